Context: an optimization exercise on an open-source flow, tuned for small area, a short achievable clock period and few clock cycles. The choices shown serve that exercise and are no tape-out recipe. RTL that was checked went through simulation tests only; none was proved equivalent to the original. The runs stand in the order in which they began. Some may have run side by side, so a run need not build on the results above it, and the first need not be the original design. Not every run is shown, and edits may drop behaviour that the tests do not exercise. The RTL of runs 3 to 6, 9, 11 and 12 was laid out without a check of its function.

--- flow/run.sh ---
#!/bin/bash
# synth_recipe.tcl (not shown) runs the flow's synth.tcl, then flattens the netlist and writes it again
# the make line also repeats each setting of config.mk as NAME=value (left out here)
make -C /OpenROAD-flow-scripts/flow DESIGN_CONFIG=/design/flow/config.mk WORK_HOME=/design/flow/orfs CLKGATE_MAP_FILE= SYNTH_SCRIPT=/design/flow/synth_recipe.tcl finish
--- flow/config.mk ---
export PLATFORM = sky130hd
export DESIGN_NAME = dps_top
export DESIGN_NICKNAME = dps_top
export VERILOG_FILES = /design/flow/design.v
export SDC_FILE = /design/flow/constraint.sdc
export NUM_CORES = 4
export LEC_CHECK = 0
export CAP_MARGIN = 20
export CORE_MARGIN = 2
export CORE_UTILIZATION = 40
export PLACE_DENSITY = 0.6
export SLEW_MARGIN = 20
--- flow/constraint.sdc ---
create_clock -name core_clock -period 11.0 [get_ports {clk}]
set_input_delay 2.2000 -clock core_clock [delete_from_list [all_inputs] [get_ports {clk}]]
set_output_delay 2.2000 -clock core_clock [all_outputs]
set_load 0.01 [all_outputs]
--- flow/design.v ---
module dps_spi (
    input  wire       clk,
    input  wire       rst,
    input  wire       tx_valid,
    output wire       tx_ready,
    input  wire       tx_dc,
    input  wire [7:0] tx_byte,
    input  wire       tx_hold,    
    output wire       idle,
    output reg        spi_cs_n,
    output reg        spi_dc,
    output reg        spi_sclk,
    output reg        spi_mosi
);
    localparam S_IDLE = 3'd0,
               S_RISE = 3'd1,
               S_FALL = 3'd2,
               S_HOLD = 3'd3,
               S_GAP  = 3'd4;
    reg [2:0] state;
    reg [6:0] shreg;
    reg [2:0] bitcnt;
    reg       hold;
    assign tx_ready = (state == S_IDLE) || (state == S_HOLD);
    assign idle     = (state == S_IDLE);
    always @(posedge clk) begin
        if (rst) begin
            state    <= S_IDLE;
            spi_cs_n <= 1'b1;
            spi_dc   <= 1'b0;
            spi_sclk <= 1'b0;
            spi_mosi <= 1'b0;
            shreg    <= 7'd0;
            bitcnt   <= 3'd0;
            hold     <= 1'b0;
        end else begin
            case (state)
                S_IDLE, S_HOLD: begin
                    if (tx_valid) begin
                        if (state == S_IDLE) spi_dc <= tx_dc;
                        spi_cs_n <= 1'b0;
                        spi_mosi <= tx_byte[7];
                        shreg    <= tx_byte[6:0];
                        bitcnt   <= 3'd7;
                        hold     <= tx_hold;
                        state    <= S_RISE;
                    end
                end
                S_RISE: begin
                    spi_sclk <= 1'b1;
                    state    <= S_FALL;
                end
                S_FALL: begin
                    spi_sclk <= 1'b0;
                    if (bitcnt == 3'd0) begin
                        if (hold) begin
                            state <= S_HOLD;
                        end else begin
                            spi_cs_n <= 1'b1;
                            state    <= S_GAP;
                        end
                    end else begin
                        spi_mosi <= shreg[6];
                        shreg    <= {shreg[5:0], 1'b0};
                        bitcnt   <= bitcnt - 3'd1;
                        state    <= S_RISE;
                    end
                end
                default: begin
                    state <= S_IDLE;
                end
            endcase
        end
    end
endmodule
module dps_init_rom (
    input  wire [6:0]  idx,
    output reg  [10:0] entry
);
    localparam K_CMD  = 3'd0,    
               K_DAT  = 3'd1,    
               K_DLY  = 3'd2,    
               K_RSTA = 3'd3,    
               K_RSTD = 3'd4,    
               K_MAD  = 3'd5,    
               K_END  = 3'd6;    
    always @(*) begin
        case (idx)
            7'd0  : entry = {K_RSTA, 8'h00};
            7'd1  : entry = {K_DLY, 8'h00};
            7'd2  : entry = {K_RSTD, 8'h00};
            7'd3  : entry = {K_DLY, 8'h01};
            7'd4  : entry = {K_CMD, 8'h11};
            7'd5  : entry = {K_DLY, 8'h02};
            7'd6  : entry = {K_CMD, 8'h3A};
            7'd7  : entry = {K_DAT, 8'h05};
            7'd8  : entry = {K_CMD, 8'hB0};
            7'd9  : entry = {K_DAT, 8'h00};
            7'd10 : entry = {K_DAT, 8'hE8};
            7'd11 : entry = {K_CMD, 8'hB2};
            7'd12 : entry = {K_DAT, 8'h0C};
            7'd13 : entry = {K_DAT, 8'h0C};
            7'd14 : entry = {K_DAT, 8'h00};
            7'd15 : entry = {K_DAT, 8'h33};
            7'd16 : entry = {K_DAT, 8'h33};
            7'd17 : entry = {K_CMD, 8'hB7};
            7'd18 : entry = {K_DAT, 8'h35};
            7'd19 : entry = {K_CMD, 8'hBB};
            7'd20 : entry = {K_DAT, 8'h35};
            7'd21 : entry = {K_CMD, 8'hC0};
            7'd22 : entry = {K_DAT, 8'h2C};
            7'd23 : entry = {K_CMD, 8'hC2};
            7'd24 : entry = {K_DAT, 8'h01};
            7'd25 : entry = {K_CMD, 8'hC3};
            7'd26 : entry = {K_DAT, 8'h13};
            7'd27 : entry = {K_CMD, 8'hC4};
            7'd28 : entry = {K_DAT, 8'h20};
            7'd29 : entry = {K_CMD, 8'hC6};
            7'd30 : entry = {K_DAT, 8'h0F};
            7'd31 : entry = {K_CMD, 8'hD0};
            7'd32 : entry = {K_DAT, 8'hA4};
            7'd33 : entry = {K_DAT, 8'hA1};
            7'd34 : entry = {K_CMD, 8'hD6};
            7'd35 : entry = {K_DAT, 8'hA1};
            7'd36 : entry = {K_CMD, 8'hE0};
            7'd37 : entry = {K_DAT, 8'hF0};
            7'd38 : entry = {K_DAT, 8'h00};
            7'd39 : entry = {K_DAT, 8'h04};
            7'd40 : entry = {K_DAT, 8'h04};
            7'd41 : entry = {K_DAT, 8'h04};
            7'd42 : entry = {K_DAT, 8'h05};
            7'd43 : entry = {K_DAT, 8'h29};
            7'd44 : entry = {K_DAT, 8'h33};
            7'd45 : entry = {K_DAT, 8'h3E};
            7'd46 : entry = {K_DAT, 8'h38};
            7'd47 : entry = {K_DAT, 8'h12};
            7'd48 : entry = {K_DAT, 8'h12};
            7'd49 : entry = {K_DAT, 8'h28};
            7'd50 : entry = {K_DAT, 8'h30};
            7'd51 : entry = {K_CMD, 8'hE1};
            7'd52 : entry = {K_DAT, 8'hF0};
            7'd53 : entry = {K_DAT, 8'h07};
            7'd54 : entry = {K_DAT, 8'h0A};
            7'd55 : entry = {K_DAT, 8'h0D};
            7'd56 : entry = {K_DAT, 8'h0B};
            7'd57 : entry = {K_DAT, 8'h07};
            7'd58 : entry = {K_DAT, 8'h28};
            7'd59 : entry = {K_DAT, 8'h33};
            7'd60 : entry = {K_DAT, 8'h3E};
            7'd61 : entry = {K_DAT, 8'h36};
            7'd62 : entry = {K_DAT, 8'h14};
            7'd63 : entry = {K_DAT, 8'h14};
            7'd64 : entry = {K_DAT, 8'h29};
            7'd65 : entry = {K_DAT, 8'h32};
            7'd66 : entry = {K_CMD, 8'h36};
            7'd67 : entry = {K_MAD, 8'h00};
            7'd68 : entry = {K_CMD, 8'h21};
            7'd69 : entry = {K_DLY, 8'h03};
            7'd70 : entry = {K_CMD, 8'h29};
            7'd71 : entry = {K_END, 8'h00};
            default: entry = {K_END, 8'h00};
        endcase
    end
endmodule
module dps_top (
    input  wire       clk,
    input  wire       rst,
    input  wire       in_valid,
    input  wire [7:0] in_data,
    output wire       in_ready,
    input  wire       bus_ok,
    output wire       rsp_valid,
    output wire [7:0] rsp_data,
    input  wire       rsp_ready,
    output wire       spi_cs_n,
    output wire       spi_dc,
    output wire       spi_sclk,
    output wire       spi_mosi,
    output reg        lcd_rst_n,
    output reg  [9:0] bl_duty,
    output wire       bl_pwm,
    output reg        diag,
    output reg  [4:0] faults,
    output wire       idle
);
    localparam OP_INIT   = 8'h01, OP_ORIENT = 8'h02, OP_WINDOW = 8'h03,
               OP_PIXELS = 8'h04, OP_RAW    = 8'h05, OP_BRIGHT = 8'h06,
               OP_DIMS   = 8'h07, OP_CMD    = 8'h10, OP_DATA8  = 8'h11,
               OP_DATA16 = 8'h12;
    localparam F_ILLEGAL = 0, F_NOT_READY = 1, F_RANGE = 2,
               F_NOT_PRIMED = 3, F_COUNT = 4;
    localparam [7:0] T_RST_ASSERT  = 8'd64,
                     T_RST_RECOVER = 8'd128,
                     T_SLPOUT      = 8'd96,
                     T_PRE_DISPON  = 8'd32;
    localparam K_CMD = 3'd0, K_DAT = 3'd1, K_DLY = 3'd2, K_RSTA = 3'd3,
               K_RSTD = 3'd4, K_MAD = 3'd5, K_END = 3'd6;
    localparam S_OP = 3'd0, S_ARG = 3'd1, S_EXEC = 3'd2, S_EMIT = 3'd3,
               S_STREAM = 3'd4, S_RSP = 3'd5;
    reg  [2:0]  state;
    reg  [7:0]  op;
    reg  [63:0] arg;
    reg  [3:0]  nargs;
    reg  [6:0]  step;
    reg  [7:0]  timer;
    reg         timer_on;
    reg  [32:0] remain;
    reg  [31:0] rsp_buf;
    reg  [2:0]  rsp_cnt;
    reg         ready;
    reg         orient;       
    reg         primed;
    reg  [32:0] win_area;
    wire [7:0]  imm8  = arg[7:0];
    wire [15:0] x1 = arg[63:48], y1 = arg[47:32], x2 = arg[31:16], y2 = arg[15:0];
    wire [31:0] count = arg[31:0];
    function [3:0] op_len(input [7:0] o);
        case (o)
            OP_INIT, OP_ORIENT, OP_BRIGHT, OP_CMD, OP_DATA8: op_len = 4'd1;
            OP_DATA16:        op_len = 4'd2;
            OP_PIXELS, OP_RAW: op_len = 4'd4;
            OP_WINDOW:        op_len = 4'd8;
            default:          op_len = 4'd0;
        endcase
    endfunction
    wire op_legal = (op >= OP_INIT && op <= OP_DIMS) ||
                    (op >= OP_CMD && op <= OP_DATA16);
    wire [15:0] dim_w = orient ? 16'd172 : 16'd320;
    wire [15:0] dim_h = orient ? 16'd320 : 16'd172;
    wire [15:0] ofs_x = orient ? 16'd34  : 16'd0;
    wire [15:0] ofs_y = orient ? 16'd0   : 16'd34;
    wire [15:0] xw1 = x1 + ofs_x, xw2 = x2 + ofs_x;
    wire [15:0] yw1 = y1 + ofs_y, yw2 = y2 + ofs_y;
    wire [15:0] col_s = orient ? yw1 : xw1;
    wire [15:0] col_e = orient ? yw2 : xw2;
    wire [15:0] row_s = orient ? xw1 : yw1;
    wire [15:0] row_e = orient ? xw2 : yw2;
    wire x_ord = $signed(x1) <= $signed(x2);
    wire y_ord = $signed(y1) <= $signed(y2);
    wire in_range = !x1[15] && !y1[15] && x_ord && y_ord &&
                    ($signed({x2[15], x2}) < $signed({1'b0, dim_w})) &&
                    ($signed({y2[15], y2}) < $signed({1'b0, dim_h}));
    wire [16:0] win_w = {x2[15], x2} - {x1[15], x1} + 17'd1;
    wire [16:0] win_h = {y2[15], y2} - {y1[15], y1} + 17'd1;
    wire [33:0] area_full = win_w * win_h;
    wire [32:0] area_new  = (x_ord && y_ord) ? area_full[32:0] : 33'd0;
    wire count_bad_pix = {1'b0, count} != win_area;
    wire count_bad_raw = {2'b00, count} != {win_area, 1'b0};
    wire [9:0] duty_lin = imm8[6:0] * 4'd10;
    wire [9:0] duty_new = (imm8 == 8'd100) ? 10'd1023 : duty_lin;
    wire [10:0] rom_entry;
    dps_init_rom u_rom (.idx(step), .entry(rom_entry));
    reg [2:0] st_kind;
    reg [7:0] st_val;
    reg       st_hold;
    always @(*) begin
        st_kind = K_END;
        st_val  = 8'h00;
        st_hold = 1'b0;
        case (op)
            OP_INIT: begin
                st_kind = rom_entry[10:8];
                st_val  = rom_entry[7:0];
            end
            OP_ORIENT: begin
                case (step)
                    7'd0: begin st_kind = K_CMD; st_val = 8'h36; end
                    7'd1: begin st_kind = K_MAD; end
                    default: ;
                endcase
            end
            OP_WINDOW: begin
                case (step)
                    7'd0:  begin st_kind = K_CMD; st_val = 8'h2A; end
                    7'd1:  begin st_kind = K_DAT; st_val = col_s[15:8]; end
                    7'd2:  begin st_kind = K_DAT; st_val = col_s[7:0]; end
                    7'd3:  begin st_kind = K_DAT; st_val = col_e[15:8]; end
                    7'd4:  begin st_kind = K_DAT; st_val = col_e[7:0]; end
                    7'd5:  begin st_kind = K_CMD; st_val = 8'h2B; end
                    7'd6:  begin st_kind = K_DAT; st_val = row_s[15:8]; end
                    7'd7:  begin st_kind = K_DAT; st_val = row_s[7:0]; end
                    7'd8:  begin st_kind = K_DAT; st_val = row_e[15:8]; end
                    7'd9:  begin st_kind = K_DAT; st_val = row_e[7:0]; end
                    7'd10: begin st_kind = K_CMD; st_val = 8'h2C; end
                    default: ;
                endcase
            end
            OP_CMD: begin
                if (step == 7'd0) begin st_kind = K_CMD; st_val = imm8; end
            end
            OP_DATA8: begin
                if (step == 7'd0) begin st_kind = K_DAT; st_val = imm8; end
            end
            OP_DATA16: begin
                case (step)
                    7'd0: begin st_kind = K_DAT; st_val = arg[15:8]; st_hold = 1'b1; end
                    7'd1: begin st_kind = K_DAT; st_val = arg[7:0]; end
                    default: ;
                endcase
            end
            default: ;
        endcase
        if (st_kind == K_MAD) st_val = orient ? 8'hA0 : 8'h20;
    end
    wire is_tx_step = (st_kind == K_CMD) || (st_kind == K_DAT) || (st_kind == K_MAD);
    wire       tx_ready, spi_idle;
    wire       tx_valid = (state == S_EMIT && is_tx_step) ||
                          (state == S_STREAM && in_valid);
    wire       tx_dc    = (state == S_STREAM) ? 1'b1 : (st_kind != K_CMD);
    wire [7:0] tx_byte  = (state == S_STREAM) ? in_data : st_val;
    wire       tx_hold  = (state == S_STREAM) ? (remain != 33'd1) : st_hold;
    dps_spi u_spi (
        .clk(clk), .rst(rst),
        .tx_valid(tx_valid), .tx_ready(tx_ready), .tx_dc(tx_dc),
        .tx_byte(tx_byte), .tx_hold(tx_hold), .idle(spi_idle),
        .spi_cs_n(spi_cs_n), .spi_dc(spi_dc), .spi_sclk(spi_sclk),
        .spi_mosi(spi_mosi)
    );
    assign in_ready  = (state == S_OP) || (state == S_ARG) ||
                       (state == S_STREAM && tx_ready);
    assign rsp_valid = (state == S_RSP);
    assign rsp_data  = rsp_buf[31:24];
    assign idle      = (state == S_OP) && spi_idle;
    always @(posedge clk) begin
        if (rst) begin
            state     <= S_OP;
            op        <= 8'h00;
            arg       <= 64'd0;
            nargs     <= 4'd0;
            step      <= 7'd0;
            timer     <= 8'd0;
            timer_on  <= 1'b0;
            remain    <= 33'd0;
            rsp_buf   <= 32'd0;
            rsp_cnt   <= 3'd0;
            ready     <= 1'b0;
            orient    <= 1'b0;
            primed    <= 1'b0;
            win_area  <= 33'd0;
            lcd_rst_n <= 1'b1;
            bl_duty   <= 10'd0;
            diag      <= 1'b0;
            faults    <= 5'd0;
        end else begin
            diag <= 1'b0;
            case (state)
                S_OP: begin
                    if (in_valid) begin
                        op    <= in_data;
                        nargs <= op_len(in_data);
                        state <= (op_len(in_data) == 4'd0) ? S_EXEC : S_ARG;
                    end
                end
                S_ARG: begin
                    if (in_valid) begin
                        arg   <= {arg[55:0], in_data};
                        nargs <= nargs - 4'd1;
                        if (nargs == 4'd1) state <= S_EXEC;
                    end
                end
                S_EXEC: begin
                    step  <= 7'd0;
                    state <= S_OP;
                    if (!op_legal || (op == OP_ORIENT && imm8 > 8'd1)) begin
                        faults[F_ILLEGAL] <= 1'b1;
                    end else begin
                        case (op)
                            OP_INIT: begin
                                primed <= 1'b0;
                                if (!bus_ok) begin
                                    ready   <= 1'b0;
                                    rsp_buf <= 32'h00000000;
                                    rsp_cnt <= 3'd1;
                                    state   <= S_RSP;
                                end else begin
                                    state <= S_EMIT;
                                end
                            end
                            OP_ORIENT: begin
                                if (!ready) faults[F_NOT_READY] <= 1'b1;
                                orient <= imm8[0];
                                primed <= 1'b0;
                                state  <= S_EMIT;
                            end
                            OP_WINDOW: begin
                                if (!ready) faults[F_NOT_READY] <= 1'b1;
                                if (!in_range) faults[F_RANGE] <= 1'b1;
                                win_area <= area_new;
                                primed   <= 1'b1;
                                state    <= S_EMIT;
                            end
                            OP_PIXELS, OP_RAW: begin
                                if (!ready) faults[F_NOT_READY] <= 1'b1;
                                if (!primed) faults[F_NOT_PRIMED] <= 1'b1;
                                else if (op == OP_PIXELS ? count_bad_pix : count_bad_raw)
                                    faults[F_COUNT] <= 1'b1;
                                primed <= 1'b0;
                                remain <= (op == OP_PIXELS) ? {count, 1'b0} : {1'b0, count};
                                if (count != 32'd0) state <= S_STREAM;
                            end
                            OP_BRIGHT: begin
                                if (!ready) faults[F_NOT_READY] <= 1'b1;
                                if (imm8 > 8'd100) diag <= 1'b1;
                                else bl_duty <= duty_new;
                            end
                            OP_DIMS: begin
                                rsp_buf <= {dim_w, dim_h};
                                rsp_cnt <= 3'd4;
                                state   <= S_RSP;
                            end
                            default: begin  
                                primed <= 1'b0;
                                state  <= S_EMIT;
                            end
                        endcase
                    end
                end
                S_EMIT: begin
                    case (st_kind)
                        K_CMD, K_DAT, K_MAD: begin
                            if (tx_ready) step <= step + 7'd1;
                        end
                        K_DLY: begin
                            if (!timer_on) begin
                                if (spi_idle) begin
                                    timer_on <= 1'b1;
                                    case (st_val[1:0])
                                        2'd0: timer <= T_RST_ASSERT;
                                        2'd1: timer <= T_RST_RECOVER;
                                        2'd2: timer <= T_SLPOUT;
                                        default: timer <= T_PRE_DISPON;
                                    endcase
                                end
                            end else if (timer == 8'd0) begin
                                timer_on <= 1'b0;
                                step     <= step + 7'd1;
                            end else begin
                                timer <= timer - 8'd1;
                            end
                        end
                        K_RSTA, K_RSTD: begin
                            if (spi_idle) begin
                                lcd_rst_n <= (st_kind == K_RSTD);
                                step      <= step + 7'd1;
                            end
                        end
                        default: begin  
                            if (spi_idle) begin
                                if (op == OP_INIT) begin
                                    ready   <= 1'b1;
                                    if (imm8 > 8'd100) diag <= 1'b1;
                                    else bl_duty <= duty_new;
                                    rsp_buf <= 32'h01000000;
                                    rsp_cnt <= 3'd1;
                                    state   <= S_RSP;
                                end else begin
                                    state <= S_OP;
                                end
                            end
                        end
                    endcase
                end
                S_STREAM: begin
                    if (in_valid && tx_ready) begin
                        remain <= remain - 33'd1;
                        if (remain == 33'd1) state <= S_OP;
                    end
                end
                S_RSP: begin
                    if (rsp_ready) begin
                        rsp_buf <= {rsp_buf[23:0], 8'h00};
                        rsp_cnt <= rsp_cnt - 3'd1;
                        if (rsp_cnt == 3'd1) state <= S_OP;
                    end
                end
                default: state <= S_OP;
            endcase
        end
    end
    reg [9:0] pwm_cnt;
    always @(posedge clk) begin
        if (rst) pwm_cnt <= 10'd0;
        else     pwm_cnt <= pwm_cnt + 10'd1;
    end
    assign bl_pwm = pwm_cnt < bl_duty;
endmodule
==> run_results.csv, run 1 <==
group,metric,value,unit
critical_path,crit_required,11510,ps
final_layout,fill_cells,7025,
floorplan,core,68200,um^2
critical_path,crit_path_max_fanout,17,
critical_path,path_depth,42,
grt,grt_max_degree,91,
placed_design,gp_congestion,1.00,
critical_path,endpoint_kind,"flip-flop",
synthesis,yosysTopAreaCellShare,0.169,
timing,finalMaxSlewViolations,0,
critical_path,cp_data_arrival_time,10400,ps
synthesis,yosysUniqueCellTypes,92,
clocking,insertion_delay,570,ps
run,cap_violations,0,
grt,grt_antenna_before_repair,1,
timing,tns,0,ps
floorplan,fp.dieW,266,um
synthesis,synth.top_cells.by_count,"nand2_1 (521), inv_1 (418), a21oi_1 (265), ha_1 (257), nor2_1 (247)",
clocking,cts.repair_timing.setup_buffer_count,0,
final_layout,diodes,0,
min_path,hold_path.class,"reg -> reg",
run_status,status,"timing/DRC/antenna clean",
synthesis,synth_largest_area_cell,"dfxtp_1",
synthesis,ys_seq_area_frac,0.169,
placed_design,place_hpwl,62.4,mm
clocking,cts_resized,0,
drt,vias,24751,
synthesis,synth_cells,3573,
timing,fmax,0.101,GHz
drt,wl_per_cell,19.0,um
floorplan,num_rows,96,
clocking,cts_sinks,232,
drt,route.antenna.remaining_nets,0,
critical_path,cp_slowest_cell,"fa_1",
timing,fin_skew,29.8,ps
critical_path,reg2reg_from,"arg[17]$_SDFFE_PP0P_",
synthesis,synthFlopType,"dfxtp_1",
clocking,clkSlewWorstSetupHoldPaths,70,ps
critical_path,critPathBufInv,8,
critical_path,slowest_delay,540,ps
grt,first_global_vias,23280,
synthesis,synth_area_leaders,"dfxtp_1 (17%), fa_1 (16%), ha_1 (12%)",
drt,drt-initial-drc-count,2553,
timing,setup_viol,0,
min_path,holdPathStages,2,
grt,grt_first_pass_wirelength,134,mm
synthesis,syn_avg_cell_area,7.68,um^2
synthesis,async_flop_share,0,
timing,rsz0062_at_grt,"no",
synthesis,yosysMostFrequentCell,"nand2_1",
timing,timing.final.crit_share,0.899,
synthesis,synth_edf_count,0,
synthesis,ys_ff_latch,232,
drt,drc,0,
timing,hold_viol_final,0,
final_layout,multi_input_area,20400,um^2
floorplan,start_util,0.402,
clocking,cts_tree,"built",
critical_path,critPathLaunchType,"flip-flop",
synthesis,yosys_warnings,3,
clocking,cts_root_buf,"clkbuf_16",
final_layout,area_growth,8.17,%
timing,relSlewSlack,0.278,
timing,max_slew.worst_pin.slew,1080,ps
clocking,htreeDepth,1,
grt,grt_use_total,0.236,
synthesis,netlist_area,27400,um^2
grt,globalRoute.totalOverflow,0,
drt,wl,83.5,mm
floorplan,die_y,266,um
critical_path,worst-setup-path-type,"reg -> reg",
placed_design,port_buffers,43,
critical_path,rr_worst_depth,42,
critical_path,cpLargestDelayFamily,"adder cells",
drt,firstDrtPassIters,7,
floorplan,pin_count,46,
drt,vias_per_cell,5.62,
final_layout,final_nets,4000,
clocking,cts_buffer_depth,3,
floorplan,dieArea,70700,um^2
clocking,cts_hold_buf,0,
timing,fin_crit,9890,ps
critical_path,crit_path_start,"arg[17]$_SDFFE_PP0P_",
final_layout,regArea,4650,um^2
min_path,hp-start,"u_spi.shreg[2]$_SDFFE_PP0P_",
clocking,cts_made_buffers,27,
final_layout,drive_gt1_frac,0.0468,
-- worst reg2reg max path, delay by kind of cell, from the launching register on --
family / cells / cell delay (ps)
and+or+nand+nor: 7 / 770
AOI/OAI and AO/OA: 16 / 3410
xor gates and xnor gates: 1 / 120
DFF: 1 / 520
buffers and inverters: 8 / 710
adders and majority gates: 10 / 4320
-- final timing paths --
path / slack (ps) / to
setup / recovery: 1110 / win_area[31]$_SDFFE_PP0P_
hold / removal: 460 / u_spi.shreg[2]$_SDFFE_PP0P_
setup reg to reg: 1110 / win_area[31]$_SDFFE_PP0P_
hold reg to reg: 460 / u_spi.shreg[2]$_SDFFE_PP0P_
-- final cells by class --
type / count / area share
inverter: 421 / 0.0533
multi-input combinational: 2710 / 0.688
timing repair buffer: 112 / 0.0320
sequential: 232 / 0.157
clock inverter: 20 / 0.00932
tap: 882 / 0.0372
clock buffer: 29 / 0.0234
-- routing by layer --
metal  GRT usage  share of wire  wire length, um  vias up
li1            -              -                -    11857
met1       0.344           0.46            38300    11931
met2       0.366           0.44            36900      822
met3      0.0381          0.074             6210      141
met4      0.0534          0.025             2060        0
met5           0              0                0        -
-- logic make-up (layout without fill, tap and decap cells) --
kind of cell | after synthesis | after routing | share of synthesized area
fa+ha+maj | 485 | 485 | 0.283
simple gates | 1271 | 1271 | 0.215
xor+xnor | 164 | 164 | 0.0529
compound gates | 734 | 734 | 0.171
mux | 54 | 54 | 0.0202
buf+inv | 632 | 582 | 0.0883
flops | 232 | 232 | 0.169
other cells | 1 | 2 | 0.000137
-- state kept, by name, indices dropped and copies added (netlist names), 4 cells and up --
register and cells:
u_spi.shreg 7, faults 5, pwm_cnt 10, step 7, nargs 4, rsp_buf 9
arg 64, rom_entry 11, win_area 33, op 8, remain 33, timer 8
bl_duty 10
-- stage by stage --
stage	utilization	setup WS, ps	std cells	hold WS (ps)	instance area (um^2)
floorplan	-	1540	3574	405	27400
global route	0.435	411	4406	474	29700
global placement	0.421	1300	4357	425	28700
CTS	0.435	1150	4406	457	29700
detailed placement	0.421	1190	4357	447	28700
finish	0.435	1110	4406	455	29700
-- layout by cell type (no fill, tap or decap), types with 29 or more instances in the layout --
cell and count:
nand2_1 520, a21o_1 33, nor3_1 90, a211oi_1 40, dfxtp_1 231, mux2i_1 52, nand3_1 101, nor2_1 244
xnor2_1 125, xor2_1 36, buf_4 69, nor4_1 29, nand4_1 30, and2_1 99, a21oi_1 265, ha_1 257
nand2b_1 29, o21ai_0 121, inv_1 418, clkdlybuf4s50_1 42, fa_1 226
Testbench counts, summed over its fixed seeds: cycles 1,082,951.
Power of run 1 is not shown: the default activity estimate is doubtful for this run.
==> inputs of run 2 (changes only) <==
==> flow/design.v (replaced) <==
module dps_spi (
    input  wire       clk,
    input  wire       rst,
    input  wire       go,
    input  wire [7:0] tx_byte,
    input  wire       tx_dc,
    input  wire       tx_last,
    output wire       rdy,
    output wire       idle,
    output wire       act_o,
    output wire [3:0] idx,
    output reg        spi_cs_n,
    output reg        spi_dc,
    output reg        spi_sclk,
    output reg        spi_mosi
);
    reg       act;
    reg       lst;
    reg [6:0] sh;
    reg [2:0] bc;
    wire bdone = act & spi_sclk & (bc == 3'd0);
    assign rdy   = ~act | (bdone & ~lst);
    assign idle  = ~act & spi_cs_n;
    assign act_o = act;
    assign idx   = {~bc, spi_sclk};
    always @(posedge clk) begin
        if (rst) begin
            act      <= 1'b0;
            spi_cs_n <= 1'b1;
            spi_sclk <= 1'b0;
        end else if (go) begin
            act      <= 1'b1;
            spi_cs_n <= 1'b0;
            spi_sclk <= 1'b0;
        end else if (act) begin
            spi_sclk <= ~spi_sclk;
            if (bdone) begin
                act <= 1'b0;
                if (lst) spi_cs_n <= 1'b1;
            end
        end
    end
    always @(posedge clk) begin
        if (go) begin
            spi_mosi <= tx_byte[7];
            sh       <= tx_byte[6:0];
            bc       <= 3'd7;
            lst      <= tx_last;
            spi_dc   <= tx_dc;
        end else if (act & spi_sclk) begin
            spi_mosi <= sh[6];
            sh       <= {sh[5:0], 1'b0};
            bc       <= bc - 3'd1;
        end
    end
endmodule
module dps_init_rom (
    input  wire [8:0]  idx,
    output reg  [12:0] entry
);
    always @(*) begin
        case (idx)
            9'd0: entry = {4'd7, 1'b0, 8'h00};
            9'd64: entry = {4'd8, 1'b0, 8'h00};
            9'd192: entry = {4'd1, 1'b0, 8'h11};
            9'd304: entry = {4'd1, 1'b0, 8'h3A};
            9'd305: entry = {4'd1, 1'b1, 8'h05};
            9'd306: entry = {4'd1, 1'b0, 8'hB0};
            9'd307: entry = {4'd1, 1'b1, 8'h00};
            9'd308: entry = {4'd1, 1'b1, 8'hE8};
            9'd309: entry = {4'd1, 1'b0, 8'hB2};
            9'd310: entry = {4'd1, 1'b1, 8'h0C};
            9'd311: entry = {4'd1, 1'b1, 8'h0C};
            9'd312: entry = {4'd1, 1'b1, 8'h00};
            9'd313: entry = {4'd1, 1'b1, 8'h33};
            9'd314: entry = {4'd1, 1'b1, 8'h33};
            9'd315: entry = {4'd1, 1'b0, 8'hB7};
            9'd316: entry = {4'd1, 1'b1, 8'h35};
            9'd317: entry = {4'd1, 1'b0, 8'hBB};
            9'd318: entry = {4'd1, 1'b1, 8'h35};
            9'd319: entry = {4'd1, 1'b0, 8'hC0};
            9'd320: entry = {4'd1, 1'b1, 8'h2C};
            9'd321: entry = {4'd1, 1'b0, 8'hC2};
            9'd322: entry = {4'd1, 1'b1, 8'h01};
            9'd323: entry = {4'd1, 1'b0, 8'hC3};
            9'd324: entry = {4'd1, 1'b1, 8'h13};
            9'd325: entry = {4'd1, 1'b0, 8'hC4};
            9'd326: entry = {4'd1, 1'b1, 8'h20};
            9'd327: entry = {4'd1, 1'b0, 8'hC6};
            9'd328: entry = {4'd1, 1'b1, 8'h0F};
            9'd329: entry = {4'd1, 1'b0, 8'hD0};
            9'd330: entry = {4'd1, 1'b1, 8'hA4};
            9'd331: entry = {4'd1, 1'b1, 8'hA1};
            9'd332: entry = {4'd1, 1'b0, 8'hD6};
            9'd333: entry = {4'd1, 1'b1, 8'hA1};
            9'd334: entry = {4'd1, 1'b0, 8'hE0};
            9'd335: entry = {4'd1, 1'b1, 8'hF0};
            9'd336: entry = {4'd1, 1'b1, 8'h00};
            9'd337: entry = {4'd1, 1'b1, 8'h04};
            9'd338: entry = {4'd1, 1'b1, 8'h04};
            9'd339: entry = {4'd1, 1'b1, 8'h04};
            9'd340: entry = {4'd1, 1'b1, 8'h05};
            9'd341: entry = {4'd1, 1'b1, 8'h29};
            9'd342: entry = {4'd1, 1'b1, 8'h33};
            9'd343: entry = {4'd1, 1'b1, 8'h3E};
            9'd344: entry = {4'd1, 1'b1, 8'h38};
            9'd345: entry = {4'd1, 1'b1, 8'h12};
            9'd346: entry = {4'd1, 1'b1, 8'h12};
            9'd347: entry = {4'd1, 1'b1, 8'h28};
            9'd348: entry = {4'd1, 1'b1, 8'h30};
            9'd349: entry = {4'd1, 1'b0, 8'hE1};
            9'd350: entry = {4'd1, 1'b1, 8'hF0};
            9'd351: entry = {4'd1, 1'b1, 8'h07};
            9'd352: entry = {4'd1, 1'b1, 8'h0A};
            9'd353: entry = {4'd1, 1'b1, 8'h0D};
            9'd354: entry = {4'd1, 1'b1, 8'h0B};
            9'd355: entry = {4'd1, 1'b1, 8'h07};
            9'd356: entry = {4'd1, 1'b1, 8'h28};
            9'd357: entry = {4'd1, 1'b1, 8'h33};
            9'd358: entry = {4'd1, 1'b1, 8'h3E};
            9'd359: entry = {4'd1, 1'b1, 8'h36};
            9'd360: entry = {4'd1, 1'b1, 8'h14};
            9'd361: entry = {4'd1, 1'b1, 8'h14};
            9'd362: entry = {4'd1, 1'b1, 8'h29};
            9'd363: entry = {4'd1, 1'b1, 8'h32};
            9'd364: entry = {4'd1, 1'b0, 8'h36};
            9'd365: entry = {4'd2, 1'b1, 8'h20};
            9'd366: entry = {4'd1, 1'b0, 8'h21};
            9'd414: entry = {4'd1, 1'b0, 8'h29};
            9'd415: entry = {4'd11, 1'b0, 8'h00};
            9'd448: entry = {4'd1, 1'b0, 8'h2A};
            9'd449: entry = {4'd3, 1'b1, 8'h00};
            9'd450: entry = {4'd3, 1'b1, 8'h00};
            9'd451: entry = {4'd3, 1'b1, 8'h00};
            9'd452: entry = {4'd3, 1'b1, 8'h00};
            9'd453: entry = {4'd1, 1'b0, 8'h2B};
            9'd454: entry = {4'd3, 1'b1, 8'h00};
            9'd455: entry = {4'd3, 1'b1, 8'h00};
            9'd456: entry = {4'd3, 1'b1, 8'h00};
            9'd457: entry = {4'd3, 1'b1, 8'h00};
            9'd458: entry = {4'd1, 1'b0, 8'h2C};
            9'd459: entry = {4'd10, 1'b0, 8'h00};
            9'd464: entry = {4'd1, 1'b0, 8'h36};
            9'd465: entry = {4'd2, 1'b1, 8'h20};
            9'd466: entry = {4'd9, 1'b0, 8'h00};
            9'd468: entry = {4'd5, 1'b0, 8'h00};
            9'd469: entry = {4'd9, 1'b0, 8'h00};
            9'd470: entry = {4'd5, 1'b1, 8'h00};
            9'd471: entry = {4'd9, 1'b0, 8'h00};
            9'd472: entry = {4'd6, 1'b0, 8'h00};
            9'd473: entry = {4'd6, 1'b0, 8'h00};
            9'd474: entry = {4'd6, 1'b0, 8'h00};
            9'd475: entry = {4'd6, 1'b0, 8'h00};
            9'd476: entry = {4'd6, 1'b0, 8'h00};
            9'd477: entry = {4'd6, 1'b0, 8'h00};
            9'd478: entry = {4'd6, 1'b0, 8'h00};
            9'd479: entry = {4'd4, 1'b1, 8'h00};
            9'd480: entry = {4'd5, 1'b1, 8'h00};
            9'd481: entry = {4'd9, 1'b0, 8'h00};
            default: entry = {4'd0, 1'b0, 8'h00};
        endcase
    end
endmodule
module dps_top (
    input  wire       clk,
    input  wire       rst,
    input  wire       in_valid,
    input  wire [7:0] in_data,
    output wire       in_ready,
    input  wire       bus_ok,
    output wire       rsp_valid,
    output wire [7:0] rsp_data,
    input  wire       rsp_ready,
    output wire       spi_cs_n,
    output wire       spi_dc,
    output wire       spi_sclk,
    output wire       spi_mosi,
    output reg        lcd_rst_n,
    output reg  [9:0] bl_duty,
    output reg        bl_pwm,
    output reg        diag,
    output reg  [4:0] faults,
    output reg        idle
);
    localparam ST_OP = 3'd0, ST_ARG = 3'd1, ST_PROG = 3'd2, ST_STRM = 3'd3,
               ST_RSP = 3'd4;
    localparam O_INIT = 3'd0, O_ORI = 3'd1, O_WIN = 3'd2, O_STR = 3'd3,
               O_BRI = 3'd4, O_D16 = 3'd5;
    localparam K_NOP = 4'd0, K_TXC = 4'd1, K_TXM = 4'd2, K_TXR = 4'd3,
               K_TXRH = 4'd4, K_TXI = 4'd5, K_ROT = 4'd6, K_RSTA = 4'd7,
               K_RSTD = 4'd8, K_END = 4'd9, K_ENDW = 4'd10, K_ENDI = 4'd11;
    localparam [8:0] P_INIT = 9'd0, P_WIN = 9'd448, P_ORI = 9'd464,
                     P_CMD = 9'd468, P_D8 = 9'd470, P_D16 = 9'd472;
    localparam R_HOLD = 3'd0, R_SHIN = 3'd1, R_ROT = 3'd2, R_PHA = 3'd3,
               R_PHB = 3'd4, R_MUL = 3'd5, R_DEC = 3'd6;
    reg  [7:0]  ib;           
    reg         ibv;
    reg         in_rdy;
    reg  [2:0]  st;
    reg  [2:0]  opq;
    reg         raw;
    reg  [8:0]  S;            
    reg  [63:0] R;
    reg         ready, orient, primed;
    reg         ord;          
    reg         eq;           
    reg         hf;           
    reg         c1, c2, c3, c4, c5, c6;    
    reg         rspv, r0, r6, rac;
    reg  [9:0]  pcnt;
    assign in_ready  = in_rdy;
    assign rsp_valid = rspv;
    assign rsp_data  = {rac, r6, rac, 1'b0, rac, rac, 1'b0, r0};
    wire take = in_valid & in_rdy;
    wire [12:0] rom;
    dps_init_rom u_rom (.idx(S), .entry(rom));
    wire [3:0] rk    = rom[12:9];
    wire       rdc   = rom[8];
    wire [7:0] rbyte = rom[7:0];
    reg        tx_valid, tx_dc, tx_last;
    reg  [7:0] tx_byte;
    wire       spi_rdy, spi_idle, spi_act;
    wire [3:0] bidx;
    wire       go = tx_valid & spi_rdy;
    dps_spi u_spi (
        .clk(clk), .rst(rst), .go(go), .tx_byte(tx_byte), .tx_dc(tx_dc),
        .tx_last(tx_last), .rdy(spi_rdy), .idle(spi_idle), .act_o(spi_act),
        .idx(bidx), .spi_cs_n(spi_cs_n), .spi_dc(spi_dc),
        .spi_sclk(spi_sclk), .spi_mosi(spi_mosi)
    );
    wire in_prog = (st == ST_PROG);
    wire phA = in_prog & spi_act & (S == P_WIN + 9'd1);    
    wire phB = in_prog & spi_act & (S == P_WIN + 9'd10);   
    wire phM = in_prog & spi_act & (S == P_WIN + 9'd11);   
    wire i0  = (bidx == 4'd0);
    wire i15 = (bidx == 4'd15);
    wire ta = R[48], tb = R[32], tc = R[16], td = R[0];
    wire k34  = (bidx == 4'd1) | (bidx == 4'd5);
    wire k319 = (bidx <= 4'd5) | (bidx == 4'd8);
    wire k171 = (bidx == 4'd0) | (bidx == 4'd1) | (bidx == 4'd3) |
                (bidx == 4'd5) | (bidx == 4'd7);
    wire kw = orient ? k171 : k319;    
    wire kh = orient ? k319 : k171;    
    wire c1i = i0 | c1, c2i = i0 | c2, c3i = i0 | c3, c4i = i0 | c4;
    wire c5i = ~i0 & c5, c6i = ~i0 & c6;
    wire sa = ta ^ i15, sb = tb ^ i15, sc = tc ^ i15, sd = td ^ i15;
    wire xo_o = (sc & ~sa) | (sc & c1i) | (~sa & c1i);      
    wire yo_o = (sd & ~sb) | (sd & c2i) | (~sb & c2i);      
    wire xw_o = (kw & ~tc) | (kw & c3i) | (~tc & c3i);      
    wire yh_o = (kh & ~td) | (kh & c4i) | (~td & c4i);      
    wire tp = orient ? ta : tb, tq = orient ? tc : td;
    wire t1 = tp ^ k34 ^ c5i, t2 = tq ^ k34 ^ c6i;          
    wire c5o = (tp & k34) | (tp & c5i) | (k34 & c5i);
    wire c6o = (tq & k34) | (tq & c6i) | (k34 & c6i);
    wire range_ok = xo_o & yo_o & xw_o & yh_o & ~ta & ~tb;
    wire bu   = tb ^ ~ta ^ c1i;
    wire cu_o = (tb & ~ta) | (tb & c1i) | (~ta & c1i);
    wire bw   = (bu ^ c2i) & ord;
    wire cw_o = bu & c2i;
    wire w16  = cw_o & ord;
    wire bv   = td ^ ~tc ^ c3i;
    wire cv_o = (td & ~tc) | (td & c3i) | (~tc & c3i);
    wire [17:0] msum = {1'b0, R[31], R[63:48]} +
                       (R[32] ? {1'b0, R[16], R[15:0]} : 18'd0);
    wire n_is1  = (R[31:1] == 31'd0) & R[0];
    wire s_last = n_is1 & (raw | hf);
    wire [7:0] cm     = raw ? R[62:55] : R[63:56];
    wire       cfirst = (S[2:0] == 3'd4);
    wire       ctop   = ~R[31] & (~raw | ~R[63]);
    wire       ceq    = (cfirst ? ctop : eq) & (cm == ib);
    wire       nzero  = |{R[23:0], ib};
    wire [7:0] bp  = in_prog ? R[7:0] : ib;
    wire       bgt = bp > 8'd100;
    wire [9:0] bnd = (bp == 8'd100) ? 10'd1023 : ({3'b000, bp[6:0]} * 10'd10);
    function [2:0] rspd(input [1:0] j, input o);
        reg [1:0] jj;
        begin
            jj   = j ^ {o, 1'b0};
            rspd = {jj == 2'd3, jj == 2'd1, jj == 2'd0};
        end
    endfunction
    reg  [2:0] st_n, opq_n, rop;
    reg  [8:0] S_n;
    reg        raw_n, ready_n, orient_n, primed_n, ord_n, eq_n, hf_n, lcd_n;
    reg        diag_n, rspv_n, cons, bapply;
    reg  [4:0] faults_n;
    reg  [2:0] rd_n;
    reg        c1_n, c2_n, c3_n, c4_n, c5_n, c6_n;
    always @(*) begin
        st_n = st; opq_n = opq; raw_n = raw; S_n = S;
        ready_n = ready; orient_n = orient; primed_n = primed;
        ord_n = ord; eq_n = eq; hf_n = hf; lcd_n = lcd_rst_n;
        faults_n = faults; diag_n = 1'b0;
        rspv_n = rspv; rd_n = {rac, r6, r0};
        c1_n = c1; c2_n = c2; c3_n = c3; c4_n = c4; c5_n = c5; c6_n = c6;
        cons = 1'b0; bapply = 1'b0; rop = R_HOLD;
        tx_valid = 1'b0; tx_byte = rbyte; tx_dc = rdc; tx_last = 1'b1;
        case (st)
            ST_OP: if (ibv) begin
                cons = 1'b1;
                case (ib)
                    8'h01: begin opq_n = O_INIT; S_n = 9'd7; st_n = ST_ARG; end
                    8'h02: begin opq_n = O_ORI;  S_n = 9'd7; st_n = ST_ARG; end
                    8'h03: begin opq_n = O_WIN;  S_n = 9'd0; st_n = ST_ARG; end
                    8'h04, 8'h05: begin
                        opq_n = O_STR; raw_n = ib[0]; S_n = 9'd4; st_n = ST_ARG;
                    end
                    8'h06: begin opq_n = O_BRI;  S_n = 9'd7; st_n = ST_ARG; end
                    8'h07: begin
                        st_n = ST_RSP; S_n = 9'd0; rspv_n = 1'b1;
                        rd_n = rspd(2'd0, orient);
                    end
                    8'h10: begin st_n = ST_PROG; S_n = P_CMD; primed_n = 1'b0; end
                    8'h11: begin st_n = ST_PROG; S_n = P_D8;  primed_n = 1'b0; end
                    8'h12: begin
                        opq_n = O_D16; S_n = 9'd7; st_n = ST_ARG; primed_n = 1'b0;
                    end
                    default: faults_n[0] = 1'b1;
                endcase
            end
            ST_ARG: if (ibv) begin
                cons = 1'b1;
                S_n  = S + 9'd1;
                if (opq == O_INIT || opq == O_WIN || opq == O_STR || opq == O_D16)
                    rop = R_SHIN;
                if (opq == O_STR) eq_n = ceq;
                if (S[2:0] == 3'd7) begin
                    case (opq)
                        O_INIT: begin
                            primed_n = 1'b0;
                            if (bus_ok) begin
                                st_n = ST_PROG; S_n = P_INIT;
                            end else begin
                                ready_n = 1'b0; st_n = ST_RSP; S_n = 9'd3;
                                rspv_n = 1'b1; rd_n = 3'b000;
                            end
                        end
                        O_ORI: begin
                            if (ib > 8'd1) begin
                                faults_n[0] = 1'b1; st_n = ST_OP;
                            end else begin
                                if (!ready) faults_n[1] = 1'b1;
                                orient_n = ib[0]; primed_n = 1'b0;
                                st_n = ST_PROG; S_n = P_ORI;
                            end
                        end
                        O_WIN: begin
                            if (!ready) faults_n[1] = 1'b1;
                            primed_n = 1'b1; st_n = ST_PROG; S_n = P_WIN;
                        end
                        O_STR: begin
                            if (!ready) faults_n[1] = 1'b1;
                            if (!primed) faults_n[3] = 1'b1;
                            else if (!ceq) faults_n[4] = 1'b1;
                            primed_n = 1'b0; hf_n = 1'b0;
                            st_n = nzero ? ST_STRM : ST_OP;
                        end
                        O_BRI: begin
                            if (!ready) faults_n[1] = 1'b1;
                            bapply = 1'b1; st_n = ST_OP;
                        end
                        default: begin st_n = ST_PROG; S_n = P_D16; end
                    endcase
                end
            end
            ST_PROG: begin
                case (rk)
                    K_NOP: S_n = S + 9'd1;
                    K_TXC, K_TXM: begin
                        tx_valid = 1'b1;
                        if (rk == K_TXM) tx_byte = {orient, rbyte[6:0]};
                        if (go) S_n = S + 9'd1;
                    end
                    K_TXR, K_TXRH: begin
                        tx_valid = (rk == K_TXR) | ibv;
                        tx_byte  = R[63:56];
                        tx_last  = (rk == K_TXR);
                        if (go) begin S_n = S + 9'd1; rop = R_ROT; end
                    end
                    K_TXI: begin
                        tx_valid = ibv; tx_byte = ib;
                        if (go) begin S_n = S + 9'd1; cons = 1'b1; end
                    end
                    K_ROT: begin rop = R_ROT; S_n = S + 9'd1; end
                    K_RSTA, K_RSTD: if (spi_idle) begin
                        lcd_n = (rk == K_RSTD); S_n = S + 9'd1;
                    end
                    K_ENDW: if (spi_act & i15) st_n = ST_OP;
                    K_ENDI: begin
                        ready_n = 1'b1; bapply = 1'b1;
                        st_n = ST_RSP; S_n = 9'd3; rspv_n = 1'b1; rd_n = 3'b001;
                    end
                    default: st_n = ST_OP;
                endcase
                if (phA) begin
                    rop = R_PHA;
                    c1_n = xo_o; c2_n = yo_o; c3_n = xw_o; c4_n = yh_o;
                    c5_n = c5o; c6_n = c6o;
                    if (i15) begin
                        if (!range_ok) faults_n[2] = 1'b1;
                        ord_n = xo_o & yo_o;
                    end
                end
                if (phB) begin
                    rop = R_PHB; c1_n = cu_o; c2_n = cw_o; c3_n = cv_o;
                end
                if (phM) rop = R_MUL;
            end
            ST_STRM: begin
                tx_valid = ibv; tx_byte = ib; tx_dc = 1'b1; tx_last = s_last;
                if (go) begin
                    cons = 1'b1;
                    if (raw | hf) rop = R_DEC;
                    hf_n = ~hf & ~raw;
                    if (s_last) st_n = ST_OP;
                end
            end
            default: if (rsp_ready) begin    
                if (S[1:0] == 2'd3) begin
                    rspv_n = 1'b0; st_n = ST_OP;
                end else begin
                    S_n = S + 9'd1; rd_n = rspd(S[1:0] + 2'd1, orient);
                end
            end
        endcase
        if (bapply & bgt) diag_n = 1'b1;
    end
    wire       ibv_n  = take | (ibv & ~cons);
    wire [9:0] duty_n = rst ? 10'd0 : ((bapply & ~bgt) ? bnd : bl_duty);
    wire [9:0] pcnt_n = rst ? 10'd0 : pcnt + 10'd1;
    always @(posedge clk) begin
        if (take) ib <= in_data;
        if (rst) begin
            ibv <= 1'b0; in_rdy <= 1'b0; st <= ST_OP;
            ready <= 1'b0; orient <= 1'b0; primed <= 1'b0;
            lcd_rst_n <= 1'b1; faults <= 5'd0; diag <= 1'b0;
            rspv <= 1'b0; idle <= 1'b0;
        end else begin
            ibv <= ibv_n;
            in_rdy <= ~ibv_n | (st_n == ST_OP) | (st_n == ST_ARG);
            st <= st_n;
            ready <= ready_n; orient <= orient_n; primed <= primed_n;
            lcd_rst_n <= lcd_n; faults <= faults_n; diag <= diag_n;
            rspv <= rspv_n;
            idle <= (st == ST_OP) & ~ibv & spi_idle & ~take;
        end
        opq <= opq_n; raw <= raw_n; S <= S_n;
        ord <= ord_n; eq <= eq_n; hf <= hf_n;
        {rac, r6, r0} <= rd_n;
        c1 <= c1_n; c2 <= c2_n; c3 <= c3_n; c4 <= c4_n; c5 <= c5_n; c6 <= c6_n;
        bl_duty <= duty_n;
        pcnt    <= pcnt_n;
        bl_pwm  <= pcnt_n < duty_n;
    end
    always @(posedge clk) begin
        case (rop)
            R_SHIN: R <= {R[55:0], ib};
            R_ROT:  R <= {R[55:0], R[63:56]};
            R_PHA:  R <= {orient ? tb : ta, R[63:49], orient ? td : tc, R[47:33],
                          t1, R[31:17], t2, R[15:1]};
            R_PHB:  R <= {bw, R[63:49], bv, R[47:33],
                          i15 ? {w16, R[31:18], w16} : {R[16], R[31:17]},
                          bw, R[15:1]};
            R_MUL:  R <= {msum[16:0], R[47:33], msum[17], R[30:0]};
            R_DEC:  R <= {R[63:32], R[31:0] - 32'd1};
            default: ;
        endcase
    end
endmodule
==> run 2 against run 1 <==
Net effect:
- sequential share of layout area grew 16 points
- largest cell class unchanged
- wire length shrank 56%
- highest routed layer unchanged
- still clean
- worst hold slack gained 13 ps
==> run_results.csv, run 2 <==
group,metric,value,unit
clocking,clkSlewWorstSetupHoldPaths,60,ps
drt,dr.max_layer_used,"met4",
final_layout,final_common_cell,"nand2_1",
drt,firstDrtPassIters,6,
timing,fin_skew,12.9,ps
synthesis,synth_area_leaders,"edfxtp_1 (27%), dfxtp_1 (7.4%), nand2_1 (5.0%)",
drt,drt-initial-drc-count,1392,
synthesis,yosysTopAreaCellShare,0.271,
run_status,status,"timing/DRC/antenna clean",
synthesis,synth_largest_area_cell,"edfxtp_1",
grt,grt_antenna_before_repair,0,
timing,max_slew.worst_pin.slew,959,ps
grt,grt_first_pass_wirelength,57.5,mm
final_layout,drive_gt1_frac,0.0565,
synthesis,syn_avg_cell_area,8.40,um^2
timing,tns,0,ps
synthesis,synth_edf_count,107,
critical_path,rrSetupSlack,4870,ps
final_layout,largest_reg_flops,64,
synthesis,synth_compound_area_frac,0.208,
timing,hold_viol_final,0,
drt,route.antenna.remaining_nets,0,
synthesis,async_flop_share,0,
final_layout,diodes,0,
min_path,hp-start,"faults[1]$_SDFFE_PP0P_",
final_layout,reg_top3,"R x64, bl_duty x10, pcnt x10",
synthesis,netlist_area,11800,um^2
timing,fin_crit,6130,ps
synthesis,synth_mux_area_frac,0.0221,
drt,met3_length,2.65,mm
synthesis,synthXorXnorAreaFrac,0.0562,
grt,grt_max_degree,56,
synthesis,yosys_warnings,3,
min_path,min_to,"faults[1]$_SDFFE_PP0P_",
clocking,insertion_delay,440,ps
drt,dr_wl_met2,16.2,mm
timing,timing.final.crit_share,0.558,
timing,relSlewSlack,0.360,
clocking,cts.repair_timing.setup_buffer_count,0,
critical_path,reg2reg_from,"S[0]$_DFFE_PP_",
clocking,cts_tree,"built",
final_layout,area_growth,9.71,%
critical_path,rr_endpoint,"bl_pwm$_DFF_P_",
synthesis,ys_ff_latch,151,
run,cap_violations,0,
clocking,cts_root_buf,"clkbuf_16",
drt,vias_per_cell,6.11,
placed_design,gp_congestion,0.955,
grt,grt_use_total,0.236,
critical_path,rr_worst_depth,23,
synthesis,synth.top_cells.by_count,"nand2_1 (157), nor2_1 (148), edfxtp_1 (107), a21oi_1 (80), o21ai_0 (79)",
timing,fmax,0.163,GHz
floorplan,num_rows,62,
synthesis,synthFlopType,"edfxtp_1",
floorplan,fp.dieW,176,um
critical_path,crit_required,11370,ps
floorplan,core,28900,um^2
critical_path,endpoint_kind,"flip-flop",
critical_path,crit_path_max_fanout,26,
min_path,hold_path.class,"reg -> reg",
final_layout,largest_register,"R",
grt,first_global_vias,10153,
clocking,cts_sinks,151,
synthesis,synth_simple_gate_area_share,0.250,
drt,wl_per_cell,20.4,um
clocking,cts_resized,0,
timing,fin_ws,4870,ps
grt,globalRoute.totalOverflow,0,
timing,setup_viol,0,
synthesis,yosysMostFrequentCell,"nand2_1",
floorplan,pin_count,46,
critical_path,worst-setup-path-type,"reg -> reg",
drt,wl_met1,16.5,mm
synthesis,ys_seq_area_frac,0.346,
timing,rsz0062_at_grt,"no",
synthesis,synth_comb_area_leader,"simple AND/OR/NAND/NOR gates",
drt,vias,10893,
placed_design,port_buffers,43,
clocking,cts_made_buffers,17,
placed_design,place_hpwl,26.2,mm
timing,finalMaxSlewViolations,0,
placed_design,post-place-ws,5110,ps
drt,wl,36.3,mm
min_path,holdPathStages,2,
clocking,htreeDepth,4,
critical_path,critPathLaunchType,"flip-flop",
drt,drc,0,
synthesis,synth_cells,1410,
clocking,cts_hold_buf,0,
final_layout,final_nets,1450,
synthesis,synth_fa_ha_area_frac,0.0596,
floorplan,die_y,176,um
critical_path,cp_data_arrival_time,6510,ps
floorplan,dieArea,31000,um^2
synthesis,yosysUniqueCellTypes,97,
final_layout,mostFrequentLayoutCells,"nand2_1 (157), nor2_1 (148), edfxtp_1 (107)",
floorplan,start_util,0.409,
clocking,cts_buffer_depth,2,
## run 2: routing by layer
layer / vias up / track usage
met5: - / 0
met4: 0 / 0.0830
met3: 80 / 0.0405
met2: 507 / 0.363
met1: 5158 / 0.333
li1: 5148 / -
## run 2: worst max path at each step
stage	slack, ps	cells past startpoint	start	to
4_1_cts	5050	23	S[0]$_DFFE_PP_	bl_pwm$_DFF_P_
2_1_floorplan	6070	27	S[0]$_DFFE_PP_	bl_pwm$_DFF_P_
3_3_place_gp	5230	23	S[0]$_DFFE_PP_	bl_pwm$_DFF_P_
6_report	4870	23	S[0]$_DFFE_PP_	bl_pwm$_DFF_P_
3_5_place_dp	5110	23	S[0]$_DFFE_PP_	bl_pwm$_DFF_P_
5_1_grt	4510	23	S[0]$_DFFE_PP_	bl_pwm$_DFF_P_
## run 2: layout make-up
type	instances	area (um^2)
Fill cell	2874	15900
Multi-Input combinational cell	1105	7060
Sequential cell	151	4090
Timing Repair Buffer	58	543
Clock buffer	21	514
Tap cell	384	480
Inverter	52	195
Clock inverter	11	105
## run 2: cell families after synthesis
| kind of cell | after synthesis |
|---|---|
| xor+xnor | 76 |
| other cells | 1 |
| buf+inv | 155 |
| simple gates | 590 |
| flops | 151 |
| compound gates | 358 |
| fa+ha+maj | 53 |
| mux | 26 |
## run 2: through the flow
step | instances | area, um^2 | hold slack (ps) | util
2_1_floorplan | 1411 | 11800 | 422 | -
3_3_place_gp | 1750 | 12400 | 448 | 0.427
3_5_place_dp | 1750 | 12400 | 449 | 0.427
4_1_cts | 1782 | 13000 | 467 | 0.449
5_1_grt | 1782 | 13000 | 496 | 0.449
6_report | 1782 | 13000 | 468 | 0.449
## run 2: worst max-delay path: stages (launching register included)
cell       delay (ps)
edfxtp_1          550
inv_1             170
ha_1              800
nor3_1            170
a2111oi_1         550
nor3_2            110
a31oi_1           350
nand2_1           170
a211oi_1          390
a21oi_1           180
a21oi_4           540
nor2_1            130
a211o_1           290
ha_1              310
a21o_1            160
a21o_1            170
a21o_1            170
a21oi_1           140
nor2b_1            50
o21ai_0           160
nand2b_1           70
a21oi_1           180
o31a_1            160
a41o_1             80
Testbench counts for the RTL of run 2, summed over its fixed seeds: cycles 1,014,454.
Power of run 2 is not shown: the default activity estimate is doubtful for this run.
==> inputs of run 3 (changes only) <==
==> flow/design.v (replaced) <==
module dps_spi (
    input  wire       clk,
    input  wire       rst,
    input  wire       go,
    input  wire [7:0] tx_byte,
    input  wire       tx_dc,
    input  wire       tx_last,
    output wire       rdy,
    output wire       idle,
    output wire       act_o,
    output wire [3:0] idx,
    output reg        spi_cs_n,
    output reg        spi_dc,
    output reg        spi_sclk,
    output reg        spi_mosi
);
    reg       act;
    reg       lst;
    reg [6:0] sh;
    reg [2:0] bc;
    wire bdone = act & spi_sclk & (bc == 3'd0);
    assign rdy   = ~act | (bdone & ~lst);
    assign idle  = ~act & spi_cs_n;
    assign act_o = act;
    assign idx   = {~bc, spi_sclk};
    always @(posedge clk) begin
        if (rst) begin
            act      <= 1'b0;
            spi_cs_n <= 1'b1;
            spi_sclk <= 1'b0;
        end else if (go) begin
            act      <= 1'b1;
            spi_cs_n <= 1'b0;
            spi_sclk <= 1'b0;
        end else if (act) begin
            spi_sclk <= ~spi_sclk;
            if (bdone) begin
                act <= 1'b0;
                if (lst) spi_cs_n <= 1'b1;
            end
        end
    end
    always @(posedge clk) begin
        if (go) begin
            spi_mosi <= tx_byte[7];
            sh       <= tx_byte[6:0];
            bc       <= 3'd7;
            lst      <= tx_last;
            spi_dc   <= tx_dc;
        end else if (act & spi_sclk) begin
            spi_mosi <= sh[6];
            sh       <= {sh[5:0], 1'b0};
            bc       <= bc - 3'd1;
        end
    end
endmodule
module dps_init_rom (
    input  wire [8:0] idx,
    output reg  [8:0] entry,
    output reg  [3:0] knext
);
    always @(*) begin
        case (idx)
            9'd192: entry = {1'b0, 8'h11};
            9'd304: entry = {1'b0, 8'h3A};
            9'd305: entry = {1'b1, 8'h05};
            9'd306: entry = {1'b0, 8'hB0};
            9'd307: entry = {1'b1, 8'h00};
            9'd308: entry = {1'b1, 8'hE8};
            9'd309: entry = {1'b0, 8'hB2};
            9'd310: entry = {1'b1, 8'h0C};
            9'd311: entry = {1'b1, 8'h0C};
            9'd312: entry = {1'b1, 8'h00};
            9'd313: entry = {1'b1, 8'h33};
            9'd314: entry = {1'b1, 8'h33};
            9'd315: entry = {1'b0, 8'hB7};
            9'd316: entry = {1'b1, 8'h35};
            9'd317: entry = {1'b0, 8'hBB};
            9'd318: entry = {1'b1, 8'h35};
            9'd319: entry = {1'b0, 8'hC0};
            9'd320: entry = {1'b1, 8'h2C};
            9'd321: entry = {1'b0, 8'hC2};
            9'd322: entry = {1'b1, 8'h01};
            9'd323: entry = {1'b0, 8'hC3};
            9'd324: entry = {1'b1, 8'h13};
            9'd325: entry = {1'b0, 8'hC4};
            9'd326: entry = {1'b1, 8'h20};
            9'd327: entry = {1'b0, 8'hC6};
            9'd328: entry = {1'b1, 8'h0F};
            9'd329: entry = {1'b0, 8'hD0};
            9'd330: entry = {1'b1, 8'hA4};
            9'd331: entry = {1'b1, 8'hA1};
            9'd332: entry = {1'b0, 8'hD6};
            9'd333: entry = {1'b1, 8'hA1};
            9'd334: entry = {1'b0, 8'hE0};
            9'd335: entry = {1'b1, 8'hF0};
            9'd336: entry = {1'b1, 8'h00};
            9'd337: entry = {1'b1, 8'h04};
            9'd338: entry = {1'b1, 8'h04};
            9'd339: entry = {1'b1, 8'h04};
            9'd340: entry = {1'b1, 8'h05};
            9'd341: entry = {1'b1, 8'h29};
            9'd342: entry = {1'b1, 8'h33};
            9'd343: entry = {1'b1, 8'h3E};
            9'd344: entry = {1'b1, 8'h38};
            9'd345: entry = {1'b1, 8'h12};
            9'd346: entry = {1'b1, 8'h12};
            9'd347: entry = {1'b1, 8'h28};
            9'd348: entry = {1'b1, 8'h30};
            9'd349: entry = {1'b0, 8'hE1};
            9'd350: entry = {1'b1, 8'hF0};
            9'd351: entry = {1'b1, 8'h07};
            9'd352: entry = {1'b1, 8'h0A};
            9'd353: entry = {1'b1, 8'h0D};
            9'd354: entry = {1'b1, 8'h0B};
            9'd355: entry = {1'b1, 8'h07};
            9'd356: entry = {1'b1, 8'h28};
            9'd357: entry = {1'b1, 8'h33};
            9'd358: entry = {1'b1, 8'h3E};
            9'd359: entry = {1'b1, 8'h36};
            9'd360: entry = {1'b1, 8'h14};
            9'd361: entry = {1'b1, 8'h14};
            9'd362: entry = {1'b1, 8'h29};
            9'd363: entry = {1'b1, 8'h32};
            9'd364: entry = {1'b0, 8'h36};
            9'd365: entry = {1'b1, 8'h20};
            9'd366: entry = {1'b0, 8'h21};
            9'd414: entry = {1'b0, 8'h29};
            9'd448: entry = {1'b0, 8'h2A};
            9'd449: entry = {1'b1, 8'h00};
            9'd450: entry = {1'b1, 8'h00};
            9'd451: entry = {1'b1, 8'h00};
            9'd452: entry = {1'b1, 8'h00};
            9'd453: entry = {1'b0, 8'h2B};
            9'd454: entry = {1'b1, 8'h00};
            9'd455: entry = {1'b1, 8'h00};
            9'd456: entry = {1'b1, 8'h00};
            9'd457: entry = {1'b1, 8'h00};
            9'd458: entry = {1'b0, 8'h2C};
            9'd464: entry = {1'b0, 8'h36};
            9'd465: entry = {1'b1, 8'h20};
            9'd470: entry = {1'b1, 8'h00};
            9'd479: entry = {1'b1, 8'h00};
            9'd480: entry = {1'b1, 8'h00};
            default: entry = 9'h000;
        endcase
    end
    always @(*) begin
        case (idx)
            9'd63: knext = 4'd8;
            9'd191: knext = 4'd1;
            9'd303: knext = 4'd1;
            9'd304: knext = 4'd1;
            9'd305: knext = 4'd1;
            9'd306: knext = 4'd1;
            9'd307: knext = 4'd1;
            9'd308: knext = 4'd1;
            9'd309: knext = 4'd1;
            9'd310: knext = 4'd1;
            9'd311: knext = 4'd1;
            9'd312: knext = 4'd1;
            9'd313: knext = 4'd1;
            9'd314: knext = 4'd1;
            9'd315: knext = 4'd1;
            9'd316: knext = 4'd1;
            9'd317: knext = 4'd1;
            9'd318: knext = 4'd1;
            9'd319: knext = 4'd1;
            9'd320: knext = 4'd1;
            9'd321: knext = 4'd1;
            9'd322: knext = 4'd1;
            9'd323: knext = 4'd1;
            9'd324: knext = 4'd1;
            9'd325: knext = 4'd1;
            9'd326: knext = 4'd1;
            9'd327: knext = 4'd1;
            9'd328: knext = 4'd1;
            9'd329: knext = 4'd1;
            9'd330: knext = 4'd1;
            9'd331: knext = 4'd1;
            9'd332: knext = 4'd1;
            9'd333: knext = 4'd1;
            9'd334: knext = 4'd1;
            9'd335: knext = 4'd1;
            9'd336: knext = 4'd1;
            9'd337: knext = 4'd1;
            9'd338: knext = 4'd1;
            9'd339: knext = 4'd1;
            9'd340: knext = 4'd1;
            9'd341: knext = 4'd1;
            9'd342: knext = 4'd1;
            9'd343: knext = 4'd1;
            9'd344: knext = 4'd1;
            9'd345: knext = 4'd1;
            9'd346: knext = 4'd1;
            9'd347: knext = 4'd1;
            9'd348: knext = 4'd1;
            9'd349: knext = 4'd1;
            9'd350: knext = 4'd1;
            9'd351: knext = 4'd1;
            9'd352: knext = 4'd1;
            9'd353: knext = 4'd1;
            9'd354: knext = 4'd1;
            9'd355: knext = 4'd1;
            9'd356: knext = 4'd1;
            9'd357: knext = 4'd1;
            9'd358: knext = 4'd1;
            9'd359: knext = 4'd1;
            9'd360: knext = 4'd1;
            9'd361: knext = 4'd1;
            9'd362: knext = 4'd1;
            9'd363: knext = 4'd1;
            9'd364: knext = 4'd2;
            9'd365: knext = 4'd1;
            9'd413: knext = 4'd1;
            9'd414: knext = 4'd11;
            9'd447: knext = 4'd1;
            9'd448: knext = 4'd12;
            9'd449: knext = 4'd3;
            9'd450: knext = 4'd3;
            9'd451: knext = 4'd3;
            9'd452: knext = 4'd1;
            9'd453: knext = 4'd3;
            9'd454: knext = 4'd3;
            9'd455: knext = 4'd3;
            9'd456: knext = 4'd3;
            9'd457: knext = 4'd13;
            9'd458: knext = 4'd10;
            9'd463: knext = 4'd1;
            9'd464: knext = 4'd2;
            9'd465: knext = 4'd9;
            9'd467: knext = 4'd5;
            9'd468: knext = 4'd9;
            9'd469: knext = 4'd5;
            9'd470: knext = 4'd9;
            9'd471: knext = 4'd6;
            9'd472: knext = 4'd6;
            9'd473: knext = 4'd6;
            9'd474: knext = 4'd6;
            9'd475: knext = 4'd6;
            9'd476: knext = 4'd6;
            9'd477: knext = 4'd6;
            9'd478: knext = 4'd4;
            9'd479: knext = 4'd5;
            9'd480: knext = 4'd9;
            default: knext = 4'd0;
        endcase
    end
endmodule
module dps_top (
    input  wire       clk,
    input  wire       rst,
    input  wire       in_valid,
    input  wire [7:0] in_data,
    output wire       in_ready,
    input  wire       bus_ok,
    output wire       rsp_valid,
    output wire [7:0] rsp_data,
    input  wire       rsp_ready,
    output wire       spi_cs_n,
    output wire       spi_dc,
    output wire       spi_sclk,
    output wire       spi_mosi,
    output reg        lcd_rst_n,
    output reg  [9:0] bl_duty,
    output reg        bl_pwm,
    output reg        diag,
    output reg  [4:0] faults,
    output reg        idle
);
    localparam ST_OP = 3'd0, ST_ARG = 3'd1, ST_PROG = 3'd2, ST_STRM = 3'd3,
               ST_RSP = 3'd4;
    localparam O_INIT = 3'd0, O_ORI = 3'd1, O_WIN = 3'd2, O_STR = 3'd3,
               O_BRI = 3'd4, O_D16 = 3'd5;
    localparam K_NOP = 4'd0, K_TXC = 4'd1, K_TXM = 4'd2, K_TXR = 4'd3,
               K_TXRH = 4'd4, K_TXI = 4'd5, K_ROT = 4'd6, K_RSTA = 4'd7,
               K_RSTD = 4'd8, K_END = 4'd9, K_ENDW = 4'd10, K_ENDI = 4'd11,
               K_TXRA = 4'd12, K_TXCB = 4'd13;
    localparam [8:0] P_INIT = 9'd0, P_WIN = 9'd448, P_ORI = 9'd464,
                     P_CMD = 9'd468, P_D8 = 9'd470, P_D16 = 9'd472;
    localparam R_HOLD = 3'd0, R_SHIN = 3'd1, R_ROT = 3'd2, R_PHA = 3'd3,
               R_PHB = 3'd4, R_MUL = 3'd5, R_DEC = 3'd6, R_DUTY = 3'd7;
    reg  [7:0]  ib;           
    reg         ibv;
    reg         in_rdy;
    reg  [2:0]  st;
    reg  [2:0]  opq;
    reg         raw;
    reg  [8:0]  S;            
    reg  [3:0]  rk;           
    reg  [63:0] R;
    reg         ready, orient, primed;
    reg         bok;          
    reg         ord;          
    reg         eq;           
    reg         hf;           
    reg         is1;          
    reg         bapp;         
    reg         c1, c2, c3, c4, c5, c6;    
    reg         rspv, r0, r6, rac;
    reg  [1:0]  rj;           
    reg  [9:0]  cn;           
    assign in_ready  = in_rdy;
    assign rsp_valid = rspv;
    assign rsp_data  = {rac, r6, rac, 1'b0, rac, rac, 1'b0, r0};
    wire take = in_valid & in_rdy;
    wire [8:0] rom;
    wire [3:0] knext;
    dps_init_rom u_rom (.idx(S), .entry(rom), .knext(knext));
    wire       rdc   = rom[8];
    wire [7:0] rbyte = rom[7:0];
    reg        tx_valid, tx_dc, tx_last;
    reg  [7:0] tx_byte;
    wire       spi_rdy, spi_idle, spi_act;
    wire [3:0] bidx;
    wire       go = tx_valid & spi_rdy;
    dps_spi u_spi (
        .clk(clk), .rst(rst), .go(go), .tx_byte(tx_byte), .tx_dc(tx_dc),
        .tx_last(tx_last), .rdy(spi_rdy), .idle(spi_idle), .act_o(spi_act),
        .idx(bidx), .spi_cs_n(spi_cs_n), .spi_dc(spi_dc),
        .spi_sclk(spi_sclk), .spi_mosi(spi_mosi)
    );
    wire in_prog = (st == ST_PROG);
    wire phA = in_prog & spi_act & (rk == K_TXRA);    
    wire phB = in_prog & spi_act & (rk == K_TXCB);    
    wire phM = in_prog & spi_act & (rk == K_ENDW);    
    wire i0  = (bidx == 4'd0);
    wire i15 = (bidx == 4'd15);
    wire ta = R[48], tb = R[32], tc = R[16], td = R[0];
    wire k34  = (bidx == 4'd1) | (bidx == 4'd5);
    wire k319 = (bidx <= 4'd5) | (bidx == 4'd8);
    wire k171 = (bidx == 4'd0) | (bidx == 4'd1) | (bidx == 4'd3) |
                (bidx == 4'd5) | (bidx == 4'd7);
    wire kw = orient ? k171 : k319;    
    wire kh = orient ? k319 : k171;    
    wire c1i = i0 | c1, c2i = i0 | c2, c3i = i0 | c3, c4i = i0 | c4;
    wire c5i = ~i0 & c5, c6i = ~i0 & c6;
    wire sa = ta ^ i15, sb = tb ^ i15, sc = tc ^ i15, sd = td ^ i15;
    wire xo_o = (sc & ~sa) | (sc & c1i) | (~sa & c1i);      
    wire yo_o = (sd & ~sb) | (sd & c2i) | (~sb & c2i);      
    wire xw_o = (kw & ~tc) | (kw & c3i) | (~tc & c3i);      
    wire yh_o = (kh & ~td) | (kh & c4i) | (~td & c4i);      
    wire tp = orient ? ta : tb, tq = orient ? tc : td;
    wire t1 = tp ^ k34 ^ c5i, t2 = tq ^ k34 ^ c6i;          
    wire c5o = (tp & k34) | (tp & c5i) | (k34 & c5i);
    wire c6o = (tq & k34) | (tq & c6i) | (k34 & c6i);
    wire range_ok = xo_o & yo_o & xw_o & yh_o & ~ta & ~tb;
    wire bu   = tb ^ ~ta ^ c1i;
    wire cu_o = (tb & ~ta) | (tb & c1i) | (~ta & c1i);
    wire bw   = (bu ^ c2i) & ord;
    wire cw_o = bu & c2i;
    wire w16  = cw_o & ord;
    wire bv   = td ^ ~tc ^ c3i;
    wire cv_o = (td & ~tc) | (td & c3i) | (~tc & c3i);
    wire [17:0] msum = {1'b0, R[31], R[63:48]} +
                       (R[32] ? {1'b0, R[16], R[15:0]} : 18'd0);
    wire hi_zero = (R[31:2] == 30'd0);
    wire s_last  = is1 & (raw | hf);
    wire [7:0] cm     = raw ? R[62:55] : R[63:56];
    wire       cfirst = (S[2:0] == 3'd4);
    wire       ctop   = ~R[31] & (~raw | ~R[63]);
    wire       ceq    = (cfirst ? ctop : eq) & (cm == ib);
    wire       nzero  = |{R[23:0], ib};
    wire       nis1   = ({R[23:0], ib[7:1]} == 31'd0) & ib[0];
    wire       bgt = ib > 8'd100;
    wire [9:0] bnd = (ib == 8'd100) ? 10'd1023 : ({3'b000, ib[6:0]} * 10'd10);
    function [2:0] rspd(input [1:0] j, input o);
        reg [1:0] jj;
        begin
            jj   = j ^ {o, 1'b0};
            rspd = {jj == 2'd3, jj == 2'd1, jj == 2'd0};
        end
    endfunction
    wire ib_slow = (ib == 8'h01) | (ib == 8'h07) | (ib == 8'h10) | (ib == 8'h11);
    reg  [2:0] st_n, opq_n, rop;
    reg  [8:0] S_n;
    reg  [3:0] rk_n;
    reg        raw_n, ready_n, orient_n, primed_n, ord_n, eq_n, hf_n, lcd_n;
    reg        is1_n, bapp_n;
    reg        diag_n, rspv_n, cons, bset, adv;
    reg  [4:0] faults_n;
    reg  [2:0] rd_n;
    reg  [1:0] rj_n;
    reg        c1_n, c2_n, c3_n, c4_n, c5_n, c6_n;
    always @(*) begin
        st_n = st; opq_n = opq; raw_n = raw; S_n = S; rk_n = rk;
        ready_n = ready; orient_n = orient; primed_n = primed;
        ord_n = ord; eq_n = eq; hf_n = hf; lcd_n = lcd_rst_n;
        is1_n = is1; bapp_n = 1'b0;
        faults_n = faults; diag_n = 1'b0;
        rspv_n = rspv; rd_n = {rac, r6, r0}; rj_n = rj;
        c1_n = c1; c2_n = c2; c3_n = c3; c4_n = c4; c5_n = c5; c6_n = c6;
        cons = 1'b0; bset = 1'b0; adv = 1'b0; rop = R_HOLD;
        tx_valid = 1'b0; tx_byte = rbyte; tx_dc = rdc; tx_last = 1'b1;
        case (st)
            ST_OP: if (ibv) begin
                cons = 1'b1;
                case (ib)
                    8'h01: begin opq_n = O_INIT; S_n = 9'd7; st_n = ST_ARG; end
                    8'h02: begin opq_n = O_ORI;  S_n = 9'd7; st_n = ST_ARG; end
                    8'h03: begin opq_n = O_WIN;  S_n = 9'd0; st_n = ST_ARG; end
                    8'h04, 8'h05: begin
                        opq_n = O_STR; raw_n = ib[0]; S_n = 9'd4; st_n = ST_ARG;
                    end
                    8'h06: begin opq_n = O_BRI;  S_n = 9'd7; st_n = ST_ARG; end
                    8'h07: begin
                        st_n = ST_RSP; rj_n = 2'd0; rspv_n = 1'b1;
                        rd_n = rspd(2'd0, orient);
                    end
                    8'h10: begin
                        st_n = ST_PROG; S_n = P_CMD; rk_n = K_TXI; primed_n = 1'b0;
                    end
                    8'h11: begin
                        st_n = ST_PROG; S_n = P_D8; rk_n = K_TXI; primed_n = 1'b0;
                    end
                    8'h12: begin
                        opq_n = O_D16; S_n = 9'd7; st_n = ST_ARG; primed_n = 1'b0;
                    end
                    default: faults_n[0] = 1'b1;
                endcase
            end
            ST_ARG: if (ibv) begin
                cons = (opq != O_INIT);
                S_n  = S + 9'd1;
                if (opq == O_WIN || opq == O_STR || opq == O_D16) rop = R_SHIN;
                if (opq == O_STR) eq_n = ceq;
                if (S[2:0] == 3'd7) begin
                    case (opq)
                        O_INIT: begin
                            primed_n = 1'b0;
                            if (bok) begin
                                st_n = ST_PROG; S_n = P_INIT; rk_n = K_RSTA;
                            end else begin
                                cons = 1'b1;
                                ready_n = 1'b0; st_n = ST_RSP; rj_n = 2'd3;
                                rspv_n = 1'b1; rd_n = 3'b000;
                            end
                        end
                        O_ORI: begin
                            if (ib > 8'd1) begin
                                faults_n[0] = 1'b1; st_n = ST_OP;
                            end else begin
                                if (!ready) faults_n[1] = 1'b1;
                                orient_n = ib[0]; primed_n = 1'b0;
                                st_n = ST_PROG; S_n = P_ORI; rk_n = K_TXC;
                            end
                        end
                        O_WIN: begin
                            if (!ready) faults_n[1] = 1'b1;
                            primed_n = 1'b1;
                            st_n = ST_PROG; S_n = P_WIN; rk_n = K_TXC;
                        end
                        O_STR: begin
                            if (!ready) faults_n[1] = 1'b1;
                            if (!primed) faults_n[3] = 1'b1;
                            else if (!ceq) faults_n[4] = 1'b1;
                            primed_n = 1'b0; hf_n = 1'b0; is1_n = nis1;
                            st_n = nzero ? ST_STRM : ST_OP;
                        end
                        O_BRI: begin
                            if (!ready) faults_n[1] = 1'b1;
                            bset = 1'b1; st_n = ST_OP;
                        end
                        default: begin
                            st_n = ST_PROG; S_n = P_D16; rk_n = K_ROT;
                        end
                    endcase
                end
            end
            ST_PROG: begin
                case (rk)
                    K_NOP: adv = 1'b1;
                    K_TXC, K_TXM, K_TXCB: begin
                        tx_valid = 1'b1;
                        if (rk == K_TXM) tx_byte = {orient, rbyte[6:0]};
                        if (go) adv = 1'b1;
                    end
                    K_TXR, K_TXRA, K_TXRH: begin
                        tx_valid = (rk != K_TXRH) | ibv;
                        tx_byte  = R[63:56];
                        tx_last  = (rk != K_TXRH);
                        if (go) begin adv = 1'b1; rop = R_ROT; end
                    end
                    K_TXI: begin
                        tx_valid = ibv; tx_byte = ib;
                        if (go) begin adv = 1'b1; cons = 1'b1; end
                    end
                    K_ROT: begin rop = R_ROT; adv = 1'b1; end
                    K_RSTA, K_RSTD: if (spi_idle) begin
                        lcd_n = (rk == K_RSTD); adv = 1'b1;
                    end
                    K_ENDW: if (spi_act & i15) st_n = ST_OP;
                    K_ENDI: begin
                        ready_n = 1'b1; bset = 1'b1; cons = 1'b1;
                        st_n = ST_RSP; rj_n = 2'd3; rspv_n = 1'b1; rd_n = 3'b001;
                    end
                    default: st_n = ST_OP;
                endcase
                if (adv) begin S_n = S + 9'd1; rk_n = knext; end
                if (phA) begin
                    rop = R_PHA;
                    c1_n = xo_o; c2_n = yo_o; c3_n = xw_o; c4_n = yh_o;
                    c5_n = c5o; c6_n = c6o;
                    if (i15) begin
                        if (!range_ok) faults_n[2] = 1'b1;
                        ord_n = xo_o & yo_o;
                    end
                end
                if (phB) begin
                    rop = R_PHB; c1_n = cu_o; c2_n = cw_o; c3_n = cv_o;
                end
                if (phM) rop = R_MUL;
            end
            ST_STRM: begin
                tx_valid = ibv; tx_byte = ib; tx_dc = 1'b1; tx_last = s_last;
                if (go) begin
                    cons = 1'b1;
                    if (raw | hf) begin
                        rop = R_DEC;
                        is1_n = hi_zero & R[1] & ~R[0];
                    end
                    hf_n = ~hf & ~raw;
                    if (s_last) st_n = ST_OP;
                end
            end
            default: if (rsp_ready) begin    
                if (rj == 2'd3) begin
                    rspv_n = 1'b0; st_n = ST_OP;
                end else begin
                    rj_n = rj + 2'd1; rd_n = rspd(rj + 2'd1, orient);
                end
            end
        endcase
        if (bset) begin
            rop = R_DUTY;
            bapp_n = ~bgt;
            diag_n = bgt;
        end
    end
    wire ibv_n = take | (ibv & ~cons);
    wire fast_n = ((st == ST_OP) & ~(ibv & ib_slow)) |
                  ((st == ST_ARG) & ~((S[2:0] == 3'd7) & (ibv | (opq == O_INIT)))) |
                  (in_prog & (((rk == K_ENDW) & spi_act & i15) | (rk == K_END))) |
                  ((st == ST_STRM) & go & s_last);
    always @(posedge clk) begin
        if (take) ib <= in_data;
        bok <= bus_ok;
        if (rst) begin
            ibv <= 1'b0; in_rdy <= 1'b0; st <= ST_OP;
            ready <= 1'b0; orient <= 1'b0; primed <= 1'b0;
            lcd_rst_n <= 1'b1; faults <= 5'd0; diag <= 1'b0;
            rspv <= 1'b0; idle <= 1'b0; bapp <= 1'b0;
            bl_duty <= 10'd0; bl_pwm <= 1'b0; cn <= 10'd1;
        end else begin
            ibv <= ibv_n;
            in_rdy <= ~ibv_n | fast_n;
            st <= st_n;
            ready <= ready_n; orient <= orient_n; primed <= primed_n;
            lcd_rst_n <= lcd_n; faults <= faults_n; diag <= diag_n;
            rspv <= rspv_n; bapp <= bapp_n;
            idle <= (st == ST_OP) & ~ibv & spi_idle & ~bapp & ~take;
            if (bapp) begin
                bl_duty <= R[25:16];
                bl_pwm  <= cn < R[25:16];
            end else begin
                bl_pwm  <= cn < bl_duty;
            end
            cn <= cn + 10'd1;
        end
        opq <= opq_n; raw <= raw_n; S <= S_n; rk <= rk_n;
        ord <= ord_n; eq <= eq_n; hf <= hf_n; is1 <= is1_n;
        {rac, r6, r0} <= rd_n; rj <= rj_n;
        c1 <= c1_n; c2 <= c2_n; c3 <= c3_n; c4 <= c4_n; c5 <= c5_n; c6 <= c6_n;
    end
    always @(posedge clk) begin
        case (rop)
            R_SHIN: R <= {R[55:0], ib};
            R_ROT:  R <= {R[55:0], R[63:56]};
            R_PHA:  R <= {orient ? tb : ta, R[63:49], orient ? td : tc, R[47:33],
                          t1, R[31:17], t2, R[15:1]};
            R_PHB:  R <= {bw, R[63:49], bv, R[47:33],
                          i15 ? {w16, R[31:18], w16} : {R[16], R[31:17]},
                          bw, R[15:1]};
            R_MUL:  R <= {msum[16:0], R[47:33], msum[17], R[30:0]};
            R_DEC:  R <= {R[63:32], R[31:0] - 32'd1};
            R_DUTY: R[25:16] <= bnd;
            default: ;
        endcase
    end
endmodule
--- a/flow/config.mk
+++ b/flow/config.mk
@@ -6,7 +6,10 @@
 export NUM_CORES = 4
 export LEC_CHECK = 0
+export ABC_CLOCK_PERIOD_IN_PS = 2500
 export CAP_MARGIN = 20
 export CORE_MARGIN = 2
-export CORE_UTILIZATION = 40
-export PLACE_DENSITY = 0.6
+export CORE_UTILIZATION = 60
+export GPL_TIMING_DRIVEN = 1
+export PLACE_DENSITY = 0.7
+export SETUP_SLACK_MARGIN = 5
 export SLEW_MARGIN = 20
==> run 3 against run 2 <==
Net effect:
- synthesized area is 4.7% higher
- maximum frequency increased by 50%
- synthesized cell count rose by 4.0%
- clock skew increased by 2.3 ps
- worst setup slack gained 2100 ps
- die area down 30%
- cell area rose by 3.2%
- non-clock buffer count down 1
- count of clock-buffer cells in the layout is 2 lower
- critical path type unchanged
- critical endpoint is now rk[0]$_DFFE_PP_
==> run_results.csv, run 3 <==
group,metric,value,unit
critical_path,crit_path_max_fanout,18,
floorplan,start_util,0.613,
drt,route.antenna.remaining_nets,0,
clocking,cts_buffer_depth,2,
critical_path,cp_slowest_cell,"a2111oi_0",
final_layout,multi_input_area,7430,um^2
critical_path,critPathBufInv,2,
grt,grt_use_total,0.348,
final_layout,fill_cells,1720,
grt,globalRoute.totalOverflow,0,
synthesis,synth_edf_count,114,
final_layout,regArea,4340,um^2
timing,fin_crit,4080,ps
grt,first_global_vias,10741,
floorplan,num_rows,52,
final_layout,largest_reg_flops,64,
synthesis,synth_cells,1467,
synthesis,netlist_area,12400,um^2
final_layout,diodes,0,
critical_path,slowest_delay,1070,ps
floorplan,pin_count,46,
floorplan,core,20200,um^2
grt,grt_antenna_before_repair,0,
final_layout,drive_gt1_frac,0.0461,
drt,drc,0,
drt,drt-initial-drc-count,1811,
critical_path,endpoint_kind,"flip-flop",
timing,relSlewSlack,0.233,
clocking,cts_root_buf,"clkbuf_16",
synthesis,synth_area_leaders,"edfxtp_1 (28%), dfxtp_1 (7.4%), ha_1 (5.7%)",
final_layout,largest_register,"R",
critical_path,worstPathCellList,"nand2b_1, o21ai_0, o211ai_1, o2bb2ai_1, buf_4, clkinv_1, a2111oi_0, nor2_1, o31a_1",
grt,grt_first_pass_wirelength,60.0,mm
clocking,insertion_delay,440,ps
placed_design,place_hpwl,27.8,mm
floorplan,die_y,148,um
synthesis,synth_largest_area_cell,"edfxtp_1",
drt,wl,38.1,mm
final_layout,area_growth,8.14,%
clocking,cts_hold_buf,0,
clocking,cts_tree,"built",
clocking,cts.repair_timing.setup_buffer_count,0,
clocking,clkSlewWorstSetupHoldPaths,60,ps
drt,vias,11865,
final_layout,mostFrequentLayoutCells,"nor2_1 (160), nand2_1 (136), edfxtp_1 (114)",
synthesis,yosysUniqueCellTypes,84,
clocking,cts_made_buffers,17,
run,cap_violations,0,
timing,setup_viol,0,
critical_path,cpLargestDelayFamily,"compound AO/OA/AOI/OAI gates",
grt,grt_max_degree,50,
timing,finalMaxSlewViolations,0,
critical_path,cp_data_arrival_time,4250,ps
synthesis,syn_avg_cell_area,8.45,um^2
clocking,cts_resized,0,
drt,wl_per_cell,22.1,um
final_layout,final_common_cell,"nor2_1",
synthesis,synthFlopType,"edfxtp_1",
critical_path,crit_required,11170,ps
floorplan,fp.dieW,148,um
synthesis,yosys_warnings,3,
synthesis,ys_seq_area_frac,0.350,
timing,fmax,0.245,GHz
synthesis,ys_ff_latch,160,
timing,rsz0062_at_grt,"no",
synthesis,synth.top_cells.by_count,"nor2_1 (162), nand2_1 (136), edfxtp_1 (114), o21ai_0 (89), a21oi_1 (83)",
drt,firstDrtPassIters,6,
floorplan,dieArea,21800,um^2
timing,tns,0,ps
placed_design,port_buffers,43,
min_path,hold_path.class,"reg -> reg",
synthesis,yosysMostFrequentCell,"nor2_1",
synthesis,yosysTopAreaCellShare,0.276,
clocking,htreeDepth,4,
critical_path,critPathLaunchType,"flip-flop",
timing,hold_viol_final,0,
placed_design,gp_congestion,0.983,
timing,fin_skew,15.2,ps
critical_path,worst-setup-path-type,"reg -> reg",
timing,max_slew.worst_pin.slew,1120,ps
synthesis,async_flop_share,0,
final_layout,final_nets,1515,
final_layout,reg_top3,"R x64, bl_duty x10, cn x10",
drt,vias_per_cell,6.89,
timing,timing.final.crit_share,0.371,
clocking,cts_sinks,160,
run_status,status,"timing/DRC/antenna clean",
[run 3: path summary, 6_finish.rpt]
kind	slack, ps	depth (start not counted)	endpoint	from
hold / removal	470	2	faults[0]$_SDFFE_PP0P_	faults[0]$_SDFFE_PP0P_
setup / recovery	6920	9	rk[0]$_DFFE_PP_	rk[1]$_DFFE_PP_
setup reg to reg	6920	9	rk[0]$_DFFE_PP_	rk[1]$_DFFE_PP_
hold reg to reg	470	2	faults[0]$_SDFFE_PP0P_	faults[0]$_SDFFE_PP0P_
[run 3: worst min-delay path: stages (launching register included)]
cell and delay (ps):
dfxtp_1 320, nor2_1 50, nor2_1 70
[run 3: layer usage]
metal  vias up  part of all wire  wire, um  global-route usage
met5         -                 0         0                   0
met4         0             0.025       938               0.104
met3        95              0.12      4480              0.0651
met2       811              0.43     16300               0.503
met1      5564              0.43     16400               0.530
li1       5395                 -         -                   -
[run 3: layout make-up]
cell class | count | share of cell area
clock buffers | 19 | 0.0323
multi-input cells | 1141 | 0.554
inverters | 63 | 0.0176
flip-flops and latches | 160 | 0.324
repair buffers | 57 | 0.0400
well taps | 270 | 0.0252
clock inverters | 12 | 0.00644
[run 3: cells by family after synthesis]
group                      after synthesis  synth area share
and+or+nand+nor                        566             0.227
adders and majority gates               63            0.0670
muxes                                   34            0.0276
xor gates and xnor gates                69            0.0488
buffers and inverters                  167            0.0545
AOI/OAI and AO/OA                      407             0.224
other                                    1          0.000303
DFF                                    160             0.350
[run 3: stage by stage]
step | setup slack, ps | instances | utilization | area, um^2 | hold slack (ps)
after global routing | 6700 | 1722 | 0.662 | 13400 | 491
after CTS | 7200 | 1722 | 0.662 | 13400 | 465
after detailed placement | 7210 | 1691 | 0.636 | 12900 | 447
final | 6920 | 1722 | 0.662 | 13400 | 468
after floorplan | 5160 | 1468 | - | 12400 | 403
after global placement | 6880 | 1691 | 0.636 | 12900 | 446
Power of run 3 is not shown: the default activity estimate is doubtful for this run.
==> inputs of run 4 (changes only) <==
==> flow/flow/run.sh (new file) <==
#!/bin/bash
# Standard layout; timing repair aims for setup slack of at least MARGIN ns
# at the design's clock period, so that it works on the design's real
# critical paths. Each step's full output goes to its own log file here.
set -euo pipefail
MARGIN=7.5
bash standard.sh synth > synth.log 2>&1
bash standard.sh SETUP_SLACK_MARGIN=$MARGIN finish > layout.log 2>&1
==> flow/standard.sh (new file) <==
#!/bin/bash
# synth_recipe.tcl (not shown) runs the flow's synth.tcl, then flattens the netlist and writes it again
# the make line also repeats each setting of config.mk as NAME=value (left out here)
make -C /OpenROAD-flow-scripts/flow DESIGN_CONFIG=/design/flow/config.mk WORK_HOME=/design/flow/orfs CLKGATE_MAP_FILE= SYNTH_SCRIPT=/design/flow/synth_recipe.tcl "${@:-finish}"
--- a/flow/config.mk
+++ b/flow/config.mk
@@ -12,4 +12,3 @@
 export GPL_TIMING_DRIVEN = 1
 export PLACE_DENSITY = 0.7
-export SETUP_SLACK_MARGIN = 5
 export SLEW_MARGIN = 20
removed: flow/run.sh
==> run 4 against run 3 <==
Net effect:
- synthesized cell count stayed put
- sequential cell count stayed put
- synthesized area stayed put
- worst hold slack worse by 8.9 ps
- clock skew is 3.1 ps lower
- utilization is 0.85 points higher
- sequential share of layout area is 0.37 points lower
- maximum frequency is 18% higher
- critical path type is now reg -> out
- largest cell class unchanged
==> run_results.csv, run 4 <==
group,metric,value,unit
run_status,status,"timing/DRC/antenna clean",
synthesis,yosysTopAreaCellShare,0.276,
clocking,htreeDepth,4,
final_layout,area_growth,9.53,%
synthesis,syn_avg_cell_area,8.45,um^2
placed_design,place_hpwl,27.9,mm
final_layout,reg_top3,"R x64, bl_duty x10, cn x10",
grt,grt_use_total,0.353,
critical_path,worstPathCellList,"clkdlybuf4s50_1",
timing,fin_crit,3470,ps
grt,grt_first_pass_wirelength,60.8,mm
timing,fmax,0.289,GHz
critical_path,cp_slowest_cell,"clkdlybuf4s50_1",
critical_path,endpoint_kind,"primary output",
timing,relSlewSlack,0.382,
final_layout,drive_gt1_frac,0.0683,
clocking,cts_sinks,160,
synthesis,synth_area_leaders,"edfxtp_1 (28%), dfxtp_1 (7.4%), ha_1 (5.7%)",
grt,first_global_vias,10682,
synthesis,yosys_warnings,3,
final_layout,final_nets,1526,
drt,drc,0,
clocking,cts_tree,"built",
floorplan,pin_count,46,
clocking,cts_hold_buf,0,
clocking,cts_buffer_depth,2,
final_layout,diodes,0,
placed_design,post-place-ws,7220,ps
clocking,cts_made_buffers,17,
floorplan,num_rows,52,
critical_path,critPathBufInv,1,
timing,setup_viol,0,
clocking,clkSlewWorstSetupHoldPaths,70,ps
drt,wl_per_cell,22.3,um
critical_path,critPathLaunchType,"flip-flop",
timing,fin_skew,12.0,ps
synthesis,synth_largest_area_cell,"edfxtp_1",
synthesis,ys_ff_latch,160,
synthesis,async_flop_share,0,
drt,route.antenna.remaining_nets,0,
critical_path,crit_path_max_fanout,1,
floorplan,fp.dieW,148,um
grt,globalRoute.totalOverflow,0,
critical_path,crit_required,8800,ps
grt,grt_antenna_before_repair,0,
final_layout,mostFrequentLayoutCells,"nor2_1 (158), nand2_1 (134), edfxtp_1 (114)",
drt,vias_per_cell,6.88,
timing,finalMaxSlewViolations,0,
synthesis,synth.top_cells.by_count,"nor2_1 (162), nand2_1 (136), edfxtp_1 (114), o21ai_0 (89), a21oi_1 (83)",
clocking,insertion_delay,440,ps
timing,rsz0062_at_grt,"no",
timing,max_slew.worst_pin.slew,926,ps
critical_path,slowest_delay,520,ps
final_layout,largest_register,"R",
synthesis,netlist_area,12400,um^2
placed_design,gp_congestion,1.00,
timing,hold_viol_final,0,
floorplan,die_y,148,um
drt,wl,38.7,mm
run,cap_violations,0,
timing,tns,0,ps
floorplan,start_util,0.613,
critical_path,cpLargestDelayFamily,"buffers and inverters",
critical_path,worst-setup-path-type,"reg -> out",
synthesis,yosysMostFrequentCell,"nor2_1",
synthesis,synthFlopType,"edfxtp_1",
synthesis,yosysUniqueCellTypes,84,
min_path,hold_path.class,"reg -> reg",
drt,vias,11934,
grt,grt_max_degree,50,
drt,firstDrtPassIters,8,
drt,drt-initial-drc-count,1827,
synthesis,ys_seq_area_frac,0.350,
final_layout,final_common_cell,"nor2_1",
synthesis,synth_cells,1467,
timing,timing.final.crit_share,0.315,
floorplan,core,20200,um^2
critical_path,cp_data_arrival_time,1270,ps
floorplan,dieArea,21800,um^2
placed_design,port_buffers,43,
synthesis,synth_edf_count,114,
final_layout,largest_reg_flops,64,
timing,fin_ws,7530,ps
clocking,cts_root_buf,"clkbuf_16",
==> run 4: cell counts after synthesis <==
No cell type changed its count.
==> run 4: layout make-up <==
| cell class | count | area, um^2 |
|---|---|---|
| fill | 1691 | 6660 |
| clock buffer | 21 | 462 |
| inverter | 63 | 240 |
| timing repair buffer | 68 | 587 |
| tap | 270 | 338 |
| sequential | 160 | 4350 |
| multi-input combinational | 1141 | 7500 |
| clock inverter | 11 | 93.8 |
==> run 4: kinds of logic after synthesis <==
group / after synthesis / synth area share
simple gates: 566 / 0.227
compound gates: 407 / 0.224
buf+inv: 167 / 0.0545
flops: 160 / 0.350
xor+xnor: 69 / 0.0488
fa+ha+maj: 63 / 0.0670
mux: 34 / 0.0276
other cells: 1 / 0.000303
==> run 4: routing by layer <==
layer  global-route usage  wire [um]  vias up  share of wire
met2                0.518      16800      818           0.43
met3               0.0679       4480       91           0.12
met4               0.0904        846        0          0.022
li1                     -          -     5410              -
met1                0.534      16600     5615           0.43
met5                    0          0        -              0
==> run 4: metrics by stage <==
stage               instance area, um^2   util  cells  hold slack [ps]
floorplan                         12400      -   1468              403
global placement                  12900  0.635   1689              450
detailed placement                12900  0.635   1689              453
CTS                               13400  0.662   1722              469
global route                      13600  0.671   1734              499
finish                            13600  0.671   1734              459
==> run 4: path summary, 6_finish.rpt <==
kind / startpoint / to / cells after the start / slack [ps]
worst min register to register: cn[0]$_SDFF_PP1_ / cn[0]$_SDFF_PP1_ / 1 / 460
worst max register to register: R[16]$_DFFE_PP_ / R[31]$_DFFE_PP_ / 7 / 7580
worst max-delay path: u_spi.spi_dc$_SDFFCE_PP1N_ / spi_dc / 1 / 7530
worst min-delay path: cn[0]$_SDFF_PP1_ / cn[0]$_SDFF_PP1_ / 1 / 460
==> run 4: what timing repair did <==
action | 4_1_cts | 5_1_grt
pin swaps | 0 | 1
gates resized for setup | 36 | 15
setup buffers | 1 | 12
endpoints found under the setup margin | 128 | 121
Power of run 4 is not shown: the default activity estimate is doubtful for this run.
==> inputs of run 5 (changes only) <==
--- a/flow/flow/run.sh
+++ b/flow/flow/run.sh
@@ -4,5 +4,5 @@
 # critical paths. Each step's full output goes to its own log file here.
 set -euo pipefail
-MARGIN=7.5
+MARGIN=8.5
 bash standard.sh synth > synth.log 2>&1
 bash standard.sh SETUP_SLACK_MARGIN=$MARGIN finish > layout.log 2>&1
==> run 5 against run 4 <==
Net effect:
- register-to-register slack improved by 330 ps
- sequential cell count is the same
- critical path type unchanged
- cell area is 23% higher
- synthesized cell count is the same
- worst hold slack better by 22 ps
- sequential share of layout area shrank 5.8 points
- count of clock-buffer cells in the layout is 3 lower
- via count up 16%
- wire length grew 23%
- still clean on timing, DRC and antenna
- final cell count up 11%
==> run_results.csv, run 5 <==
group,metric,value,unit
run,cap_violations,0,
final_layout,final_area,16700,um^2
drt,firstDrtPassIters,12,
critical_path,critPathLaunchType,"flip-flop",
critical_path,crit_path_max_fanout,4,
critical_path,endpoint_kind,"primary output",
synthesis,async_flop_share,0,
grt,first_global_vias,11945,
final_layout,largest_reg_flops,64,
timing,finalMaxSlewViolations,0,
floorplan,num_rows,52,
clocking,clkSlewWorstSetupHoldPaths,70,ps
min_path,hold_path.class,"reg -> reg",
synthesis,synth_compound_area_frac,0.224,
floorplan,core,20200,um^2
critical_path,cp_slowest_cell,"edfxtp_1",
synthesis,synthFlopType,"edfxtp_1",
floorplan,dieArea,21800,um^2
placed_design,gp_congestion,0.975,
run_status,status,"timing/DRC/antenna clean",
drt,wl_per_cell,24.7,um
critical_path,critPathBufInv,1,
timing,hold_viol_final,0,
synthesis,netlist_area,12400,um^2
clocking,cts_tree,"built",
synthesis,synthXorXnorAreaFrac,0.0488,
synthesis,synth_edf_count,114,
floorplan,die_y,148,um
synthesis,synth_simple_gate_area_share,0.227,
drt,vias_per_cell,7.17,
drt,drc,0,
synthesis,yosysTopAreaCellShare,0.276,
synthesis,ys_ff_latch,160,
critical_path,worst-setup-path-type,"reg -> out",
critical_path,worstPathCellList,"buf_2",
synthesis,synth_comb_area_leader,"simple AND/OR/NAND/NOR gates",
drt,route.antenna.remaining_nets,0,
timing,max_slew.worst_pin.slew,814,ps
timing,fin_skew,11.2,ps
grt,globalRoute.totalOverflow,0,
critical_path,cp_data_arrival_time,1020,ps
floorplan,start_util,0.613,
critical_path,slowest_delay,410,ps
clocking,cts_root_buf,"clkbuf_16",
final_layout,final_nets,1723,
timing,rsz0062_at_grt,"yes",
placed_design,postPlaceCellArea,13200,um^2
final_layout,area_growth,35.1,%
clocking,htreeDepth,4,
final_layout,drive_gt1_frac,0.320,
synthesis,yosys_warnings,3,
clocking,cts_sinks,160,
placed_design,port_buffers,43,
synthesis,synth_mux_area_frac,0.0276,
synthesis,synth_area_leaders,"edfxtp_1 (28%), dfxtp_1 (7.4%), ha_1 (5.7%)",
timing,tns,0,ps
clocking,cts_made_buffers,17,
drt,drt-initial-drc-count,2399,
timing,setup_viol,0,
grt,grt_max_degree,50,
floorplan,pin_count,46,
synthesis,yosysUniqueCellTypes,84,
timing,relSlewSlack,0.455,
critical_path,cpLargestDelayFamily,"flip-flops",
final_layout,fill_cells,1191,
floorplan,fp.dieW,148,um
final_layout,mostFrequentLayoutCells,"buf_4 (176), nor2_1 (139), nand2_1 (122)",
synthesis,synth_fa_ha_area_frac,0.0670,
timing,fin_ws,7780,ps
placed_design,place_hpwl,27.4,mm
synthesis,synth_cells,1467,
grt,grt_first_pass_wirelength,66.5,mm
clocking,insertion_delay,450,ps
final_layout,regArea,4400,um^2
placed_design,dp_cells,1689,
grt,grt_antenna_before_repair,1,
timing,fin_crit,3220,ps
final_layout,multi_input_area,8780,um^2
drt,vias,13852,
synthesis,ys_seq_area_frac,0.350,
synthesis,synth.top_cells.by_count,"nor2_1 (162), nand2_1 (136), edfxtp_1 (114), o21ai_0 (89), a21oi_1 (83)",
final_layout,final_common_cell,"buf_4",
drt,wl,47.6,mm
synthesis,syn_avg_cell_area,8.45,um^2
synthesis,yosysMostFrequentCell,"nor2_1",
final_layout,finalNonFillerCells,1932,
clocking,cts_hold_buf,0,
timing,timing.final.crit_share,0.293,
critical_path,crit_required,8800,ps
final_layout,reg_top3,"R x64, bl_duty x10, cn x10",
grt,grt_use_total,0.389,
synthesis,synth_largest_area_cell,"edfxtp_1",
timing,fmax,0.311,GHz
placed_design,post-place-ws,7250,ps
clocking,cts_buffer_depth,2,
final_layout,largest_register,"R",
run 5: cell counts after synthesis:
Identical to the previous run, type by type.
run 5: routing by layer:
layer  routed length [um]  global-route usage  up-vias  part of all wire
met3                 7040              0.0886      311              0.15
met2                20500               0.579     1340              0.43
met4                 2560               0.131        0             0.054
li1                     -                   -     5833                 -
met1                17500               0.561     6368              0.37
met5                    0                   0        -                 0
run 5: worst paths after layout:
path / from / end / slack (ps) / cells after the start
max: rac$_DFFE_PP_ / rsp_data[3] / 7780 / 1
min: ready$_SDFFE_PP0P_ / ready$_SDFFE_PP0P_ / 480 / 2
max reg2reg: R[16]$_DFFE_PP_ / R[25]$_DFFE_PP_ / 7910 / 7
min reg2reg: ready$_SDFFE_PP0P_ / ready$_SDFFE_PP0P_ / 480 / 2
run 5: logic make-up after synthesis:
group | after synthesis
buf+inv | 167
mux | 34
fa+ha+maj | 63
simple gates | 566
other cells | 1
xor+xnor | 69
compound gates | 407
flops | 160
run 5: layout make-up:
cell class / instances / area share
multi-input combinational: 1143 / 0.524
sequential: 160 / 0.263
timing repair buffer: 263 / 0.144
clock buffer: 18 / 0.0256
tap: 270 / 0.0202
inverter: 63 / 0.0163
clock inverter: 14 / 0.00628
antenna: 1 / 0.000149
run 5: metrics by stage:
stage | util | hold slack (ps)
floorplan | - | 429
global placement | 0.654 | 463
detailed placement | 0.654 | 465
CTS | 0.766 | 480
global route | 0.827 | 493
finish | 0.827 | 482
run 5: timing repair:
item                                    4_1_cts  5_1_grt
endpoints found under the setup margin      253      196
gates resized for setup                     321      122
cloned                                        4        4
pin swaps                                    73       80
setup buffers                               125       77
Power of run 5 is not shown: the default activity estimate is doubtful for this run.
==> inputs of run 6 (changes only) <==
==> flow/flow/run.sh (replaced) <==
#!/bin/bash
# Standard layout; timing repair aims for setup slack of at least MARGIN ns
# at the design's clock period, so that it works on the design's real
# critical paths, and may resize cells across footprints. Each step's full
# output goes to its own log file here.
set -euo pipefail
MARGIN=8.5
bash standard.sh synth > synth.log 2>&1
bash standard.sh SETUP_SLACK_MARGIN=$MARGIN MATCH_CELL_FOOTPRINT=0 \
    "BUFFER_PORTS_ARGS=-buffer_cell sky130_fd_sc_hd__buf_2" finish > layout.log 2>&1
==> run 6 against run 5 <==
Net effect:
- sequential share of layout area about the same
- cell area up 0.24%
- critical path depth did not move
- worst setup slack better by 10 ps
- wire length up 5.5%
- first-iteration DRC count grew 5.0%
- count of clock-buffer cells in the layout stayed put
- utilization is 0.20 points higher
- global-route usage increased by 1.7 points
- die area unchanged
- synthesized cell count stayed put
- critical endpoint is now rsp_data[2]
- largest cell class unchanged
==> run_results.csv, run 6 <==
group,metric,value,unit
floorplan,dieArea,21800,um^2
run_status,status,"timing/DRC/antenna clean",
synthesis,synth_area_leaders,"edfxtp_1 (28%), dfxtp_1 (7.4%), ha_1 (5.7%)",
floorplan,pin_count,46,
clocking,cts_buffer_depth,2,
drt,dr.max_layer_used,"met4",
clocking,insertion_delay,450,ps
run,cap_violations,0,
critical_path,cp_data_arrival_time,1010,ps
clocking,cts_made_buffers,17,
drt,dr_wl_met2,21.9,mm
timing,hold_viol_final,0,
timing,fmax,0.311,GHz
placed_design,gp_congestion,0.995,
critical_path,worst-setup-path-type,"reg -> out",
synthesis,ys_seq_area_frac,0.350,
critical_path,crit_required,8800,ps
critical_path,crit_path_max_fanout,4,
clocking,htreeDepth,4,
clocking,cts_root_buf,"clkbuf_16",
synthesis,yosysTopAreaCellShare,0.276,
final_layout,final_nets,1712,
clocking,clkSlewWorstSetupHoldPaths,80,ps
drt,drt-initial-drc-count,2518,
clocking,cts_tree,"built",
grt,globalRoute.totalOverflow,0,
drt,wl_met1,18.3,mm
placed_design,port_buffers,43,
critical_path,cpLargestDelayFamily,"flip-flops",
grt,grt_antenna_before_repair,0,
drt,met3_length,6.94,mm
synthesis,yosys_warnings,3,
critical_path,critPathLaunchType,"flip-flop",
synthesis,synth_cells,1467,
timing,fin_crit,3210,ps
final_layout,final_common_cell,"buf_4",
final_layout,regArea,4400,um^2
synthesis,syn_avg_cell_area,8.45,um^2
critical_path,cp_slowest_cell,"edfxtp_1",
synthesis,synth_edf_count,114,
critical_path,rrSetupSlack,7940,ps
grt,first_global_vias,12242,
critical_path,worstPathCellList,"buf_2",
min_path,min_to,"cn[0]$_SDFF_PP1_",
final_layout,postLayoutCoreUtil,0.829,
timing,finalMaxSlewViolations,0,
synthesis,ys_ff_latch,160,
drt,wl_per_cell,26.2,um
synthesis,synthFlopType,"edfxtp_1",
critical_path,endpoint_kind,"primary output",
critical_path,reg2reg_from,"R[10]$_DFFE_PP_",
synthesis,yosysUniqueCellTypes,84,
timing,max_slew.worst_pin.slew,823,ps
placed_design,postPlaceCellArea,13000,um^2
synthesis,synth_largest_area_cell,"edfxtp_1",
critical_path,slowest_delay,400,ps
min_path,hp-start,"cn[0]$_SDFF_PP1_",
grt,grt_use_total,0.406,
drt,route.antenna.remaining_nets,0,
timing,setup_viol,0,
critical_path,rr_endpoint,"R[31]$_DFFE_PP_",
drt,wl,50.2,mm
final_layout,largest_register,"R",
grt,grt_max_degree,50,
critical_path,rr_worst_depth,7,
timing,relSlewSlack,0.451,
floorplan,die_y,148,um
drt,vias_per_cell,7.23,
final_layout,final_area,16800,um^2
timing,tns,0,ps
timing,fin_skew,13.8,ps
floorplan,start_util,0.613,
synthesis,yosysMostFrequentCell,"nor2_1",
floorplan,fp.dieW,148,um
final_layout,largest_reg_flops,64,
final_layout,drive_gt1_frac,0.319,
timing,rsz0062_at_grt,"yes",
critical_path,critPathBufInv,1,
drt,vias,13880,
final_layout,area_growth,35.4,%
clocking,cts_sinks,160,
floorplan,core,20200,um^2
synthesis,synth.top_cells.by_count,"nor2_1 (162), nand2_1 (136), edfxtp_1 (114), o21ai_0 (89), a21oi_1 (83)",
final_layout,fill_cells,1136,
min_path,holdPathStages,1,
final_layout,diodes,0,
synthesis,async_flop_share,0,
drt,drc,0,
final_layout,mostFrequentLayoutCells,"buf_4 (154), nor2_1 (139), nand2_1 (120)",
min_path,hold_path.class,"reg -> reg",
final_layout,multi_input_area,8780,um^2
placed_design,place_hpwl,28.3,mm
grt,grt_first_pass_wirelength,69.3,mm
final_layout,reg_top3,"R x64, bl_duty x10, cn x10",
floorplan,num_rows,52,
drt,firstDrtPassIters,9,
timing,timing.final.crit_share,0.292,
synthesis,netlist_area,12400,um^2
[run 6: cell counts after synthesis]
Identical to the previous run, type by type.
[run 6: area by class of cell]
| cell class | instances | share of cell area |
|---|---|---|
| Multi-Input combinational cell | 1144 | 0.523 |
| Sequential cell | 160 | 0.262 |
| Timing Repair Buffer | 251 | 0.139 |
| Clock buffer | 18 | 0.0256 |
| Tap cell | 270 | 0.0201 |
| Inverter | 63 | 0.0167 |
| Clock inverter | 14 | 0.0131 |
[run 6: per-layer routing]
| metal | track usage | vias up |
|---|---|---|
| li1 | - | 5812 |
| met1 | 0.564 | 6364 |
| met2 | 0.614 | 1336 |
| met3 | 0.0951 | 368 |
| met4 | 0.163 | 0 |
| met5 | 0 | - |
[run 6: logic make-up (layout without fill, tap and decap cells)]
| kind of cell | after synthesis | in the layout | synth area share |
|---|---|---|---|
| other | 1 | 2 | 0.000303 |
| and+or+nand+nor | 566 | 568 | 0.227 |
| adders and majority gates | 63 | 63 | 0.0670 |
| muxes | 34 | 34 | 0.0276 |
| xor gates and xnor gates | 69 | 69 | 0.0488 |
| AOI/OAI and AO/OA | 407 | 408 | 0.224 |
| buffers and inverters | 167 | 346 | 0.0545 |
| DFF | 160 | 160 | 0.350 |
[run 6: timing repair]
action / in CTS / in global routing
hold buffers: 0 / 0
setup buffers: 132 / 55
pin swaps: 62 / 92
cloned: 4 / 7
endpoints found under the setup margin: 243 / 173
gates resized for setup: 183 / 155
[run 6: per-stage QoR]
step	cells	worst slack [ps]	hold slack (ps)
global placement	1690	7290	429
detailed placement	1690	7400	437
CTS	1858	7780	453
finish	1920	7790	469
global route	1920	7720	474
floorplan	1468	8040	402
[run 6: worst max-delay path by stage]
stage | cells after the start | endpoint | slack, ps | from
global placement | 7 | R[48]$_DFFE_PP_ | 7290 | st[0]$_SDFFE_PP0P_
CTS | 1 | rsp_data[2] | 7780 | rac$_DFFE_PP_
floorplan | 5 | st[0]$_SDFFE_PP0P_ | 8040 | rsp_ready
global route | 10 | R[20]$_DFFE_PP_ | 7720 | R[16]$_DFFE_PP_
finish | 1 | rsp_data[2] | 7790 | rac$_DFFE_PP_
detailed placement | 5 | bl_pwm$_SDFF_PP0_ | 7400 | rst
Power of run 6 is not shown: the default activity estimate is doubtful for this run.
==> inputs of run 7 (changes only) <==
--- a/flow/design.v
+++ b/flow/design.v
@@ -148,100 +148,100 @@
     always @(*) begin
         case (idx)
-            9'd63: knext = 4'd8;
-            9'd191: knext = 4'd1;
-            9'd303: knext = 4'd1;
-            9'd304: knext = 4'd1;
-            9'd305: knext = 4'd1;
-            9'd306: knext = 4'd1;
-            9'd307: knext = 4'd1;
-            9'd308: knext = 4'd1;
-            9'd309: knext = 4'd1;
-            9'd310: knext = 4'd1;
-            9'd311: knext = 4'd1;
-            9'd312: knext = 4'd1;
-            9'd313: knext = 4'd1;
-            9'd314: knext = 4'd1;
-            9'd315: knext = 4'd1;
-            9'd316: knext = 4'd1;
-            9'd317: knext = 4'd1;
-            9'd318: knext = 4'd1;
-            9'd319: knext = 4'd1;
-            9'd320: knext = 4'd1;
-            9'd321: knext = 4'd1;
-            9'd322: knext = 4'd1;
-            9'd323: knext = 4'd1;
-            9'd324: knext = 4'd1;
-            9'd325: knext = 4'd1;
-            9'd326: knext = 4'd1;
-            9'd327: knext = 4'd1;
-            9'd328: knext = 4'd1;
-            9'd329: knext = 4'd1;
-            9'd330: knext = 4'd1;
-            9'd331: knext = 4'd1;
-            9'd332: knext = 4'd1;
-            9'd333: knext = 4'd1;
-            9'd334: knext = 4'd1;
-            9'd335: knext = 4'd1;
-            9'd336: knext = 4'd1;
-            9'd337: knext = 4'd1;
-            9'd338: knext = 4'd1;
-            9'd339: knext = 4'd1;
-            9'd340: knext = 4'd1;
-            9'd341: knext = 4'd1;
-            9'd342: knext = 4'd1;
-            9'd343: knext = 4'd1;
-            9'd344: knext = 4'd1;
-            9'd345: knext = 4'd1;
-            9'd346: knext = 4'd1;
-            9'd347: knext = 4'd1;
-            9'd348: knext = 4'd1;
-            9'd349: knext = 4'd1;
-            9'd350: knext = 4'd1;
-            9'd351: knext = 4'd1;
-            9'd352: knext = 4'd1;
-            9'd353: knext = 4'd1;
-            9'd354: knext = 4'd1;
-            9'd355: knext = 4'd1;
-            9'd356: knext = 4'd1;
-            9'd357: knext = 4'd1;
-            9'd358: knext = 4'd1;
-            9'd359: knext = 4'd1;
-            9'd360: knext = 4'd1;
-            9'd361: knext = 4'd1;
-            9'd362: knext = 4'd1;
-            9'd363: knext = 4'd1;
-            9'd364: knext = 4'd2;
-            9'd365: knext = 4'd1;
-            9'd413: knext = 4'd1;
-            9'd414: knext = 4'd11;
-            9'd447: knext = 4'd1;
-            9'd448: knext = 4'd12;
-            9'd449: knext = 4'd3;
-            9'd450: knext = 4'd3;
-            9'd451: knext = 4'd3;
-            9'd452: knext = 4'd1;
-            9'd453: knext = 4'd3;
-            9'd454: knext = 4'd3;
-            9'd455: knext = 4'd3;
-            9'd456: knext = 4'd3;
-            9'd457: knext = 4'd13;
-            9'd458: knext = 4'd10;
-            9'd463: knext = 4'd1;
-            9'd464: knext = 4'd2;
-            9'd465: knext = 4'd9;
-            9'd467: knext = 4'd5;
-            9'd468: knext = 4'd9;
-            9'd469: knext = 4'd5;
-            9'd470: knext = 4'd9;
-            9'd471: knext = 4'd6;
-            9'd472: knext = 4'd6;
-            9'd473: knext = 4'd6;
-            9'd474: knext = 4'd6;
-            9'd475: knext = 4'd6;
-            9'd476: knext = 4'd6;
-            9'd477: knext = 4'd6;
-            9'd478: knext = 4'd4;
-            9'd479: knext = 4'd5;
-            9'd480: knext = 4'd9;
+            9'd63: knext = 4'd3;
+            9'd191: knext = 4'd8;
+            9'd303: knext = 4'd8;
+            9'd304: knext = 4'd8;
+            9'd305: knext = 4'd8;
+            9'd306: knext = 4'd8;
+            9'd307: knext = 4'd8;
+            9'd308: knext = 4'd8;
+            9'd309: knext = 4'd8;
+            9'd310: knext = 4'd8;
+            9'd311: knext = 4'd8;
+            9'd312: knext = 4'd8;
+            9'd313: knext = 4'd8;
+            9'd314: knext = 4'd8;
+            9'd315: knext = 4'd8;
+            9'd316: knext = 4'd8;
+            9'd317: knext = 4'd8;
+            9'd318: knext = 4'd8;
+            9'd319: knext = 4'd8;
+            9'd320: knext = 4'd8;
+            9'd321: knext = 4'd8;
+            9'd322: knext = 4'd8;
+            9'd323: knext = 4'd8;
+            9'd324: knext = 4'd8;
+            9'd325: knext = 4'd8;
+            9'd326: knext = 4'd8;
+            9'd327: knext = 4'd8;
+            9'd328: knext = 4'd8;
+            9'd329: knext = 4'd8;
+            9'd330: knext = 4'd8;
+            9'd331: knext = 4'd8;
+            9'd332: knext = 4'd8;
+            9'd333: knext = 4'd8;
+            9'd334: knext = 4'd8;
+            9'd335: knext = 4'd8;
+            9'd336: knext = 4'd8;
+            9'd337: knext = 4'd8;
+            9'd338: knext = 4'd8;
+            9'd339: knext = 4'd8;
+            9'd340: knext = 4'd8;
+            9'd341: knext = 4'd8;
+            9'd342: knext = 4'd8;
+            9'd343: knext = 4'd8;
+            9'd344: knext = 4'd8;
+            9'd345: knext = 4'd8;
+            9'd346: knext = 4'd8;
+            9'd347: knext = 4'd8;
+            9'd348: knext = 4'd8;
+            9'd349: knext = 4'd8;
+            9'd350: knext = 4'd8;
+            9'd351: knext = 4'd8;
+            9'd352: knext = 4'd8;
+            9'd353: knext = 4'd8;
+            9'd354: knext = 4'd8;
+            9'd355: knext = 4'd8;
+            9'd356: knext = 4'd8;
+            9'd357: knext = 4'd8;
+            9'd358: knext = 4'd8;
+            9'd359: knext = 4'd8;
+            9'd360: knext = 4'd8;
+            9'd361: knext = 4'd8;
+            9'd362: knext = 4'd8;
+            9'd363: knext = 4'd8;
+            9'd364: knext = 4'd9;
+            9'd365: knext = 4'd8;
+            9'd413: knext = 4'd8;
+            9'd414: knext = 4'd6;
+            9'd447: knext = 4'd8;
+            9'd448: knext = 4'd13;
+            9'd449: knext = 4'd12;
+            9'd450: knext = 4'd12;
+            9'd451: knext = 4'd12;
+            9'd452: knext = 4'd8;
+            9'd453: knext = 4'd12;
+            9'd454: knext = 4'd12;
+            9'd455: knext = 4'd12;
+            9'd456: knext = 4'd12;
+            9'd457: knext = 4'd10;
+            9'd458: knext = 4'd5;
+            9'd463: knext = 4'd8;
+            9'd464: knext = 4'd9;
+            9'd465: knext = 4'd4;
+            9'd467: knext = 4'd15;
+            9'd468: knext = 4'd4;
+            9'd469: knext = 4'd15;
+            9'd470: knext = 4'd4;
+            9'd471: knext = 4'd1;
+            9'd472: knext = 4'd1;
+            9'd473: knext = 4'd1;
+            9'd474: knext = 4'd1;
+            9'd475: knext = 4'd1;
+            9'd476: knext = 4'd1;
+            9'd477: knext = 4'd1;
+            9'd478: knext = 4'd14;
+            9'd479: knext = 4'd15;
+            9'd480: knext = 4'd4;
             default: knext = 4'd0;
         endcase
@@ -269,20 +269,19 @@
     output reg        idle
 );
-    localparam ST_OP = 3'd0, ST_ARG = 3'd1, ST_PROG = 3'd2, ST_STRM = 3'd3,
-               ST_RSP = 3'd4;
+    localparam ST_OP = 2'd0, ST_ARG = 2'd1, ST_PROG = 2'd2, ST_STRM = 2'd3;
     localparam O_INIT = 3'd0, O_ORI = 3'd1, O_WIN = 3'd2, O_STR = 3'd3,
                O_BRI = 3'd4, O_D16 = 3'd5;
-    localparam K_NOP = 4'd0, K_TXC = 4'd1, K_TXM = 4'd2, K_TXR = 4'd3,
-               K_TXRH = 4'd4, K_TXI = 4'd5, K_ROT = 4'd6, K_RSTA = 4'd7,
-               K_RSTD = 4'd8, K_END = 4'd9, K_ENDW = 4'd10, K_ENDI = 4'd11,
-               K_TXRA = 4'd12, K_TXCB = 4'd13;
+    localparam K_NOP = 4'd0, K_ROT = 4'd1, K_RSTA = 4'd2, K_RSTD = 4'd3,
+               K_END = 4'd4, K_ENDW = 4'd5, K_ENDI = 4'd6,
+               K_TXC = 4'd8, K_TXM = 4'd9, K_TXCB = 4'd10,
+               K_TXR = 4'd12, K_TXRA = 4'd13, K_TXRH = 4'd14, K_TXI = 4'd15;
     localparam [8:0] P_INIT = 9'd0, P_WIN = 9'd448, P_ORI = 9'd464,
                      P_CMD = 9'd468, P_D8 = 9'd470, P_D16 = 9'd472;
     localparam R_HOLD = 3'd0, R_SHIN = 3'd1, R_ROT = 3'd2, R_PHA = 3'd3,
-               R_PHB = 3'd4, R_MUL = 3'd5, R_DEC = 3'd6, R_DUTY = 3'd7;
+               R_PHB = 3'd4, R_MUL = 3'd5, R_STRM = 3'd6, R_DUTY = 3'd7;
     reg  [7:0]  ib;           
     reg         ibv;
     reg         in_rdy;
-    reg  [2:0]  st;
+    reg  [1:0]  st;
     reg  [2:0]  opq;
     reg         raw;
@@ -295,5 +294,4 @@
     reg         eq;           
     reg         hf;           
-    reg         is1;          
     reg         bapp;         
     reg         c1, c2, c3, c4, c5, c6;    
@@ -310,9 +308,24 @@
     wire       rdc   = rom[8];
     wire [7:0] rbyte = rom[7:0];
-    reg        tx_valid, tx_dc, tx_last;
-    reg  [7:0] tx_byte;
+    wire in_op   = (st == ST_OP);
+    wire in_arg  = (st == ST_ARG);
+    wire in_prog = (st == ST_PROG);
+    wire in_strm = (st == ST_STRM);
+    wire k_tx    = rk[3];
+    wire k_srcr  = rk[3] & rk[2] & ~(rk[1] & rk[0]);
+    wire k_srci  = (rk == K_TXI);
+    wire k_wibv  = rk[3] & rk[2] & rk[1];                
+    wire k_free  = ~rk[3] & ~rk[2] & ~rk[1];             
+    wire k_rst   = ~rk[3] & ~rk[2] & rk[1];              
     wire       spi_rdy, spi_idle, spi_act;
     wire [3:0] bidx;
-    wire       go = tx_valid & spi_rdy;
+    wire       s_last;
+    wire       tx_valid = (in_prog & k_tx & (~k_wibv | ibv)) | (in_strm & ibv);
+    wire       go       = tx_valid & spi_rdy;
+    wire [7:0] tx_byte  = (in_strm | k_srci) ? ib :
+                          k_srcr ? R[63:56] :
+                          {rbyte[7] | ((rk == K_TXM) & orient), rbyte[6:0]};
+    wire       tx_dc    = in_strm | k_srcr | rdc;
+    wire       tx_last  = in_strm ? s_last : (rk != K_TXRH);
     dps_spi u_spi (
         .clk(clk), .rst(rst), .go(go), .tx_byte(tx_byte), .tx_dc(tx_dc),
@@ -321,5 +334,4 @@
         .spi_sclk(spi_sclk), .spi_mosi(spi_mosi)
     );
-    wire in_prog = (st == ST_PROG);
     wire phA = in_prog & spi_act & (rk == K_TXRA);    
     wire phB = in_prog & spi_act & (rk == K_TXCB);    
@@ -355,6 +367,10 @@
     wire [17:0] msum = {1'b0, R[31], R[63:48]} +
                        (R[32] ? {1'b0, R[16], R[15:0]} : 18'd0);
-    wire hi_zero = (R[31:2] == 30'd0);
-    wire s_last  = is1 & (raw | hf);
+    wire hrot    = in_strm & (S[4:0] != 5'd31);
+    wire hbit    = R[5] ^ c1;                   
+    wire hz      = (R[31:5] == 27'd0);
+    assign s_last = hz & (R[4:0] == 5'd1) & (raw | hf);
+    wire cdec    = in_strm & go & (raw | hf);   
+    wire lwrap   = (R[4:0] == 5'd0);
     wire [7:0] cm     = raw ? R[62:55] : R[63:56];
     wire       cfirst = (S[2:0] == 3'd4);
@@ -362,5 +378,4 @@
     wire       ceq    = (cfirst ? ctop : eq) & (cm == ib);
     wire       nzero  = |{R[23:0], ib};
-    wire       nis1   = ({R[23:0], ib[7:1]} == 31'd0) & ib[0];
     wire       bgt = ib > 8'd100;
     wire [9:0] bnd = (ib == 8'd100) ? 10'd1023 : ({3'b000, ib[6:0]} * 10'd10);
@@ -373,13 +388,11 @@
     endfunction
     wire ib_slow = (ib == 8'h01) | (ib == 8'h07) | (ib == 8'h10) | (ib == 8'h11);
-    reg  [2:0] st_n, opq_n, rop;
+    reg  [1:0] st_n;
+    reg  [2:0] opq_n, rop;
     reg  [8:0] S_n;
     reg  [3:0] rk_n;
     reg        raw_n, ready_n, orient_n, primed_n, ord_n, eq_n, hf_n, lcd_n;
-    reg        is1_n, bapp_n;
-    reg        diag_n, rspv_n, cons, bset, adv;
+    reg        bapp_n, diag_n, cons, bset, adv, rstart;
     reg  [4:0] faults_n;
-    reg  [2:0] rd_n;
-    reg  [1:0] rj_n;
     reg        c1_n, c2_n, c3_n, c4_n, c5_n, c6_n;
     always @(*) begin
@@ -387,12 +400,9 @@
         ready_n = ready; orient_n = orient; primed_n = primed;
         ord_n = ord; eq_n = eq; hf_n = hf; lcd_n = lcd_rst_n;
-        is1_n = is1; bapp_n = 1'b0;
-        faults_n = faults; diag_n = 1'b0;
-        rspv_n = rspv; rd_n = {rac, r6, r0}; rj_n = rj;
+        bapp_n = 1'b0; faults_n = faults; diag_n = 1'b0;
         c1_n = c1; c2_n = c2; c3_n = c3; c4_n = c4; c5_n = c5; c6_n = c6;
-        cons = 1'b0; bset = 1'b0; adv = 1'b0; rop = R_HOLD;
-        tx_valid = 1'b0; tx_byte = rbyte; tx_dc = rdc; tx_last = 1'b1;
+        cons = 1'b0; bset = 1'b0; adv = 1'b0; rstart = 1'b0; rop = R_HOLD;
         case (st)
-            ST_OP: if (ibv) begin
+            ST_OP: if (ibv & ~rspv) begin
                 cons = 1'b1;
                 case (ib)
@@ -404,8 +414,5 @@
                     end
                     8'h06: begin opq_n = O_BRI;  S_n = 9'd7; st_n = ST_ARG; end
-                    8'h07: begin
-                        st_n = ST_RSP; rj_n = 2'd0; rspv_n = 1'b1;
-                        rd_n = rspd(2'd0, orient);
-                    end
+                    8'h07: rstart = 1'b1;
                     8'h10: begin
                         st_n = ST_PROG; S_n = P_CMD; rk_n = K_TXI; primed_n = 1'b0;
@@ -432,12 +439,12 @@
                                 st_n = ST_PROG; S_n = P_INIT; rk_n = K_RSTA;
                             end else begin
-                                cons = 1'b1;
-                                ready_n = 1'b0; st_n = ST_RSP; rj_n = 2'd3;
-                                rspv_n = 1'b1; rd_n = 3'b000;
+                                cons = 1'b1; ready_n = 1'b0; st_n = ST_OP;
+                                rstart = 1'b1;
                             end
                         end
                         O_ORI: begin
+                            st_n = ST_OP;
                             if (ib > 8'd1) begin
-                                faults_n[0] = 1'b1; st_n = ST_OP;
+                                faults_n[0] = 1'b1;
                             end else begin
                                 if (!ready) faults_n[1] = 1'b1;
@@ -455,5 +462,5 @@
                             if (!primed) faults_n[3] = 1'b1;
                             else if (!ceq) faults_n[4] = 1'b1;
-                            primed_n = 1'b0; hf_n = 1'b0; is1_n = nis1;
+                            primed_n = 1'b0; hf_n = 1'b0; S_n = 9'd31;
                             st_n = nzero ? ST_STRM : ST_OP;
                         end
@@ -469,32 +476,23 @@
             end
             ST_PROG: begin
-                case (rk)
-                    K_NOP: adv = 1'b1;
-                    K_TXC, K_TXM, K_TXCB: begin
-                        tx_valid = 1'b1;
-                        if (rk == K_TXM) tx_byte = {orient, rbyte[6:0]};
-                        if (go) adv = 1'b1;
-                    end
-                    K_TXR, K_TXRA, K_TXRH: begin
-                        tx_valid = (rk != K_TXRH) | ibv;
-                        tx_byte  = R[63:56];
-                        tx_last  = (rk != K_TXRH);
-                        if (go) begin adv = 1'b1; rop = R_ROT; end
-                    end
-                    K_TXI: begin
-                        tx_valid = ibv; tx_byte = ib;
-                        if (go) begin adv = 1'b1; cons = 1'b1; end
-                    end
-                    K_ROT: begin rop = R_ROT; adv = 1'b1; end
-                    K_RSTA, K_RSTD: if (spi_idle) begin
-                        lcd_n = (rk == K_RSTD); adv = 1'b1;
-                    end
-                    K_ENDW: if (spi_act & i15) st_n = ST_OP;
-                    K_ENDI: begin
-                        ready_n = 1'b1; bset = 1'b1; cons = 1'b1;
-                        st_n = ST_RSP; rj_n = 2'd3; rspv_n = 1'b1; rd_n = 3'b001;
-                    end
-                    default: st_n = ST_OP;
-                endcase
+                if (k_tx) begin
+                    if (go) begin
+                        adv = 1'b1;
+                        if (k_srcr) rop = R_ROT;
+                        if (k_srci) cons = 1'b1;
+                    end
+                end else if (k_free) begin
+                    adv = 1'b1;
+                    if (rk[0]) rop = R_ROT;
+                end else if (k_rst) begin
+                    if (spi_idle) begin lcd_n = rk[0]; adv = 1'b1; end
+                end else if (rk == K_ENDW) begin
+                    if (spi_act & i15) st_n = ST_OP;
+                end else if (rk == K_ENDI) begin
+                    ready_n = 1'b1; bset = 1'b1; cons = 1'b1; rstart = 1'b1;
+                    st_n = ST_OP;
+                end else begin
+                    st_n = ST_OP;
+                end
                 if (adv) begin S_n = S + 9'd1; rk_n = knext; end
                 if (phA) begin
@@ -512,23 +510,19 @@
                 if (phM) rop = R_MUL;
             end
-            ST_STRM: begin
-                tx_valid = ibv; tx_byte = ib; tx_dc = 1'b1; tx_last = s_last;
+            default: begin    
+                rop = R_STRM;
+                if (hrot) begin
+                    S_n = S + 9'd1;
+                    c1_n = c1 & ~R[5];
+                end
+                if (cdec & lwrap) begin
+                    S_n = 9'd4; c1_n = 1'b1;
+                end
                 if (go) begin
                     cons = 1'b1;
-                    if (raw | hf) begin
-                        rop = R_DEC;
-                        is1_n = hi_zero & R[1] & ~R[0];
-                    end
                     hf_n = ~hf & ~raw;
                     if (s_last) st_n = ST_OP;
                 end
             end
-            default: if (rsp_ready) begin    
-                if (rj == 2'd3) begin
-                    rspv_n = 1'b0; st_n = ST_OP;
-                end else begin
-                    rj_n = rj + 2'd1; rd_n = rspd(rj + 2'd1, orient);
-                end
-            end
         endcase
         if (bset) begin
@@ -538,9 +532,28 @@
         end
     end
+    wire rtake = rspv & rsp_ready;
+    always @(posedge clk) begin
+        if (rst) begin
+            rspv <= 1'b0;
+        end else if (rstart) begin
+            rspv <= 1'b1;
+        end else if (rtake & (rj == 2'd3)) begin
+            rspv <= 1'b0;
+        end
+        if (rstart) begin
+            if (in_op) begin                    
+                rj <= 2'd0; {rac, r6, r0} <= rspd(2'd0, orient);
+            end else begin                      
+                rj <= 2'd3; {rac, r6, r0} <= {2'b00, in_prog};
+            end
+        end else if (rtake) begin
+            rj <= rj + 2'd1; {rac, r6, r0} <= rspd(rj + 2'd1, orient);
+        end
+    end
     wire ibv_n = take | (ibv & ~cons);
-    wire fast_n = ((st == ST_OP) & ~(ibv & ib_slow)) |
-                  ((st == ST_ARG) & ~((S[2:0] == 3'd7) & (ibv | (opq == O_INIT)))) |
+    wire fast_n = (in_op & ~rspv & ~(ibv & ib_slow)) |
+                  (in_arg & ~((S[2:0] == 3'd7) & (ibv | (opq == O_INIT)))) |
                   (in_prog & (((rk == K_ENDW) & spi_act & i15) | (rk == K_END))) |
-                  ((st == ST_STRM) & go & s_last);
+                  (in_strm & go & s_last);
     always @(posedge clk) begin
         if (take) ib <= in_data;
@@ -550,5 +563,5 @@
             ready <= 1'b0; orient <= 1'b0; primed <= 1'b0;
             lcd_rst_n <= 1'b1; faults <= 5'd0; diag <= 1'b0;
-            rspv <= 1'b0; idle <= 1'b0; bapp <= 1'b0;
+            idle <= 1'b0; bapp <= 1'b0;
             bl_duty <= 10'd0; bl_pwm <= 1'b0; cn <= 10'd1;
         end else begin
@@ -558,6 +571,6 @@
             ready <= ready_n; orient <= orient_n; primed <= primed_n;
             lcd_rst_n <= lcd_n; faults <= faults_n; diag <= diag_n;
-            rspv <= rspv_n; bapp <= bapp_n;
-            idle <= (st == ST_OP) & ~ibv & spi_idle & ~bapp & ~take;
+            bapp <= bapp_n;
+            idle <= in_op & ~ibv & spi_idle & ~bapp & ~rspv & ~take;
             if (bapp) begin
                 bl_duty <= R[25:16];
@@ -569,22 +582,36 @@
         end
         opq <= opq_n; raw <= raw_n; S <= S_n; rk <= rk_n;
-        ord <= ord_n; eq <= eq_n; hf <= hf_n; is1 <= is1_n;
-        {rac, r6, r0} <= rd_n; rj <= rj_n;
+        ord <= ord_n; eq <= eq_n; hf <= hf_n;
         c1 <= c1_n; c2 <= c2_n; c3 <= c3_n; c4 <= c4_n; c5 <= c5_n; c6 <= c6_n;
     end
+    wire opB  = (rop == R_SHIN) | (rop == R_ROT);       
+    wire opA  = (rop == R_PHA);
+    wire opBB = (rop == R_PHB);
+    wire opM  = (rop == R_MUL);
+    wire opS  = (rop == R_STRM);
+    wire opD  = (rop == R_DUTY);
+    wire [63:0] bsh = {R[55:0], (rop == R_ROT) ? R[63:56] : ib};
+    wire top63 = opA ? (orient ? tb : ta) : opM ? msum[16] : bw;
+    wire top47 = opA ? (orient ? td : tc) : opM ? msum[0] : bv;
+    wire top31 = opA ? t1 : opM ? msum[17] : opS ? hbit : (i15 ? w16 : R[16]);
+    wire top15 = opA ? t2 : opS ? R[16] : bw;
+    wire b16   = (opBB & i15) ? w16 : R[17];
+    wire [63:0] rsh = {top63, R[63:49], top47, R[47:33], top31, R[31:18], b16,
+                       top15, R[15:1]};
+    wire shr   = opA | opBB;
+    wire srot  = opS & hrot;
     always @(posedge clk) begin
-        case (rop)
-            R_SHIN: R <= {R[55:0], ib};
-            R_ROT:  R <= {R[55:0], R[63:56]};
-            R_PHA:  R <= {orient ? tb : ta, R[63:49], orient ? td : tc, R[47:33],
-                          t1, R[31:17], t2, R[15:1]};
-            R_PHB:  R <= {bw, R[63:49], bv, R[47:33],
-                          i15 ? {w16, R[31:18], w16} : {R[16], R[31:17]},
-                          bw, R[15:1]};
-            R_MUL:  R <= {msum[16:0], R[47:33], msum[17], R[30:0]};
-            R_DEC:  R <= {R[63:32], R[31:0] - 32'd1};
-            R_DUTY: R[25:16] <= bnd;
-            default: ;
-        endcase
+        if (opB) begin
+            R <= bsh;
+        end else begin
+            if (shr) R[63:48] <= rsh[63:48];
+            else if (opM) R[63:48] <= msum[16:1];
+            if (shr | opM) R[47:32] <= rsh[47:32];
+            if (shr | opM | srot) R[31] <= rsh[31];
+            if (shr | srot) R[30:5] <= rsh[30:5];
+            else if (opD) R[25:16] <= bnd;
+            if (shr) R[4:0] <= rsh[4:0];
+            else if (opS & cdec) R[4:0] <= R[4:0] - 5'd1;
+        end
     end
 endmodule
==> flow/flow/run.sh (replaced) <==
#!/bin/bash
# Standard layout; timing repair aims for setup slack of at least MARGIN ns
# at the design's clock period, so that it works on the design's real
# critical paths; ports are buffered with buf_2. Each step's full output
# goes to its own log file here.
set -euo pipefail
MARGIN=7.5
bash standard.sh synth > synth.log 2>&1
bash standard.sh SETUP_SLACK_MARGIN=$MARGIN \
    "BUFFER_PORTS_ARGS=-buffer_cell sky130_fd_sc_hd__buf_2" finish > layout.log 2>&1
==> run 7 against run 6 <==
Net effect:
- sequential cell count shrank 2
- utilization shrank 16 points
- global-route usage shrank 6.9 points
- critical path type unchanged
- still clean on timing, DRC and antenna
- highest routed layer unchanged
==> run_results.csv, run 7 <==
group,metric,value,unit
synthesis,synth_largest_area_cell,"edfxtp_1",
critical_path,crit_path_end,"rsp_valid",
timing,fin_crit,3470,ps
timing,setup_viol,0,
final_layout,regArea,4270,um^2
critical_path,slowest_delay,610,ps
floorplan,fp.dieW,145,um
timing,rsz0062_at_grt,"yes",
critical_path,rr_worst_depth,13,
final_layout,drive_gt1_frac,0.103,
timing,fin_skew,9.78,ps
grt,grt_antenna_before_repair,0,
drt,firstDrtPassIters,6,
clocking,cts_sinks,158,
drt,vias,11245,
clocking,htreeDepth,4,
synthesis,yosys_warnings,3,
synthesis,yosysUniqueCellTypes,84,
synthesis,synth_edf_count,111,
final_layout,final_nets,1509,
run_status,status,"timing/DRC/antenna clean",
drt,drc,0,
grt,grt_use_total,0.336,
final_layout,fill_cells,1637,
min_path,hold_path.class,"reg -> reg",
drt,route.antenna.remaining_nets,0,
timing,finalMaxSlewViolations,0,
final_layout,reg_top3,"R x64, bl_duty x10, cn x10",
synthesis,ys_ff_latch,158,
clocking,cts_made_buffers,17,
timing,fin_ws,7530,ps
critical_path,cp_data_arrival_time,1270,ps
final_layout,multi_input_area,7110,um^2
floorplan,core,19500,um^2
synthesis,async_flop_share,0,
synthesis,synth_area_leaders,"edfxtp_1 (28%), dfxtp_1 (7.9%), ha_1 (6.7%)",
critical_path,critPathLaunchType,"flip-flop",
clocking,cts_tree,"built",
grt,grt_max_degree,104,
drt,wl_per_cell,21.0,um
critical_path,worstPathCellList,"buf_2",
timing,timing.final.crit_share,0.315,
critical_path,critPathBufInv,1,
synthesis,synth_cells,1441,
placed_design,port_buffers,43,
synthesis,syn_avg_cell_area,8.28,um^2
critical_path,endpoint_kind,"primary output",
critical_path,reg2reg_from,"R[32]$_DFFE_PP_",
clocking,cts_buffer_depth,2,
timing,relSlewSlack,0.312,
floorplan,dieArea,21000,um^2
placed_design,place_hpwl,25.9,mm
final_layout,final_common_cell,"nand2_1",
timing,max_slew.worst_pin.slew,1030,ps
synthesis,synth.top_cells.by_count,"nand2_1 (185), nor2_1 (153), edfxtp_1 (111), o21ai_0 (97), a21oi_1 (95)",
final_layout,largest_register,"R",
drt,drt-initial-drc-count,1718,
clocking,cts_root_buf,"clkbuf_16",
final_layout,largest_reg_flops,64,
placed_design,postPlaceCellArea,12200,um^2
synthesis,yosysTopAreaCellShare,0.279,
floorplan,die_y,145,um
final_layout,mostFrequentLayoutCells,"nand2_1 (183), nor2_1 (152), edfxtp_1 (111)",
critical_path,crit_path_start,"rspv$_SDFFE_PP0P_",
critical_path,rrSetupSlack,7630,ps
critical_path,path_depth,1,
grt,globalRoute.totalOverflow,0,
drt,wl,35.8,mm
run,cap_violations,0,
clocking,clkSlewWorstSetupHoldPaths,70,ps
placed_design,dp_cells,1667,
grt,first_global_vias,10143,
final_layout,finalNonFillerCells,1704,
synthesis,yosysMostFrequentCell,"nand2_1",
critical_path,cpLargestDelayFamily,"flip-flops",
floorplan,start_util,0.613,
final_layout,diodes,0,
final_layout,area_growth,8.47,%
placed_design,post-place-ws,7020,ps
floorplan,num_rows,51,
synthesis,netlist_area,11900,um^2
timing,tns,0,ps
final_layout,final_area,12900,um^2
drt,vias_per_cell,6.60,
timing,fmax,0.288,GHz
synthesis,synthFlopType,"edfxtp_1",
placed_design,gp_congestion,0.955,
critical_path,worst-setup-path-type,"reg -> out",
critical_path,cp_slowest_cell,"dfxtp_1",
critical_path,rr_endpoint,"R[63]$_DFFE_PP_",
clocking,insertion_delay,450,ps
clocking,cts_hold_buf,0,
critical_path,crit_required,8800,ps
floorplan,pin_count,46,
critical_path,crit_path_max_fanout,7,
timing,hold_viol_final,0,
synthesis,ys_seq_area_frac,0.358,
grt,grt_first_pass_wirelength,56.4,mm
==> run 7: what timing repair did <==
action / 4_1_cts / 5_1_grt
setup endpoints to repair: 81 / 135
pin swaps: 1 / 1
cloned: 0 / 0
gates resized for setup: 13 / 9
setup buffers: 1 / 4
==> run 7: logic make-up (layout without fill, tap and decap cells) <==
group	after synthesis	count (layout)	share of synthesized area
and+or+nand+nor	595	595	0.238
muxes	44	44	0.0375
xor gates and xnor gates	42	42	0.0308
DFF	158	158	0.358
buffers and inverters	158	155	0.0545
AOI/OAI and AO/OA	372	372	0.203
adders and majority gates	71	71	0.0780
other	1	2	0.000314
==> run 7: layout make-up <==
| cell class | instances | share of cell area |
|---|---|---|
| Multi-Input combinational cell | 1126 | 0.549 |
| Timing Repair Buffer | 62 | 0.0282 |
| Tap cell | 265 | 0.0256 |
| Clock inverter | 14 | 0.0148 |
| Clock buffer | 18 | 0.0339 |
| Sequential cell | 158 | 0.330 |
| Inverter | 61 | 0.0180 |
==> run 7: per-layer routing <==
metal,up-vias,part of all wire,global-route usage
li1,5213,-,-
met1,5231,0.45,0.518
met2,722,0.42,0.481
met3,79,0.11,0.0673
met4,0,0.020,0.0866
met5,-,0,0
==> run 7: stage by stage <==
step | hold slack (ps) | util
floorplan | 403 | -
global route | 477 | 0.665
global placement | 423 | 0.626
detailed placement | 431 | 0.626
finish | 449 | 0.665
CTS | 452 | 0.660
==> run 7: worst min path at each step <==
stage,from,endpoint,slack [ps],cells past startpoint
after floorplan,cn[0]$_SDFF_PP1_,cn[0]$_SDFF_PP1_,400,1
after global placement,cn[0]$_SDFF_PP1_,cn[0]$_SDFF_PP1_,420,1
after detailed placement,cn[0]$_SDFF_PP1_,cn[0]$_SDFF_PP1_,430,1
after CTS,cn[0]$_SDFF_PP1_,cn[0]$_SDFF_PP1_,450,1
after global routing,cn[0]$_SDFF_PP1_,cn[0]$_SDFF_PP1_,480,1
final,cn[0]$_SDFF_PP1_,cn[0]$_SDFF_PP1_,450,1
Testbench counts for the RTL of run 7, summed over its fixed seeds: cycles 1,014,473.
Power of run 7 is not shown: the default activity estimate is doubtful for this run.
==> inputs of run 8 (changes only) <==
--- a/flow/design.v
+++ b/flow/design.v
@@ -585,33 +585,21 @@
         c1 <= c1_n; c2 <= c2_n; c3 <= c3_n; c4 <= c4_n; c5 <= c5_n; c6 <= c6_n;
     end
-    wire opB  = (rop == R_SHIN) | (rop == R_ROT);       
-    wire opA  = (rop == R_PHA);
-    wire opBB = (rop == R_PHB);
-    wire opM  = (rop == R_MUL);
-    wire opS  = (rop == R_STRM);
-    wire opD  = (rop == R_DUTY);
-    wire [63:0] bsh = {R[55:0], (rop == R_ROT) ? R[63:56] : ib};
-    wire top63 = opA ? (orient ? tb : ta) : opM ? msum[16] : bw;
-    wire top47 = opA ? (orient ? td : tc) : opM ? msum[0] : bv;
-    wire top31 = opA ? t1 : opM ? msum[17] : opS ? hbit : (i15 ? w16 : R[16]);
-    wire top15 = opA ? t2 : opS ? R[16] : bw;
-    wire b16   = (opBB & i15) ? w16 : R[17];
-    wire [63:0] rsh = {top63, R[63:49], top47, R[47:33], top31, R[31:18], b16,
-                       top15, R[15:1]};
-    wire shr   = opA | opBB;
-    wire srot  = opS & hrot;
     always @(posedge clk) begin
-        if (opB) begin
-            R <= bsh;
-        end else begin
-            if (shr) R[63:48] <= rsh[63:48];
-            else if (opM) R[63:48] <= msum[16:1];
-            if (shr | opM) R[47:32] <= rsh[47:32];
-            if (shr | opM | srot) R[31] <= rsh[31];
-            if (shr | srot) R[30:5] <= rsh[30:5];
-            else if (opD) R[25:16] <= bnd;
-            if (shr) R[4:0] <= rsh[4:0];
-            else if (opS & cdec) R[4:0] <= R[4:0] - 5'd1;
-        end
+        case (rop)
+            R_SHIN: R <= {R[55:0], ib};
+            R_ROT:  R <= {R[55:0], R[63:56]};
+            R_PHA:  R <= {orient ? tb : ta, R[63:49], orient ? td : tc, R[47:33],
+                          t1, R[31:17], t2, R[15:1]};
+            R_PHB:  R <= {bw, R[63:49], bv, R[47:33],
+                          i15 ? {w16, R[31:18], w16} : {R[16], R[31:17]},
+                          bw, R[15:1]};
+            R_MUL:  R <= {msum[16:0], R[47:33], msum[17], R[30:0]};
+            R_STRM: begin
+                if (hrot) R[31:5] <= {hbit, R[31:6]};
+                if (cdec) R[4:0] <= R[4:0] - 5'd1;
+            end
+            R_DUTY: R[25:16] <= bnd;
+            default: ;
+        endcase
     end
 endmodule
==> flow/flow/run.sh (replaced) <==
#!/bin/bash
# Standard layout; timing repair aims for setup slack of at least MARGIN ns
# at the design's clock period, so that it works on the design's real
# critical paths. Each step's full output goes to its own log file here.
set -euo pipefail
MARGIN=7.5
bash standard.sh synth > synth.log 2>&1
bash standard.sh SETUP_SLACK_MARGIN=$MARGIN finish > layout.log 2>&1
==> run 8 against run 7 <==
Net effect:
- still clean on timing, DRC and antenna
- worst hold slack better by 17 ps
- cell area up 1.3%
- global-route usage increased by 0.38 points
- worst setup slack worse by 5.2 ps
- critical path type unchanged
==> run_results.csv, run 8 <==
group,metric,value,unit
run_status,status,"timing/DRC/antenna clean",
final_layout,largest_reg_flops,64,
grt,first_global_vias,10402,
clocking,clkSlewWorstSetupHoldPaths,60,ps
critical_path,cp_data_arrival_time,1270,ps
critical_path,critPathBufInv,1,
critical_path,cpLargestDelayFamily,"buffers and inverters",
clocking,htreeDepth,4,
timing,fin_crit,3470,ps
clocking,insertion_delay,450,ps
clocking,cts_buffer_depth,2,
drt,vias,11183,
timing,fin_skew,19.5,ps
critical_path,worstPathCellList,"clkdlybuf4s50_1",
critical_path,worst-setup-path-type,"reg -> out",
floorplan,core,19600,um^2
drt,vias_per_cell,6.84,
timing,finalMaxSlewViolations,0,
critical_path,crit_path_start,"u_spi.spi_mosi$_DFFE_PP_",
final_layout,drive_gt1_frac,0.0780,
drt,wl,36.8,mm
critical_path,crit_required,8800,ps
synthesis,synth_area_leaders,"edfxtp_1 (28%), dfxtp_1 (7.8%), ha_1 (6.7%)",
timing,tns,0,ps
floorplan,fp.dieW,146,um
synthesis,synth.top_cells.by_count,"nor2_1 (125), nand2_1 (116), edfxtp_1 (111), o21ai_0 (88), a21oi_1 (77)",
drt,drc,0,
final_layout,postLayoutCoreUtil,0.669,
grt,grt_antenna_before_repair,0,
drt,drt-initial-drc-count,1727,
placed_design,gp_congestion,0.984,
grt,globalRoute.totalOverflow,0,
grt,grt_use_total,0.340,
final_layout,area_growth,9.08,%
timing,timing.final.crit_share,0.316,
clocking,cts_hold_buf,0,
critical_path,endpoint_kind,"primary output",
synthesis,synth_cells,1378,
synthesis,synthFlopType,"edfxtp_1",
critical_path,cp_slowest_cell,"clkdlybuf4s50_1",
critical_path,reg2reg_from,"S[0]$_DFFE_PP_",
timing,relSlewSlack,0.381,
synthesis,ys_seq_area_frac,0.356,
synthesis,async_flop_share,0,
floorplan,die_y,146,um
timing,hold_viol_final,0,
final_layout,reg_top3,"R x64, bl_duty x10, cn x10",
floorplan,start_util,0.613,
final_layout,diodes,0,
synthesis,synth_edf_count,111,
timing,rsz0062_at_grt,"no",
placed_design,place_hpwl,26.1,mm
timing,fmax,0.288,GHz
timing,max_slew.worst_pin.slew,929,ps
floorplan,dieArea,21200,um^2
clocking,cts_sinks,158,
critical_path,slowest_delay,520,ps
min_path,hp-start,"faults[2]$_SDFFE_PP0P_",
synthesis,yosysTopAreaCellShare,0.277,
timing,whs,466,ps
synthesis,yosysMostFrequentCell,"nor2_1",
drt,firstDrtPassIters,7,
timing,setup_viol,0,
floorplan,num_rows,51,
synthesis,yosysUniqueCellTypes,90,
clocking,cts_root_buf,"clkbuf_16",
grt,grt_first_pass_wirelength,57.3,mm
drt,wl_per_cell,22.5,um
drt,route.antenna.remaining_nets,0,
placed_design,port_buffers,43,
critical_path,crit_path_max_fanout,1,
synthesis,synth_largest_area_cell,"edfxtp_1",
clocking,cts_tree,"built",
clocking,cts_made_buffers,17,
final_layout,mostFrequentLayoutCells,"nor2_1 (125), nand2_1 (115), edfxtp_1 (111)",
synthesis,netlist_area,12000,um^2
synthesis,ys_ff_latch,158,
synthesis,yosys_warnings,3,
synthesis,syn_avg_cell_area,8.72,um^2
final_layout,final_common_cell,"nor2_1",
final_layout,largest_register,"R",
run,cap_violations,0,
min_path,hold_path.class,"reg -> reg",
floorplan,pin_count,46,
grt,grt_max_degree,43,
final_layout,final_nets,1441,
final_layout,fill_cells,1661,
critical_path,critPathLaunchType,"flip-flop",
[run 8: cell count changes after synthesis, sizes merged, moves of 13 or more]
| cell | before | now |
|---|---|---|
| a21oi | 95 | 79 |
| a22oi | 6 | 20 |
| mux2 | 6 | 21 |
| nand2 | 185 | 116 |
| nor2 | 153 | 126 |
| o21ai | 101 | 88 |
[run 8: metal layers]
layer | global-route usage | share of wire
met1 | 0.485 | 0.43
met2 | 0.508 | 0.43
met3 | 0.0771 | 0.11
met4 | 0.125 | 0.034
met5 | 0 | 0
[run 8: cell type report]
cell class | count | area (um^2) | area share
multi-input cells | 1058 | 7180 | 0.547
flip-flops and latches | 158 | 4280 | 0.326
repair buffers | 58 | 509 | 0.0389
clock buffers | 19 | 433 | 0.0330
well taps | 265 | 332 | 0.0253
inverters | 65 | 251 | 0.0192
clock inverters | 13 | 128 | 0.00974
[run 8: logic make-up after synthesis]
group / after synthesis / synth area share
and+or+nand+nor: 502 / 0.211
adders and majority gates: 71 / 0.0775
AOI/OAI and AO/OA: 385 / 0.217
muxes: 56 / 0.0488
other: 1 / 0.000312
DFF: 158 / 0.356
buffers and inverters: 163 / 0.0587
xor gates and xnor gates: 42 / 0.0306
[run 8: per-stage QoR]
stage | setup slack (ps) | instances | cell area [um^2]
after global placement | 7080 | 1601 | 12400
after global routing | 7470 | 1636 | 13100
after floorplan | 7680 | 1379 | 12000
after detailed placement | 6880 | 1601 | 12400
after CTS | 7350 | 1633 | 13000
final | 7530 | 1636 | 13100
[run 8: path summary, 6_finish.rpt]
kind	to	slack (ps)	cells after the start
setup / recovery	spi_mosi	7530	1
hold / removal	faults[2]$_SDFFE_PP0P_	470	2
setup reg to reg	R[63]$_DFFE_PP_	7620	9
hold reg to reg	faults[2]$_SDFFE_PP0P_	470	2
[run 8: repair_timing]
| item | in CTS | in global routing |
|---|---|---|
| pin swaps | 0 | 1 |
| setup endpoints to repair | 166 | 120 |
| resized for setup | 42 | 20 |
| setup buffers | 0 | 3 |
| endpoints found under the hold margin | 0 | 0 |
Testbench counts for the RTL of run 8, summed over its fixed seeds: cycles 1,014,473.
Power of run 8 is not shown: the default activity estimate is doubtful for this run.
==> inputs of run 9 (changes only) <==
--- a/flow/design.v
+++ b/flow/design.v
@@ -551,4 +551,5 @@
         end
     end
+    wire [9:0] duty_n = bapp ? R[25:16] : bl_duty;
     wire ibv_n = take | (ibv & ~cons);
     wire fast_n = (in_op & ~rspv & ~(ibv & ib_slow)) |
@@ -573,10 +574,6 @@
             bapp <= bapp_n;
             idle <= in_op & ~ibv & spi_idle & ~bapp & ~rspv & ~take;
-            if (bapp) begin
-                bl_duty <= R[25:16];
-                bl_pwm  <= cn < R[25:16];
-            end else begin
-                bl_pwm  <= cn < bl_duty;
-            end
+            if (bapp) bl_duty <= R[25:16];
+            bl_pwm <= cn < duty_n;
             cn <= cn + 10'd1;
         end
@@ -585,21 +582,33 @@
         c1 <= c1_n; c2 <= c2_n; c3 <= c3_n; c4 <= c4_n; c5 <= c5_n; c6 <= c6_n;
     end
+    wire opB  = (rop == R_SHIN) | (rop == R_ROT);       
+    wire opA  = (rop == R_PHA);
+    wire opBB = (rop == R_PHB);
+    wire opM  = (rop == R_MUL);
+    wire opS  = (rop == R_STRM);
+    wire opD  = (rop == R_DUTY);
+    wire [63:0] bsh = {R[55:0], (rop == R_ROT) ? R[63:56] : ib};
+    wire top63 = opA ? (orient ? tb : ta) : opM ? msum[16] : bw;
+    wire top47 = opA ? (orient ? td : tc) : opM ? msum[0] : bv;
+    wire top31 = opA ? t1 : opM ? msum[17] : opS ? hbit : (i15 ? w16 : R[16]);
+    wire top15 = opA ? t2 : opS ? R[16] : bw;
+    wire b16   = (opBB & i15) ? w16 : R[17];
+    wire [63:0] rsh = {top63, R[63:49], top47, R[47:33], top31, R[31:18], b16,
+                       top15, R[15:1]};
+    wire shr   = opA | opBB;
+    wire srot  = opS & hrot;
     always @(posedge clk) begin
-        case (rop)
-            R_SHIN: R <= {R[55:0], ib};
-            R_ROT:  R <= {R[55:0], R[63:56]};
-            R_PHA:  R <= {orient ? tb : ta, R[63:49], orient ? td : tc, R[47:33],
-                          t1, R[31:17], t2, R[15:1]};
-            R_PHB:  R <= {bw, R[63:49], bv, R[47:33],
-                          i15 ? {w16, R[31:18], w16} : {R[16], R[31:17]},
-                          bw, R[15:1]};
-            R_MUL:  R <= {msum[16:0], R[47:33], msum[17], R[30:0]};
-            R_STRM: begin
-                if (hrot) R[31:5] <= {hbit, R[31:6]};
-                if (cdec) R[4:0] <= R[4:0] - 5'd1;
-            end
-            R_DUTY: R[25:16] <= bnd;
-            default: ;
-        endcase
+        if (opB) begin
+            R <= bsh;
+        end else begin
+            if (shr) R[63:48] <= rsh[63:48];
+            else if (opM) R[63:48] <= msum[16:1];
+            if (shr | opM) R[47:32] <= rsh[47:32];
+            if (shr | opM | srot) R[31] <= rsh[31];
+            if (shr | srot) R[30:5] <= rsh[30:5];
+            else if (opD) R[25:16] <= bnd;
+            if (shr) R[4:0] <= rsh[4:0];
+            else if (opS & cdec) R[4:0] <= R[4:0] - 5'd1;
+        end
     end
 endmodule
==> flow/flow/run.sh (replaced) <==
#!/bin/bash
# Standard layout; timing repair aims for setup slack of at least MARGIN ns
# at the design's clock period, so that it works on the design's real
# critical paths; ports are buffered with buf_2. Each step's full output
# goes to its own log file here.
set -euo pipefail
MARGIN=8.0
bash standard.sh synth > synth.log 2>&1
bash standard.sh SETUP_SLACK_MARGIN=$MARGIN \
    "BUFFER_PORTS_ARGS=-buffer_cell sky130_fd_sc_hd__buf_2" finish > layout.log 2>&1
==> run 9 against run 8 <==
Net effect:
- still clean on timing, DRC and antenna
- maximum frequency increased by 10%
- worst hold slack worse by 28 ps
- synthesized cell count increased by 3.9%
- non-clock buffer count up 52
- die area is 0.56% higher
- sequential cell count stayed put
- global-route usage increased by 0.51 points
- clock skew down 2.1 ps
- critical endpoint is now rsp_data[0]
- highest routed layer unchanged
==> run_results.csv, run 9 <==
group,metric,value,unit
clocking,htreeDepth,4,
timing,max_slew.worst_pin.slew,960,ps
grt,globalRoute.totalOverflow,0,
final_layout,diodes,0,
synthesis,synth_edf_count,111,
drt,wl_per_cell,22.1,um
timing,setup_viol,0,
floorplan,start_util,0.617,
synthesis,yosysTopAreaCellShare,0.276,
drt,route.antenna.remaining_nets,0,
timing,fmax,0.317,GHz
clocking,cts_sinks,158,
clocking,cts_buffer_depth,2,
synthesis,syn_avg_cell_area,8.44,um^2
floorplan,core,19600,um^2
drt,vias,11697,
critical_path,rr_worst_depth,7,
synthesis,synth_largest_area_cell,"edfxtp_1",
synthesis,async_flop_share,0,
final_layout,largest_register,"R",
critical_path,crit_required,8800,ps
clocking,cts_tree,"built",
critical_path,cpLargestDelayFamily,"flip-flops",
timing,hold_viol_final,0,
final_layout,final_common_cell,"nand2_1",
synthesis,synth_cells,1432,
synthesis,yosysMostFrequentCell,"nand2_1",
critical_path,slowest_delay,370,ps
floorplan,die_y,146,um
critical_path,path_depth,1,
critical_path,worst-setup-path-type,"reg -> out",
floorplan,pin_count,46,
critical_path,cp_data_arrival_time,950,ps
final_layout,drive_gt1_frac,0.175,
run_status,status,"timing/DRC/antenna clean",
floorplan,num_rows,51,
critical_path,worstPathCellList,"buf_2",
clocking,clkSlewWorstSetupHoldPaths,70,ps
placed_design,port_buffers,43,
critical_path,critPathLaunchType,"flip-flop",
clocking,cts_root_buf,"clkbuf_16",
timing,tns,0,ps
synthesis,ys_seq_area_frac,0.354,
synthesis,yosys_warnings,3,
timing,relSlewSlack,0.354,
drt,drc,0,
placed_design,place_hpwl,25.6,mm
grt,grt_first_pass_wirelength,58.4,mm
run,cap_violations,0,
grt,grt_antenna_before_repair,1,
final_layout,mostFrequentLayoutCells,"nand2_1 (208), nor2_1 (131), edfxtp_1 (111)",
placed_design,gp_congestion,0.980,
floorplan,fp.dieW,146,um
drt,firstDrtPassIters,6,
final_layout,reg_top3,"R x64, bl_duty x10, cn x10",
min_path,hold_path.class,"reg -> reg",
synthesis,yosysUniqueCellTypes,96,
synthesis,synthFlopType,"edfxtp_1",
timing,timing.final.crit_share,0.286,
critical_path,endpoint_kind,"primary output",
drt,vias_per_cell,6.73,
floorplan,dieArea,21300,um^2
grt,grt_max_degree,48,
grt,grt_use_total,0.345,
min_path,holdPathStages,1,
drt,wl,38.4,mm
critical_path,critPathBufInv,1,
timing,fin_skew,17.4,ps
timing,finalMaxSlewViolations,0,
final_layout,final_nets,1533,
grt,first_global_vias,10550,
synthesis,synth_area_leaders,"edfxtp_1 (28%), dfxtp_1 (7.8%), nand2_1 (6.6%)",
clocking,cts_made_buffers,17,
final_layout,area_growth,15.3,%
drt,drt-initial-drc-count,1524,
timing,whs,438,ps
synthesis,netlist_area,12100,um^2
timing,rsz0062_at_grt,"yes",
timing,fin_crit,3150,ps
final_layout,largest_reg_flops,64,
synthesis,ys_ff_latch,158,
critical_path,cp_slowest_cell,"edfxtp_1",
synthesis,synth.top_cells.by_count,"nand2_1 (211), nor2_1 (135), edfxtp_1 (111), a21oi_1 (70), o21ai_0 (66)",
clocking,insertion_delay,430,ps
critical_path,crit_path_max_fanout,1,
## run 9: cell types whose count changed after synthesis, sizes merged, moves of 12 or more
| cell | before | now |
|---|---|---|
| nand3 | 40 | 53 |
| nand2b | 29 | 16 |
| nand2 | 116 | 211 |
| inv | 62 | 46 |
| a22oi | 20 | 8 |
| o21ai | 88 | 73 |
## run 9: cell families (layout without fill, tap and decap cells)
logic type / count (synthesis) / in the layout / share of synthesized area
compound gates: 343 / 343 / 0.194
xor+xnor: 41 / 41 / 0.0297
mux: 52 / 52 / 0.0453
simple gates: 624 / 625 / 0.255
other cells: 1 / 2 / 0.000310
flops: 158 / 158 / 0.354
buf+inv: 150 / 188 / 0.0536
fa+ha+maj: 63 / 63 / 0.0685
## run 9: path summary, 6_finish.rpt
check	startpoint	endpoint	slack [ps]
hold / removal	cn[0]$_SDFF_PP1_	cn[0]$_SDFF_PP1_	440
setup / recovery	r0$_DFFE_PP_	rsp_data[0]	7850
setup reg to reg	S[8]$_DFFE_PP_	u_spi.sh[1]$_DFFE_PP_	7920
hold reg to reg	cn[0]$_SDFF_PP1_	cn[0]$_SDFF_PP1_	440
## run 9: per-layer routing
metal | vias up | share of wire | routed length [um] | GRT usage
li1 | 5296 | - | - | -
met1 | 5482 | 0.42 | 16000 | 0.499
met2 | 796 | 0.43 | 16600 | 0.513
met3 | 123 | 0.12 | 4510 | 0.0796
met4 | 0 | 0.034 | 1310 | 0.112
met5 | - | 0 | 0 | 0
## run 9: what timing repair did
| action | 4_1_cts | 5_1_grt |
|---|---|---|
| setup endpoints to repair | 193 | 186 |
| cloned | 2 | 3 |
| resized for setup | 87 | 47 |
| setup buffers | 30 | 22 |
| pin swaps | 5 | 10 |
| hold buffers | 0 | 0 |
## run 9: through the flow
stage / std cells / utilization / cell area, um^2 / worst slack (ps)
after detailed placement: 1648 / 0.627 / 12300 / 6840
after global placement: 1648 / 0.627 / 12300 / 7030
final: 1737 / 0.711 / 13900 / 7850
after CTS: 1712 / 0.690 / 13500 / 7830
after floorplan: 1433 / - / 12200 / 8020
after global routing: 1737 / 0.711 / 13900 / 7830
## run 9: final cells by class
| class | count | area (um^2) |
|---|---|---|
| clock buffers | 18 | 429 |
| clock inverters | 14 | 169 |
| fillers | 1522 | 5650 |
| inverters | 46 | 184 |
| multi-input cells | 1126 | 7470 |
| flip-flops and latches | 158 | 4320 |
| well taps | 265 | 332 |
| repair buffers | 110 | 1030 |
## run 9: worst reg2reg max path, cell delays in order (launching register included)
cell and delay, ps:
edfxtp_1 640, nand3b_1 400, nor3_1 760, a21boi_0 210, mux2_2 310, o211ai_1 200
o221ai_1 130, a31oi_1 280
Power of run 9 is not shown: the default activity estimate is doubtful for this run.
==> inputs of run 10 (changes only) <==
--- a/flow/design.v
+++ b/flow/design.v
@@ -551,5 +551,4 @@
         end
     end
-    wire [9:0] duty_n = bapp ? R[25:16] : bl_duty;
     wire ibv_n = take | (ibv & ~cons);
     wire fast_n = (in_op & ~rspv & ~(ibv & ib_slow)) |
@@ -574,6 +573,10 @@
             bapp <= bapp_n;
             idle <= in_op & ~ibv & spi_idle & ~bapp & ~rspv & ~take;
-            if (bapp) bl_duty <= R[25:16];
-            bl_pwm <= cn < duty_n;
+            if (bapp) begin
+                bl_duty <= R[25:16];
+                bl_pwm  <= cn < R[25:16];
+            end else begin
+                bl_pwm  <= cn < bl_duty;
+            end
             cn <= cn + 10'd1;
         end
--- a/flow/flow/run.sh
+++ b/flow/flow/run.sh
@@ -5,5 +5,5 @@
 # goes to its own log file here.
 set -euo pipefail
-MARGIN=8.0
+MARGIN=7.5
 bash standard.sh synth > synth.log 2>&1
 bash standard.sh SETUP_SLACK_MARGIN=$MARGIN \
--- a/flow/config.mk
+++ b/flow/config.mk
@@ -10,4 +10,7 @@
 export CORE_MARGIN = 2
 export CORE_UTILIZATION = 60
+export CTS_BUF_LIST = sky130_fd_sc_hd__clkbuf_4 sky130_fd_sc_hd__clkbuf_8
+export CTS_CLUSTER_DIAMETER = 80
+export CTS_CLUSTER_SIZE = 40
 export GPL_TIMING_DRIVEN = 1
 export PLACE_DENSITY = 0.7
==> run 10 against run 9 <==
Net effect:
- still clean on timing, DRC and antenna
- via count decreased by 4.4%
- clock skew about the same
- sequential share of layout area is 2.5 points higher
- synthesized area down 1.3%
- worst hold slack gained 19 ps
- count of clock-buffer cells in the layout is the same
- global-route usage fell by 1.3 points
- wire length is 7.6% lower
- worst setup slack worse by 260 ps
- synthesized cell count grew 0.63%
- largest cell class unchanged
==> run_results.csv, run 10 <==
group,metric,value,unit
critical_path,reg2reg_from,"st[0]$_SDFFE_PP0P_",
floorplan,pin_count,46,
synthesis,synthFlopType,"edfxtp_1",
timing,relSlewSlack,0.319,
synthesis,netlist_area,11900,um^2
floorplan,core,19500,um^2
timing,fmax,0.293,GHz
critical_path,cp_slowest_cell,"dfxtp_1",
critical_path,worst-setup-path-type,"reg -> out",
clocking,cts_tree,"built",
grt,grt_first_pass_wirelength,55.6,mm
placed_design,gp_congestion,0.955,
timing,rsz0062_at_grt,"no",
min_path,holdPathStages,1,
drt,firstDrtPassIters,8,
timing,finalMaxSlewViolations,0,
floorplan,die_y,145,um
synthesis,ys_seq_area_frac,0.358,
timing,fin_crit,3410,ps
clocking,cts_root_buf,"clkbuf_8",
clocking,insertion_delay,480,ps
drt,dr_wl_met2,14.8,mm
drt,route.antenna.remaining_nets,0,
synthesis,synth_area_leaders,"edfxtp_1 (28%), dfxtp_1 (7.9%), ha_1 (6.7%)",
critical_path,crit_required,8800,ps
timing,fin_ws,7590,ps
final_layout,final_common_cell,"nand2_1",
critical_path,endpoint_kind,"primary output",
placed_design,port_buffers,43,
grt,grt_antenna_before_repair,0,
drt,drt-initial-drc-count,1651,
final_layout,largest_reg_flops,64,
timing,whs,457,ps
final_layout,final_nets,1509,
floorplan,num_rows,51,
final_layout,diodes,0,
final_layout,area_growth,6.90,%
critical_path,slowest_delay,540,ps
run_status,status,"timing/DRC/antenna clean",
min_path,min_to,"cn[0]$_SDFF_PP1_",
critical_path,worstPathCellList,"buf_2",
clocking,cts_buffer_depth,2,
clocking,cts_made_buffers,17,
drt,dr.max_layer_used,"met4",
floorplan,dieArea,21000,um^2
drt,wl_per_cell,20.8,um
timing,max_slew.worst_pin.slew,1020,ps
synthesis,synth_edf_count,111,
critical_path,rrSetupSlack,7650,ps
critical_path,critPathBufInv,1,
run,cap_violations,0,
timing,tns,0,ps
clocking,clkSlewWorstSetupHoldPaths,100,ps
min_path,hold_path.class,"reg -> reg",
synthesis,syn_avg_cell_area,8.28,um^2
min_path,hp-start,"cn[0]$_SDFF_PP1_",
drt,vias,11177,
timing,fin_skew,17.7,ps
grt,globalRoute.totalOverflow,0,
critical_path,rr_worst_depth,10,
synthesis,ys_ff_latch,158,
drt,met3_length,4.33,mm
timing,hold_viol_final,0,
final_layout,drive_gt1_frac,0.104,
placed_design,place_hpwl,25.9,mm
placed_design,post-place-ws,7020,ps
drt,drc,0,
final_layout,largest_register,"R",
final_layout,reg_top3,"R x64, bl_duty x10, cn x10",
final_layout,postLayoutCoreUtil,0.655,
synthesis,yosysUniqueCellTypes,84,
grt,grt_use_total,0.332,
critical_path,crit_path_max_fanout,13,
drt,vias_per_cell,6.56,
synthesis,synth_cells,1441,
timing,setup_viol,0,
final_layout,mostFrequentLayoutCells,"nand2_1 (183), nor2_1 (152), edfxtp_1 (111)",
drt,wl,35.5,mm
critical_path,critPathLaunchType,"flip-flop",
clocking,htreeDepth,4,
drt,wl_met1,15.8,mm
synthesis,yosysTopAreaCellShare,0.279,
synthesis,yosys_warnings,3,
grt,grt_max_degree,104,
synthesis,async_flop_share,0,
critical_path,cp_data_arrival_time,1210,ps
synthesis,synth_largest_area_cell,"edfxtp_1",
synthesis,synth.top_cells.by_count,"nand2_1 (185), nor2_1 (153), edfxtp_1 (111), o21ai_0 (97), a21oi_1 (95)",
timing,timing.final.crit_share,0.310,
critical_path,cpLargestDelayFamily,"flip-flops",
floorplan,fp.dieW,145,um
synthesis,yosysMostFrequentCell,"nand2_1",
clocking,cts_hold_buf,0,
floorplan,start_util,0.613,
clocking,cts_sinks,158,
grt,first_global_vias,10039,
critical_path,rr_endpoint,"S[6]$_DFFE_PP_",
run 10: changes by cell type in the layout (fill, tap and decap cells not counted), moves of 25 or more:
| cell | before | now |
|---|---|---|
| buf_6 | 29 | 2 |
| o21ai_0 | 63 | 94 |
| a21oi_1 | 66 | 93 |
| dfxtp_1 | 20 | 46 |
| nand2_1 | 208 | 183 |
| buf_2 | 16 | 44 |
| buf_4 | 56 | 16 |
run 10: kinds of logic (layout without fill, tap and decap cells):
| logic type | Yosys count | count (layout) | share of synthesized area |
|---|---|---|---|
| AND/OR/NAND/NOR | 595 | 595 | 0.238 |
| AO/OA/AOI/OAI | 372 | 372 | 0.203 |
| flip-flops | 158 | 158 | 0.358 |
| buffers and inverters | 158 | 155 | 0.0545 |
| adder cells (fa/ha/maj) | 71 | 71 | 0.0780 |
| multiplexers | 44 | 44 | 0.0375 |
| XOR/XNOR | 42 | 42 | 0.0308 |
| other | 1 | 2 | 0.000314 |
run 10: layout make-up:
type                       count  area [um^2]
sequential                   158         4280
tap                          265          332
multi-input combinational   1126         7110
clock inverter                14          191
inverter                      61          235
clock buffer                  18          248
timing repair buffer          62          363
fill                        1673         6710
run 10: metrics by stage:
stage	std cells	cell area, um^2
after CTS	1700	12700
after global placement	1667	12200
final	1704	12800
after global routing	1704	12800
after floorplan	1442	11900
after detailed placement	1667	12200
run 10: per-layer routing:
layer  track usage  vias up
li1              -     5209
met4        0.0772        0
met3        0.0796       67
met1         0.511     5198
met5             0        -
met2         0.470      703
run 10: worst max-delay path by stage:
| stage | slack [ps] | startpoint | cells after the start | endpoint |
|---|---|---|---|---|
| 3_5_place_dp | 7020 | S[0]$_DFFE_PP_ | 11 | R[42]$_DFFE_PP_ |
| 3_3_place_gp | 7130 | S[0]$_DFFE_PP_ | 11 | R[49]$_DFFE_PP_ |
| 2_1_floorplan | 7790 | st[0]$_SDFFE_PP0P_ | 11 | S[0]$_DFFE_PP_ |
| 4_1_cts | 7510 | S[0]$_DFFE_PP_ | 12 | R[14]$_DFFE_PP_ |
| 5_1_grt | 7510 | S[0]$_DFFE_PP_ | 12 | R[41]$_DFFE_PP_ |
| 6_report | 7590 | u_spi.spi_sclk$_SDFFE_PP0P_ | 1 | spi_sclk |
run 10: repair_timing:
item                       CTS  global route
resized for setup           11            13
setup buffers                1             4
cloned                       0             0
pin swaps                    1             1
setup endpoints to repair   80           137
Testbench counts for the RTL of run 10, summed over its fixed seeds: cycles 1,014,473.
Power of run 10 is not shown: the default activity estimate is doubtful for this run.
==> inputs of run 11 (changes only) <==
--- a/flow/design.v
+++ b/flow/design.v
@@ -551,7 +551,9 @@
         end
     end
+    wire [9:0] duty_n = bapp ? R[25:16] : bl_duty;
     wire ibv_n = take | (ibv & ~cons);
     wire fast_n = (in_op & ~rspv & ~(ibv & ib_slow)) |
                   (in_arg & ~((S[2:0] == 3'd7) & (ibv | (opq == O_INIT)))) |
+                  (in_arg & (S[2:0] == 3'd7) & ibv & (opq == O_STR) & ~spi_act) |
                   (in_prog & (((rk == K_ENDW) & spi_act & i15) | (rk == K_END))) |
                   (in_strm & go & s_last);
@@ -573,10 +575,6 @@
             bapp <= bapp_n;
             idle <= in_op & ~ibv & spi_idle & ~bapp & ~rspv & ~take;
-            if (bapp) begin
-                bl_duty <= R[25:16];
-                bl_pwm  <= cn < R[25:16];
-            end else begin
-                bl_pwm  <= cn < bl_duty;
-            end
+            if (bapp) bl_duty <= R[25:16];
+            bl_pwm <= cn < duty_n;
             cn <= cn + 10'd1;
         end
--- a/flow/flow/run.sh
+++ b/flow/flow/run.sh
@@ -5,5 +5,5 @@
 # goes to its own log file here.
 set -euo pipefail
-MARGIN=7.5
+MARGIN=7.8
 bash standard.sh synth > synth.log 2>&1
 bash standard.sh SETUP_SLACK_MARGIN=$MARGIN \
==> run 11 against run 10 <==
Net effect:
- maximum frequency grew 5.2%
- wire length grew 3.1%
- final cell count shrank 0.12%
- count of clock-buffer cells in the layout shrank 1
- clock skew shrank 3.6 ps
- sequential share of layout area shrank 0.80 points
- largest cell class unchanged
==> run_results.csv, run 11 <==
group,metric,value,unit
drt,drc,0,
clocking,cts_buffer_depth,2,
floorplan,die_y,145,um
timing,max_slew.worst_pin.slew,859,ps
floorplan,pin_count,46,
clocking,cts_tree,"built",
clocking,cts_root_buf,"clkbuf_8",
critical_path,worst-setup-path-type,"reg -> out",
drt,drt-initial-drc-count,1479,
grt,grt_first_pass_wirelength,57.0,mm
grt,grt_use_total,0.336,
timing,setup_viol,0,
synthesis,synth.top_cells.by_count,"nand2_1 (189), nor2_1 (122), edfxtp_1 (111), a21oi_1 (105), o21ai_0 (76)",
clocking,insertion_delay,480,ps
synthesis,netlist_area,12000,um^2
floorplan,dieArea,21200,um^2
final_layout,mostFrequentLayoutCells,"nand2_1 (186), nor2_1 (120), edfxtp_1 (111)",
critical_path,slowest_delay,430,ps
timing,fin_skew,14.1,ps
drt,route.antenna.remaining_nets,0,
final_layout,finalNonFillerCells,1702,
final_layout,drive_gt1_frac,0.133,
grt,globalRoute.totalOverflow,0,
final_layout,reg_top3,"R x64, bl_duty x10, cn x10",
timing,timing.final.crit_share,0.295,
final_layout,final_nets,1498,
synthesis,ys_ff_latch,158,
synthesis,synth_edf_count,111,
run_status,status,"timing/DRC/antenna clean",
clocking,cts_made_buffers,17,
final_layout,postLayoutCoreUtil,0.672,
drt,wl_per_cell,21.5,um
run,cap_violations,0,
critical_path,crit_required,8800,ps
critical_path,critPathBufInv,1,
drt,wl,36.5,mm
synthesis,synth_area_leaders,"edfxtp_1 (28%), dfxtp_1 (7.8%), nand2_1 (5.9%)",
floorplan,num_rows,51,
critical_path,cp_data_arrival_time,1040,ps
clocking,cts_sinks,158,
critical_path,cpLargestDelayFamily,"flip-flops",
synthesis,yosysUniqueCellTypes,97,
drt,firstDrtPassIters,7,
critical_path,critPathLaunchType,"flip-flop",
min_path,hold_path.class,"reg -> reg",
timing,finalMaxSlewViolations,0,
floorplan,start_util,0.615,
final_layout,fill_cells,1659,
final_layout,largest_reg_flops,64,
critical_path,rrSetupSlack,7850,ps
placed_design,place_hpwl,25.7,mm
critical_path,worstPathCellList,"buf_6",
clocking,clkSlewWorstSetupHoldPaths,90,ps
drt,vias,11423,
timing,fin_crit,3240,ps
final_layout,final_common_cell,"nand2_1",
final_layout,area_growth,9.32,%
timing,hold_viol_final,0,
synthesis,ys_seq_area_frac,0.356,
synthesis,synthFlopType,"edfxtp_1",
critical_path,endpoint_kind,"primary output",
timing,relSlewSlack,0.428,
floorplan,fp.dieW,145,um
floorplan,core,19500,um^2
drt,vias_per_cell,6.71,
synthesis,yosysMostFrequentCell,"nand2_1",
synthesis,yosys_warnings,3,
timing,rsz0062_at_grt,"yes",
placed_design,gp_congestion,0.962,
synthesis,synth_largest_area_cell,"edfxtp_1",
placed_design,dp_cells,1644,
synthesis,synth_cells,1426,
grt,grt_max_degree,46,
critical_path,crit_path_max_fanout,1,
grt,first_global_vias,10262,
clocking,cts_hold_buf,0,
final_layout,diodes,0,
critical_path,cp_slowest_cell,"edfxtp_1",
clocking,htreeDepth,4,
final_layout,largest_register,"R",
grt,grt_antenna_before_repair,0,
synthesis,yosysTopAreaCellShare,0.278,
timing,fmax,0.308,GHz
placed_design,post-place-ws,6220,ps
synthesis,async_flop_share,0,
timing,tns,0,ps
timing,fin_ws,7760,ps
synthesis,syn_avg_cell_area,8.42,um^2
placed_design,port_buffers,43,
## run 11: cell types whose count changed after synthesis, sizes merged, moves of 8 or more
cell | previous run | this run
o21ai | 101 | 84
ha | 64 | 55
o22ai | 8 | 18
a21o | 16 | 7
and2 | 18 | 29
nor2 | 153 | 123
o211ai | 19 | 11
a21oi | 95 | 106
## run 11: final cells by class
type / count / area [um^2] / area share
clock inverter: 15 / 189 / 0.0144
inverter: 55 / 211 / 0.0161
sequential: 158 / 4300 / 0.327
multi-input combinational: 1116 / 7330 / 0.558
timing repair buffer: 76 / 538 / 0.0410
tap: 265 / 332 / 0.0253
clock buffer: 17 / 234 / 0.0178
## run 11: path summary, 6_finish.rpt
path,startpoint,depth (start not counted),end
max,u_spi.spi_dc$_DFFE_PN_,1,spi_dc
min,faults[4]$_SDFFE_PP0P_,2,faults[4]$_SDFFE_PP0P_
min reg2reg,faults[4]$_SDFFE_PP0P_,2,faults[4]$_SDFFE_PP0P_
max reg2reg,S[2]$_DFFE_PP_,8,u_spi.sh[1]$_DFFE_PP_
## run 11: through the flow
step	area [um^2]	hold slack, ps
2_1_floorplan	12000	409
3_3_place_gp	12200	433
3_5_place_dp	12200	439
4_1_cts	12900	455
5_1_grt	13100	468
6_report	13100	453
## run 11: timing repair
item / in CTS / in global routing
setup endpoints to repair: 152 / 146
pin swaps: 3 / 3
gates resized for setup: 45 / 38
setup buffers: 10 / 14
cloned: 2 / 0
## run 11: metal layers
metal,routed length [um],global-route usage
met5,0,0
met3,4260,0.0840
met4,819,0.0848
met1,15600,0.498
met2,15800,0.494
## run 11: worst register-to-register path: stages, from the launching register on
cell and delay (ps):
edfxtp_1 440, buf_4 290, or2_1 380, nor2_1 290, or4b_1 510, a21oi_2 300, nor4b_1 110, a41o_1 300
a221oi_1 310
## run 11: cell families (layout without fill, tap and decap cells)
group,count (synthesis),count (layout),share of synthesized area
adders and majority gates,63,63,0.0690
DFF,158,158,0.356
xor gates and xnor gates,41,41,0.0299
muxes,48,48,0.0406
other,1,2,0.000312
AOI/OAI and AO/OA,357,357,0.194
buffers and inverters,154,163,0.0545
and+or+nand+nor,604,605,0.256
Power of run 11 is not shown: the default activity estimate is doubtful for this run.
==> inputs of run 12 (changes only) <==
--- a/flow/config.mk
+++ b/flow/config.mk
@@ -9,9 +9,9 @@
 export CAP_MARGIN = 20
 export CORE_MARGIN = 2
-export CORE_UTILIZATION = 60
+export CORE_UTILIZATION = 72
 export CTS_BUF_LIST = sky130_fd_sc_hd__clkbuf_4 sky130_fd_sc_hd__clkbuf_8
 export CTS_CLUSTER_DIAMETER = 80
 export CTS_CLUSTER_SIZE = 40
 export GPL_TIMING_DRIVEN = 1
-export PLACE_DENSITY = 0.7
+export PLACE_DENSITY = 0.8
 export SLEW_MARGIN = 20
==> run 12 against run 11 <==
Net effect:
- final cell count is 2.6% lower
- highest routed layer unchanged
- utilization is 12 points higher
- still clean
- die area fell by 16%
- global-route usage up 7.8 points
- count of clock-buffer cells in the layout did not move
- cell area shrank 0.81%
- critical path depth is 6 higher
- clock skew rose by 6.0 ps
- critical endpoint is now rk[3]$_DFFE_PP_
==> run_results.csv, run 12 <==
group,metric,value,unit
final_layout,regArea,4290,um^2
synthesis,async_flop_share,0,
synthesis,yosys_warnings,3,
grt,grt_max_degree,46,
synthesis,ys_seq_area_frac,0.356,
timing,hold_viol_final,0,
floorplan,dieArea,17700,um^2
floorplan,num_rows,47,
drt,firstDrtPassIters,9,
final_layout,fill_cells,1010,
timing,fin_skew,20.1,ps
final_layout,area_growth,8.43,%
timing,fin_ws,7730,ps
critical_path,rr_worst_depth,7,
synthesis,yosysTopAreaCellShare,0.278,
final_layout,multi_input_area,7300,um^2
final_layout,final_nets,1499,
floorplan,start_util,0.729,
drt,wl_per_cell,22.8,um
final_layout,finalNonFillerCells,1658,
critical_path,cpLargestDelayFamily,"simple AND/OR/NAND/NOR gates",
synthesis,synth_edf_count,111,
critical_path,path_depth,7,
timing,setup_viol,0,
grt,first_global_vias,10785,
clocking,cts_tree,"built",
critical_path,critPathLaunchType,"flip-flop",
clocking,cts_hold_buf,0,
drt,vias_per_cell,7.23,
critical_path,reg2reg_from,"S[4]$_DFFE_PP_",
critical_path,endpoint_kind,"flip-flop",
synthesis,yosysMostFrequentCell,"nand2_1",
timing,timing.final.crit_share,0.297,
min_path,hold_path.class,"reg -> reg",
grt,grt_use_total,0.415,
critical_path,critPathBufInv,0,
critical_path,worstPathCellList,"nand2b_2, nor3_1, o21ai_0, nand2_1, nor4_2, nand4_1, a21o_1",
clocking,cts_sinks,158,
final_layout,mostFrequentLayoutCells,"nand2_1 (186), nor2_1 (120), edfxtp_1 (111)",
timing,relSlewSlack,0.391,
critical_path,slowest_delay,700,ps
placed_design,post-place-ws,6610,ps
floorplan,pin_count,46,
floorplan,core,16500,um^2
floorplan,fp.dieW,133,um
timing,rsz0062_at_grt,"yes",
placed_design,gp_congestion,1.01,
critical_path,rr_endpoint,"rk[3]$_DFFE_PP_",
critical_path,cp_data_arrival_time,3510,ps
final_layout,final_area,13000,um^2
timing,fin_crit,3270,ps
critical_path,rrSetupSlack,7730,ps
floorplan,die_y,133,um
final_layout,largest_reg_flops,64,
final_layout,reg_top3,"R x64, bl_duty x10, cn x10",
clocking,cts_buffer_depth,2,
grt,grt_first_pass_wirelength,57.5,mm
drt,route.antenna.remaining_nets,0,
timing,max_slew.worst_pin.slew,907,ps
synthesis,ys_ff_latch,158,
drt,drt-initial-drc-count,2170,
synthesis,synth_largest_area_cell,"edfxtp_1",
timing,finalMaxSlewViolations,0,
critical_path,crit_path_end,"rk[3]$_DFFE_PP_",
placed_design,port_buffers,43,
placed_design,place_hpwl,26.2,mm
synthesis,synthFlopType,"edfxtp_1",
timing,tns,0,ps
drt,wl,37.9,mm
synthesis,synth_area_leaders,"edfxtp_1 (28%), dfxtp_1 (7.8%), nand2_1 (5.9%)",
final_layout,diodes,0,
clocking,cts_made_buffers,17,
placed_design,postPlaceCellArea,12100,um^2
final_layout,final_common_cell,"nand2_1",
grt,globalRoute.totalOverflow,0,
synthesis,synth.top_cells.by_count,"nand2_1 (189), nor2_1 (122), edfxtp_1 (111), a21oi_1 (105), o21ai_0 (76)",
final_layout,largest_register,"R",
timing,fmax,0.306,GHz
synthesis,syn_avg_cell_area,8.42,um^2
clocking,cts_root_buf,"clkbuf_8",
clocking,clkSlewWorstSetupHoldPaths,110,ps
placed_design,dp_cells,1602,
run,cap_violations,0,
drt,vias,11992,
critical_path,crit_required,11240,ps
run_status,status,"timing/DRC/antenna clean",
synthesis,synth_cells,1426,
critical_path,worst-setup-path-type,"reg -> reg",
final_layout,drive_gt1_frac,0.124,
grt,grt_antenna_before_repair,0,
synthesis,netlist_area,12000,um^2
synthesis,yosysUniqueCellTypes,97,
critical_path,crit_path_max_fanout,16,
drt,drc,0,
clocking,insertion_delay,480,ps
critical_path,cp_slowest_cell,"edfxtp_1",
clocking,htreeDepth,4,
critical_path,crit_path_start,"S[4]$_DFFE_PP_",
[run 12: cell counts after synthesis]
No cell type changed its count.
[run 12: what timing repair did]
action                     in CTS  in global routing
setup endpoints to repair     139                137
pin swaps                       2                  3
cloned                          1                  0
setup buffers                  11                 12
resized for setup              39                 25
[run 12: through the flow]
step                      hold WS (ps)  utilization
after floorplan                    409            -
after global placement             430        0.737
after detailed placement           437        0.737
after CTS                          457        0.779
after global routing               475        0.791
final                              455        0.791
[run 12: routing by layer]
layer | global-route usage | up-vias | routed length (um)
met5 | 0 | - | 0
met4 | 0.171 | 0 | 1900
met3 | 0.135 | 237 | 5510
met2 | 0.620 | 1097 | 16300
met1 | 0.561 | 5431 | 14100
li1 | - | 5227 | -
[run 12: worst register-to-register path, stage by stage, from the launching register on]
cell	delay [ps]
edfxtp_1	700
nand2b_2	410
nor3_1	120
o21ai_0	510
nand2_1	280
nor4_2	540
nand4_1	250
a21o_1	240
[run 12: cells by family (layout without fill, tap and decap cells)]
logic type                 Yosys count  in the layout  synth area share
muxes                               48             48            0.0406
and+or+nand+nor                    604            604             0.256
AOI/OAI and AO/OA                  357            357             0.194
adders and majority gates           63             63            0.0690
xor gates and xnor gates            41             41            0.0299
DFF                                158            158             0.356
buffers and inverters              154            165            0.0545
other                                1              2          0.000312
[run 12: worst min-delay path by stage]
stage / start / endpoint / slack (ps) / depth (start not counted)
after floorplan: cn[0]$_SDFF_PP1_ / cn[0]$_SDFF_PP1_ / 410 / 1
after global placement: faults[4]$_SDFFE_PP0P_ / faults[4]$_SDFFE_PP0P_ / 430 / 2
after detailed placement: faults[4]$_SDFFE_PP0P_ / faults[4]$_SDFFE_PP0P_ / 440 / 2
after CTS: faults[4]$_SDFFE_PP0P_ / faults[4]$_SDFFE_PP0P_ / 460 / 2
after global routing: faults[4]$_SDFFE_PP0P_ / faults[4]$_SDFFE_PP0P_ / 470 / 2
final: faults[4]$_SDFFE_PP0P_ / faults[4]$_SDFFE_PP0P_ / 460 / 2
[run 12: cell type report]
type / instances / share of cell area
Multi-Input combinational cell: 1115 / 0.560
Sequential cell: 158 / 0.329
Timing Repair Buffer: 78 / 0.0404
Tap cell: 220 / 0.0211
Clock buffer: 17 / 0.0180
Inverter: 55 / 0.0162
Clock inverter: 15 / 0.0146
Power of run 12 is not shown: the default activity estimate is doubtful for this run.
==> inputs of run 13 (changes only) <==
--- a/flow/design.v
+++ b/flow/design.v
@@ -551,9 +551,7 @@
         end
     end
-    wire [9:0] duty_n = bapp ? R[25:16] : bl_duty;
     wire ibv_n = take | (ibv & ~cons);
     wire fast_n = (in_op & ~rspv & ~(ibv & ib_slow)) |
                   (in_arg & ~((S[2:0] == 3'd7) & (ibv | (opq == O_INIT)))) |
-                  (in_arg & (S[2:0] == 3'd7) & ibv & (opq == O_STR) & ~spi_act) |
                   (in_prog & (((rk == K_ENDW) & spi_act & i15) | (rk == K_END))) |
                   (in_strm & go & s_last);
@@ -575,6 +573,10 @@
             bapp <= bapp_n;
             idle <= in_op & ~ibv & spi_idle & ~bapp & ~rspv & ~take;
-            if (bapp) bl_duty <= R[25:16];
-            bl_pwm <= cn < duty_n;
+            if (bapp) begin
+                bl_duty <= R[25:16];
+                bl_pwm  <= cn < R[25:16];
+            end else begin
+                bl_pwm  <= cn < bl_duty;
+            end
             cn <= cn + 10'd1;
         end
==> flow/config.mk (replaced) <==
export PLATFORM = sky130hd
export DESIGN_NAME = dps_top
export DESIGN_NICKNAME = dps_top
export VERILOG_FILES = /design/flow/design.v
export SDC_FILE = /design/flow/constraint.sdc
export NUM_CORES = 4
export LEC_CHECK = 0
export ABC_CLOCK_PERIOD_IN_PS = 2500
export CAP_MARGIN = 20
export CORE_MARGIN = 2
export CORE_UTILIZATION = 60
export GPL_TIMING_DRIVEN = 1
export PLACE_DENSITY = 0.7
export SLEW_MARGIN = 20
==> run 13 against run 12 <==
Net effect:
- count of clock-buffer cells in the layout grew 1
- critical path depth down 6
- wire length down 6.8%
- cell area rose by 0.48%
- critical endpoint is now spi_cs_n
==> run_results.csv, run 13 <==
group,metric,value,unit
final_layout,drive_gt1_frac,0.117,
final_layout,final_nets,1518,
synthesis,yosys_warnings,3,
drt,wl,35.3,mm
timing,tns,0,ps
final_layout,diodes,0,
critical_path,worstPathCellList,"buf_2",
placed_design,gp_congestion,0.947,
clocking,cts_hold_buf,0,
timing,whs,455,ps
floorplan,pin_count,46,
critical_path,cpLargestDelayFamily,"flip-flops",
grt,grt_use_total,0.329,
run_status,status,"timing/DRC/antenna clean",
grt,grt_max_degree,104,
placed_design,place_hpwl,25.3,mm
timing,fin_crit,3170,ps
synthesis,synthFlopType,"edfxtp_1",
clocking,cts_root_buf,"clkbuf_16",
timing,rsz0062_at_grt,"yes",
clocking,cts_tree,"built",
grt,grt_antenna_before_repair,1,
synthesis,syn_avg_cell_area,8.28,um^2
final_layout,multi_input_area,7210,um^2
critical_path,slowest_delay,380,ps
clocking,cts_made_buffers,17,
drt,vias_per_cell,6.56,
critical_path,cp_data_arrival_time,970,ps
synthesis,async_flop_share,0,
final_layout,final_common_cell,"nand2_1",
timing,timing.final.crit_share,0.288,
synthesis,yosysUniqueCellTypes,84,
timing,max_slew.worst_pin.slew,1020,ps
synthesis,synth_area_leaders,"edfxtp_1 (28%), dfxtp_1 (7.9%), ha_1 (6.7%)",
grt,globalRoute.totalOverflow,0,
floorplan,num_rows,51,
synthesis,netlist_area,11900,um^2
drt,wl_per_cell,20.6,um
drt,drc,0,
min_path,hold_path.class,"reg -> reg",
synthesis,synth.top_cells.by_count,"nand2_1 (185), nor2_1 (153), edfxtp_1 (111), o21ai_0 (97), a21oi_1 (95)",
critical_path,crit_path_max_fanout,3,
synthesis,synth_largest_area_cell,"edfxtp_1",
synthesis,synth_cells,1441,
timing,hold_viol_final,0,
critical_path,worst-setup-path-type,"reg -> out",
final_layout,largest_register,"R",
floorplan,die_y,145,um
floorplan,fp.dieW,145,um
floorplan,core,19500,um^2
final_layout,final_area,13100,um^2
placed_design,port_buffers,43,
drt,firstDrtPassIters,7,
critical_path,critPathBufInv,1,
placed_design,postPlaceCellArea,12100,um^2
clocking,cts_sinks,158,
clocking,htreeDepth,4,
timing,fmax,0.316,GHz
clocking,insertion_delay,440,ps
floorplan,start_util,0.613,
timing,relSlewSlack,0.309,
run,cap_violations,0,
final_layout,fill_cells,1639,
timing,finalMaxSlewViolations,0,
final_layout,mostFrequentLayoutCells,"nand2_1 (183), nor2_1 (152), edfxtp_1 (111)",
critical_path,endpoint_kind,"primary output",
drt,drt-initial-drc-count,1664,
clocking,clkSlewWorstSetupHoldPaths,60,ps
critical_path,crit_required,8800,ps
final_layout,largest_reg_flops,64,
critical_path,cp_slowest_cell,"dfxtp_2",
floorplan,dieArea,21000,um^2
timing,fin_skew,10.7,ps
clocking,cts_buffer_depth,2,
synthesis,ys_seq_area_frac,0.358,
synthesis,synth_edf_count,111,
drt,route.antenna.remaining_nets,0,
final_layout,regArea,4280,um^2
synthesis,ys_ff_latch,158,
grt,first_global_vias,10058,
synthesis,yosysMostFrequentCell,"nand2_1",
final_layout,area_growth,9.66,%
synthesis,yosysTopAreaCellShare,0.279,
drt,vias,11225,
critical_path,critPathLaunchType,"flip-flop",
grt,grt_first_pass_wirelength,55.4,mm
timing,setup_viol,0,
final_layout,reg_top3,"R x64, bl_duty x10, cn x10",
## run 13: cell types whose count changed in the layout (fill, tap and decap cells not counted), sizes merged, moves of 8 or more
cell / previous run / this run
nor2: 123 / 153
o22ai: 18 / 8
and2: 29 / 18
a21o: 7 / 16
a21oi: 106 / 95
ha: 55 / 64
o211ai: 11 / 19
o21ai: 84 / 101
## run 13: layer usage
| layer | wire length, um | GRT usage | up-vias |
|---|---|---|---|
| met4 | 608 | 0.0748 | 0 |
| met2 | 15300 | 0.479 | 652 |
| met1 | 15700 | 0.496 | 5262 |
| met3 | 3700 | 0.0764 | 71 |
| li1 | - | - | 5240 |
| met5 | 0 | 0 | - |
## run 13: timing repair
item | CTS | global route
hold endpoints to repair | 0 | 0
endpoints found under the setup margin | 158 | 104
resized for setup | 34 | 20
setup buffers | 8 | 11
pin swaps | 3 | 1
## run 13: area by class of cell
type | instances | area share
inverter | 61 | 0.0186
clock buffer | 18 | 0.0328
multi-input combinational | 1126 | 0.551
clock inverter | 13 | 0.0100
tap | 265 | 0.0253
sequential | 158 | 0.327
timing repair buffer | 71 | 0.0343
## run 13: worst paths after layout
check / depth (start not counted) / slack [ps] / from / end
worst max-delay path: 1 / 7830 / u_spi.spi_cs_n$_SDFFE_PP1P_ / spi_cs_n
worst min-delay path: 1 / 450 / cn[0]$_SDFF_PP1_ / cn[0]$_SDFF_PP1_
worst max register to register: 11 / 7880 / R[32]$_DFFE_PP_ / R[31]$_DFFE_PP_
worst min register to register: 1 / 450 / cn[0]$_SDFF_PP1_ / cn[0]$_SDFF_PP1_
## run 13: logic make-up (layout without fill, tap and decap cells)
family,Yosys count,after routing,synth area share
AO/OA/AOI/OAI,372,372,0.203
XOR/XNOR,42,42,0.0308
adder cells (fa/ha/maj),71,71,0.0780
buffers and inverters,158,163,0.0545
flip-flops,158,158,0.358
multiplexers,44,44,0.0375
other,1,2,0.000314
AND/OR/NAND/NOR,595,595,0.238
## run 13: stage by stage
stage	setup slack [ps]	utilization	cells
final	7830	0.672	1712
after global routing	7730	0.672	1712
after CTS	7830	0.663	1701
after detailed placement	6820	0.624	1662
after global placement	6930	0.624	1662
after floorplan	7860	-	1442
Testbench counts for the RTL of run 13, summed over its fixed seeds: cycles 1,014,473.
Power of run 13 is not shown: the default activity estimate is doubtful for this run.
==> inputs of run 14 (changes only) <==
--- a/flow/design.v
+++ b/flow/design.v
@@ -490,6 +490,8 @@
                     if (spi_act & i15) st_n = ST_OP;
                 end else if (rk == K_ENDI) begin
-                    ready_n = 1'b1; bset = 1'b1; cons = 1'b1; rstart = 1'b1;
-                    st_n = ST_OP;
+                    if (spi_idle) begin
+                        ready_n = 1'b1; bset = 1'b1; cons = 1'b1; rstart = 1'b1;
+                        st_n = ST_OP;
+                    end
                 end else begin
                     st_n = ST_OP;
@@ -551,7 +553,9 @@
         end
     end
+    wire [9:0] duty_n = bapp ? R[25:16] : bl_duty;
     wire ibv_n = take | (ibv & ~cons);
     wire fast_n = (in_op & ~rspv & ~(ibv & ib_slow)) |
                   (in_arg & ~((S[2:0] == 3'd7) & (ibv | (opq == O_INIT)))) |
+                  (in_arg & (S[2:0] == 3'd7) & ibv & (opq == O_STR) & ~spi_act) |
                   (in_prog & (((rk == K_ENDW) & spi_act & i15) | (rk == K_END))) |
                   (in_strm & go & s_last);
@@ -573,10 +577,6 @@
             bapp <= bapp_n;
             idle <= in_op & ~ibv & spi_idle & ~bapp & ~rspv & ~take;
-            if (bapp) begin
-                bl_duty <= R[25:16];
-                bl_pwm  <= cn < R[25:16];
-            end else begin
-                bl_pwm  <= cn < bl_duty;
-            end
+            if (bapp) bl_duty <= R[25:16];
+            bl_pwm <= cn < duty_n;
             cn <= cn + 10'd1;
         end
--- a/flow/config.mk
+++ b/flow/config.mk
@@ -10,4 +10,7 @@
 export CORE_MARGIN = 2
 export CORE_UTILIZATION = 60
+export CTS_BUF_LIST = sky130_fd_sc_hd__clkbuf_16
+export CTS_CLUSTER_DIAMETER = 100
+export CTS_CLUSTER_SIZE = 50
 export GPL_TIMING_DRIVEN = 1
 export PLACE_DENSITY = 0.7
==> run 14 against run 13 <==
Net effect:
- die area grew 0.39%
- clock skew grew 5.8 ps
- global-route usage grew 1.7 points
- critical path depth is the same
- non-clock buffer count grew 12
- register-to-register slack is essentially flat
- sequential cell count is the same
- sequential share of layout area shrank 0.22 points
- final cell count shrank 0.64%
- synthesized cell count shrank 1.1%
- count of clock-buffer cells in the layout shrank 1
==> run_results.csv, run 14 <==
group,metric,value,unit
critical_path,critPathLaunchType,"flip-flop",
final_layout,drive_gt1_frac,0.130,
final_layout,reg_top3,"R x64, bl_duty x10, cn x10",
final_layout,final_common_cell,"nand2_1",
grt,grt_first_pass_wirelength,57.5,mm
synthesis,synth_simple_gate_area_share,0.244,
placed_design,place_hpwl,26.3,mm
synthesis,syn_avg_cell_area,8.41,um^2
final_layout,mostFrequentLayoutCells,"nand2_1 (162), nor2_1 (147), edfxtp_1 (111)",
timing,relSlewSlack,0.376,
timing,fin_skew,16.6,ps
run,cap_violations,0,
clocking,clkSlewWorstSetupHoldPaths,70,ps
critical_path,critPathBufInv,1,
synthesis,synth_largest_area_cell,"edfxtp_1",
floorplan,pin_count,46,
drt,vias_per_cell,6.70,
grt,globalRoute.totalOverflow,0,
min_path,holdPathStages,1,
drt,vias,11398,
synthesis,netlist_area,12000,um^2
critical_path,slowest_delay,390,ps
final_layout,largest_reg_flops,64,
critical_path,cpLargestDelayFamily,"flip-flops",
drt,wl,37.6,mm
critical_path,rrSetupSlack,7890,ps
clocking,cts_buffer_depth,2,
clocking,insertion_delay,450,ps
synthesis,synthFlopType,"edfxtp_1",
final_layout,fill_cells,1674,
synthesis,yosys_warnings,3,
timing,setup_viol,0,
drt,route.antenna.remaining_nets,0,
timing,tns,0,ps
clocking,cts_made_buffers,17,
final_layout,area_growth,9.95,%
synthesis,async_flop_share,0,
synthesis,synth_comb_area_leader,"simple AND/OR/NAND/NOR gates",
clocking,cts_sinks,158,
timing,finalMaxSlewViolations,0,
critical_path,endpoint_kind,"primary output",
clocking,cts_tree,"built",
final_layout,diodes,0,
critical_path,crit_required,8800,ps
critical_path,crit_path_max_fanout,3,
drt,drc,0,
synthesis,synth_cells,1425,
grt,first_global_vias,10194,
drt,wl_per_cell,22.1,um
floorplan,dieArea,21100,um^2
synthesis,synthXorXnorAreaFrac,0.0314,
timing,hold_viol_final,0,
critical_path,path_depth,1,
synthesis,synth_fa_ha_area_frac,0.0691,
critical_path,rr_worst_depth,11,
critical_path,cp_slowest_cell,"dfxtp_1",
timing,max_slew.worst_pin.slew,936,ps
timing,rsz0062_at_grt,"yes",
grt,grt_antenna_before_repair,0,
critical_path,worst-setup-path-type,"reg -> out",
floorplan,start_util,0.613,
min_path,hold_path.class,"reg -> reg",
synthesis,synth_area_leaders,"edfxtp_1 (28%), dfxtp_1 (7.9%), ha_1 (5.7%)",
timing,fmax,0.315,GHz
critical_path,cp_data_arrival_time,980,ps
synthesis,yosysUniqueCellTypes,97,
placed_design,port_buffers,43,
synthesis,yosysTopAreaCellShare,0.278,
floorplan,die_y,145,um
timing,fin_crit,3180,ps
grt,grt_max_degree,74,
synthesis,synth_edf_count,111,
final_layout,largest_register,"R",
placed_design,gp_congestion,0.998,
clocking,cts_root_buf,"clkbuf_16",
grt,grt_use_total,0.346,
run_status,status,"timing/DRC/antenna clean",
floorplan,fp.dieW,145,um
synthesis,ys_ff_latch,158,
drt,firstDrtPassIters,7,
synthesis,synth_compound_area_frac,0.207,
final_layout,final_nets,1497,
synthesis,ys_seq_area_frac,0.357,
synthesis,synth_mux_area_frac,0.0356,
synthesis,yosysMostFrequentCell,"nand2_1",
critical_path,worstPathCellList,"buf_2",
floorplan,num_rows,51,
drt,drt-initial-drc-count,1491,
clocking,cts_hold_buf,0,
floorplan,core,19500,um^2
timing,timing.final.crit_share,0.289,
clocking,htreeDepth,4,
synthesis,synth.top_cells.by_count,"nand2_1 (167), nor2_1 (149), edfxtp_1 (111), a21oi_1 (85), o21ai_0 (84)",
==> run 14: cell types whose count changed in the layout (fill, tap and decap cells not counted), moves of 8 or more <==
cell	before	now
nand4_1	10	21
buf_4	23	35
ha_1	56	46
o21ai_0	93	81
nor3_1	46	34
nand3_1	46	36
nand2_1	183	162
a211oi_1	15	29
a21o_1	16	8
o31ai_1	3	13
==> run 14: cell type report <==
type / instances / area, um^2 / area share
clock buffer: 17 / 425 / 0.0323
clock inverter: 15 / 130 / 0.00988
inverter: 58 / 224 / 0.0170
multi-input combinational: 1105 / 7210 / 0.548
sequential: 158 / 4280 / 0.325
tap: 265 / 332 / 0.0252
timing repair buffer: 83 / 564 / 0.0428
==> run 14: worst register-to-register path, delay by kind of cell, from the launching register on <==
| kind | cells | cell delay, ps |
|---|---|---|
| DFF | 1 | 370 |
| buffers and inverters | 2 | 370 |
| AOI/OAI and AO/OA | 5 | 1260 |
| adders and majority gates | 2 | 360 |
| and+or+nand+nor | 2 | 510 |
==> run 14: final timing paths <==
| kind | from | to |
|---|---|---|
| worst min-delay path | cn[0]$_SDFF_PP1_ | cn[0]$_SDFF_PP1_ |
| worst max-delay path | u_spi.spi_cs_n$_SDFFE_PP1P_ | spi_cs_n |
| worst min register to register | cn[0]$_SDFF_PP1_ | cn[0]$_SDFF_PP1_ |
| worst max register to register | S[0]$_DFFE_PP_ | R[18]$_DFFE_PP_ |
==> run 14: what timing repair did <==
item                       in CTS  in global routing
setup endpoints to repair     159                 48
gates resized for setup        39                 16
setup buffers                  12                 19
pin swaps                       3                  5
==> run 14: cells by family after synthesis <==
family                   count (synthesis)
AND/OR/NAND/NOR                        587
AO/OA/AOI/OAI                          368
buffers and inverters                  163
flip-flops                             158
adder cells (fa/ha/maj)                 63
XOR/XNOR                                43
multiplexers                            42
other                                    1
==> run 14: metrics by stage <==
step | hold slack (ps) | setup WS [ps] | cell area, um^2 | instances | utilization
final | 437 | 7820 | 13200 | 1701 | 0.675
after global routing | 453 | 7790 | 13200 | 1701 | 0.675
after CTS | 436 | 7810 | 13000 | 1682 | 0.665
after detailed placement | 418 | 6810 | 12200 | 1638 | 0.622
after global placement | 414 | 6900 | 12200 | 1638 | 0.622
after floorplan | 397 | 7890 | 12000 | 1426 | -
==> run 14: per-layer routing <==
layer	GRT usage	routed length, um	up-vias
li1	-	-	5240
met1	0.499	15700	5302
met2	0.507	16100	749
met3	0.0818	4510	107
met4	0.124	1260	0
met5	0	0	-
Testbench counts for the RTL of run 14, summed over its fixed seeds: cycles 1,014,566.
Power of run 14 is not shown: the default activity estimate is doubtful for this run.
==> inputs of run 15 (changes only) <==
--- a/flow/config.mk
+++ b/flow/config.mk
@@ -10,7 +10,4 @@
 export CORE_MARGIN = 2
 export CORE_UTILIZATION = 60
-export CTS_BUF_LIST = sky130_fd_sc_hd__clkbuf_16
-export CTS_CLUSTER_DIAMETER = 100
-export CTS_CLUSTER_SIZE = 50
 export GPL_TIMING_DRIVEN = 1
 export PLACE_DENSITY = 0.7
==> run 15 against run 14 <==
Net effect:
- highest routed layer unchanged
- clock skew unchanged
- sequential cell count unchanged
- sequential share of layout area unchanged
- worst setup slack unchanged
- still clean on timing, DRC and antenna
==> run_results.csv, run 15 <==
group,metric,value,unit
clocking,cts_root_buf,"clkbuf_16",
placed_design,gp_congestion,0.998,
grt,grt_max_degree,74,
final_layout,regArea,4280,um^2
floorplan,fp.dieW,145,um
critical_path,slowest_delay,390,ps
timing,timing.final.crit_share,0.289,
floorplan,pin_count,46,
synthesis,synth_edf_count,111,
final_layout,reg_top3,"R x64, bl_duty x10, cn x10",
grt,globalRoute.totalOverflow,0,
timing,finalMaxSlewViolations,0,
grt,grt_use_total,0.346,
final_layout,final_common_cell,"nand2_1",
final_layout,area_growth,9.95,%
clocking,htreeDepth,4,
synthesis,synthFlopType,"edfxtp_1",
clocking,cts_tree,"built",
floorplan,num_rows,51,
clocking,cts_buffer_depth,2,
synthesis,netlist_area,12000,um^2
synthesis,yosysMostFrequentCell,"nand2_1",
drt,wl_per_cell,22.1,um
critical_path,worstPathCellList,"buf_2",
floorplan,die_y,145,um
final_layout,fill_cells,1674,
grt,grt_antenna_before_repair,0,
synthesis,synth_largest_area_cell,"edfxtp_1",
synthesis,ys_seq_area_frac,0.357,
timing,hold_viol_final,0,
synthesis,synth_cells,1425,
timing,setup_viol,0,
min_path,holdPathStages,1,
timing,fin_skew,16.6,ps
timing,max_slew.worst_pin.slew,936,ps
placed_design,port_buffers,43,
clocking,insertion_delay,450,ps
grt,first_global_vias,10194,
synthesis,yosysTopAreaCellShare,0.278,
timing,rsz0062_at_grt,"yes",
drt,route.antenna.remaining_nets,0,
synthesis,synth.top_cells.by_count,"nand2_1 (167), nor2_1 (149), edfxtp_1 (111), a21oi_1 (85), o21ai_0 (84)",
drt,vias,11398,
synthesis,async_flop_share,0,
final_layout,multi_input_area,7210,um^2
timing,whs,437,ps
clocking,cts_hold_buf,0,
critical_path,crit_path_max_fanout,3,
clocking,clkSlewWorstSetupHoldPaths,70,ps
drt,drt-initial-drc-count,1491,
synthesis,yosysUniqueCellTypes,97,
drt,vias_per_cell,6.70,
critical_path,path_depth,1,
final_layout,mostFrequentLayoutCells,"nand2_1 (162), nor2_1 (147), edfxtp_1 (111)",
synthesis,yosys_warnings,3,
placed_design,place_hpwl,26.3,mm
final_layout,largest_register,"R",
timing,relSlewSlack,0.376,
min_path,hold_path.class,"reg -> reg",
drt,drc,0,
run_status,status,"timing/DRC/antenna clean",
floorplan,start_util,0.613,
clocking,cts_made_buffers,17,
critical_path,cpLargestDelayFamily,"flip-flops",
timing,tns,0,ps
critical_path,critPathBufInv,1,
final_layout,final_nets,1497,
timing,fin_crit,3180,ps
critical_path,critPathLaunchType,"flip-flop",
critical_path,cp_slowest_cell,"dfxtp_1",
synthesis,synth_area_leaders,"edfxtp_1 (28%), dfxtp_1 (7.9%), ha_1 (5.7%)",
final_layout,drive_gt1_frac,0.130,
floorplan,dieArea,21100,um^2
final_layout,largest_reg_flops,64,
critical_path,endpoint_kind,"primary output",
grt,grt_first_pass_wirelength,57.5,mm
critical_path,crit_required,8800,ps
drt,firstDrtPassIters,7,
critical_path,rr_worst_depth,11,
drt,wl,37.6,mm
timing,fmax,0.315,GHz
final_layout,diodes,0,
critical_path,cp_data_arrival_time,980,ps
synthesis,ys_ff_latch,158,
run,cap_violations,0,
critical_path,worst-setup-path-type,"reg -> out",
clocking,cts_sinks,158,
synthesis,syn_avg_cell_area,8.41,um^2
floorplan,core,19500,um^2
[run 15: cell counts in the layout (fill, tap and decap cells not counted)]
Identical to the previous run, type by type.
[run 15: routing by layer]
metal,wire length [um],share of wire,global-route usage,up-vias
met2,16100,0.43,0.507,749
li1,-,-,-,5240
met4,1260,0.033,0.124,0
met5,0,0,0,-
met3,4510,0.12,0.0818,107
met1,15700,0.42,0.499,5302
[run 15: cells by family after synthesis]
logic type | Yosys count | share of synthesized area
compound gates | 368 | 0.207
mux | 42 | 0.0356
simple gates | 587 | 0.244
flops | 158 | 0.357
fa+ha+maj | 63 | 0.0691
buf+inv | 163 | 0.0556
xor+xnor | 43 | 0.0314
other cells | 1 | 0.000313
[run 15: final cells by class]
class | count | share of cell area
Clock buffer | 17 | 0.0323
Multi-Input combinational cell | 1105 | 0.548
Sequential cell | 158 | 0.325
Clock inverter | 15 | 0.00988
Timing Repair Buffer | 83 | 0.0428
Inverter | 58 | 0.0170
Tap cell | 265 | 0.0252
[run 15: path summary, 6_finish.rpt]
path,from,to,slack (ps)
setup / recovery,u_spi.spi_cs_n$_SDFFE_PP1P_,spi_cs_n,7820
hold / removal,cn[0]$_SDFF_PP1_,cn[0]$_SDFF_PP1_,440
hold reg to reg,cn[0]$_SDFF_PP1_,cn[0]$_SDFF_PP1_,440
setup reg to reg,S[0]$_DFFE_PP_,R[18]$_DFFE_PP_,7890
[run 15: per-stage QoR]
step                worst slack (ps)   util  cell area, um^2  instances
finish                          7820  0.675            13200       1701
global route                    7790  0.675            13200       1701
CTS                             7810  0.665            13000       1682
detailed placement              6810  0.622            12200       1638
global placement                6900  0.622            12200       1638
floorplan                       7890      -            12000       1426
[run 15: repair_timing]
action                     in CTS  in global routing
pin swaps                       3                  5
setup endpoints to repair     159                 48
setup buffers                  12                 19
gates resized for setup        39                 16
Power of run 15 is not shown: the default activity estimate is doubtful for this run.
==> inputs of run 16 (changes only) <==
--- a/flow/config.mk
+++ b/flow/config.mk
@@ -9,6 +9,6 @@
 export CAP_MARGIN = 20
 export CORE_MARGIN = 2
-export CORE_UTILIZATION = 60
+export CORE_UTILIZATION = 50
 export GPL_TIMING_DRIVEN = 1
-export PLACE_DENSITY = 0.7
+export PLACE_DENSITY = 0.6
 export SLEW_MARGIN = 20
==> run 16 against run 15 <==
Net effect:
- first-iteration DRC count decreased by 2.3%
- maximum frequency grew 0.87%
- wire length up 5.1%
- non-clock buffer count down 6
- sequential share of layout area decreased by 0.20 points
- critical path type unchanged
- critical endpoint is now rsp_data[0]
==> run_results.csv, run 16 <==
group,metric,value,unit
drt,route.antenna.remaining_nets,0,
synthesis,synth_edf_count,111,
critical_path,crit_path_max_fanout,1,
placed_design,place_hpwl,27.8,mm
final_layout,final_nets,1493,
synthesis,yosysMostFrequentCell,"nand2_1",
min_path,hp-start,"cn[0]$_SDFF_PP1_",
critical_path,cp_data_arrival_time,950,ps
drt,wl_per_cell,22.5,um
clocking,clkSlewWorstSetupHoldPaths,70,ps
synthesis,netlist_area,12000,um^2
timing,max_slew.worst_pin.slew,1010,ps
synthesis,yosys_warnings,3,
synthesis,syn_avg_cell_area,8.41,um^2
critical_path,reg2reg_from,"S[2]$_DFFE_PP_",
floorplan,start_util,0.510,
run,cap_violations,0,
final_layout,largest_reg_flops,64,
floorplan,core,23500,um^2
synthesis,synth_cells,1425,
synthesis,synthFlopType,"edfxtp_1",
grt,grt_antenna_before_repair,2,
placed_design,gp_congestion,0.958,
final_layout,mostFrequentLayoutCells,"nand2_1 (162), nor2_1 (146), edfxtp_1 (111)",
critical_path,worst-setup-path-type,"reg -> out",
final_layout,final_common_cell,"nand2_1",
final_layout,multi_input_area,7270,um^2
drt,drt-initial-drc-count,1456,
timing,fmax,0.318,GHz
synthesis,synth_largest_area_cell,"edfxtp_1",
timing,rsz0062_at_grt,"yes",
run_status,status,"timing/DRC/antenna clean",
timing,setup_viol,0,
critical_path,critPathBufInv,1,
synthesis,ys_seq_area_frac,0.357,
clocking,cts_buffer_depth,2,
final_layout,largest_register,"R",
drt,firstDrtPassIters,7,
critical_path,rr_endpoint,"R[18]$_DFFE_PP_",
floorplan,num_rows,56,
drt,vias,11249,
final_layout,area_growth,10.7,%
min_path,min_to,"cn[0]$_SDFF_PP1_",
grt,first_global_vias,10473,
synthesis,ys_ff_latch,158,
critical_path,crit_required,8800,ps
drt,wl,39.5,mm
critical_path,cpLargestDelayFamily,"flip-flops",
critical_path,critPathLaunchType,"flip-flop",
clocking,cts_tree,"built",
clocking,cts_sinks,158,
synthesis,yosysTopAreaCellShare,0.278,
critical_path,rrSetupSlack,7860,ps
synthesis,yosysUniqueCellTypes,97,
grt,grt_use_total,0.307,
floorplan,die_y,159,um
floorplan,fp.dieW,159,um
critical_path,endpoint_kind,"primary output",
critical_path,crit_path_start,"r0$_DFFE_PP_",
floorplan,pin_count,46,
synthesis,synth_area_leaders,"edfxtp_1 (28%), dfxtp_1 (7.9%), ha_1 (5.7%)",
clocking,cts_made_buffers,17,
final_layout,diodes,0,
final_layout,fill_cells,2178,
clocking,cts_hold_buf,0,
timing,hold_viol_final,0,
drt,drc,0,
placed_design,port_buffers,43,
timing,relSlewSlack,0.327,
timing,finalMaxSlewViolations,0,
min_path,hold_path.class,"reg -> reg",
timing,fin_skew,11.8,ps
final_layout,reg_top3,"R x64, bl_duty x10, cn x10",
timing,tns,0,ps
clocking,insertion_delay,440,ps
drt,vias_per_cell,6.42,
grt,globalRoute.totalOverflow,0,
min_path,holdPathStages,1,
timing,timing.final.crit_share,0.286,
final_layout,regArea,4290,um^2
critical_path,path_depth,1,
floorplan,dieArea,25200,um^2
timing,fin_crit,3150,ps
critical_path,slowest_delay,360,ps
clocking,htreeDepth,4,
synthesis,synth.top_cells.by_count,"nand2_1 (167), nor2_1 (149), edfxtp_1 (111), a21oi_1 (85), o21ai_0 (84)",
synthesis,async_flop_share,0,
timing,whs,442,ps
critical_path,rr_worst_depth,9,
final_layout,postLayoutCoreUtil,0.565,
critical_path,worstPathCellList,"buf_2",
grt,grt_first_pass_wirelength,60.8,mm
clocking,cts_root_buf,"clkbuf_16",
critical_path,cp_slowest_cell,"edfxtp_1",
grt,grt_max_degree,74,
final_layout,drive_gt1_frac,0.135,
-- run 16: cell counts after synthesis --
No cell type changed its count.
-- run 16: cells by family (layout without fill, tap and decap cells) --
logic type	after synthesis	after routing	share of synthesized area
flops	158	158	0.357
buf+inv	163	167	0.0556
xor+xnor	43	43	0.0314
compound gates	368	368	0.207
mux	42	42	0.0356
other cells	1	2	0.000313
simple gates	587	589	0.244
fa+ha+maj	63	63	0.0691
-- run 16: what timing repair did --
item,CTS,global route
setup buffers,12,12
gates resized for setup,34,28
setup endpoints to repair,163,83
pin swaps,4,1
gates cloned,2,0
endpoints found under the hold margin,0,0
-- run 16: cell type report --
cell class / count / share of cell area
inverter: 58 / 0.0169
timing repair buffer: 77 / 0.0376
multi-input combinational: 1107 / 0.549
clock inverter: 14 / 0.0105
sequential: 158 / 0.323
tap: 319 / 0.0301
clock buffer: 18 / 0.0331
-- run 16: through the flow --
stage	instances	instance area [um^2]	setup WS, ps
floorplan	1426	12000	7890
global placement	1693	12200	6540
detailed placement	1693	12200	6470
CTS	1739	13100	7800
global route	1751	13300	7770
finish	1751	13300	7850
-- run 16: how the worst max path moves through the flow --
stage                                  to  slack [ps]
floorplan           bl_duty[9]$_SDFF_PP0_        7890
global placement          R[45]$_DFFE_PP_        6540
detailed placement        R[33]$_DFFE_PP_        6470
CTS                       rk[0]$_DFFE_PP_        7800
global route        u_spi.sh[5]$_DFFE_PP_        7770
finish                        rsp_data[0]        7850
-- run 16: layer usage --
layer  global-route usage  wire length, um
met1                0.449            17300
met5                    0                0
met4                0.135             1590
met2                0.443            16700
met3               0.0551             3900
Power of run 16 is not shown: the default activity estimate is doubtful for this run.
==> inputs of run 17 (changes only) <==
--- a/flow/config.mk
+++ b/flow/config.mk
@@ -9,6 +9,6 @@
 export CAP_MARGIN = 20
 export CORE_MARGIN = 2
-export CORE_UTILIZATION = 50
-export GPL_TIMING_DRIVEN = 1
-export PLACE_DENSITY = 0.6
+export CORE_UTILIZATION = 60
+export GPL_TIMING_DRIVEN = 0
+export PLACE_DENSITY = 0.7
 export SLEW_MARGIN = 20
==> run 17 against run 16 <==
Net effect:
- sequential cell count unchanged
- first-iteration DRC count is 40% higher
- wire length up 8.9%
- die area is 16% lower
- final cell count increased by 2.5%
- clock skew up 8.9 ps
- register-to-register slack lost 70 ps
- count of clock-buffer cells in the layout is 1 lower
- maximum frequency fell by 4.2%
- still clean
- utilization rose by 14 points
- global-route usage is 9.1 points higher
- sequential share of layout area decreased by 0.99 points
==> run_results.csv, run 17 <==
group,metric,value,unit
run_status,status,"timing/DRC/antenna clean",
drt,vias_per_cell,6.91,
run,cap_violations,0,
clocking,cts_buffer_depth,2,
synthesis,synth_mux_area_frac,0.0356,
timing,fin_crit,3290,ps
final_layout,final_common_cell,"nand2_1",
critical_path,rr_worst_depth,8,
critical_path,rr_endpoint,"rk[3]$_DFFE_PP_",
clocking,clkSlewWorstSetupHoldPaths,80,ps
critical_path,crit_required,8800,ps
grt,first_global_vias,11510,
grt,grt_antenna_before_repair,1,
synthesis,yosysMostFrequentCell,"nand2_1",
floorplan,start_util,0.613,
placed_design,place_hpwl,31.0,mm
final_layout,drive_gt1_frac,0.140,
final_layout,finalNonFillerCells,1795,
synthesis,synthFlopType,"edfxtp_1",
floorplan,num_rows,51,
final_layout,area_growth,14.1,%
critical_path,worst-setup-path-type,"reg -> out",
synthesis,synth_largest_area_cell,"edfxtp_1",
timing,hold_viol_final,0,
synthesis,synth_edf_count,111,
timing,relSlewSlack,0.248,
critical_path,cp_data_arrival_time,1090,ps
placed_design,postPlaceCellArea,12500,um^2
critical_path,crit_path_end,"rsp_data[0]",
final_layout,reg_top3,"R x64, bl_duty x10, cn x10",
drt,wl_per_cell,24.0,um
drt,route.antenna.remaining_nets,0,
grt,grt_first_pass_wirelength,65.3,mm
timing,timing.final.crit_share,0.299,
clocking,cts_root_buf,"clkbuf_16",
clocking,cts_made_buffers,17,
clocking,cts_sinks,158,
synthesis,async_flop_share,0,
critical_path,rrSetupSlack,7790,ps
synthesis,synth_comb_area_leader,"simple AND/OR/NAND/NOR gates",
drt,drt-initial-drc-count,2042,
final_layout,final_nets,1591,
synthesis,synth_fa_ha_area_frac,0.0691,
synthesis,synth_area_leaders,"edfxtp_1 (28%), dfxtp_1 (7.9%), ha_1 (5.7%)",
placed_design,dp_cells,1733,
drt,drc,0,
final_layout,diodes,0,
floorplan,die_y,145,um
floorplan,core,19500,um^2
drt,vias,12409,
synthesis,synth_compound_area_frac,0.207,
clocking,htreeDepth,4,
timing,fin_skew,20.7,ps
timing,finalMaxSlewViolations,0,
clocking,cts_tree,"built",
final_layout,final_area,13700,um^2
critical_path,crit_path_start,"r0$_DFFE_PP_",
critical_path,endpoint_kind,"primary output",
grt,grt_use_total,0.398,
synthesis,yosysTopAreaCellShare,0.278,
final_layout,mostFrequentLayoutCells,"nand2_1 (163), nor2_1 (146), edfxtp_1 (111)",
final_layout,largest_reg_flops,64,
floorplan,fp.dieW,145,um
clocking,cts_hold_buf,0,
critical_path,crit_path_max_fanout,1,
timing,whs,446,ps
grt,grt_max_degree,19,
placed_design,gp_congestion,1.02,
timing,fmax,0.304,GHz
synthesis,netlist_area,12000,um^2
synthesis,synth_simple_gate_area_share,0.244,
drt,firstDrtPassIters,8,
grt,globalRoute.totalOverflow,0,
critical_path,critPathLaunchType,"flip-flop",
timing,rsz0062_at_grt,"yes",
floorplan,pin_count,46,
synthesis,ys_ff_latch,158,
synthesis,synthXorXnorAreaFrac,0.0314,
synthesis,ys_seq_area_frac,0.357,
min_path,hold_path.class,"reg -> reg",
synthesis,yosysUniqueCellTypes,97,
timing,setup_viol,0,
clocking,insertion_delay,450,ps
synthesis,syn_avg_cell_area,8.41,um^2
timing,max_slew.worst_pin.slew,1110,ps
critical_path,reg2reg_from,"S[3]$_DFFE_PP_",
drt,wl,43.0,mm
synthesis,synth.top_cells.by_count,"nand2_1 (167), nor2_1 (149), edfxtp_1 (111), a21oi_1 (85), o21ai_0 (84)",
placed_design,port_buffers,42,
final_layout,largest_register,"R",
synthesis,synth_cells,1425,
synthesis,yosys_warnings,3,
timing,tns,0,ps
floorplan,dieArea,21100,um^2
-- run 17: cell counts after synthesis --
Identical to the previous run, type by type.
-- run 17: critical path, cell delays in order (launching register included) --
cell	delay, ps
edfxtp_1	400
buf_6	130
buf_6	110
-- run 17: final cells by class --
type                            instances  area, um^2
Buffer                                105         526
Clock buffer                           17         425
Clock inverter                         15         173
Fill cell                            1570        5850
Inverter                               58         223
Multi-Input combinational cell       1105        7220
Sequential cell                       158        4280
Tap cell                              265         332
Timing Repair Buffer                   72         489
-- run 17: kinds of logic after synthesis --
| family | count (synthesis) |
|---|---|
| AOI/OAI and AO/OA | 368 |
| xor gates and xnor gates | 43 |
| adders and majority gates | 63 |
| buffers and inverters | 163 |
| DFF | 158 |
| muxes | 42 |
| other | 1 |
| and+or+nand+nor | 587 |
-- run 17: repair_timing --
item | 4_1_cts | 5_1_grt
pin swaps | 3 | 11
setup buffers | 8 | 22
endpoints found under the setup margin | 154 | 136
resized for setup | 55 | 38
-- run 17: stage by stage --
| stage | util | setup WS (ps) |
|---|---|---|
| final | 0.700 | 7710 |
| after detailed placement | 0.642 | 6880 |
| after floorplan | - | 7890 |
| after global routing | 0.700 | 7690 |
| after CTS | 0.687 | 7740 |
| after global placement | 0.641 | 6830 |
-- run 17: metal layers --
| metal | GRT usage | share of wire | vias up |
|---|---|---|---|
| li1 | - | - | 5417 |
| met1 | 0.537 | 0.38 | 5771 |
| met2 | 0.580 | 0.43 | 1029 |
| met3 | 0.119 | 0.14 | 192 |
| met4 | 0.204 | 0.052 | 0 |
| met5 | 0 | 0 | - |
-- run 17: how the worst min path moves through the flow --
stage,start,end,cells past startpoint
global placement,cn[0]$_SDFF_PP1_,cn[0]$_SDFF_PP1_,1
CTS,cn[0]$_SDFF_PP1_,cn[0]$_SDFF_PP1_,1
global route,cn[0]$_SDFF_PP1_,cn[0]$_SDFF_PP1_,1
floorplan,cn[0]$_SDFF_PP1_,cn[0]$_SDFF_PP1_,1
detailed placement,cn[0]$_SDFF_PP1_,cn[0]$_SDFF_PP1_,1
finish,cn[0]$_SDFF_PP1_,cn[0]$_SDFF_PP1_,1
Power of run 17 is not shown: the default activity estimate is doubtful for this run.

==> separate check: timing with driven ports <==
The flow's constraints put no driver on any port. The routed layouts listed below were extracted and timed again, unchanged, in two steps. Step 1: set_driving_cell puts a clkbuf_16 on clk and a buf_2 on each other input, an assumption about the parent block. Step 2, shift: input delay + t, output delay - t, t = (earliest + latest rising clock arrival at the registers) / 2. This alone moves slack from input paths to output paths. Slacks: ideal / step 1 / step 2; pairs: ideal / step 1.
| run | t, ns | setup WS [ns] | worst setup path after step 2 | pins driven straight from the clock port |
|---|---|---|---|---|
| run 1 | 0.613 | 1.112 / 1.112 / 1.112 | register to register | 1 |
| run 2 | 0.481 | 4.866 / 4.866 / 4.866 | register to register | 1 |
| run 3 | 0.480 | 6.917 / 6.917 / 6.917 | register to register | 1 |
| run 4 | 0.481 | 7.534 / 7.487 / 7.177 | input to register | 1 |
| run 5 | 0.500 | 7.779 / 7.727 / 7.724 | input to register | 1 |
| run 6 | 0.493 | 7.790 / 7.742 / 7.701 | input to register | 1 |
| run 7 | 0.488 | 7.533 / 7.485 / 7.587 | input to register | 1 |
| run 8 | 0.492 | 7.528 / 7.477 / 7.414 | input to register | 1 |
| run 9 | 0.475 | 7.850 / 7.801 / 7.650 | input to register | 1 |
| run 10 | 0.517 | 7.587 / 7.543 / 7.584 | input to register | 1 |
| run 11 | 0.518 | 7.757 / 7.713 / 7.682 | input to register | 1 |
| run 12 | 0.513 | 7.734 / 7.734 / 7.697 | input to register | 1 |
| run 13 | 0.479 | 7.834 / 7.788 / 7.569 | input to register | 1 |
| run 14 | 0.488 | 7.824 / 7.774 / 7.563 | input to register | 1 |
| run 15 | 0.488 | 7.824 / 7.774 / 7.563 | input to register | 1 |
| run 16 | 0.483 | 7.851 / 7.802 / 7.517 | input to register | 1 |
| run 17 | 0.495 | 7.714 / 7.664 / 7.534 | input to register | 1 |
After both steps setup and hold are still met in every run listed. The setup slack of run 4, which loses most, moves by -0.047 ns with the drivers and by -0.357 ns with both steps.
